This is an optimization exercise on Yosys and OpenROAD, whose aim is small area and a short achievable clock period, not a production implementation. RTL that was checked went through simulation tests only; none was proved equivalent to the original. The runs stand in the order in which they began. Some may have run side by side, so a run need not build on the results above it, and the first need not be the original design. Not every run is shown, and edits may drop behaviour that the tests do not exercise. No functional check of the RTL was part of runs 4 to 6 and 9 to 11. Power is estimated from default activity; no workload was simulated.

### flow/config.mk
export PLATFORM = sky130hd
export DESIGN_NAME = tiny_irpwm
export DESIGN_NICKNAME = tiny_irpwm
export VERILOG_FILES = /design/flow/design.v
export SDC_FILE = /design/flow/constraint.sdc
export NUM_CORES = 4
export LEC_CHECK = 0
export CAP_MARGIN = 20
export CORE_MARGIN = 2
export CORE_UTILIZATION = 40
export SLEW_MARGIN = 20
### flow/constraint.sdc
create_clock -name core_clock -period 8.5 [get_ports {clk}]
set_input_delay 1.7000 -clock core_clock [delete_from_list [all_inputs] [get_ports {clk}]]
set_output_delay 1.7000 -clock core_clock [all_outputs]
set_load 0.01 [all_outputs]
### flow/design.v
module tiny_irpwm (
    input  wire        clk,
    input  wire        rst,
    input  wire        pwm_tick,
    input  wire        ir_tick,
    input  wire        ir_in,
    input  wire        h_sel,
    input  wire        h_we,
    input  wire [7:0]  h_addr,
    input  wire [31:0] h_wdata,
    output reg  [31:0] h_rdata,
    output wire [3:0]  ch_pin,
    output reg         tick_evt
);
    localparam integer CAP       = 100;
    localparam integer GAP_TICKS = 100;
    localparam [15:0]  TMAX      = 16'hFFFF;
    localparam [1:0] S_IDLE  = 2'd0;
    localparam [1:0] S_MARK  = 2'd1;
    localparam [1:0] S_SPACE = 2'd2;
    localparam [1:0] S_STOP  = 2'd3;
    localparam [7:0] A_PWM_CTRL  = 8'h00;
    localparam [7:0] A_PWM_PHASE = 8'h01;
    localparam [7:0] A_PWM_CNT   = 8'h02;
    localparam [7:0] A_PWM_TICKS = 8'h03;
    localparam [7:0] A_PWM_PINS  = 8'h04;
    localparam [7:0] A_IR_STATE  = 8'h10;
    localparam [7:0] A_IR_CTRL   = 8'h11;
    localparam [7:0] A_IR_TIMER  = 8'h12;
    localparam [7:0] A_IR_RAWLEN = 8'h13;
    reg        pwm_phase;         
    reg [6:0]  pwm_cnt;
    reg [31:0] pwm_ticks;
    reg        pwm_halt;
    reg [7:0]  pwm_level [0:3];
    reg [3:0]  pwm_pin;
    reg [1:0]  ir_state;
    reg [15:0] ir_timer;
    reg [7:0]  ir_rawlen;
    reg [15:0] ir_rawbuf [0:CAP-1];
    wire host_rd = h_sel & ~h_we;
    wire host_wr = h_sel &  h_we;
    reg        phase_t;
    reg [6:0]  cnt_t;
    reg [31:0] ticks_t;
    reg [3:0]  pin_t;
    integer    j;
    always @* begin
        phase_t = pwm_phase;
        cnt_t   = pwm_cnt;
        ticks_t = pwm_ticks;
        pin_t   = pwm_pin;
        if (pwm_tick) begin
            ticks_t = pwm_ticks + 32'd1;
            if (pwm_cnt == 7'd127) begin
                phase_t = ~pwm_phase;
                cnt_t   = 7'd0;
                for (j = 0; j < 4; j = j + 1)
                    pin_t[j] = (j[0] == phase_t) && !pwm_halt;
            end else begin
                cnt_t = pwm_cnt + 7'd1;
            end
            for (j = 0; j < 4; j = j + 1)
                if ((j[0] == phase_t) && ({1'b0, cnt_t} >= pwm_level[j]))
                    pin_t[j] = 1'b0;
            if (pwm_halt)
                pin_t = 4'b0000;
        end
    end
    wire        mark = ~ir_in;
    wire [15:0] t1   = (ir_timer == TMAX) ? TMAX : ir_timer + 16'd1;
    reg  [1:0]  state_t;
    reg  [15:0] timer_t;
    reg  [7:0]  rawlen_t;
    reg         rec;           
    reg  [7:0]  rec_idx;
    reg  [1:0]  rec_next;
    always @* begin
        state_t  = ir_state;
        timer_t  = ir_timer;
        rawlen_t = ir_rawlen;
        rec      = 1'b0;
        rec_idx  = ir_rawlen;
        rec_next = ir_state;
        if (ir_tick) begin
            case (ir_state)
                S_IDLE: begin
                    if (mark) begin
                        if (t1 < GAP_TICKS) begin
                            timer_t = 16'd0;
                        end else begin
                            rec      = 1'b1;
                            rec_idx  = 8'd0;
                            rec_next = S_MARK;
                        end
                    end else begin
                        timer_t = t1;
                    end
                end
                S_MARK: begin
                    if (!mark) begin
                        rec      = 1'b1;
                        rec_next = S_SPACE;
                    end else begin
                        timer_t = t1;
                    end
                end
                S_SPACE: begin
                    if (mark) begin
                        rec      = 1'b1;
                        rec_next = S_MARK;
                    end else begin
                        timer_t = t1;
                        if (t1 > GAP_TICKS)
                            state_t = S_STOP;
                    end
                end
                default: begin  
                    if (mark) timer_t = 16'd0;
                    else      timer_t = t1;
                end
            endcase
            if (rec) begin
                rawlen_t = rec_idx + 8'd1;
                timer_t  = 16'd0;
                state_t  = (rec_idx + 8'd1 == CAP) ? S_STOP : rec_next;
            end
        end
    end
    wire wr_ctrl   = host_wr && (h_addr == A_PWM_CTRL);
    wire wr_level  = host_wr && (h_addr[7:2] == 6'b000010);
    wire resume    = host_wr && (h_addr == A_IR_CTRL) && h_wdata[0]
                     && (state_t == S_STOP);
    always @(posedge clk) begin
        if (rst) begin
            pwm_phase    <= 1'b0;
            pwm_cnt      <= 7'd0;
            pwm_ticks    <= 32'd0;
            pwm_halt     <= 1'b0;
            pwm_pin      <= 4'b0000;
            pwm_level[0] <= 8'd0;
            pwm_level[1] <= 8'd0;
            pwm_level[2] <= 8'd0;
            pwm_level[3] <= 8'd0;
            ir_state     <= S_IDLE;
            ir_timer     <= 16'd0;
            ir_rawlen    <= 8'd0;
            tick_evt     <= 1'b0;
        end else begin
            pwm_phase <= phase_t;
            pwm_cnt   <= cnt_t;
            pwm_ticks <= ticks_t;
            tick_evt  <= pwm_tick;
            if (wr_ctrl) begin
                pwm_halt <= h_wdata[0];
                pwm_pin  <= h_wdata[0] ? 4'b0000 : pin_t;
            end else begin
                pwm_pin  <= pin_t;
            end
            if (wr_level)
                pwm_level[h_addr[1:0]] <= h_wdata[7:0];
            ir_timer <= timer_t;
            if (resume) begin
                ir_state  <= S_IDLE;
                ir_rawlen <= 8'd0;
            end else begin
                ir_state  <= state_t;
                ir_rawlen <= rawlen_t;
            end
        end
    end
    always @(posedge clk) begin
        if (!rst && rec)
            ir_rawbuf[rec_idx[6:0]] <= t1;
    end
    wire [6:0]  rd_k = h_addr[6:0];
    reg  [15:0] rd_buf;
    always @* begin
        if (rd_k >= CAP)
            rd_buf = 16'd0;
        else if (rec && (rec_idx[6:0] == rd_k))
            rd_buf = t1;
        else
            rd_buf = ir_rawbuf[rd_k];
    end
    always @* begin
        h_rdata = 32'd0;
        if (host_rd) begin
            if (h_addr[7]) begin
                h_rdata = {16'd0, rd_buf};
            end else begin
                case (h_addr)
                    A_PWM_CTRL:  h_rdata = {31'd0, pwm_halt};
                    A_PWM_PHASE: h_rdata = {31'd0, phase_t};
                    A_PWM_CNT:   h_rdata = {25'd0, cnt_t};
                    A_PWM_TICKS: h_rdata = ticks_t;
                    A_PWM_PINS:  h_rdata = {28'd0, pin_t};
                    8'h08, 8'h09, 8'h0A, 8'h0B:
                                 h_rdata = {24'd0, pwm_level[h_addr[1:0]]};
                    A_IR_STATE:  h_rdata = {30'd0, state_t};
                    A_IR_CTRL:   h_rdata = 32'd0;
                    A_IR_TIMER:  h_rdata = {16'd0, timer_t};
                    A_IR_RAWLEN: h_rdata = {24'd0, rawlen_t};
                    default:     h_rdata = 32'd0;
                endcase
            end
        end
    end
    assign ch_pin = pwm_pin;
endmodule
### flow/run.sh
#!/bin/bash
# synth_recipe.tcl (not shown) runs the flow's synth.tcl, then flattens the netlist and writes it again
# the make line also repeats each setting of config.mk as NAME=value (left out here)
make -C /OpenROAD-flow-scripts/flow DESIGN_CONFIG=/design/flow/config.mk WORK_HOME=/design/flow/orfs CLKGATE_MAP_FILE= SYNTH_SCRIPT=/design/flow/synth_recipe.tcl finish
==> out/metrics.yaml, run 1 <==
detail_route.vias_per_cell: 5.68
synth_flop_cell: "edfxtp_1"
synth_top_area_share_pct: 71.8
portBuffers: 59
clockPowerShare_pct: 43.2
die_w_um: 417
p_int_w: 0.0135
place_area_mm2: 0.0725
htreeDepth: 4
p_leak_nw: 26.7
cts_inserted_buffers: 172
swShare_pct: 20.9
grtUsageTotal_pct: 18.9
grt_max_degree: 104
initial_core_util_pct: 40.3
peakVddDrop_uv: 204
ant_nets: 0
multi_input_area_mm2: 0.0171
worstPathArrival_ns: 6.32
clk_pin_slew_ns: 0.06
seqPwrFrac_pct: 53.4
dpl.hpwl_mm: 98.0
crit_start: "ir_timer[4]$_SDFF_PP0_"
rows: 151
wirelength_mm: 164
p_sw_w: 0.00356
slew_viol_final: 0
drcViolationCount: 0
cts_root_buffer: "clkbuf_16"
synth_fp_nets: 3449
r2r_setup_slack_ns: 3.19
async_flop_share_pct: 0
finalHoldViolCount: 0
pwr_density_cell_mw_per_mm2: 218
postSynthAreaPerCell_um2: 20.2
synthCells: 3370
antenna_found_initial: 6
max_cap_viol_count: 0
reg2reg_depth: 10
overflow: 0
status: "timing/DRC/antenna clean"
worstSetupPathDepth: 18
r2r_end: "ir_rawbuf[30][14]$_DFFE_PP_"
post-route-period-util_pct: 94.3
slew_headroom_pct: 23.9
drive_gt1_share_pct: 27.1
r2r-start: "ir_timer[4]$_SDFF_PP0_"
worst_pin_slew_ns: 1.11
num-fill-cells: 14000
die_h_um: 417
cts_tree: "built"
ys_seq_area_share_pct: 74.0
cts.sink_count: 1704
worstSetupPathType: "reg2out"
syn-cell-area_mm2: 0.0682
period_needed_ns: 8.02
io_pins: 84
nets: 3674
grt_pass1_wl_mm: 239
yosys.area.top_type: "edfxtp_1"
coreArea_mm2: 0.169
wl_per_cell_um: 27.5
areaGrowthSynthToFinish_pct: 14.6
drtIter0Drc: 3846
ys_seq_elements: 1704
place_congestion: 0.935
rsz0062_at_grt: "false"
finalSetupTns_ns: 0
ff_latch_area_mm2: 0.0504
hp-class: "reg2reg"
grt_pass1_vias: 34100
vias: 33800
setup.worst_path.end: "h_rdata[1]"
clockBufferDepth: 3
cp-end-kind: "output pin"
crit_fanout: 40
clkLatencyLatePin_ns: 0.81
stdcell_area_mm2: 0.0782
worstPathBufferInverterCount: 1
cp-start-kind: "flip-flop"
die-area_mm2: 0.174
yosys_warnings: 1
finClkSkew_ns: 0.0294
max_freq_ghz: 0.125
crit_path_cell_trace: "nand4_2 > nor4_1 > mux2_4 > a2111oi_2 > nor4b_4 > nor4_4 > nor2b_1 > ha_1 > nor3b_1 > nand4_1 > nand2b_1 > a21oi_1 > nor2_1 > nand3_1 > o211ai_1 > o2bb2ai_1 > nor3_1 > clkdlybuf4s50_1"
cp_top_family: "simple AND/OR/NAND/NOR gates"
max_stage_delay_ns: 0.62
finalSetupViolations: 0
crit_slowest_cell: "clkdlybuf4s50_1"
power_frac_comb_pct: 3.4
dr.pass1.iters: 5
synth_area_leaders: "edfxtp_1, mux4_2, dfxtp_1, nor2_1, clkbuf_1"
synth-edff-count: 1632
critPathRequiredTime_ns: 6.80
synth_cell_types: 77
-- metrics by stage --
stage	worst slack [ns]	utilization, %	hold slack [ns]	std cells	power (W)
after floorplan	0.444	-	0.472	3370	0.00965
after global placement	0.884	42.8	0.491	5632	0.00986
after detailed placement	0.861	42.8	0.505	5632	0.00987
after CTS	0.212	46.0	0.525	5940	0.0172
after global routing	0.236	46.1	0.561	5948	0.0175
final	0.484	46.1	0.525	5950	0.0170
-- synthesized netlist by cell type (all sizes together), types with 18 or more instances --
library cell	number
xor2	32
nand4	22
nor3	18
o21ai	40
nand3	43
and3	22
inv	50
clkbuf	112
ha	32
dfxtp	72
mux4	510
nand2	106
nor2	276
mux2i	21
a21oi	66
nor2b	28
edfxtp	1632
buf	75
-- layer usage --
metal  routed length (µm)  GRT usage (%)
met1                71300           27.1
met2                77400           29.6
met3                10500           3.38
met4                 4640           5.72
met5                    0              0
-- what timing repair did --
item,CTS,global route
setup buffers,0,1
resized for setup,0,2
endpoints found under the setup margin,0,2
hold buffers,0,0
endpoints found under the hold margin,0,0
-- sequential cells by signal, indices dropped and copies added (netlist names) --
register	flops
tick_evt	1
pwm_pin	4
pwm_cnt	7
ir_state	2
ir_rawbuf	1600
pwm_halt	1
ir_timer	16
pwm_phase	1
pwm_ticks	32
ir_rawlen	8
pwm_level	32
-- cells by family after synthesis --
logic type                 Yosys count  share of synthesized area, %
AOI/OAI and AO/OA                  239                          2.36
xor gates and xnor gates            44                         0.565
adders and majority gates           32                         0.587
buffers and inverters              238                          1.41
DFF                               1704                          74.0
muxes                              537                          17.3
and+or+nand+nor                    576                          3.87
-- worst min-delay path by stage --
stage                             start                        to  slack (ns)  cells after the start
2_1_floorplan  pwm_ticks[31]$_SDFF_PP0_  pwm_ticks[31]$_SDFF_PP0_        0.47                      2
3_3_place_gp   pwm_ticks[31]$_SDFF_PP0_  pwm_ticks[31]$_SDFF_PP0_        0.49                      2
3_5_place_dp   pwm_ticks[31]$_SDFF_PP0_  pwm_ticks[31]$_SDFF_PP0_        0.51                      2
4_1_cts        pwm_ticks[31]$_SDFF_PP0_  pwm_ticks[31]$_SDFF_PP0_        0.53                      2
5_1_grt        pwm_ticks[31]$_SDFF_PP0_  pwm_ticks[31]$_SDFF_PP0_        0.56                      2
6_report       pwm_ticks[31]$_SDFF_PP0_  pwm_ticks[31]$_SDFF_PP0_        0.53                      2
-- power by group through the flow --
stage	clock network, W	logic (W)	registers [W]
global route	0.00783	0.000616	0.00910
detailed placement	0	0.000585	0.00928
finish	0.00736	0.000584	0.00910
CTS	0.00751	0.000587	0.00910
floorplan	0	0.000371	0.00928
global placement	0	0.000585	0.00928
-- layout by cell type (no fill, tap or decap), types with 8 or more instances in the layout --
master           synthesis  layout
clkbuf_16                0     173
edfxtp_1              1632    1632
clkbuf_1               112      33
nor2_1                 276     227
mux2i_1                 21      21
a31oi_1                 10      10
buf_12                   0      13
xnor2_1                 12      12
o22ai_1                 13      13
and2_1                   9       9
nand4_1                 21      21
a2111oi_0                8       8
ha_1                    32      32
dfxtp_1                 72      72
nand2_1                106     102
a211oi_1                13      13
a21oi_1                 66      65
and3_1                  22      22
nor3_1                  18      18
clkdlybuf4s50_1          0      53
nor2b_1                 28      28
inv_1                   49      47
xor2_1                  32      32
clkinv_2                 0      30
clkinv_1                 1      42
mux4_2                 510     510
o21ai_0                 39      36
a311oi_1                11      11
bufinv_16                0      13
nand2b_1                13      12
a21o_1                  12      12
nand3_1                 43      42
nor2_2                   0      46
buf_4                    2     157
-- worst min-delay path, delay by kind of cell, from the launching register on --
family                    cells  cell delay (ns)
DFF                           1             0.32
and+or+nand+nor               1             0.09
xor gates and xnor gates      1             0.08
-- area by class of cell --
class,count,share of cell area [%]
Antenna cell,3,0.00960
Clock buffer,206,5.70
Clock inverter,102,1.29
Inverter,51,0.246
Multi-Input combinational cell,1428,21.8
Sequential cell,1704,64.5
Tap cell,2218,3.55
Timing Repair Buffer,238,2.84
==> inputs of run 2 (changes only) <==
==> flow/design.v (replaced) <==
module tiny_irpwm (
    input  wire        clk,
    input  wire        rst,
    input  wire        pwm_tick,
    input  wire        ir_tick,
    input  wire        ir_in,
    input  wire        h_sel,
    input  wire        h_we,
    input  wire [7:0]  h_addr,
    input  wire [31:0] h_wdata,
    output reg  [31:0] h_rdata,
    output wire [3:0]  ch_pin,
    output reg         tick_evt
);
    localparam integer CAP = 100;
    localparam [1:0] S_IDLE  = 2'd0;
    localparam [1:0] S_MARK  = 2'd1;
    localparam [1:0] S_SPACE = 2'd2;
    localparam [1:0] S_STOP  = 2'd3;
    reg [31:0] pwm_ticks;         
    reg        pwm_halt;
    reg [7:0]  pwm_level0, pwm_level1, pwm_level2, pwm_level3;
    reg [3:0]  pwm_pin;
    reg [1:0]  ir_state;
    reg [15:0] ir_timer;
    reg [6:0]  ir_rawlen;         
    reg [15:0] ir_rawbuf [0:CAP-1];
    wire host_wr = h_sel & h_we;
    wire [31:0] ticks_inc = pwm_ticks + 32'd1;
    wire        flip      = &pwm_ticks[6:0];
    wire        ph_n      = ticks_inc[7];
    wire [7:0]  cnt_n     = {1'b0, ticks_inc[6:0]};
    reg  [3:0]  pin_tk;
    always @* begin
        if (pwm_halt) begin
            pin_tk = 4'b0000;
        end else begin
            if (flip)
                pin_tk = ph_n ? 4'b1010 : 4'b0101;
            else
                pin_tk = pwm_pin;
            if (!ph_n && cnt_n >= pwm_level0) pin_tk[0] = 1'b0;
            if ( ph_n && cnt_n >= pwm_level1) pin_tk[1] = 1'b0;
            if (!ph_n && cnt_n >= pwm_level2) pin_tk[2] = 1'b0;
            if ( ph_n && cnt_n >= pwm_level3) pin_tk[3] = 1'b0;
        end
    end
    wire [31:0] ticks_t = pwm_tick ? ticks_inc : pwm_ticks;
    wire [3:0]  pin_t   = pwm_tick ? pin_tk    : pwm_pin;
    wire        tmax = &ir_timer;
    wire [15:0] t1   = tmax ? ir_timer : ir_timer + 16'd1;
    wire        lt100 = (ir_timer < 16'd99);      
    wire        gt100 = (ir_timer >= 16'd100);    
    wire        full  = (ir_rawlen == 7'd99);     
    wire        mark  = ~ir_in;
    reg         rec;
    reg  [1:0]  state_t;
    reg  [15:0] timer_t;
    reg  [6:0]  rawlen_t;
    always @* begin
        rec      = 1'b0;
        state_t  = ir_state;
        timer_t  = ir_timer;
        rawlen_t = ir_rawlen;
        if (ir_tick) begin
            case (ir_state)
                S_IDLE:  rec = mark & ~lt100;
                S_MARK:  rec = ~mark;
                S_SPACE: rec = mark;
                default: rec = 1'b0;
            endcase
            if (rec) begin
                timer_t  = 16'd0;
                rawlen_t = ir_rawlen + 7'd1;
                state_t  = full ? S_STOP : (mark ? S_MARK : S_SPACE);
            end else begin
                timer_t = (mark && (ir_state == S_IDLE || ir_state == S_STOP)) ? 16'd0 : t1;
                if (ir_state == S_SPACE && gt100)
                    state_t = S_STOP;
            end
        end
    end
    wire wr_ctrl  = host_wr && (h_addr == 8'h00);
    wire wr_level = host_wr && (h_addr[7:2] == 6'b000010);
    wire resume   = host_wr && (h_addr == 8'h11) && h_wdata[0]
                    && (state_t == S_STOP);
    always @(posedge clk) begin
        if (rst) begin
            pwm_ticks  <= 32'd0;
            pwm_halt   <= 1'b0;
            pwm_pin    <= 4'b0000;
            pwm_level0 <= 8'd0;
            pwm_level1 <= 8'd0;
            pwm_level2 <= 8'd0;
            pwm_level3 <= 8'd0;
            ir_state   <= S_IDLE;
            ir_timer   <= 16'd0;
            ir_rawlen  <= 7'd0;
            tick_evt   <= 1'b0;
        end else begin
            pwm_ticks <= ticks_t;
            tick_evt  <= pwm_tick;
            if (wr_ctrl)
                pwm_halt <= h_wdata[0];
            pwm_pin <= (wr_ctrl && h_wdata[0]) ? 4'b0000 : pin_t;
            if (wr_level && h_addr[1:0] == 2'd0) pwm_level0 <= h_wdata[7:0];
            if (wr_level && h_addr[1:0] == 2'd1) pwm_level1 <= h_wdata[7:0];
            if (wr_level && h_addr[1:0] == 2'd2) pwm_level2 <= h_wdata[7:0];
            if (wr_level && h_addr[1:0] == 2'd3) pwm_level3 <= h_wdata[7:0];
            ir_timer <= timer_t;
            if (resume) begin
                ir_state  <= S_IDLE;
                ir_rawlen <= 7'd0;
            end else begin
                ir_state  <= state_t;
                ir_rawlen <= rawlen_t;
            end
        end
    end
    always @(posedge clk) begin
        if (!rst && rec)
            ir_rawbuf[ir_rawlen] <= t1;
    end
    wire [6:0]  rd_k = h_addr[6:0];
    wire [15:0] rd_mem = (rd_k < CAP) ? ir_rawbuf[rd_k] : 16'd0;
    wire        byp    = rec && (ir_rawlen == rd_k);
    wire [15:0] rd_buf = byp ? t1 : rd_mem;
    reg  [31:0] rd_reg;
    always @* begin
        case (h_addr[6:0])
            7'h00:   rd_reg = {31'd0, pwm_halt};
            7'h01:   rd_reg = {31'd0, ticks_t[7]};
            7'h02:   rd_reg = {25'd0, ticks_t[6:0]};
            7'h03:   rd_reg = ticks_t;
            7'h04:   rd_reg = {28'd0, pin_t};
            7'h08:   rd_reg = {24'd0, pwm_level0};
            7'h09:   rd_reg = {24'd0, pwm_level1};
            7'h0A:   rd_reg = {24'd0, pwm_level2};
            7'h0B:   rd_reg = {24'd0, pwm_level3};
            7'h10:   rd_reg = {30'd0, state_t};
            7'h12:   rd_reg = {16'd0, timer_t};
            7'h13:   rd_reg = {25'd0, rawlen_t};
            default: rd_reg = 32'd0;
        endcase
    end
    always @* begin
        if (h_addr[7])
            h_rdata = {16'd0, rd_buf};
        else
            h_rdata = rd_reg;
    end
    assign ch_pin = pwm_pin;
endmodule
==> run 2 against run 1 <==
Via count is 3.0% higher. Clock power increased by 0.8%. Core utilization up 0.12 points. Fmax rose by 6.6%. Routed wire length is 6.1% higher. Clock skew up 0.011 ns. Still clean on timing, DRC and antenna. Clock-buffer cell count increased by 15. Synthesized area is 0.85% lower. Sequential share of layout area is 0.089 points lower.
==> out/metrics.yaml, run 2 <==
antenna_found_initial: 3  # -3
period_needed_ns: 7.52  # -0.493 ns
finalSetupTns_ns: 0  # unchanged
ys_seq_elements: 1695  # -0.53%
setup.worst_path.end: "h_rdata[13]"
worstPathBufferInverterCount: 3  # +2
synth_top_area_share_pct: 71.0  # -0.80 points
cts_tree: "built"
die_h_um: 415  # -0.42%
cp_top_family: "buffers and inverters"
synth_fp_nets: 3494  # +1.3%
cts.sink_count: 1695  # -0.53%
coreArea_mm2: 0.168  # -1.1%
status: "timing/DRC/antenna clean"
synth_common_cells: "edfxtp_1, mux4_2, nor2_1"
syn-cell-area_mm2: 0.0676  # -0.85%
crit_fanout: 18  # -55%
critPathRequiredTime_ns: 6.80  # about the same
wl_per_cell_um: 28.9  # +5.1%
htreeDepth: 4  # unchanged
largest_reg_flops: 1600  # unchanged
rows: 150  # -0.66%
synth_area_leaders: "edfxtp_1, mux4_2, dfxtp_1, nor2_1, a22oi_1"
p_leak_nw: 25.2  # -5.8%
pwr_density_cell_mw_per_mm2: 220  # +1.1%
grt_pass1_vias: 34200  # +0.34%
die-area_mm2: 0.172  # -0.84%
io_pins: 84  # unchanged
dpl.hpwl_mm: 106  # +8.2%
grt_pass1_wl_mm: 250  # +4.6%
place_congestion: 0.911  # -2.5%
final_cell_mix: "edfxtp_1, mux4_2, nor2_1"
synthCells: 3411  # +1.2%
slew_headroom_pct: 25.1  # +1.1 points
yosys_warnings: 1  # unchanged
detail_route.vias_per_cell: 5.79  # +1.9%
post_cts_buffers: 0  # unchanged
crit_slowest_cell: "clkdlybuf4s50_1"
r2r_setup_slack_ns: 4.40  # +1.21 ns
use_met2_pct: 32.1  # +2.5 points
initial_core_util_pct: 40.4  # +0.10 points
hp-class: "reg2reg"
cp-start-kind: "input port"
finClkSkew_ns: 0.0400  # +0.0106 ns
busiest_layer: "met2"
final_common_cell: "edfxtp_1"
synth_cell_types: 80  # +3.9%
max_cap_viol_count: 0  # unchanged
areaGrowthSynthToFinish_pct: 14.6  # about the same
vias: 34800  # +3.0%
grt_max_degree: 104  # unchanged
postCtsHoldBufs: 0  # unchanged
async_flop_share_pct: 0  # unchanged
worstSetupPathDepth: 10  # -8
yosys.area.top_type: "edfxtp_1"
reg2reg_depth: 7  # -3
worstPathArrival_ns: 5.82  # -0.50 ns
hold_ws_ns: 0.526  # +0.00128 ns
wirelength_mm: 174  # +6.1%
synth-edff-count: 1600  # -2.0%
portBuffers: 59  # unchanged
synth_flop_cell: "edfxtp_1"
clockBufferDepth: 3  # unchanged
ys_seq_area_share_pct: 73.9  # -0.11 points
nets: 3741  # +1.8%
die_w_um: 415  # -0.42%
postSynthAreaPerCell_um2: 19.8  # -2.0%
r2r-start: "ir_timer[0]$_SDFF_PP0_"
grt.met3_usage_pct: 3.18  # -0.20 points
overflow: 0  # unchanged
drcViolationCount: 0  # unchanged
finalHoldViolCount: 0  # unchanged
post-route-period-util_pct: 88.5  # -5.8 points
dr.pass1.iters: 6  # +1
cts_root_buffer: "clkbuf_16"
worst_pin_slew_ns: 1.12  # +0.00609 ns
clkLatencyLatePin_ns: 0.81  # about the same
finalSetupViolations: 0  # unchanged
slew_viol_final: 0  # unchanged
cts_resized: 0  # unchanged
max_freq_ghz: 0.133  # +6.6%
peakVddDrop_uv: 225  # +10%
met1_usage_pct: 28.4  # +1.4 points
drtIter0Drc: 3845  # -0.026%
max_stage_delay_ns: 0.68  # +0.06 ns
rsz0062_at_grt: "false"
cts_inserted_buffers: 171  # -0.58%
r2r_end: "ir_rawbuf[5][10]$_DFFE_PP_"
cp-end-kind: "output pin"
hp-start: "pwm_ticks[31]$_SDFF_PP0_"
yosysMostFrequentCell: "edfxtp_1"
ant_nets: 0  # unchanged
crit_start: "ir_tick"
worstSetupPathType: "in2out"
grtUsageTotal_pct: 20.1  # +1.2 points
drive_gt1_share_pct: 25.7  # -1.5 points
crit_path_cell_trace: "clkdlybuf4s50_1 > and4bb_2 > nor3b_2 > a211oi_4 > buf_4 > o21a_1 > and3_1 > o221ai_1 > o221ai_1 > clkdlybuf4s50_1"
clk_pin_slew_ns: 0.05  # about the same
-- run 2: changes by cell type after synthesis, sizes merged, moves of 31 or more --
cell    before   now
edfxtp    1632  1600
clkbuf     112    64
a22oi        5   103
buf         75   122
nand3       43    77
mux4       510   436
mux2i       21    52
-- run 2: cell type report --
cell class | count | area, µm²
clock inverters | 98 | 935
well taps | 2204 | 2760
diodes | 2 | 5.00
multi-input cells | 1488 | 16800
flip-flops and latches | 1695 | 49900
clock buffers | 221 | 4600
fillers | 14000 | 90100
repair buffers | 260 | 2280
inverters | 42 | 158
-- run 2: cell families (layout without fill, tap and decap cells) --
family                     count (synthesis)  after routing  share of synthesized area, %
buffers and inverters                    228            621                          1.83
other                                      0              2                             0
AOI/OAI and AO/OA                        321            321                          3.44
xor gates and xnor gates                  58             58                         0.751
adders and majority gates                 36             36                         0.666
muxes                                    492            492                          15.4
DFF                                     1695           1695                          73.9
and+or+nand+nor                          581            581                          4.11
-- run 2: stage by stage --
step | power (W) | instances | utilization (%) | cell area [µm²] | worst slack, ns
2_1_floorplan | 0.00959 | 3411 | - | 67600 | 0.780
3_3_place_gp | 0.00984 | 5685 | 42.9 | 71900 | 1.08
3_5_place_dp | 0.00984 | 5687 | 42.9 | 71900 | 1.05
4_1_cts | 0.0172 | 6006 | 46.2 | 77400 | 1.03
5_1_grt | 0.0176 | 6008 | 46.2 | 77500 | 0.963
6_report | 0.0171 | 6010 | 46.2 | 77500 | 0.977
-- run 2: how the worst min path moves through the flow --
stage | end | slack, ns | cells past startpoint
after global routing | pwm_level2[6]$_SDFFE_PP0P_ | 0.54 | 2
final | pwm_ticks[31]$_SDFF_PP0_ | 0.53 | 2
after CTS | pwm_level3[6]$_SDFFE_PP0P_ | 0.53 | 2
after global placement | pwm_ticks[31]$_SDFF_PP0_ | 0.49 | 2
after detailed placement | pwm_level2[6]$_SDFFE_PP0P_ | 0.51 | 2
after floorplan | pwm_ticks[31]$_SDFF_PP0_ | 0.47 | 2
-- run 2: worst min-delay path, cell delays in order, from the launching register on --
cell and delay (ns):
dfxtp_1 0.32, xor2_1 0.09, nor2_1 0.08
-- run 2: power breakdown --
part,switching [W],leakage (nW),internal (W)
clock,0.00316,2.70,0.00426
combinational,0.000390,6.32,0.000262
sequential,0.00000285,16.1,0.00901
-- run 2: layer usage --
| layer | part of all wire [%] | up-vias |
|---|---|---|
| met3 | 7.2 | 251 |
| met2 | 48 | 1419 |
| met5 | 0.0052 | - |
| met1 | 42 | 18500 |
| li1 | - | 14600 |
| met4 | 2.9 | 2 |
==> inputs of run 3 (changes only) <==
--- a/flow/config.mk
+++ b/flow/config.mk
@@ -8,4 +8,5 @@
 export CAP_MARGIN = 20
 export CORE_MARGIN = 2
 export CORE_UTILIZATION = 40
+export SETUP_SLACK_MARGIN = 3.8
 export SLEW_MARGIN = 20
==> run 3 against run 2 <==
Still clean. Via count rose by 4.3%. Synthesized cell count did not move. Worst hold slack got worse by 0.0031 ns. Routed wire length rose by 8.6%. Critical path type unchanged. Highest routed layer unchanged.
==> out/metrics.yaml, run 3 <==
grtUsageTotal_pct: 21.7  # +1.6 points
worstPathBufferInverterCount: 2  # -1
final_common_cell: "edfxtp_1"
yosysMostFrequentCell: "edfxtp_1"
synth-simple-area-share_pct: 4.11  # unchanged
cp-start-kind: "input port"
synthCells: 3411  # unchanged
status: "timing/DRC/antenna clean"
antenna_found_initial: 7  # +4
place_congestion: 0.895  # -1.8%
synth_area_leaders: "edfxtp_1, mux4_2, dfxtp_1, nor2_1, a22oi_1"
die-area_mm2: 0.172  # unchanged
p_total_w: 0.0174  # +1.6%
crit_slowest_cell: "o211ai_1"
crit_start: "h_addr[4]"
drive_gt1_share_pct: 35.1  # +9.4 points
synth_fp_nets: 3494  # unchanged
max_freq_ghz: 0.166  # +25%
peakVddDrop_uv: 144  # -36%
cts_tree: "built"
synth_top_area_share_pct: 71.0  # unchanged
overflow: 0  # unchanged
r2r-start: "ir_timer[5]$_SDFF_PP0_"
final_util_pct: 48.8  # +2.6 points
crit_path_cell_trace: "buf_4 > nor3b_4 > nand2_1 > nor3_4 > a32oi_1 > o211ai_1 > a21oi_1 > o211ai_1 > buf_2"
initial_core_util_pct: 40.4  # unchanged
areaGrowthSynthToFinish_pct: 21.0
synth-compound-area-share_pct: 3.44  # unchanged
worstSetupPathType: "in2out"
period_needed_ns: 6.01  # -1.51 ns
syn-cell-area_mm2: 0.0676  # unchanged
cts.sink_count: 1695  # unchanged
largest_reg_flops: 1600  # unchanged
finalSetupTns_ns: 0  # unchanged
fin_ws_ns: 2.49  # +1.51 ns
stdcell_area_mm2: 0.0818  # +5.6%
clk_pin_slew_ns: 0.06  # about the same
synth_common_cells: "edfxtp_1, mux4_2, nor2_1"
coreArea_mm2: 0.168  # unchanged
place_area_mm2: 0.0721  # +0.27%
synth.mux.area_fraction_pct: 15.4  # unchanged
grt_pass1_wl_mm: 268  # +6.8%
ant_nets: 0  # unchanged
dr.pass1.iters: 6  # unchanged
postSynthAreaPerCell_um2: 19.8  # unchanged
synthAdderAreaFrac_pct: 0.666  # unchanged
finalHoldViolCount: 0  # unchanged
cts_root_buffer: "clkbuf_16"
synth_flop_cell: "edfxtp_1"
pre_cts_ws_ns: 1.16  # +0.110 ns
cts_inserted_buffers: 168  # -1.8%
yosys.area.top_type: "edfxtp_1"
max_stage_delay_ns: 0.54  # -0.14 ns
drtIter0Drc: 4204  # +9.3%
grt_max_degree: 102  # -1.9%
die_w_um: 415  # unchanged
finClkSkew_ns: 0.0410  # +0.00100 ns
die_h_um: 415  # unchanged
final_cell_mix: "edfxtp_1, mux4_2, buf_4"
cp_top_family: "compound AO/OA/AOI/OAI gates"
wl_per_cell_um: 30.6  # +5.9%
post-route-period-util_pct: 70.8  # -18 points
rsz0062_at_grt: "true"
async_flop_share_pct: 0  # unchanged
crit_fanout: 12  # -6
rows: 150  # unchanged
max_cap_viol_count: 0  # unchanged
nets: 3908  # +4.5%
ys_seq_area_share_pct: 73.9  # unchanged
r2r_setup_slack_ns: 4.81  # +0.41 ns
clkLatencyLatePin_ns: 0.82  # about the same
worstPathArrival_ns: 4.31  # -1.51 ns
io_pins: 84  # unchanged
detail_route.vias_per_cell: 5.89  # +1.6%
vias: 36300  # +4.3%
drcViolationCount: 0  # unchanged
p_leak_nw: 27.0  # +7.2%
cp-end-kind: "output pin"
worst_pin_slew_ns: 1.08  # -0.0424 ns
hp-start: "pwm_level3[6]$_SDFFE_PP0P_"
yosys_warnings: 1  # unchanged
postCtsHoldBufs: 0  # unchanged
grt_pass1_vias: 35800  # +4.6%
finalSetupViolations: 0  # unchanged
slew_viol_final: 0  # unchanged
dpl.hpwl_mm: 109  # +2.5%
hp-class: "reg2reg"
critPathRequiredTime_ns: 6.80  # about the same
wirelength_mm: 189  # +8.6%
synth-xor-area-share_pct: 0.751  # unchanged
slew_headroom_pct: 28.2  # +3.1 points
htreeDepth: 4  # unchanged
portBuffers: 59  # unchanged
cpMostUsedCell: "o211ai_1"
ys_seq_elements: 1695  # unchanged
synth_cell_types: 80  # unchanged
clockBufferDepth: 3  # unchanged
synth-edff-count: 1600  # unchanged
pwr_density_cell_mw_per_mm2: 212  # -3.8%
synth_comb_area_leader: "multiplexers"
run 3: cell counts after synthesis:
No cell type changed its count.
run 3: timing repair:
action	in CTS	in global routing
setup buffers	128	21
setup endpoints to repair	32	32
hold endpoints to repair	0	0
gates cloned	25	4
pin swaps	79	53
resized for setup	493	98
run 3: cell type report:
cell class | instances | area (µm²)
Sequential cell | 1695 | 50000
Timing Repair Buffer | 426 | 5040
Clock inverter | 105 | 1070
Inverter | 42 | 164
Multi-Input combinational cell | 1492 | 18400
Fill cell | 13600 | 85800
Antenna cell | 1 | 2.50
Tap cell | 2204 | 2760
Clock buffer | 203 | 4420
run 3: layer usage:
metal  share of wire, %  global-route usage, %  vias up
met4                3.3                   7.03        2
met5             0.0063                      0        -
li1                   -                      -    15000
met1                 41                   30.7    19400
met2                 47                   34.2     1646
met3                8.1                   4.01      292
run 3: final timing paths:
check / endpoint / depth (start not counted)
setup / recovery: h_rdata[4] / 9
hold / removal: pwm_level3[6]$_SDFFE_PP0P_ / 2
setup reg to reg: ir_rawbuf[22][7]$_DFFE_PP_ / 7
hold reg to reg: pwm_level3[6]$_SDFFE_PP0P_ / 2
run 3: worst min-delay path, delay by kind of cell (launching register included):
kind | cells | cell delay, ns
flip-flops | 1 | 0.34
multiplexers | 1 | 0.07
AND/OR/NAND/NOR | 1 | 0.07
run 3: kinds of logic (layout without fill, tap and decap cells):
kind of cell	Yosys count	after routing
multiplexers	492	493
other	0	1
XOR/XNOR	58	58
buffers and inverters	228	776
AND/OR/NAND/NOR	581	583
adder cells (fa/ha/maj)	36	36
AO/OA/AOI/OAI	321	322
flip-flops	1695	1695
run 3: power breakdown:
part           internal (W)  leakage [nW]  switching, W
logic              0.000397          8.14      0.000476
registers           0.00900          16.2    0.00000338
clock network       0.00431          2.69       0.00316
run 3: stage by stage:
step	std cells	hold slack, ns
finish	6168	0.523
global route	6167	0.538
CTS	6140	0.530
detailed placement	5679	0.511
global placement	5679	0.500
floorplan	3411	0.477
==> inputs of run 4 (changes only) <==
--- a/flow/design.v
+++ b/flow/design.v
@@ -122,7 +122,17 @@
             ir_rawbuf[ir_rawlen] <= t1;
     end
     wire [6:0]  rd_k = h_addr[6:0];
-    wire [15:0] rd_mem = (rd_k < CAP) ? ir_rawbuf[rd_k] : 16'd0;
+    wire [3:0]  dec_a = 4'd1 << rd_k[1:0];
+    wire [3:0]  dec_b = 4'd1 << rd_k[3:2];
+    wire [7:0]  dec_c = 8'd1 << rd_k[6:4];
+    reg  [15:0] rd_mem;
+    integer     e;
+    always @* begin
+        rd_mem = 16'd0;
+        for (e = 0; e < CAP; e = e + 1)
+            if (dec_a[e % 4] && dec_b[(e / 4) % 4] && dec_c[e / 16])
+                rd_mem = rd_mem | ir_rawbuf[e];
+    end
     wire        byp    = rec && (ir_rawlen == rd_k);
     wire [15:0] rd_buf = byp ? t1 : rd_mem;
     reg  [31:0] rd_reg;
--- a/flow/config.mk
+++ b/flow/config.mk
@@ -8,5 +8,8 @@
 export CAP_MARGIN = 20
 export CORE_MARGIN = 2
 export CORE_UTILIZATION = 40
+export CTS_BUF_LIST = sky130_fd_sc_hd__clkbuf_8
+export CTS_CLUSTER_DIAMETER = 50
+export CTS_CLUSTER_SIZE = 18
 export SETUP_SLACK_MARGIN = 3.8
 export SLEW_MARGIN = 20
==> run 4 against run 3 <==
Fmax fell by 14%. Register-to-register slack got worse by 0.79 ns. Still clean. Largest cell class unchanged. Routed wire length rose by 79%. Critical path type unchanged. Non-clock buffer count rose by 352. Highest routed layer unchanged. Die area fell by 3.7%. Sequential share of layout area rose by 0.33 points. Global-route usage rose by 17 points. Synthesized cell count rose by 20%. Combinational power fell by 11%. Clock power fell by 31%.
==> out/metrics.yaml, run 4 <==
status: "timing/DRC/antenna clean"
slew_headroom_pct: 14.1  # -14 points
rsz0062_at_grt: "true"
synth.mux.area_fraction_pct: 0.390  # -15 points
peakVddDrop_uv: 178  # +24%
finalHoldViolCount: 0  # unchanged
clkLatencyLatePin_ns: 0.99  # +0.17 ns
busiest_layer: "met2"
wirelength_mm: 339  # +79%
synth_area_leaders: "edfxtp_1, a22oi_1, dfxtp_1, nor2_1, nand2_1"
num-fill-cells: 13500  # -0.51%
clockBufferDepth: 3  # unchanged
max_stage_delay_ns: 0.91  # +0.37 ns
crit_slowest_cell: "nor4_4"
initial_core_util_pct: 40.2  # -0.20 points
pwr_density_cell_mw_per_mm2: 184  # -13%
synth_top_area_share_pct: 73.8  # +2.7 points
swShare_pct: 24.4  # +3.4 points
cp-start-kind: "input port"
hp-start: "pwm_level3[4]$_SDFFE_PP0P_"
use_met2_pct: 52.9  # +19 points
ys_seq_elements: 1695  # unchanged
drive_gt1_share_pct: 30.3  # -4.8 points
areaGrowthSynthToFinish_pct: 24.9
wl_per_cell_um: 47.7  # +56%
drtIter0Drc: 11800  # +180%
cts_root_buffer: "clkbuf_8"
max_freq_ghz: 0.143  # -14%
crit_fanout: 6  # -6
antenna_found_initial: 34  # +27
postSynthAreaPerCell_um2: 15.9  # -20%
finalSetupTns_ns: 0  # unchanged
cpMostUsedCell: "buf_12"
cp_top_family: "simple AND/OR/NAND/NOR gates"
clk_pin_slew_ns: 0.07  # about the same
p_sw_w: 0.00364  # about the same
grt_pass1_wl_mm: 428  # +60%
place_congestion: 1.10  # +22%
cts.sink_count: 1695  # unchanged
cp-end-kind: "output pin"
holdPathStages: 2  # unchanged
synthAdderAreaFrac_pct: 0.691  # +0.026 points
synthCells: 4095  # +20%
detail_route.vias_per_cell: 7.15  # +21%
p_int_w: 0.0113  # -18%
grtUsageTotal_pct: 39.2  # +17 points
htreeDepth: 4  # unchanged
async_flop_share_pct: 0  # unchanged
yosysMostFrequentCell: "edfxtp_1"
yosys_warnings: 1  # unchanged
grt_max_degree: 92  # -9.8%
dr.pass1.iters: 10  # +4
synth_flop_cell: "edfxtp_1"
instances_no_fill: 7110  # +15%
synth_comb_area_leader: "compound AO/OA/AOI/OAI gates"
ant_nets: 0  # unchanged
holdPathEnd: "pwm_level3[4]$_SDFFE_PP0P_"
io_pins: 84  # unchanged
dpl.hpwl_mm: 210  # +93%
critPathRequiredTime_ns: 6.80  # about the same
synth-simple-area-share_pct: 7.38  # +3.3 points
largest_reg_flops: 1600  # unchanged
r2r-start: "ir_timer[0]$_SDFF_PP0_"
met1_usage_pct: 47.7  # +17 points
worstPathArrival_ns: 5.29  # +0.98 ns
die_h_um: 408  # -1.8%
finalSetupViolations: 0  # unchanged
final_cell_mix: "edfxtp_1, buf_4, a22oi_1"
cts_tree: "built"
dpl.cell_count: 6561  # +16%
grt_pass1_vias: 44300  # +24%
synth_common_cells: "edfxtp_1, a22oi_1, nor2_1"
synth-compound-area-share_pct: 12.3  # +8.9 points
grt.met3_usage_pct: 21.3  # +17 points
slew_viol_final: 0  # unchanged
synth-edff-count: 1600  # unchanged
reg2reg_depth: 6  # -1
p_leak_nw: 27.9  # +3.3%
period_needed_ns: 6.99  # +0.977 ns
portBuffers: 59  # unchanged
power_frac_comb_pct: 5.2  # +0.2 points
synth-xor-area-share_pct: 0.780  # +0.029 points
post-route-period-util_pct: 82.2  # +11 points
ys_seq_area_share_pct: 76.7  # +2.8 points
die_w_um: 408  # -1.8%
worstPathBufferInverterCount: 6  # +4
rows: 148  # -1.3%
syn-cell-area_mm2: 0.0651  # -3.7%
r2r_end: "ir_rawbuf[28][9]$_DFFE_PP_"
r2r_setup_slack_ns: 4.02  # -0.79 ns
drcViolationCount: 0  # unchanged
crit_path_cell_trace: "buf_16 > buf_12 > buf_12 > nand4b_1 > buf_6 > nor2_1 > buf_4 > a22oi_2 > and3_4 > nand4_1 > nor4_4 > a31o_1 > o311ai_2 > buf_2"
synth_fp_nets: 4178  # +20%
vias: 50800  # +40%
final_common_cell: "edfxtp_1"
cts_inserted_buffers: 145  # -14%
worst_pin_slew_ns: 1.29  # +0.209 ns
finClkSkew_ns: 0.0789  # +0.0379 ns
nets: 4877  # +25%
seqPwrFrac_pct: 60.3  # +8.4 points
max_cap_viol_count: 0  # unchanged
overflow: 0  # unchanged
coreArea_mm2: 0.162  # -3.2%
worstSetupPathType: "in2out"
clockPowerShare_pct: 34.5  # -8.6 points
synth_cell_types: 88  # +10%
hp-class: "reg2reg"
die-area_mm2: 0.166  # -3.7%
yosys.area.top_type: "edfxtp_1"
==> run 4: cell types whose count changed after synthesis, moves of 30 or more <==
cell / change
clkbuf_1: +69
a32oi_1: +38
mux2i_1: -30
nor2_1: +70
nand2_1: +127
o22ai_1: +45
nor4_1: +48
and3_1: +46
a22oi_1: +419
a22o_1: +54
mux4_2: -436
a222oi_1: +60
nand4_1: +39
a221oi_1: +38
==> run 4: worst max-delay path by stage <==
stage | end | depth (start not counted) | slack, ns | from
2_1_floorplan | h_rdata[9] | 10 | 3.17 | h_addr[4]
3_3_place_gp | h_rdata[15] | 13 | 0.21 | h_addr[4]
3_5_place_dp | h_rdata[15] | 13 | 0.19 | h_addr[4]
4_1_cts | h_rdata[15] | 13 | 1.87 | h_addr[2]
5_1_grt | h_rdata[3] | 14 | 1.75 | h_addr[2]
6_report | h_rdata[3] | 14 | 1.51 | h_addr[2]
==> run 4: area by class of cell <==
cell class / instances / area [µm²] / share of cell area, %
clock inverters: 109 / 1060 / 1.30
clock buffers: 146 / 2010 / 2.47
diodes: 33 / 82.6 / 0.101
repair buffers: 778 / 8090 / 9.94
inverters: 39 / 160 / 0.197
flip-flops and latches: 1695 / 49900 / 61.4
well taps: 2175 / 2720 / 3.34
multi-input cells: 2135 / 17300 / 21.3
==> run 4: cell families (layout without fill, tap and decap cells) <==
group	count (synthesis)	count (layout)
DFF	1695	1695
AOI/OAI and AO/OA	1057	1057
and+or+nand+nor	955	958
buffers and inverters	269	1072
xor gates and xnor gates	58	59
adders and majority gates	36	36
muxes	25	25
other	0	33
==> run 4: per-layer routing <==
layer / vias to the layer above / wire, µm
met2: 5881 / 133000
met4: 30 / 30000
met3: 1359 / 65100
met1: 25400 / 110000
li1: 18200 / -
met5: - / 752
==> run 4: power groups by stage <==
| stage | registers [W] | clock network [W] | logic [W] |
|---|---|---|---|
| floorplan | 0.00921 | 0 | 0.000231 |
| global placement | 0.00921 | 0 | 0.000546 |
| detailed placement | 0.00921 | 0 | 0.000548 |
| CTS | 0.00902 | 0.00509 | 0.000673 |
| global route | 0.00902 | 0.00538 | 0.000753 |
| finish | 0.00902 | 0.00516 | 0.000773 |
==> run 4: worst reg2reg max path, cell delays in order, from the launching register on <==
cell and delay, ns:
dfxtp_1 0.50, ha_1 0.37, and4_1 0.25, nand4_1 0.63
and3_1 0.55, xor2_4 0.66, buf_4 1.02
==> run 4: through the flow <==
stage	util [%]	power [W]	setup WS, ns	hold WS [ns]	instance area, µm²
2_1_floorplan	-	0.00944	3.17	0.446	66000
3_3_place_gp	44.7	0.00976	0.212	0.463	72500
3_5_place_dp	44.8	0.00976	0.185	0.468	72600
4_1_cts	49.2	0.0148	1.87	0.481	79800
5_1_grt	50.1	0.0152	1.75	0.499	81300
6_report	50.2	0.0150	1.51	0.479	81400
==> run 4: repair_timing <==
action                                  4_1_cts  5_1_grt
cloned                                       14        9
resized for setup                           544      157
setup buffers                               163       70
hold buffers                                  0        0
hold endpoints to repair                      0        0
endpoints found under the setup margin       52       61
pin swaps                                   132      103
==> inputs of run 5 (changes only) <==
--- a/flow/design.v
+++ b/flow/design.v
@@ -121,43 +121,92 @@
         if (!rst && rec)
             ir_rawbuf[ir_rawlen] <= t1;
     end
-    wire [6:0]  rd_k = h_addr[6:0];
-    wire [3:0]  dec_a = 4'd1 << rd_k[1:0];
-    wire [3:0]  dec_b = 4'd1 << rd_k[3:2];
-    wire [7:0]  dec_c = 8'd1 << rd_k[6:4];
-    reg  [15:0] rd_mem;
-    integer     e;
-    always @* begin
-        rd_mem = 16'd0;
-        for (e = 0; e < CAP; e = e + 1)
-            if (dec_a[e % 4] && dec_b[(e / 4) % 4] && dec_c[e / 16])
-                rd_mem = rd_mem | ir_rawbuf[e];
-    end
-    wire        byp    = rec && (ir_rawlen == rd_k);
+    wire [7:0]  a = h_addr;
+    wire [3:0] dl, dm;
+    wire [6:0] dh;
+    genvar gi, gb;
+    generate
+        for (gi = 0; gi < 4; gi = gi + 1) begin : g_pre
+            assign dl[gi] = (a[1:0] == gi);
+            assign dm[gi] = (a[3:2] == gi);
+        end
+        for (gi = 0; gi < 7; gi = gi + 1) begin : g_preh
+            assign dh[gi] = a[7] & (a[6:4] == gi);
+        end
+    endgenerate
+    wire [CAP-1:0] sel;
+    generate
+        for (gi = 0; gi < CAP; gi = gi + 1) begin : g_sel
+            irp_and3 u_sel (.a(dl[gi % 4]), .b(dm[(gi / 4) % 4]), .c(dh[gi / 16]),
+                            .y(sel[gi]));
+        end
+    endgenerate
+    wire [15:0] rd_mem;
+    generate
+        for (gb = 0; gb < 16; gb = gb + 1) begin : g_bit
+            wire [33:0] t;
+            wire [8:0]  u;
+            wire [2:0]  v;
+            for (gi = 0; gi < 33; gi = gi + 1) begin : g_t
+                irp_aoi222 u_t (
+                    .a1(sel[3*gi]),   .a2(ir_rawbuf[3*gi][gb]),
+                    .b1(sel[3*gi+1]), .b2(ir_rawbuf[3*gi+1][gb]),
+                    .c1(sel[3*gi+2]), .c2(ir_rawbuf[3*gi+2][gb]),
+                    .y(t[gi]));
+            end
+            irp_nand2 u_t33 (.a(sel[99]), .b(ir_rawbuf[99][gb]), .y(t[33]));
+            for (gi = 0; gi < 8; gi = gi + 1) begin : g_u
+                irp_nand4 u_u (.a(t[4*gi]), .b(t[4*gi+1]), .c(t[4*gi+2]), .d(t[4*gi+3]),
+                               .y(u[gi]));
+            end
+            irp_nand2 u_u8 (.a(t[32]), .b(t[33]), .y(u[8]));
+            for (gi = 0; gi < 3; gi = gi + 1) begin : g_v
+                irp_nor3 u_v (.a(u[3*gi]), .b(u[3*gi+1]), .c(u[3*gi+2]), .y(v[gi]));
+            end
+            irp_nand3 u_w (.a(v[0]), .b(v[1]), .c(v[2]), .y(rd_mem[gb]));
+        end
+    endgenerate
+    wire        byp    = a[7] && rec && (ir_rawlen == a[6:0]);
     wire [15:0] rd_buf = byp ? t1 : rd_mem;
     reg  [31:0] rd_reg;
     always @* begin
-        case (h_addr[6:0])
-            7'h00:   rd_reg = {31'd0, pwm_halt};
-            7'h01:   rd_reg = {31'd0, ticks_t[7]};
-            7'h02:   rd_reg = {25'd0, ticks_t[6:0]};
-            7'h03:   rd_reg = ticks_t;
-            7'h04:   rd_reg = {28'd0, pin_t};
-            7'h08:   rd_reg = {24'd0, pwm_level0};
-            7'h09:   rd_reg = {24'd0, pwm_level1};
-            7'h0A:   rd_reg = {24'd0, pwm_level2};
-            7'h0B:   rd_reg = {24'd0, pwm_level3};
-            7'h10:   rd_reg = {30'd0, state_t};
-            7'h12:   rd_reg = {16'd0, timer_t};
-            7'h13:   rd_reg = {25'd0, rawlen_t};
+        case (a)
+            8'h00:   rd_reg = {31'd0, pwm_halt};
+            8'h01:   rd_reg = {31'd0, ticks_t[7]};
+            8'h02:   rd_reg = {25'd0, ticks_t[6:0]};
+            8'h03:   rd_reg = ticks_t;
+            8'h04:   rd_reg = {28'd0, pin_t};
+            8'h08:   rd_reg = {24'd0, pwm_level0};
+            8'h09:   rd_reg = {24'd0, pwm_level1};
+            8'h0A:   rd_reg = {24'd0, pwm_level2};
+            8'h0B:   rd_reg = {24'd0, pwm_level3};
+            8'h10:   rd_reg = {30'd0, state_t};
+            8'h12:   rd_reg = {16'd0, timer_t};
+            8'h13:   rd_reg = {25'd0, rawlen_t};
             default: rd_reg = 32'd0;
         endcase
     end
     always @* begin
-        if (h_addr[7])
-            h_rdata = {16'd0, rd_buf};
-        else
-            h_rdata = rd_reg;
+        h_rdata = rd_reg | {16'd0, rd_buf};
     end
     assign ch_pin = pwm_pin;
 endmodule
+module irp_and3 (input wire a, input wire b, input wire c, output wire y);
+    assign y = a & b & c;
+endmodule
+module irp_aoi222 (input wire a1, input wire a2, input wire b1, input wire b2,
+                   input wire c1, input wire c2, output wire y);
+    assign y = ~((a1 & a2) | (b1 & b2) | (c1 & c2));
+endmodule
+module irp_nand2 (input wire a, input wire b, output wire y);
+    assign y = ~(a & b);
+endmodule
+module irp_nand3 (input wire a, input wire b, input wire c, output wire y);
+    assign y = ~(a & b & c);
+endmodule
+module irp_nand4 (input wire a, input wire b, input wire c, input wire d, output wire y);
+    assign y = ~(a & b & c & d);
+endmodule
+module irp_nor3 (input wire a, input wire b, input wire c, output wire y);
+    assign y = ~(a | b | c);
+endmodule
--- a/flow/config.mk
+++ b/flow/config.mk
@@ -13,3 +13,5 @@
 export CTS_CLUSTER_SIZE = 18
 export SETUP_SLACK_MARGIN = 3.8
 export SLEW_MARGIN = 20
+export SYNTH_HIERARCHICAL = 1
+export SYNTH_MINIMUM_KEEP_SIZE = 0
==> run 5 against run 4 <==
Cell count decreased by 16%. Synthesized area down 4.4%. Sequential share of layout area up 7.8 points. Clock power is 3% lower. Clock-buffer cell count is 5 higher. Register-to-register slack better by 0.38 ns. Flip-flop and latch count stayed put. Critical path depth is 1 lower. Global-route usage is 17 points lower. Critical path type unchanged. Largest cell class unchanged. Largest power group unchanged. Highest routed layer unchanged.
==> out/metrics.yaml, run 5 <==
status: "timing/DRC/antenna clean"
dpl.hpwl_mm: 104  # -50%
multi_input_area_mm2: 0.0131  # -24%
clkLatencyLatePin_ns: 0.91  # -0.08 ns
ant_nets: 0  # unchanged
final_common_cell: "edfxtp_1"
crit_fanout: 8  # +2
drcViolationCount: 0  # unchanged
finalSetupViolations: 0  # unchanged
die_w_um: 399  # -2.2%
crit_slowest_cell: "a222oi_1"
clk_pin_slew_ns: 0.10  # +0.03 ns
p_int_w: 0.0112  # -0.99%
htreeDepth: 4  # unchanged
max_cap_viol_count: 0  # unchanged
ys_seq_area_share_pct: 80.2  # +3.5 points
cts_root_buffer: "clkbuf_8"
place_congestion: 0.915  # -16%
seqPwrFrac_pct: 62.8  # +2.5 points
portBuffers: 59  # unchanged
pwr_density_cell_mw_per_mm2: 199  # +8.3%
synth_fp_nets: 3438  # -18%
dr.pass1.iters: 12  # +2
synth_top_area_share_pct: 77.1  # +3.4 points
grt_max_degree: 103  # +12%
reg2reg_depth: 7  # +1
hold_ws_ns: 0.527  # +0.0481 ns
synth_flop_cell: "edfxtp_1"
crit_start: "h_addr[2]"
worstPathArrival_ns: 5.06  # -0.23 ns
worstSetupPathType: "in2out"
nets: 3903  # -20%
cts.sink_count: 1695  # unchanged
finalSetupTns_ns: 0  # unchanged
areaGrowthSynthToFinish_pct: 15.9
worstPathBufferInverterCount: 4  # -2
final_cell_mix: "edfxtp_1, a222oi_1, buf_4"
postSynthAreaPerCell_um2: 18.6  # +17%
grt_pass1_wl_mm: 252  # -41%
die-area_mm2: 0.159  # -4.3%
crit_path_cell_trace: "buf_8 > nor2b_4 > buf_12 > buf_6 > and3_4 > a222oi_1 > nand4_1 > nor3_4 > nand3_2 > a221o_1 > a221oi_2 > o211ai_1 > buf_2"
worst_pin_slew_ns: 1.15  # -0.135 ns
hp-class: "reg2reg"
io_pins: 84  # unchanged
overflow: 0  # unchanged
synth_area_leaders: "edfxtp_1, a222oi_1, dfxtp_1, nand4_1, nor2_1"
finClkSkew_ns: 0.0521  # -0.0268 ns
antenna_found_initial: 13  # -62%
period_needed_ns: 6.76  # -0.228 ns
slew_headroom_pct: 23.3  # +9.2 points
die_h_um: 399  # -2.2%
synth_cell_types: 76  # -14%
largest_reg_flops: 1600  # unchanged
cp-start-kind: "input port"
finalHoldViolCount: 0  # unchanged
cts_tree: "built"
ys_seq_elements: 1695  # unchanged
max_freq_ghz: 0.148  # +3.4%
clockPowerShare_pct: 34.8  # +0.3 points
initial_core_util_pct: 40.3  # +0.18 points
rsz0062_at_grt: "true"
peakVddDrop_uv: 169  # -4.8%
synth-edff-count: 1600  # unchanged
yosysMostFrequentCell: "edfxtp_1"
async_flop_share_pct: 0  # unchanged
r2r_setup_slack_ns: 4.40  # +0.38 ns
coreArea_mm2: 0.154  # -4.8%
detail_route.vias_per_cell: 6.20  # -13%
slew_viol_final: 0  # unchanged
drive_gt1_share_pct: 20.9  # -9.4 points
yosys_warnings: 7  # +6
drtIter0Drc: 6372  # -46%
yosys.area.top_type: "edfxtp_1"
grt_pass1_vias: 35000  # -21%
postCtsHoldBufs: 0  # unchanged
rows: 144  # -2.7%
synthCells: 3355  # -18%
p_leak_nw: 24.1  # -14%
wirelength_mm: 178  # -47%
p_sw_w: 0.00318  # -13%
grtUsageTotal_pct: 22.1  # -17 points
power_frac_comb_pct: 2.4  # -2.8 points
swShare_pct: 22.1  # -2.3 points
post-route-period-util_pct: 79.6  # -2.7 points
vias: 37000  # -27%
worstSetupPathDepth: 13  # -1
num-fill-cells: 12900  # -4.3%
setup.worst_path.end: "h_rdata[1]"
max_stage_delay_ns: 0.55  # -0.36 ns
cp_top_family: "compound AO/OA/AOI/OAI gates"
critPathRequiredTime_ns: 6.80  # about the same
cts_inserted_buffers: 145  # unchanged
syn-cell-area_mm2: 0.0623  # -4.4%
r2r_end: "ir_rawbuf[47][7]$_DFFE_PP_"
r2r-start: "ir_timer[0]$_SDFF_PP0_"
wl_per_cell_um: 29.8  # -37%
ff_latch_area_mm2: 0.0499  # about the same
cp-end-kind: "output pin"
clockBufferDepth: 3  # unchanged
synth_common_cells: "edfxtp_1, a222oi_1, nor2_1"
## run 5: cell count changes after synthesis, moves of 59 or more
cell / change
nand2_1: -106
a22oi_1: -505
clkbuf_1: -104
buf_2: -63
a22o_1: -68
a21oi_1: -59
a222oi_1: +463
nand4_1: +95
nor2_1: -75
## run 5: logic make-up (layout without fill, tap and decap cells)
logic type,count (synthesis),count (layout),synth area share (%)
buffers and inverters,94,656,0.649
other,0,3,0
multiplexers,45,45,0.878
adder cells (fa/ha/maj),36,36,0.723
flip-flops,1695,1695,80.2
XOR/XNOR,59,59,0.830
AND/OR/NAND/NOR,783,796,6.82
AO/OA/AOI/OAI,643,643,9.91
## run 5: worst min-delay path by stage
stage,start,endpoint,slack [ns],depth (start not counted)
floorplan,pwm_level3[7]$_SDFFE_PP0P_,pwm_level3[7]$_SDFFE_PP0P_,0.47,2
global placement,pwm_ticks[31]$_SDFF_PP0_,pwm_ticks[31]$_SDFF_PP0_,0.50,2
detailed placement,pwm_ticks[31]$_SDFF_PP0_,pwm_ticks[31]$_SDFF_PP0_,0.51,2
CTS,pwm_ticks[31]$_SDFF_PP0_,pwm_ticks[31]$_SDFF_PP0_,0.53,2
global route,pwm_level1[5]$_SDFFE_PP0P_,pwm_level1[5]$_SDFFE_PP0P_,0.57,2
finish,pwm_ticks[31]$_SDFF_PP0_,pwm_ticks[31]$_SDFF_PP0_,0.53,2
## run 5: per-layer routing
layer | GRT usage, % | up-vias | part of all wire [%]
met3 | 5.91 | 328 | 11
met4 | 7.56 | 10 | 3.3
met5 | 0 | - | 0.033
met2 | 33.9 | 2025 | 46
li1 | - | 15700 | -
met1 | 30.4 | 19000 | 39
## run 5: final cells by class
type,instances,area share (%)
sequential,1695,69.2
clock buffer,151,2.88
antenna,3,0.0104
tap,2044,3.54
clock inverter,106,1.48
inverter,39,0.208
multi-input combinational,1579,18.2
timing repair buffer,360,4.50
## run 5: per-module statistics from Yosys (local to each module, per instance)
| module | cells inside | cell area, µm² |
|---|---|---|
| irp_nand2 | 1 | 3.75 |
| tiny_irpwm | 2503 | 54900 |
| irp_nand3 | 1 | 5.00 |
| irp_and3 | 1 | 6.26 |
| irp_nand4 | 1 | 6.26 |
| irp_aoi222 | 1 | 10.0 |
| irp_nor3 | 1 | 10.0 |
## run 5: tightest hold or removal path, delay by kind of cell (launching register included)
kind	cells	cell delay [ns]
DFF	1	0.33
and+or+nand+nor	1	0.08
xor gates and xnor gates	1	0.08
## run 5: power groups by stage
stage / combinational, W / sequential (W) / clock (W)
global placement: 0.000278 / 0.00921 / 0
CTS: 0.000332 / 0.00902 / 0.00511
finish: 0.000345 / 0.00902 / 0.00501
global route: 0.000356 / 0.00902 / 0.00538
floorplan: 0.000138 / 0.00921 / 0
detailed placement: 0.000279 / 0.00921 / 0
## run 5: stage by stage
step | power (W) | worst slack (ns) | instances | instance area, µm² | util, %
after floorplan | 0.00935 | 2.92 | 3355 | 62700 | -
after global routing | 0.0148 | 1.80 | 5976 | 72200 | 46.8
after detailed placement | 0.00949 | 0.420 | 5576 | 67000 | 43.4
after CTS | 0.0145 | 1.88 | 5969 | 72100 | 46.7
after global placement | 0.00949 | 0.471 | 5576 | 67000 | 43.4
final | 0.0144 | 1.74 | 5977 | 72200 | 46.8
## run 5: what timing repair did
action,4_1_cts,5_1_grt
gates cloned,15,0
endpoints found under the setup margin,32,48
resized for setup,295,17
pin swaps,228,60
setup buffers,121,4
==> inputs of run 6 (changes only) <==
--- a/flow/design.v
+++ b/flow/design.v
@@ -24,7 +24,7 @@
     reg [1:0]  ir_state;
     reg [15:0] ir_timer;
     reg [6:0]  ir_rawlen;         
-    reg [15:0] ir_rawbuf [0:CAP-1];
+    reg [15:0] ir_rawbuf_n [0:CAP-1];   
     wire host_wr = h_sel & h_we;
     wire [31:0] ticks_inc = pwm_ticks + 32'd1;
     wire        flip      = &pwm_ticks[6:0];
@@ -119,7 +119,7 @@
     end
     always @(posedge clk) begin
         if (!rst && rec)
-            ir_rawbuf[ir_rawlen] <= t1;
+            ir_rawbuf_n[ir_rawlen] <= ~t1;
     end
     wire [7:0]  a = h_addr;
     wire [3:0] dl, dm;
@@ -134,40 +134,45 @@
             assign dh[gi] = a[7] & (a[6:4] == gi);
         end
     endgenerate
-    wire [CAP-1:0] sel;
+    wire [15:0] dlm;
+    generate
+        for (gi = 0; gi < 16; gi = gi + 1) begin : g_dlm
+            irp_and2 u_dlm (.a(dl[gi % 4]), .b(dm[gi / 4]), .y(dlm[gi]));
+        end
+    endgenerate
+    wire [CAP-1:0] sel_n;
     generate
         for (gi = 0; gi < CAP; gi = gi + 1) begin : g_sel
-            irp_and3 u_sel (.a(dl[gi % 4]), .b(dm[(gi / 4) % 4]), .c(dh[gi / 16]),
-                            .y(sel[gi]));
-        end
-    endgenerate
-    wire [15:0] rd_mem;
+            irp_nand2 u_sel (.a(dlm[gi % 16]), .b(dh[gi / 16]), .y(sel_n[gi]));
+        end
+    endgenerate
+    wire        byp = a[7] && rec && (ir_rawlen == a[6:0]);
+    wire [15:0] rd_mem_n;      
     generate
         for (gb = 0; gb < 16; gb = gb + 1) begin : g_bit
-            wire [33:0] t;
-            wire [8:0]  u;
-            wire [2:0]  v;
-            for (gi = 0; gi < 33; gi = gi + 1) begin : g_t
-                irp_aoi222 u_t (
-                    .a1(sel[3*gi]),   .a2(ir_rawbuf[3*gi][gb]),
-                    .b1(sel[3*gi+1]), .b2(ir_rawbuf[3*gi+1][gb]),
-                    .c1(sel[3*gi+2]), .c2(ir_rawbuf[3*gi+2][gb]),
-                    .y(t[gi]));
+            wire [12:0] u;
+            wire [3:0]  h;
+            for (gi = 0; gi < 12; gi = gi + 1) begin : g_u
+                irp_ao8n u_u (
+                    .s_n(sel_n[8*gi+7:8*gi]),
+                    .d_n({ir_rawbuf_n[8*gi+7][gb], ir_rawbuf_n[8*gi+6][gb],
+                          ir_rawbuf_n[8*gi+5][gb], ir_rawbuf_n[8*gi+4][gb],
+                          ir_rawbuf_n[8*gi+3][gb], ir_rawbuf_n[8*gi+2][gb],
+                          ir_rawbuf_n[8*gi+1][gb], ir_rawbuf_n[8*gi][gb]}),
+                    .y(u[gi]));
             end
-            irp_nand2 u_t33 (.a(sel[99]), .b(ir_rawbuf[99][gb]), .y(t[33]));
-            for (gi = 0; gi < 8; gi = gi + 1) begin : g_u
-                irp_nand4 u_u (.a(t[4*gi]), .b(t[4*gi+1]), .c(t[4*gi+2]), .d(t[4*gi+3]),
-                               .y(u[gi]));
-            end
-            irp_nand2 u_u8 (.a(t[32]), .b(t[33]), .y(u[8]));
-            for (gi = 0; gi < 3; gi = gi + 1) begin : g_v
-                irp_nor3 u_v (.a(u[3*gi]), .b(u[3*gi+1]), .c(u[3*gi+2]), .y(v[gi]));
-            end
-            irp_nand3 u_w (.a(v[0]), .b(v[1]), .c(v[2]), .y(rd_mem[gb]));
-        end
-    endgenerate
-    wire        byp    = a[7] && rec && (ir_rawlen == a[6:0]);
-    wire [15:0] rd_buf = byp ? t1 : rd_mem;
+            irp_ao4n u_u12 (
+                .s_n(sel_n[99:96]),
+                .d_n({ir_rawbuf_n[99][gb], ir_rawbuf_n[98][gb],
+                      ir_rawbuf_n[97][gb], ir_rawbuf_n[96][gb]}),
+                .y(u[12]));
+            irp_nand4 u_h0 (.a(u[0]), .b(u[1]), .c(u[2]),  .d(u[3]),  .y(h[0]));
+            irp_nand4 u_h1 (.a(u[4]), .b(u[5]), .c(u[6]),  .d(u[7]),  .y(h[1]));
+            irp_nand4 u_h2 (.a(u[8]), .b(u[9]), .c(u[10]), .d(u[11]), .y(h[2]));
+            irp_inv   u_h3 (.a(u[12]), .y(h[3]));
+            irp_nor4  u_m  (.a(h[0]), .b(h[1]), .c(h[2]), .d(h[3]), .y(rd_mem_n[gb]));
+        end
+    endgenerate
     reg  [31:0] rd_reg;
     always @* begin
         case (a)
@@ -186,27 +191,39 @@
             default: rd_reg = 32'd0;
         endcase
     end
-    always @* begin
-        h_rdata = rd_reg | {16'd0, rd_buf};
+    wire [15:0] rd_oth_n = ~(rd_reg[15:0] | ({16{byp}} & t1));
+    wire [15:0] rd_lo;
+    generate
+        for (gb = 0; gb < 16; gb = gb + 1) begin : g_out
+            irp_oai21 u_o (.a1(rd_mem_n[gb]), .a2(byp), .b1(rd_oth_n[gb]), .y(rd_lo[gb]));
+        end
+    endgenerate
+    always @* begin
+        h_rdata = {rd_reg[31:16], rd_lo};
     end
     assign ch_pin = pwm_pin;
 endmodule
-module irp_and3 (input wire a, input wire b, input wire c, output wire y);
-    assign y = a & b & c;
-endmodule
-module irp_aoi222 (input wire a1, input wire a2, input wire b1, input wire b2,
-                   input wire c1, input wire c2, output wire y);
-    assign y = ~((a1 & a2) | (b1 & b2) | (c1 & c2));
+module irp_ao8n (input wire [7:0] s_n, input wire [7:0] d_n, output wire y);
+    assign y = ~|(~s_n & ~d_n);
+endmodule
+module irp_ao4n (input wire [3:0] s_n, input wire [3:0] d_n, output wire y);
+    assign y = ~|(~s_n & ~d_n);
+endmodule
+module irp_and2 (input wire a, input wire b, output wire y);
+    assign y = a & b;
+endmodule
+module irp_inv (input wire a, output wire y);
+    assign y = ~a;
 endmodule
 module irp_nand2 (input wire a, input wire b, output wire y);
     assign y = ~(a & b);
 endmodule
-module irp_nand3 (input wire a, input wire b, input wire c, output wire y);
-    assign y = ~(a & b & c);
-endmodule
 module irp_nand4 (input wire a, input wire b, input wire c, input wire d, output wire y);
     assign y = ~(a & b & c & d);
 endmodule
-module irp_nor3 (input wire a, input wire b, input wire c, output wire y);
-    assign y = ~(a | b | c);
-endmodule
+module irp_nor4 (input wire a, input wire b, input wire c, input wire d, output wire y);
+    assign y = ~(a | b | c | d);
+endmodule
+module irp_oai21 (input wire a1, input wire a2, input wire b1, output wire y);
+    assign y = ~((a1 | a2) & b1);
+endmodule
==> run 6 against run 5 <==
Die area up 1.8%. Sequential share of layout area fell by 3.9 points. Critical path depth is 1 higher. Worst hold slack worse by 0.053 ns. Synthesized cell count is 11% higher. Critical path type unchanged. Largest power group unchanged. Highest routed layer unchanged.
==> out/metrics.yaml, run 6 <==
overflow: 0  # unchanged
final_common_cell: "edfxtp_1"
finalSetupTns_ns: 0  # unchanged
clk_pin_slew_ns: 0.08  # -0.02 ns
ys_seq_elements: 1695  # unchanged
async_flop_share_pct: 0  # unchanged
grtUsageTotal_pct: 21.8  # -0.23 points
cts_root_buffer: "clkbuf_8"
p_int_w: 0.0111  # -0.71%
syn-cell-area_mm2: 0.0634  # +1.8%
grt_pass1_wl_mm: 257  # +1.8%
ys_seq_area_share_pct: 78.8  # -1.4 points
holdPathEnd: "pwm_level0[2]$_SDFFE_PP0P_"
cp-end-kind: "output pin"
final_cell_mix: "edfxtp_1, o22ai_1, buf_4"
max_freq_ghz: 0.160  # +8.1%
synth-edff-count: 1600  # unchanged
yosys_warnings: 7  # unchanged
synth_fp_nets: 3793  # +10%
postCtsHoldBufs: 0  # unchanged
place_congestion: 0.874  # -4.5%
max_cap_viol_count: 0  # unchanged
drtIter0Drc: 4764  # -25%
die_h_um: 402  # +0.90%
p_sw_w: 0.00307  # -3.4%
worst_pin_slew_ns: 1.08  # -0.0713 ns
cts_inserted_buffers: 137  # -5.5%
pre_cts_ws_ns: 0.608  # +0.188 ns
post-route-period-util_pct: 73.6  # -6.0 points
detail_route.vias_per_cell: 5.91  # -4.7%
peakVddDrop_uv: 187  # +10%
crit_path_cell_trace: "buf_12 > buf_12 > nand2_8 > inv_8 > and2_4 > buf_12 > nand2_8 > buf_4 > o22ai_1 > nor4_2 > nand4_1 > nor4_4 > o21ai_2 > buf_2"
areaGrowthSynthToFinish_pct: 20.6
worstSetupPathType: "in2out"
r2r_setup_slack_ns: 4.59  # +0.19 ns
wirelength_mm: 183  # +2.4%
finClkSkew_ns: 0.0415  # -0.0106 ns
hp-start: "pwm_level0[2]$_SDFFE_PP0P_"
synth-compound-area-share_pct: 9.33  # -0.58 points
synth_comb_area_leader: "compound AO/OA/AOI/OAI gates"
hp-class: "reg2reg"
synth_top_area_share_pct: 75.8  # -1.4 points
postSynthAreaPerCell_um2: 17.1  # -7.9%
cp_top_family: "simple AND/OR/NAND/NOR gates"
synth_flop_cell: "edfxtp_1"
antenna_found_initial: 3  # -10
worstPathBufferInverterCount: 6  # +2
grt_max_degree: 103  # unchanged
holdPathStages: 2  # unchanged
drcViolationCount: 0  # unchanged
rows: 146  # +1.4%
cts.sink_count: 1695  # unchanged
initial_core_util_pct: 40.2  # -0.15 points
seqPwrFrac_pct: 63.6  # +0.8 points
period_needed_ns: 6.26  # -0.506 ns
synth-simple-area-share_pct: 8.92  # +2.1 points
ant_nets: 0  # unchanged
synth_cell_types: 80  # +5.3%
vias: 38200  # +3.2%
status: "timing/DRC/antenna clean"
finalHoldViolCount: 0  # unchanged
cpMostUsedCell: "buf_12"
critPathRequiredTime_ns: 6.80  # about the same
pwr_density_cell_mw_per_mm2: 186  # -6.8%
coreArea_mm2: 0.158  # +2.2%
swShare_pct: 21.6  # -0.46 points
synthAdderAreaFrac_pct: 0.710  # -0.013 points
clockBufferDepth: 3  # unchanged
rsz0062_at_grt: "true"
drive_gt1_share_pct: 27.0  # +6.1 points
max_stage_delay_ns: 0.53  # -0.02 ns
worstPathArrival_ns: 4.56  # -0.50 ns
die_w_um: 402  # +0.90%
slew_headroom_pct: 27.7  # +4.4 points
yosysMostFrequentCell: "edfxtp_1"
largest_reg_flops: 1600  # unchanged
yosys.area.top_type: "edfxtp_1"
r2r_end: "ir_rawbuf_n[48][8]$_DFFE_PP_"
io_pins: 84  # unchanged
cts_tree: "built"
dr.pass1.iters: 7  # -5
wl_per_cell_um: 28.2  # -5.4%
cp-start-kind: "input port"
die-area_mm2: 0.162  # +1.8%
slew_viol_final: 0  # unchanged
clkLatencyLatePin_ns: 0.93  # +0.02 ns
nets: 4384  # +12%
power_frac_comb_pct: 2.1  # -0.3 points
r2r-start: "ir_timer[10]$_SDFF_PP0_"
synth_common_cells: "edfxtp_1, o22ai_1, nor2_1"
fin_ws_ns: 2.24  # +0.506 ns
crit_start: "h_addr[0]"
synth-xor-area-share_pct: 0.842  # +0.013 points
dpl.hpwl_mm: 107  # +2.8%
htreeDepth: 4  # unchanged
portBuffers: 59  # unchanged
reg2reg_depth: 6  # -1
finalSetupViolations: 0  # unchanged
synthCells: 3710  # +11%
crit_fanout: 5  # -3
crit_slowest_cell: "nor4_4"
clockPowerShare_pct: 34.4  # -0.4 points
grt_pass1_vias: 36100  # +3.1%
synth.mux.area_fraction_pct: 0.767  # -0.11 points
synth_area_leaders: "edfxtp_1, o22ai_1, nor4_2, dfxtp_1, nor2_1"
p_leak_nw: 20.0  # -17%
run 6: changes by cell type in the layout (fill, tap and decap cells not counted), sizes merged, moves of 18 or more:
cell,previous run,this run
buf,327,468
nor4,8,213
o22ai,1,806
nor3,66,32
nand2,101,177
a222oi,528,4
and3,124,16
clkdlybuf4s50,33,15
nand4,150,68
run 6: timing repair:
action                     CTS  global route
gates resized for setup    655           150
cloned                      14             6
setup buffers              151            69
hold endpoints to repair     0             0
setup endpoints to repair   50            32
pin swaps                  198           126
run 6: area by class of cell:
type                            instances  area [µm²]
Clock inverter                         98        1050
Sequential cell                      1695       50000
Inverter                               57         239
Multi-Input combinational cell       1917       15600
Tap cell                             2072        2590
Fill cell                           13100       81300
Timing Repair Buffer                  493        5090
Clock buffer                          139        1910
Antenna cell                            2        5.00
run 6: cells by family (layout without fill, tap and decap cells):
logic type / after synthesis / count (layout)
buffers and inverters: 107 / 787
muxes: 38 / 38
xor gates and xnor gates: 61 / 61
and+or+nand+nor: 848 / 857
DFF: 1695 / 1695
other: 0 / 2
AOI/OAI and AO/OA: 925 / 925
adders and majority gates: 36 / 36
run 6: how the worst max path moves through the flow:
stage	slack [ns]	to	cells past startpoint
2_1_floorplan	3.30	h_rdata[0]	9
3_3_place_gp	0.60	h_rdata[11]	10
3_5_place_dp	0.61	h_rdata[11]	10
4_1_cts	2.36	h_rdata[3]	14
6_report	2.24	h_rdata[7]	14
5_1_grt	2.27	h_rdata[0]	13
run 6: modules after synthesis, one instance, submodules excluded:
module / cells inside / flip-flops and latches
irp_ao8n: 5 / 0
irp_inv: 1 / 0
irp_and2: 1 / 0
irp_nor4: 1 / 0
irp_nand4: 1 / 0
tiny_irpwm: 2490 / 1695
irp_nand2: 1 / 0
irp_oai21: 1 / 0
irp_ao4n: 3 / 0
run 6: power by group through the flow:
stage,Combinational [W],Clock (W),Sequential [W]
CTS,0.000273,0.00496,0.00902
global route,0.000308,0.00524,0.00902
finish,0.000295,0.00488,0.00902
detailed placement,0.000215,0,0.00921
global placement,0.000211,0,0.00921
floorplan,0.000109,0,0.00921
run 6: per-stage QoR:
stage / hold WS, ns / util [%] / power [W] / cells / cell area [µm²]
2_1_floorplan: 0.442 / - / 0.00932 / 3710 / 63700
3_3_place_gp: 0.457 / 43.2 / 0.00942 / 5991 / 68200
3_5_place_dp: 0.463 / 43.3 / 0.00942 / 5993 / 68300
4_1_cts: 0.475 / 47.5 / 0.0143 / 6395 / 75000
5_1_grt: 0.495 / 48.5 / 0.0146 / 6473 / 76500
6_report: 0.474 / 48.5 / 0.0142 / 6473 / 76500
run 6: worst register-to-register path: stages (launching register included):
cell	delay, ns
dfxtp_1	0.63
nand3_1	0.13
nor2_1	0.43
a21o_1	0.41
nor2_1	0.18
xnor2_4	0.74
buf_4	0.89
run 6: routing by layer:
layer | wire [µm] | global-route usage [%] | up-vias | share of wire (%)
li1 | - | - | 16600 | -
met1 | 76800 | 31.1 | 19600 | 42
met2 | 82900 | 33.0 | 1696 | 45
met3 | 15800 | 4.36 | 301 | 8.7
met4 | 7140 | 8.66 | 2 | 3.9
met5 | 7 | 0 | - | 0.0038
==> inputs of run 7 (changes only) <==
--- a/flow/design.v
+++ b/flow/design.v
@@ -24,7 +24,7 @@
     reg [1:0]  ir_state;
     reg [15:0] ir_timer;
     reg [6:0]  ir_rawlen;         
-    reg [15:0] ir_rawbuf_n [0:CAP-1];   
+    reg [15:0] ir_rawbuf [0:CAP-1];
     wire host_wr = h_sel & h_we;
     wire [31:0] ticks_inc = pwm_ticks + 32'd1;
     wire        flip      = &pwm_ticks[6:0];
@@ -119,7 +119,7 @@
     end
     always @(posedge clk) begin
         if (!rst && rec)
-            ir_rawbuf_n[ir_rawlen] <= ~t1;
+            ir_rawbuf[ir_rawlen] <= t1;
     end
     wire [7:0]  a = h_addr;
     wire [3:0] dl, dm;
@@ -140,37 +140,39 @@
             irp_and2 u_dlm (.a(dl[gi % 4]), .b(dm[gi / 4]), .y(dlm[gi]));
         end
     endgenerate
-    wire [CAP-1:0] sel_n;
+    wire [CAP-1:0] sel;
     generate
         for (gi = 0; gi < CAP; gi = gi + 1) begin : g_sel
-            irp_nand2 u_sel (.a(dlm[gi % 16]), .b(dh[gi / 16]), .y(sel_n[gi]));
+            irp_and2 u_sel (.a(dlm[gi % 16]), .b(dh[gi / 16]), .y(sel[gi]));
         end
     endgenerate
     wire        byp = a[7] && rec && (ir_rawlen == a[6:0]);
-    wire [15:0] rd_mem_n;      
+    wire [15:0] rd_mem;
     generate
         for (gb = 0; gb < 16; gb = gb + 1) begin : g_bit
+            wire [49:0] t;
             wire [12:0] u;
-            wire [3:0]  h;
+            wire [3:0]  v;
             for (gi = 0; gi < 12; gi = gi + 1) begin : g_u
-                irp_ao8n u_u (
-                    .s_n(sel_n[8*gi+7:8*gi]),
-                    .d_n({ir_rawbuf_n[8*gi+7][gb], ir_rawbuf_n[8*gi+6][gb],
-                          ir_rawbuf_n[8*gi+5][gb], ir_rawbuf_n[8*gi+4][gb],
-                          ir_rawbuf_n[8*gi+3][gb], ir_rawbuf_n[8*gi+2][gb],
-                          ir_rawbuf_n[8*gi+1][gb], ir_rawbuf_n[8*gi][gb]}),
+                irp_ao8 u_u (
+                    .s(sel[8*gi+7:8*gi]),
+                    .d({ir_rawbuf[8*gi+7][gb], ir_rawbuf[8*gi+6][gb],
+                        ir_rawbuf[8*gi+5][gb], ir_rawbuf[8*gi+4][gb],
+                        ir_rawbuf[8*gi+3][gb], ir_rawbuf[8*gi+2][gb],
+                        ir_rawbuf[8*gi+1][gb], ir_rawbuf[8*gi][gb]}),
                     .y(u[gi]));
             end
-            irp_ao4n u_u12 (
-                .s_n(sel_n[99:96]),
-                .d_n({ir_rawbuf_n[99][gb], ir_rawbuf_n[98][gb],
-                      ir_rawbuf_n[97][gb], ir_rawbuf_n[96][gb]}),
-                .y(u[12]));
-            irp_nand4 u_h0 (.a(u[0]), .b(u[1]), .c(u[2]),  .d(u[3]),  .y(h[0]));
-            irp_nand4 u_h1 (.a(u[4]), .b(u[5]), .c(u[6]),  .d(u[7]),  .y(h[1]));
-            irp_nand4 u_h2 (.a(u[8]), .b(u[9]), .c(u[10]), .d(u[11]), .y(h[2]));
-            irp_inv   u_h3 (.a(u[12]), .y(h[3]));
-            irp_nor4  u_m  (.a(h[0]), .b(h[1]), .c(h[2]), .d(h[3]), .y(rd_mem_n[gb]));
+            irp_aoi22 u_t48 (.a1(sel[96]), .a2(ir_rawbuf[96][gb]),
+                             .b1(sel[97]), .b2(ir_rawbuf[97][gb]), .y(t[48]));
+            irp_aoi22 u_t49 (.a1(sel[98]), .a2(ir_rawbuf[98][gb]),
+                             .b1(sel[99]), .b2(ir_rawbuf[99][gb]), .y(t[49]));
+            irp_nand2 u_u12 (.a(t[48]), .b(t[49]), .y(u[12]));
+            for (gi = 0; gi < 3; gi = gi + 1) begin : g_v
+                irp_nor3 u_v (.a(u[3*gi]), .b(u[3*gi+1]), .c(u[3*gi+2]), .y(v[gi]));
+            end
+            irp_nor4 u_v3 (.a(u[9]), .b(u[10]), .c(u[11]), .d(u[12]), .y(v[3]));
+            irp_aoi41 u_w (.a1(v[0]), .a2(v[1]), .a3(v[2]), .a4(v[3]), .b1(byp),
+                           .y(rd_mem[gb]));
         end
     endgenerate
     reg  [31:0] rd_reg;
@@ -191,11 +193,11 @@
             default: rd_reg = 32'd0;
         endcase
     end
-    wire [15:0] rd_oth_n = ~(rd_reg[15:0] | ({16{byp}} & t1));
+    wire [15:0] rd_oth = rd_reg[15:0] | ({16{byp}} & t1);
     wire [15:0] rd_lo;
     generate
         for (gb = 0; gb < 16; gb = gb + 1) begin : g_out
-            irp_oai21 u_o (.a1(rd_mem_n[gb]), .a2(byp), .b1(rd_oth_n[gb]), .y(rd_lo[gb]));
+            irp_or2 u_o (.a(rd_mem[gb]), .b(rd_oth[gb]), .y(rd_lo[gb]));
         end
     endgenerate
     always @* begin
@@ -203,17 +205,22 @@
     end
     assign ch_pin = pwm_pin;
 endmodule
-module irp_ao8n (input wire [7:0] s_n, input wire [7:0] d_n, output wire y);
-    assign y = ~|(~s_n & ~d_n);
-endmodule
-module irp_ao4n (input wire [3:0] s_n, input wire [3:0] d_n, output wire y);
-    assign y = ~|(~s_n & ~d_n);
+module irp_ao8 (input wire [7:0] s, input wire [7:0] d, output wire y);
+    assign y = |(s & d);
 endmodule
 module irp_and2 (input wire a, input wire b, output wire y);
     assign y = a & b;
 endmodule
-module irp_inv (input wire a, output wire y);
-    assign y = ~a;
+module irp_or2 (input wire a, input wire b, output wire y);
+    assign y = a | b;
+endmodule
+module irp_aoi22 (input wire a1, input wire a2, input wire b1, input wire b2,
+                  output wire y);
+    assign y = ~((a1 & a2) | (b1 & b2));
+endmodule
+module irp_aoi41 (input wire a1, input wire a2, input wire a3, input wire a4,
+                  input wire b1, output wire y);
+    assign y = ~((a1 & a2 & a3 & a4) | b1);
 endmodule
 module irp_nand2 (input wire a, input wire b, output wire y);
     assign y = ~(a & b);
@@ -221,9 +228,9 @@
 module irp_nand4 (input wire a, input wire b, input wire c, input wire d, output wire y);
     assign y = ~(a & b & c & d);
 endmodule
+module irp_nor3 (input wire a, input wire b, input wire c, output wire y);
+    assign y = ~(a | b | c);
+endmodule
 module irp_nor4 (input wire a, input wire b, input wire c, input wire d, output wire y);
     assign y = ~(a | b | c | d);
 endmodule
-module irp_oai21 (input wire a1, input wire a2, input wire b1, output wire y);
-    assign y = ~((a1 | a2) & b1);
-endmodule
==> run 7 against run 6 <==
Still clean on timing, DRC and antenna. Worst hold slack better by 0.057 ns. Register-to-register slack better by 0.24 ns. Synthesized area is 0.83% higher. Total power is 1.2% higher. Synthesized cell count is 0.32% higher. Flip-flop and latch count stayed put. Routed wire length is 1.1% higher. Critical path type unchanged. Largest power group unchanged.
==> out/metrics.yaml, run 7 <==
synthCells: 3722  # +0.32%
status: "timing/DRC/antenna clean"
stdcell_area_mm2: 0.0748  # -2.3%
worstSetupPathType: "in2out"
yosysMostFrequentCell: "edfxtp_1"
place_congestion: 0.849  # -2.8%
final_common_cell: "edfxtp_1"
instances_no_fill: 6391  # -1.3%
portBuffers: 59  # unchanged
ys_seq_area_share_pct: 78.1  # -0.65 points
async_flop_share_pct: 0  # unchanged
wirelength_mm: 185  # +1.1%
place_area_mm2: 0.0685  # +0.29%
clockBufferDepth: 3  # unchanged
r2r-start: "ir_timer[9]$_SDFF_PP0_"
synth_common_cells: "edfxtp_1, a22oi_1, nor2_1"
max_cap_viol_count: 0  # unchanged
p_total_w: 0.0144  # +1.2%
synth_flop_cell: "edfxtp_1"
swShare_pct: 22.1  # +0.52 points
io_pins: 84  # unchanged
crit_fanout: 8  # +3
die_h_um: 404  # +0.41%
finalHoldViolCount: 0  # unchanged
reg2reg_depth: 7  # +1
clk_pin_slew_ns: 0.10  # +0.02 ns
worst_pin_slew_ns: 1.15  # +0.0676 ns
yosys.area.top_type: "edfxtp_1"
p_sw_w: 0.00318  # +3.7%
worstPathArrival_ns: 4.26  # -0.30 ns
cts_tree: "built"
die-area_mm2: 0.163  # +0.82%
period_needed_ns: 5.96  # -0.296 ns
drcViolationCount: 0  # unchanged
postCtsHoldBufs: 0  # unchanged
slew_viol_final: 0  # unchanged
dpl.hpwl_mm: 105  # -2.0%
seqPwrFrac_pct: 62.9  # -0.7 points
critPathRequiredTime_ns: 6.80  # about the same
rows: 146  # unchanged
cts.sink_count: 1695  # unchanged
wl_per_cell_um: 28.9  # +2.4%
synth_top_area_share_pct: 75.1  # -0.62 points
dr.pass1.iters: 6  # -1
hp-class: "reg2reg"
overflow: 0  # unchanged
finClkSkew_ns: 0.0715  # +0.0300 ns
rsz0062_at_grt: "true"
htreeDepth: 4  # unchanged
clockPowerShare_pct: 34.5  # about the same
cts_inserted_buffers: 142  # +3.6%
ant_nets: 0  # unchanged
r2r_end: "ir_rawbuf[59][15]$_DFFE_PP_"
die_w_um: 404  # +0.41%
fin_ws_ns: 2.54  # +0.296 ns
initial_core_util_pct: 40.3  # +0.15 points
slew_headroom_pct: 23.6  # -4.2 points
finalSetupTns_ns: 0  # unchanged
cp-start-kind: "input port"
yosys_warnings: 7  # unchanged
final_cell_mix: "edfxtp_1, a22oi_1, buf_4"
synth_area_leaders: "edfxtp_1, a22oi_1, dfxtp_1, nand4_1, nor2_1"
antenna_found_initial: 7  # +4
cts_root_buffer: "clkbuf_8"
drtIter0Drc: 4695  # -1.4%
finalSetupViolations: 0  # unchanged
drive_gt1_share_pct: 23.9  # -3.1 points
vias: 37700  # -1.3%
clkLatencyLatePin_ns: 0.93  # about the same
detail_route.vias_per_cell: 5.90  # about the same
p_leak_nw: 24.1  # +20%
largest_reg_flops: 1600  # unchanged
postSynthAreaPerCell_um2: 17.2  # +0.51%
dpl.cell_count: 5940  # -0.88%
setup.worst_path.end: "h_rdata[7]"
grt_pass1_wl_mm: 257  # about the same
pwr_density_cell_mw_per_mm2: 192  # +3.6%
peakVddDrop_uv: 165  # -12%
synth-edff-count: 1600  # unchanged
syn-cell-area_mm2: 0.0639  # +0.83%
grt_max_degree: 102  # -0.97%
grt_pass1_vias: 36000  # -0.23%
coreArea_mm2: 0.159  # +0.46%
synth_cell_types: 68  # -15%
areaGrowthSynthToFinish_pct: 16.9
post-route-period-util_pct: 70.1  # -3.5 points
nets: 4284  # -2.3%
grtUsageTotal_pct: 21.9  # +0.084 points
power_frac_comb_pct: 2.6  # +0.5 points
pre_cts_ws_ns: 0.674  # +0.0662 ns
synth_fp_nets: 3805  # +0.32%
r2r_setup_slack_ns: 4.83  # +0.24 ns
cp-end-kind: "output pin"
ys_seq_elements: 1695  # unchanged
p_int_w: 0.0112  # +0.55%
crit_start: "h_addr[2]"
max_freq_ghz: 0.168  # +5.0%
[run 7: changes by cell type after synthesis, sizes merged, moves of 10 or more]
cell and change:
nor2 -10, and2 +106, nor3 +35, a22oi +803, nor4 -190, o221ai +13, nand2 -83, inv -10
or2 +14, o22ai -805, a41oi +16, nand4 +136
[run 7: kinds of logic after synthesis]
| logic type | share of synthesized area [%] |
|---|---|
| AOI/OAI and AO/OA | 11.4 |
| xor gates and xnor gates | 0.794 |
| adders and majority gates | 0.704 |
| buffers and inverters | 0.599 |
| DFF | 78.1 |
| muxes | 0.847 |
| and+or+nand+nor | 7.55 |
[run 7: power by group through the flow]
stage / Combinational (W) / Clock (W) / Sequential [W]
final: 0.000368 / 0.00496 / 0.00903
after CTS: 0.000350 / 0.00504 / 0.00903
after global placement: 0.000293 / 0 / 0.00922
after detailed placement: 0.000297 / 0 / 0.00922
after global routing: 0.000381 / 0.00536 / 0.00904
after floorplan: 0.000144 / 0 / 0.00922
[run 7: area by class of cell]
cell class                      instances  area, µm²
Antenna cell                            9       22.5
Clock inverter                        108       1080
Inverter                               47        188
Clock buffer                          145       2000
Sequential cell                      1695      50000
Tap cell                             2072       2590
Timing Repair Buffer                  356       3260
Multi-Input combinational cell       1959      15700
Fill cell                           13400      83800
[run 7: what timing repair did]
| item | in CTS | in global routing |
|---|---|---|
| gates resized for setup | 414 | 93 |
| cloned | 20 | 11 |
| pin swaps | 184 | 92 |
| setup buffers | 131 | 27 |
| setup endpoints to repair | 32 | 32 |
[run 7: through the flow]
step	util (%)	hold WS [ns]
floorplan	-	0.472
global placement	43.2	0.503
detailed placement	43.2	0.507
CTS	46.7	0.535
global route	47.2	0.554
finish	47.2	0.531
[run 7: worst min-delay path by stage]
stage                                     from                    endpoint  slack, ns  depth (start not counted)
global route        pwm_level2[5]$_SDFFE_PP0P_  pwm_level2[5]$_SDFFE_PP0P_       0.55                          2
finish              pwm_level0[0]$_SDFFE_PP0P_  pwm_level0[0]$_SDFFE_PP0P_       0.53                          2
detailed placement  pwm_level0[0]$_SDFFE_PP0P_  pwm_level0[0]$_SDFFE_PP0P_       0.51                          2
floorplan           pwm_level0[7]$_SDFFE_PP0P_  pwm_level0[7]$_SDFFE_PP0P_       0.47                          2
CTS                 pwm_level0[0]$_SDFFE_PP0P_  pwm_level0[0]$_SDFFE_PP0P_       0.54                          2
global placement      pwm_ticks[31]$_SDFF_PP0_    pwm_ticks[31]$_SDFF_PP0_       0.50                          2
[run 7: per-layer routing]
layer  wire length [µm]  GRT usage (%)  share of wire, %
met1              76500           30.9                41
met2              86400           34.6                47
met3              16100           3.99               8.7
met4               5640           7.04               3.1
met5                 34          0.178             0.018
[run 7: critical path, stage by stage]
cell,delay [ns]
buf_12,0.12
nor2b_4,0.14
and2_4,0.24
buf_4,0.17
and2_4,0.18
buf_4,0.14
a22oi_1,0.20
nand4_1,0.24
nor3_4,0.41
a41oi_2,0.25
or2_1,0.30
buf_2,0.15
[run 7: modules after synthesis, one instance, submodules excluded]
module | times used | flip-flops and latches
tiny_irpwm | 1 | 1695
irp_nor4 | 16 | 0
irp_aoi41 | 16 | 0
irp_and2 | 116 | 0
irp_aoi22 | 32 | 0
irp_nand2 | 16 | 0
irp_nor3 | 48 | 0
irp_ao8 | 192 | 0
irp_or2 | 16 | 0
==> inputs of run 8 (changes only) <==
--- a/flow/config.mk
+++ b/flow/config.mk
@@ -7,10 +7,11 @@
 export LEC_CHECK = 0
 export CAP_MARGIN = 20
 export CORE_MARGIN = 2
-export CORE_UTILIZATION = 40
+export CORE_UTILIZATION = 55
 export CTS_BUF_LIST = sky130_fd_sc_hd__clkbuf_8
 export CTS_CLUSTER_DIAMETER = 50
 export CTS_CLUSTER_SIZE = 18
+export PLACE_DENSITY = 0.7
 export SETUP_SLACK_MARGIN = 3.8
 export SLEW_MARGIN = 20
 export SYNTH_HIERARCHICAL = 1
==> run 8 against run 7 <==
Clock skew decreased by 0.021 ns. Still clean. Worst hold slack lost 0.0020 ns. Clock power down 2%. Critical endpoint is now h_rdata[15].
==> out/metrics.yaml, run 8 <==
vias: 39200  # +3.9%
synth_common_cells: "edfxtp_1, a22oi_1, nor2_1"
rsz0062_at_grt: "true"
reg2reg_depth: 9  # +2
final_cell_mix: "edfxtp_1, a22oi_1, buf_4"
cts_inserted_buffers: 136  # -4.2%
grtUsageTotal_pct: 30.7  # +8.7 points
clockBufferDepth: 3  # unchanged
overflow: 0  # unchanged
cp-end-kind: "output pin"
cp-start-kind: "input port"
max_freq_ghz: 0.166  # -1.2%
htreeDepth: 4  # unchanged
die-area_mm2: 0.119  # -27%
crit_fanout: 8  # unchanged
r2r-start: "ir_timer[0]$_SDFF_PP0_"
synthCells: 3722  # unchanged
antenna_found_initial: 9  # +2
postSynthAreaPerCell_um2: 17.2  # unchanged
yosys.area.top_type: "edfxtp_1"
ys_seq_elements: 1695  # unchanged
nets: 4336  # +1.2%
synth_cell_types: 68  # unchanged
synth_top_area_share_pct: 75.1  # unchanged
holdPathEnd: "pwm_level1[1]$_SDFFE_PP0P_"
p_leak_nw: 24.5  # +1.9%
synth_area_leaders: "edfxtp_1, a22oi_1, dfxtp_1, nand4_1, nor2_1"
cts.sink_count: 1695  # unchanged
drtIter0Drc: 5645  # +20%
grt_max_degree: 77  # -25%
postCtsHoldBufs: 0  # unchanged
clkLatencyLatePin_ns: 0.91  # -0.02 ns
syn-cell-area_mm2: 0.0639  # unchanged
cts_tree: "built"
yosysMostFrequentCell: "edfxtp_1"
hp-start: "pwm_level1[1]$_SDFFE_PP0P_"
cts_root_buffer: "clkbuf_8"
place_congestion: 0.924  # +8.8%
peakVddDrop_uv: 188  # +14%
dpl.cell_count: 5390  # -9.3%
dpl.hpwl_mm: 107  # +1.5%
die_w_um: 345  # -15%
areaGrowthSynthToFinish_pct: 17.3
finalHoldViolCount: 0  # unchanged
dr.pass1.iters: 6  # unchanged
wirelength_mm: 185  # +0.26%
synth-edff-count: 1600  # unchanged
rows: 125  # -14%
grt_pass1_wl_mm: 258  # +0.52%
slew_headroom_pct: 30.9  # +7.4 points
die_h_um: 345  # -15%
synth_fp_nets: 3805  # unchanged
holdPathStages: 2  # unchanged
worst_pin_slew_ns: 1.04  # -0.110 ns
finalSetupTns_ns: 0  # unchanged
ys_seq_area_share_pct: 78.1  # unchanged
portBuffers: 59  # unchanged
initial_core_util_pct: 55.3  # +15 points
detail_route.vias_per_cell: 6.67  # +13%
post-route-period-util_pct: 71.0  # +0.83 points
final_common_cell: "edfxtp_1"
clk_pin_slew_ns: 0.10  # about the same
drcViolationCount: 0  # unchanged
final_util_pct: 64.8  # +18 points
instances_no_fill: 5877  # -8.0%
critPathRequiredTime_ns: 6.80  # about the same
max_cap_viol_count: 0  # unchanged
num-fill-cells: 7846  # -41%
hp-class: "reg2reg"
pwr_density_cell_mw_per_mm2: 191  # -0.82%
wl_per_cell_um: 31.5  # +9.0%
worstSetupPathType: "in2out"
r2r_setup_slack_ns: 4.15  # -0.68 ns
yosys_warnings: 7  # unchanged
io_pins: 84  # unchanged
status: "timing/DRC/antenna clean"
finClkSkew_ns: 0.0510  # -0.0206 ns
period_needed_ns: 6.03  # +0.0704 ns
ant_nets: 0  # unchanged
finalSetupViolations: 0  # unchanged
slew_viol_final: 0  # unchanged
drive_gt1_share_pct: 27.1  # +3.1 points
grt_pass1_vias: 36900  # +2.3%
coreArea_mm2: 0.116  # -27%
worstPathArrival_ns: 4.33  # +0.07 ns
largest_reg_flops: 1600  # unchanged
synth_flop_cell: "edfxtp_1"
r2r_end: "ir_rawbuf[30][8]$_DFFE_PP_"
async_flop_share_pct: 0  # unchanged
## run 8: routing by layer
| layer | up-vias | global-route usage (%) | routed length, µm |
|---|---|---|---|
| met5 | - | 0 | 91 |
| met2 | 2486 | 46.4 | 85600 |
| met3 | 390 | 8.76 | 23500 |
| met4 | 10 | 11.8 | 7400 |
| li1 | 16500 | - | - |
| met1 | 19700 | 42.5 | 68500 |
## run 8: Yosys stat by module, one instance, submodules excluded
module | cell area, µm² | cells | flops+latches
irp_or2 | 6.26 | 1 | 0
tiny_irpwm | 54800 | 2502 | 1695
irp_nor4 | 12.5 | 1 | 0
irp_nand2 | 3.75 | 1 | 0
irp_and2 | 6.26 | 1 | 0
irp_aoi41 | 16.3 | 1 | 0
irp_ao8 | 36.3 | 5 | 0
irp_aoi22 | 12.5 | 1 | 0
irp_nor3 | 10.0 | 1 | 0
## run 8: per-stage QoR
stage	hold WS (ns)	setup slack, ns	total power [W]	instance area [µm²]
2_1_floorplan	0.472	3.49	0.00937	64500
3_3_place_gp	0.497	0.907	0.00951	67800
3_5_place_dp	0.505	0.949	0.00951	67800
4_1_cts	0.533	2.64	0.0143	74000
5_1_grt	0.556	2.48	0.0146	75000
6_report	0.529	2.47	0.0143	75000
## run 8: cells by family (layout without fill, tap and decap cells)
logic type	count (synthesis)	in the layout	share of synthesized area (%)
muxes	44	44	0.847
adders and majority gates	36	36	0.704
other	0	6	0
buffers and inverters	98	680	0.599
DFF	1695	1695	78.1
xor gates and xnor gates	58	62	0.794
AOI/OAI and AO/OA	938	942	11.4
and+or+nand+nor	853	888	7.55
## run 8: cell type report
type | instances | area (µm²) | area share, %
Multi-Input combinational cell | 1972 | 16300 | 21.8
Timing Repair Buffer | 401 | 3650 | 4.87
Sequential cell | 1695 | 50000 | 66.6
Inverter | 47 | 186 | 0.248
Antenna cell | 6 | 15.0 | 0.0200
Clock buffer | 136 | 1870 | 2.49
Clock inverter | 96 | 1100 | 1.47
Tap cell | 1524 | 1910 | 2.54
## run 8: worst max-delay path by stage
stage | start | endpoint | slack (ns) | cells past startpoint
CTS | h_addr[3] | h_rdata[3] | 2.64 | 11
finish | h_addr[3] | h_rdata[15] | 2.47 | 12
detailed placement | h_addr[1] | h_rdata[10] | 0.95 | 10
global placement | h_addr[0] | h_rdata[13] | 0.91 | 11
floorplan | h_addr[0] | h_rdata[10] | 3.49 | 10
global route | ir_timer[0]$_SDFF_PP0_ | h_rdata[1] | 2.48 | 11
## run 8: power breakdown
| group | switching, W | total (W) | internal (W) |
|---|---|---|---|
| Sequential | 0.00000844 | 0.00903 | 0.00903 |
| Clock | 0.00281 | 0.00488 | 0.00207 |
| Combinational | 0.000249 | 0.000378 | 0.000129 |
| Total | 0.00307 | 0.0143 | 0.0112 |
## run 8: repair_timing
item / CTS / global route
cloned: 37 / 10
pin swaps: 246 / 128
setup buffers: 151 / 51
endpoints found under the setup margin: 85 / 40
resized for setup: 615 / 99
## run 8: worst max-delay path: stages
cell     delay (ns)
buf_12         0.11
nor2b_4        0.15
and2_4         0.24
buf_6          0.14
and2_4         0.19
buf_4          0.14
a22oi_2        0.23
nand4_1        0.29
nor4_4         0.49
a41oi_2        0.17
or2_4          0.33
buf_6          0.13
==> inputs of run 9 (changes only) <==
--- a/flow/design.v
+++ b/flow/design.v
@@ -122,28 +122,39 @@
             ir_rawbuf[ir_rawlen] <= t1;
     end
     wire [7:0]  a = h_addr;
+    wire [7:0]  a_n;
+    genvar gi, gb;
+    generate
+        for (gi = 0; gi < 7; gi = gi + 1) begin : g_inv
+            irp_inv u_inv (.a(a[gi]), .y(a_n[gi]));
+        end
+    endgenerate
+    assign a_n[7] = 1'b0;    
     wire [3:0] dl, dm;
-    wire [6:0] dh;
-    genvar gi, gb;
+    wire [6:0] dh_n;
     generate
         for (gi = 0; gi < 4; gi = gi + 1) begin : g_pre
-            assign dl[gi] = (a[1:0] == gi);
-            assign dm[gi] = (a[3:2] == gi);
+            irp_nor2 u_dl (.a(gi & 1 ? a_n[0] : a[0]), .b(gi & 2 ? a_n[1] : a[1]), .y(dl[gi]));
+            irp_nor2 u_dm (.a(gi & 1 ? a_n[2] : a[2]), .b(gi & 2 ? a_n[3] : a[3]), .y(dm[gi]));
         end
         for (gi = 0; gi < 7; gi = gi + 1) begin : g_preh
-            assign dh[gi] = a[7] & (a[6:4] == gi);
-        end
-    endgenerate
-    wire [15:0] dlm;
+            irp_nand4 u_dh (.a(a[7]),
+                            .b(gi & 1 ? a[4] : a_n[4]),
+                            .c(gi & 2 ? a[5] : a_n[5]),
+                            .d(gi & 4 ? a[6] : a_n[6]),
+                            .y(dh_n[gi]));
+        end
+    endgenerate
+    wire [15:0] dlm_n;
     generate
         for (gi = 0; gi < 16; gi = gi + 1) begin : g_dlm
-            irp_and2 u_dlm (.a(dl[gi % 4]), .b(dm[gi / 4]), .y(dlm[gi]));
+            irp_nand2 u_dlm (.a(dl[gi % 4]), .b(dm[gi / 4]), .y(dlm_n[gi]));
         end
     endgenerate
     wire [CAP-1:0] sel;
     generate
         for (gi = 0; gi < CAP; gi = gi + 1) begin : g_sel
-            irp_and2 u_sel (.a(dlm[gi % 16]), .b(dh[gi / 16]), .y(sel[gi]));
+            irp_nor2 u_sel (.a(dlm_n[gi % 16]), .b(dh_n[gi / 16]), .y(sel[gi]));
         end
     endgenerate
     wire        byp = a[7] && rec && (ir_rawlen == a[6:0]);
@@ -208,8 +219,11 @@
 module irp_ao8 (input wire [7:0] s, input wire [7:0] d, output wire y);
     assign y = |(s & d);
 endmodule
-module irp_and2 (input wire a, input wire b, output wire y);
-    assign y = a & b;
+module irp_inv (input wire a, output wire y);
+    assign y = ~a;
+endmodule
+module irp_nor2 (input wire a, input wire b, output wire y);
+    assign y = ~(a | b);
 endmodule
 module irp_or2 (input wire a, input wire b, output wire y);
     assign y = a | b;
--- a/flow/config.mk
+++ b/flow/config.mk
@@ -7,11 +7,10 @@
 export LEC_CHECK = 0
 export CAP_MARGIN = 20
 export CORE_MARGIN = 2
-export CORE_UTILIZATION = 55
+export CORE_UTILIZATION = 40
 export CTS_BUF_LIST = sky130_fd_sc_hd__clkbuf_8
 export CTS_CLUSTER_DIAMETER = 50
 export CTS_CLUSTER_SIZE = 18
-export PLACE_DENSITY = 0.7
 export SETUP_SLACK_MARGIN = 3.8
 export SLEW_MARGIN = 20
 export SYNTH_HIERARCHICAL = 1
==> run 9 against run 8 <==
Still clean. Clock power rose by 1%. Via count fell by 0.57%. Core utilization fell by 17 points. Clock-buffer cell count rose by 9. Clock skew rose by 0.00064 ns. Global-route usage fell by 8.3 points. Sequential power barely moved. Setup slack got worse by 0.14 ns. Critical path depth rose by 1. Non-clock buffer count rose by 109. Cell area rose by 1.8%. Cell count rose by 11%.
==> out/metrics.yaml, run 9 <==
status: "timing/DRC/antenna clean"
drtIter0Drc: 4842  # -14%
areaGrowthSynthToFinish_pct: 19.6
synth_common_cells: "edfxtp_1, a22oi_1, nor2_1"
post-route-period-util_pct: 72.6  # +1.6 points
stdcell_area_mm2: 0.0764  # +1.8%
max_cap_viol_count: 0  # unchanged
cp-start-kind: "input port"
finalHoldViolCount: 0  # unchanged
async_flop_share_pct: 0  # unchanged
period_needed_ns: 6.17  # +0.137 ns
worstPathBufferInverterCount: 6  # +2
finalSetupTns_ns: 0  # unchanged
vias: 39000  # -0.57%
yosys.area.top_type: "edfxtp_1"
finalSetupViolations: 0  # unchanged
dr.pass1.iters: 5  # -1
postCtsHoldBufs: 0  # unchanged
yosys_warnings: 7  # unchanged
grt_max_degree: 102  # +32%
max_freq_ghz: 0.162  # -2.2%
pwr_density_cell_mw_per_mm2: 186  # -2.3%
synth-edff-count: 1600  # unchanged
cts_root_buffer: "clkbuf_8"
dpl.hpwl_mm: 107  # +0.67%
yosysMostFrequentCell: "edfxtp_1"
crit_path_cell_trace: "buf_8 > nand4_1 > buf_4 > buf_8 > nor2_4 > buf_6 > buf_4 > a22oi_1 > nand4_1 > nor4_4 > a41oi_4 > or2_4 > buf_2"
crit_fanout: 6  # -2
synth_flop_cell: "edfxtp_1"
grt_pass1_vias: 37200  # +1.0%
cts.sink_count: 1695  # unchanged
place_area_mm2: 0.0690  # +1.7%
cts_inserted_buffers: 143  # +5.1%
coreArea_mm2: 0.159  # +37%
clockBufferDepth: 3  # unchanged
portBuffers: 59  # unchanged
clk_pin_slew_ns: 0.07  # -0.03 ns
ys_seq_area_share_pct: 78.2  # +0.093 points
overflow: 0  # unchanged
synth_area_leaders: "edfxtp_1, a22oi_1, dfxtp_1, nand4_1, nor2_1"
ys_seq_elements: 1695  # unchanged
rows: 146  # +17%
worstPathArrival_ns: 4.47  # +0.14 ns
initial_core_util_pct: 40.3  # -15 points
wl_per_cell_um: 28.4  # -9.8%
antenna_found_initial: 4  # -5
worstSetupPathType: "in2out"
cts_tree: "built"
grtUsageTotal_pct: 22.4  # -8.3 points
final_cell_mix: "edfxtp_1, a22oi_1, buf_4"
worst_pin_slew_ns: 1.11  # +0.0736 ns
ant_nets: 0  # unchanged
wirelength_mm: 186  # +0.51%
max_stage_delay_ns: 0.59  # +0.10 ns
largest_reg_flops: 1600  # unchanged
crit_slowest_cell: "nor4_4"
clkLatencyLatePin_ns: 0.94  # +0.03 ns
final_util_pct: 48.2  # -17 points
cp_top_family: "simple AND/OR/NAND/NOR gates"
synthCells: 3760  # +1.0%
syn-cell-area_mm2: 0.0639  # -0.12%
critPathRequiredTime_ns: 6.80  # about the same
synth_fp_nets: 3843  # +1.0%
htreeDepth: 4  # unchanged
rsz0062_at_grt: "true"
postSynthAreaPerCell_um2: 17.0  # -1.1%
cp-end-kind: "output pin"
grt_pass1_wl_mm: 264  # +2.4%
slew_viol_final: 0  # unchanged
synth_cell_types: 73  # +7.4%
drive_gt1_share_pct: 25.3  # -1.7 points
place_congestion: 0.926  # +0.17%
nets: 4453  # +2.7%
synth_top_area_share_pct: 75.2  # +0.090 points
die_h_um: 404  # +17%
die_w_um: 404  # +17%
detail_route.vias_per_cell: 5.95  # -11%
slew_headroom_pct: 25.9  # -5.0 points
dpl.cell_count: 6079  # +13%
drcViolationCount: 0  # unchanged
final_common_cell: "edfxtp_1"
finClkSkew_ns: 0.0516  # +0.000643 ns
die-area_mm2: 0.163  # +37%
p_leak_nw: 26.3  # +7.1%
io_pins: 84  # unchanged
hp-class: "reg2reg"
instances_no_fill: 6552  # +11%
peakVddDrop_uv: 169  # -10%
-- run 9: final cells by class --
| cell class | count | area, µm² |
|---|---|---|
| fill | 13300 | 82200 |
| sequential | 1695 | 50000 |
| multi-input combinational | 1974 | 15600 |
| timing repair buffer | 510 | 4920 |
| tap | 2072 | 2590 |
| clock buffer | 145 | 2000 |
| clock inverter | 108 | 1050 |
| inverter | 46 | 220 |
| antenna | 2 | 5.00 |
-- run 9: path summary, 6_finish.rpt --
kind                                                  from                           to  slack (ns)  cells after the start
worst max-delay path                             h_addr[6]                  h_rdata[12]        2.33                     13
worst min-delay path            pwm_level3[5]$_SDFFE_PP0P_   pwm_level3[5]$_SDFFE_PP0P_        0.53                      2
worst max register to register      ir_state[1]$_SDFF_PP0_  ir_rawbuf[16][13]$_DFFE_PP_        4.60                     11
worst min register to register  pwm_level3[5]$_SDFFE_PP0P_   pwm_level3[5]$_SDFFE_PP0P_        0.53                      2
-- run 9: Yosys stat by module, one instance, submodules excluded, a selection --
| module | copies in the design | cell area, µm² | flip-flops and latches | cells |
|---|---|---|---|---|
| irp_nor4 | 16 | 12.5 | 0 | 1 |
| irp_or2 | 16 | 6.26 | 0 | 1 |
| irp_nor3 | 48 | 10.0 | 0 | 1 |
| irp_inv | 7 | 3.75 | 0 | 1 |
| irp_nand2 | 32 | 3.75 | 0 | 1 |
| irp_nor2 | 108 | 3.75 | 0 | 1 |
| irp_nand4 | 7 | 6.26 | 0 | 1 |
| irp_ao8 | 192 | 36.3 | 0 | 5 |
-- run 9: what timing repair did --
item,in CTS,in global routing
setup endpoints to repair,48,32
setup buffers,159,33
pin swaps,174,85
gates resized for setup,647,117
gates cloned,21,5
-- run 9: cell families (layout without fill, tap and decap cells) --
family          Yosys count  count (layout)  share of synthesized area, %
other cells               0               2                             0
mux                      46              46                         0.883
xor+xnor                 59              61                         0.809
buf+inv                  98             809                         0.621
flops                  1695            1695                          78.2
fa+ha+maj                36              36                         0.705
compound gates          937             938                          11.4
simple gates            889             893                          7.41
-- run 9: tightest hold or removal path: cells and delay by family, from the launching register on --
kind | cells | cell delay [ns]
flip-flops | 1 | 0.35
multiplexers | 1 | 0.07
AND/OR/NAND/NOR | 1 | 0.08
-- run 9: report_power, final --
| part | leakage, nW | total [W] | internal (W) | switching, W |
|---|---|---|---|---|
| logic | 6.97 | 0.000278 | 0.000101 | 0.000177 |
| clock network | 1.59 | 0.00494 | 0.00201 | 0.00293 |
| registers | 17.7 | 0.00900 | 0.00900 | 0.00000372 |
| total | 26.3 | 0.0142 | 0.0111 | 0.00311 |
-- run 9: per-layer routing --
layer,global-route usage [%],wire length [µm],up-vias
met4,8.42,7260,2
met5,0,7,-
li1,-,-,16800
met2,35.0,86900,1821
met3,3.28,14600,293
met1,31.8,77200,20100
-- run 9: per-stage QoR --
step	hold slack (ns)	power, W	setup WS [ns]
2_1_floorplan	0.477	0.00929	3.26
3_3_place_gp	0.499	0.00939	0.643
3_5_place_dp	0.512	0.00939	0.649
4_1_cts	0.533	0.0143	2.52
5_1_grt	0.561	0.0146	2.43
6_report	0.532	0.0142	2.33
==> inputs of run 10 (changes only) <==
--- a/flow/design.v
+++ b/flow/design.v
@@ -158,32 +158,33 @@
         end
     endgenerate
     wire        byp = a[7] && rec && (ir_rawlen == a[6:0]);
-    wire [15:0] rd_mem;
+    wire [15:0] rd_oth;
+    wire [15:0] rd_lo;
     generate
         for (gb = 0; gb < 16; gb = gb + 1) begin : g_bit
             wire [49:0] t;
             wire [12:0] u;
             wire [3:0]  v;
             for (gi = 0; gi < 12; gi = gi + 1) begin : g_u
-                irp_ao8 u_u (
+                irp_ao8m u_u (
                     .s(sel[8*gi+7:8*gi]),
                     .d({ir_rawbuf[8*gi+7][gb], ir_rawbuf[8*gi+6][gb],
                         ir_rawbuf[8*gi+5][gb], ir_rawbuf[8*gi+4][gb],
                         ir_rawbuf[8*gi+3][gb], ir_rawbuf[8*gi+2][gb],
                         ir_rawbuf[8*gi+1][gb], ir_rawbuf[8*gi][gb]}),
+                    .m(byp),
                     .y(u[gi]));
             end
             irp_aoi22 u_t48 (.a1(sel[96]), .a2(ir_rawbuf[96][gb]),
                              .b1(sel[97]), .b2(ir_rawbuf[97][gb]), .y(t[48]));
             irp_aoi22 u_t49 (.a1(sel[98]), .a2(ir_rawbuf[98][gb]),
                              .b1(sel[99]), .b2(ir_rawbuf[99][gb]), .y(t[49]));
-            irp_nand2 u_u12 (.a(t[48]), .b(t[49]), .y(u[12]));
-            for (gi = 0; gi < 3; gi = gi + 1) begin : g_v
-                irp_nor3 u_v (.a(u[3*gi]), .b(u[3*gi+1]), .c(u[3*gi+2]), .y(v[gi]));
-            end
-            irp_nor4 u_v3 (.a(u[9]), .b(u[10]), .c(u[11]), .d(u[12]), .y(v[3]));
-            irp_aoi41 u_w (.a1(v[0]), .a2(v[1]), .a3(v[2]), .a4(v[3]), .b1(byp),
-                           .y(rd_mem[gb]));
+            irp_aoi21 u_u12 (.a1(t[48]), .a2(t[49]), .b1(byp), .y(u[12]));
+            irp_nor4 u_v0 (.a(u[0]), .b(u[1]),  .c(u[2]),  .d(u[3]),  .y(v[0]));
+            irp_nor4 u_v1 (.a(u[4]), .b(u[5]),  .c(u[6]),  .d(u[7]),  .y(v[1]));
+            irp_nor3 u_v2 (.a(u[8]), .b(u[9]),  .c(u[10]), .y(v[2]));
+            irp_nor3 u_v3 (.a(u[11]), .b(u[12]), .c(rd_oth[gb]), .y(v[3]));
+            irp_nand4 u_w (.a(v[0]), .b(v[1]), .c(v[2]), .d(v[3]), .y(rd_lo[gb]));
         end
     endgenerate
     reg  [31:0] rd_reg;
@@ -204,38 +205,28 @@
             default: rd_reg = 32'd0;
         endcase
     end
-    wire [15:0] rd_oth = rd_reg[15:0] | ({16{byp}} & t1);
-    wire [15:0] rd_lo;
-    generate
-        for (gb = 0; gb < 16; gb = gb + 1) begin : g_out
-            irp_or2 u_o (.a(rd_mem[gb]), .b(rd_oth[gb]), .y(rd_lo[gb]));
-        end
-    endgenerate
+    assign rd_oth = rd_reg[15:0] | ({16{byp}} & t1);
     always @* begin
         h_rdata = {rd_reg[31:16], rd_lo};
     end
     assign ch_pin = pwm_pin;
 endmodule
-module irp_ao8 (input wire [7:0] s, input wire [7:0] d, output wire y);
-    assign y = |(s & d);
+module irp_ao8m (input wire [7:0] s, input wire [7:0] d, input wire m, output wire y);
+    assign y = (|(s & d)) & ~m;
+endmodule
+module irp_aoi21 (input wire a1, input wire a2, input wire b1, output wire y);
+    assign y = ~((a1 & a2) | b1);
 endmodule
 module irp_inv (input wire a, output wire y);
     assign y = ~a;
 endmodule
 module irp_nor2 (input wire a, input wire b, output wire y);
     assign y = ~(a | b);
-endmodule
-module irp_or2 (input wire a, input wire b, output wire y);
-    assign y = a | b;
 endmodule
 module irp_aoi22 (input wire a1, input wire a2, input wire b1, input wire b2,
                   output wire y);
     assign y = ~((a1 & a2) | (b1 & b2));
 endmodule
-module irp_aoi41 (input wire a1, input wire a2, input wire a3, input wire a4,
-                  input wire b1, output wire y);
-    assign y = ~((a1 & a2 & a3 & a4) | b1);
-endmodule
 module irp_nand2 (input wire a, input wire b, output wire y);
     assign y = ~(a & b);
 endmodule
==> run 10 against run 9 <==
Fmax shrank 1.4%. Clock-buffer cell count increased by 6. Cell count fell by 1.1%. Setup slack got worse by 0.090 ns. Clock power about the same. Sequential power barely moved. Non-clock buffer count shrank 75. Combinational power shrank 19%. Largest cell class unchanged.
==> out/metrics.yaml, run 10 <==
status: "timing/DRC/antenna clean"
areaGrowthSynthToFinish_pct: 18.5
synth_cell_types: 73  # unchanged
synth_fp_nets: 3827  # -0.42%
htreeDepth: 4  # unchanged
die-area_mm2: 0.164  # +0.53%
synth_common_cells: "edfxtp_1, a22oi_1, nor2_1"
finalSetupTns_ns: 0  # unchanged
pwr_density_cell_mw_per_mm2: 186  # about the same
drtIter0Drc: 4992  # +3.1%
max_freq_ghz: 0.160  # -1.4%
pre_cts_ws_ns: 0.554  # -0.0958 ns
vias: 39100  # +0.42%
slew_viol_final: 0  # unchanged
postSynthAreaPerCell_um2: 17.2  # +0.96%
worst_pin_slew_ns: 1.00  # -0.107 ns
ff_latch_area_mm2: 0.0500  # about the same
dpl.hpwl_mm: 111  # +3.1%
worstSetupPathType: "in2out"
syn-cell-area_mm2: 0.0642  # +0.53%
overflow: 0  # unchanged
cts.sink_count: 1695  # unchanged
yosys.area.top_type: "edfxtp_1"
nets: 4363  # -2.0%
place_congestion: 0.859  # -7.2%
grt_max_degree: 102  # unchanged
cp-end-kind: "output pin"
ys_seq_elements: 1695  # unchanged
coreArea_mm2: 0.160  # +0.92%
grtUsageTotal_pct: 23.2  # +0.83 points
rows: 147  # +0.68%
finalHoldViolCount: 0  # unchanged
final_common_cell: "edfxtp_1"
antenna_found_initial: 9  # +5
hp-class: "reg2reg"
clk_pin_slew_ns: 0.06  # about the same
portBuffers: 59  # unchanged
wirelength_mm: 192  # +3.4%
drive_gt1_share_pct: 23.9  # -1.4 points
synthCells: 3744  # -0.43%
crit_fanout: 6  # unchanged
ant_nets: 0  # unchanged
die_w_um: 405  # +0.26%
async_flop_share_pct: 0  # unchanged
finalSetupViolations: 0  # unchanged
worstPathArrival_ns: 4.56  # +0.09 ns
cts_root_buffer: "clkbuf_8"
cts_inserted_buffers: 147  # +2.8%
synth_top_area_share_pct: 74.8  # -0.40 points
clkLatencyLatePin_ns: 0.95  # about the same
finClkSkew_ns: 0.0700  # +0.0184 ns
dr.pass1.iters: 6  # +1
r2r_setup_slack_ns: 4.41  # -0.19 ns
die_h_um: 405  # +0.26%
largest_reg_flops: 1600  # unchanged
synth-edff-count: 1600  # unchanged
clockBufferDepth: 3  # unchanged
max_cap_viol_count: 0  # unchanged
synth_flop_cell: "edfxtp_1"
period_needed_ns: 6.26  # +0.0904 ns
multi_input_area_mm2: 0.0161  # +3.1%
grt_pass1_vias: 37600  # +0.99%
io_pins: 84  # unchanged
yosys_warnings: 7  # unchanged
synth_area_leaders: "edfxtp_1, a22oi_1, dfxtp_1, a41oi_1, nor2_1"
p_leak_nw: 25.0  # -4.9%
slew_headroom_pct: 33.1  # +7.2 points
final_cell_mix: "edfxtp_1, a22oi_1, nor2_1"
grt_pass1_wl_mm: 272  # +2.9%
drcViolationCount: 0  # unchanged
cp-start-kind: "input port"
yosysMostFrequentCell: "edfxtp_1"
critPathRequiredTime_ns: 6.80  # about the same
initial_core_util_pct: 40.1  # -0.15 points
num-fill-cells: 13400  # +1.0%
detail_route.vias_per_cell: 6.04  # +1.5%
rsz0062_at_grt: "true"
ys_seq_area_share_pct: 77.8  # -0.41 points
fin_ws_ns: 2.24  # -0.0904 ns
wl_per_cell_um: 29.7  # +4.6%
post-route-period-util_pct: 73.6  # +1.1 points
peakVddDrop_uv: 118  # -30%
cts_tree: "built"
-- run 10: path summary, 6_finish.rpt --
check | start | to | cells after the start
setup reg to reg | ir_state[0]$_SDFF_PP0_ | ir_rawbuf[16][12]$_DFFE_PP_ | 12
hold / removal | ir_timer[0]$_SDFF_PP0_ | ir_timer[0]$_SDFF_PP0_ | 2
hold reg to reg | ir_timer[0]$_SDFF_PP0_ | ir_timer[0]$_SDFF_PP0_ | 2
setup / recovery | ir_in | h_rdata[1] | 14
-- run 10: what timing repair did --
action                     in CTS  in global routing
gates cloned                   16                  1
setup buffers                  61                 31
resized for setup             452                127
hold buffers                    0                  0
setup endpoints to repair      64                 32
pin swaps                      84                 57
-- run 10: per-layer routing --
layer	vias up	GRT usage, %	routed length [µm]
li1	16800	-	-
met1	20100	32.6	79300
met2	1882	35.9	88200
met3	313	4.81	18700
met4	2	7.78	6260
met5	-	0	8
-- run 10: logic make-up (layout without fill, tap and decap cells) --
group	after synthesis	count (layout)	synth area share, %
compound gates	1129	1129	13.7
xor+xnor	59	60	0.805
fa+ha+maj	36	36	0.701
buf+inv	98	737	0.618
flops	1695	1695	77.8
mux	46	46	0.879
other cells	0	6	0
simple gates	681	684	5.47
-- run 10: cell type report --
| class | count | share of cell area, % |
|---|---|---|
| multi-input cells | 1955 | 21.2 |
| diodes | 6 | 0.0197 |
| repair buffers | 435 | 5.42 |
| well taps | 2086 | 3.43 |
| flip-flops and latches | 1695 | 65.7 |
| clock inverters | 105 | 1.31 |
| clock buffers | 151 | 2.73 |
| inverters | 46 | 0.227 |
-- run 10: power by group --
part | total (W) | internal [W] | leakage (nW) | switching [W]
sequential | 0.00900 | 0.00900 | 17.7 | 0.00000331
combinational | 0.000226 | 0.0000707 | 5.69 | 0.000155
clock | 0.00494 | 0.00200 | 1.58 | 0.00294
-- run 10: worst max-delay path, cell delays in order --
cell and delay (ns):
buf_12 0.08, buf_6 0.10, nor3_4 0.03, or3_4 0.38
a31oi_4 0.18, and3_4 0.26, buf_12 0.13, buf_6 0.11
buf_12 0.13, buf_16 0.15, a41oi_4 0.07, nor4_4 0.56
nand4_1 0.38, buf_2 0.26
-- run 10: per-module statistics from Yosys, one instance, submodules excluded, excerpt --
module,flip-flops and latches,area [µm²]
irp_ao8m,0,38.8
irp_aoi21,0,8.76
tiny_irpwm,1695,54900
irp_nor3,0,10.0
irp_nand2,0,3.75
irp_nor2,0,3.75
irp_nor4,0,12.5
irp_aoi22,0,12.5
irp_inv,0,3.75
-- run 10: stage by stage --
stage	area (µm²)	hold WS [ns]	util, %	power [W]	std cells
floorplan	64500	0.477	-	0.00928	3744
global placement	69600	0.499	43.5	0.00939	6107
detailed placement	69600	0.515	43.5	0.00939	6107
CTS	75300	0.512	47.1	0.0142	6440
global route	76100	0.540	47.5	0.0146	6475
finish	76100	0.519	47.5	0.0142	6479
==> inputs of run 11 (changes only) <==
--- a/flow/design.v
+++ b/flow/design.v
@@ -53,6 +53,8 @@
     wire        gt100 = (ir_timer >= 16'd100);    
     wire        full  = (ir_rawlen == 7'd99);     
     wire        mark  = ~ir_in;
+    wire        rec_m = (ir_state == S_IDLE && !lt100) || ir_state == S_SPACE;   
+    wire        rec_s = (ir_state == S_MARK);                                    
     reg         rec;
     reg  [1:0]  state_t;
     reg  [15:0] timer_t;
@@ -138,10 +140,9 @@
             irp_nor2 u_dm (.a(gi & 1 ? a_n[2] : a[2]), .b(gi & 2 ? a_n[3] : a[3]), .y(dm[gi]));
         end
         for (gi = 0; gi < 7; gi = gi + 1) begin : g_preh
-            irp_nand4 u_dh (.a(a[7]),
-                            .b(gi & 1 ? a[4] : a_n[4]),
-                            .c(gi & 2 ? a[5] : a_n[5]),
-                            .d(gi & 4 ? a[6] : a_n[6]),
+            irp_nand3 u_dh (.a(gi & 1 ? a[4] : a_n[4]),
+                            .b(gi & 2 ? a[5] : a_n[5]),
+                            .c(gi & 4 ? a[6] : a_n[6]),
                             .y(dh_n[gi]));
         end
     endgenerate
@@ -159,6 +160,10 @@
     endgenerate
     wire        byp = a[7] && rec && (ir_rawlen == a[6:0]);
     wire [15:0] rd_oth;
+    wire        len_eq = (ir_rawlen == a[6:0]);
+    wire        rd_use;
+    irp_use u_use (.a7(a[7]), .tick(ir_tick), .s(ir_in),
+                   .bs(len_eq & rec_s), .bm(len_eq & rec_m), .y(rd_use));
     wire [15:0] rd_lo;
     generate
         for (gb = 0; gb < 16; gb = gb + 1) begin : g_bit
@@ -166,24 +171,23 @@
             wire [12:0] u;
             wire [3:0]  v;
             for (gi = 0; gi < 12; gi = gi + 1) begin : g_u
-                irp_ao8m u_u (
+                irp_ao8 u_u (
                     .s(sel[8*gi+7:8*gi]),
                     .d({ir_rawbuf[8*gi+7][gb], ir_rawbuf[8*gi+6][gb],
                         ir_rawbuf[8*gi+5][gb], ir_rawbuf[8*gi+4][gb],
                         ir_rawbuf[8*gi+3][gb], ir_rawbuf[8*gi+2][gb],
                         ir_rawbuf[8*gi+1][gb], ir_rawbuf[8*gi][gb]}),
-                    .m(byp),
                     .y(u[gi]));
             end
             irp_aoi22 u_t48 (.a1(sel[96]), .a2(ir_rawbuf[96][gb]),
                              .b1(sel[97]), .b2(ir_rawbuf[97][gb]), .y(t[48]));
             irp_aoi22 u_t49 (.a1(sel[98]), .a2(ir_rawbuf[98][gb]),
                              .b1(sel[99]), .b2(ir_rawbuf[99][gb]), .y(t[49]));
-            irp_aoi21 u_u12 (.a1(t[48]), .a2(t[49]), .b1(byp), .y(u[12]));
-            irp_nor4 u_v0 (.a(u[0]), .b(u[1]),  .c(u[2]),  .d(u[3]),  .y(v[0]));
-            irp_nor4 u_v1 (.a(u[4]), .b(u[5]),  .c(u[6]),  .d(u[7]),  .y(v[1]));
-            irp_nor3 u_v2 (.a(u[8]), .b(u[9]),  .c(u[10]), .y(v[2]));
-            irp_nor3 u_v3 (.a(u[11]), .b(u[12]), .c(rd_oth[gb]), .y(v[3]));
+            irp_nand2 u_u12 (.a(t[48]), .b(t[49]), .y(u[12]));
+            irp_oai41 u_v0 (.a1(u[0]), .a2(u[1]),  .a3(u[2]),  .a4(u[3]),  .b1(rd_use), .y(v[0]));
+            irp_oai41 u_v1 (.a1(u[4]), .a2(u[5]),  .a3(u[6]),  .a4(u[7]),  .b1(rd_use), .y(v[1]));
+            irp_oai41 u_v2 (.a1(u[8]), .a2(u[9]),  .a3(u[10]), .a4(u[11]), .b1(rd_use), .y(v[2]));
+            irp_aoi21 u_v3 (.a1(u[12]), .a2(rd_use), .b1(rd_oth[gb]), .y(v[3]));
             irp_nand4 u_w (.a(v[0]), .b(v[1]), .c(v[2]), .d(v[3]), .y(rd_lo[gb]));
         end
     endgenerate
@@ -211,8 +215,16 @@
     end
     assign ch_pin = pwm_pin;
 endmodule
-module irp_ao8m (input wire [7:0] s, input wire [7:0] d, input wire m, output wire y);
-    assign y = (|(s & d)) & ~m;
+module irp_ao8 (input wire [7:0] s, input wire [7:0] d, output wire y);
+    assign y = |(s & d);
+endmodule
+module irp_use (input wire a7, input wire tick, input wire s, input wire bs,
+                input wire bm, output wire y);
+    assign y = a7 & ~(tick & (s ? bs : bm));
+endmodule
+module irp_oai41 (input wire a1, input wire a2, input wire a3, input wire a4,
+                  input wire b1, output wire y);
+    assign y = ~((a1 | a2 | a3 | a4) & b1);
 endmodule
 module irp_aoi21 (input wire a1, input wire a2, input wire b1, output wire y);
     assign y = ~((a1 & a2) | b1);
@@ -230,6 +242,9 @@
 module irp_nand2 (input wire a, input wire b, output wire y);
     assign y = ~(a & b);
 endmodule
+module irp_nand3 (input wire a, input wire b, input wire c, output wire y);
+    assign y = ~(a & b & c);
+endmodule
 module irp_nand4 (input wire a, input wire b, input wire c, input wire d, output wire y);
     assign y = ~(a & b & c & d);
 endmodule
==> run 11 against run 10 <==
Via count grew 0.26%. Sequential share of layout area is 0.73 points lower. Critical path depth fell by 2. Register-to-register slack better by 0.35 ns. Largest cell class unchanged. Sequential power barely moved. Largest power group unchanged. Highest routed layer unchanged. Fmax down 0.97%. Cell area grew 1.1%.
==> out/metrics.yaml, run 11 <==
status: "timing/DRC/antenna clean"
clockBufferDepth: 3  # unchanged
syn-cell-area_mm2: 0.0639  # -0.52%
seqPwrFrac_pct: 63.2  # -0.3 points
yosys.area.top_type: "edfxtp_1"
dr.pass1.iters: 5  # -1
synth-edff-count: 1600  # unchanged
crit_fanout: 16  # +10
crit_slowest_cell: "o41ai_4"
top_layer: "met5"
finalSetupViolations: 0  # unchanged
p_leak_nw: 26.1  # +4.6%
drive_gt1_share_pct: 26.6  # +2.6 points
areaGrowthSynthToFinish_pct: 20.4
grt_max_degree: 102  # unchanged
slew_viol_final: 0  # unchanged
cpMostUsedCell: "nand4_1"
place_congestion: 0.895  # +4.2%
grt_pass1_wl_mm: 265  # -2.7%
synth_common_cells: "edfxtp_1, a22oi_1, nor2_1"
final_common_cell: "edfxtp_1"
wirelength_mm: 191  # -0.90%
pwr_density_cell_mw_per_mm2: 185  # -0.55%
coreArea_mm2: 0.159  # -0.91%
die_w_um: 404  # -0.26%
wirelength_met1_mm: 76.5  # -3.5%
max_stage_delay_ns: 0.59  # +0.03 ns
worst_pin_slew_ns: 1.13  # +0.129 ns
async_flop_share_pct: 0  # unchanged
p_int_w: 0.0112  # +0.80%
swShare_pct: 21.7  # -0.18 points
finalSetupTns_ns: 0  # unchanged
largest_reg_flops: 1600  # unchanged
htreeDepth: 4  # unchanged
finClkSkew_ns: 0.0626  # -0.00740 ns
period_needed_ns: 6.32  # +0.0612 ns
die-area_mm2: 0.163  # -0.51%
power_frac_comb_pct: 2.5  # +0.9 points
max_cap_viol_count: 0  # unchanged
route.met2.wl_mm: 90.3  # +2.4%
worstPathArrival_ns: 4.62  # +0.06 ns
ys_seq_elements: 1695  # unchanged
post-route-period-util_pct: 74.4  # +0.72 points
critPathRequiredTime_ns: 6.80  # about the same
nets: 4481  # +2.7%
ant_nets: 0  # unchanged
peakVddDrop_uv: 184  # +56%
synth_fp_nets: 3846  # +0.50%
max_freq_ghz: 0.158  # -0.97%
cp-end-kind: "output pin"
cts_inserted_buffers: 140  # -4.8%
clk_pin_slew_ns: 0.08  # +0.02 ns
grt_pass1_vias: 36800  # -2.1%
final_cell_mix: "edfxtp_1, a22oi_1, buf_4"
num-fill-cells: 13200  # -1.4%
antenna_found_initial: 5  # -4
synth_area_leaders: "edfxtp_1, a22oi_1, dfxtp_1, nand4_1, nor2_1"
postSynthAreaPerCell_um2: 17.0  # -1.0%
drtIter0Drc: 4633  # -7.2%
worstSetupPathType: "in2out"
detail_route.vias_per_cell: 5.96  # -1.2%
slew_headroom_pct: 24.5  # -8.6 points
rsz0062_at_grt: "true"
clockPowerShare_pct: 34.3  # -0.6 points
overflow: 0  # unchanged
initial_core_util_pct: 40.3  # +0.16 points
crit_path_cell_trace: "buf_6 > buf_8 > clkinvlp_4 > nand3_4 > buf_12 > buf_4 > nor2_4 > a22oi_1 > nand4_1 > o41ai_4 > nand4_1 > buf_2"
vias: 39200  # +0.26%
dpl.hpwl_mm: 110  # -0.57%
yosysMostFrequentCell: "edfxtp_1"
rows: 146  # -0.68%
grtUsageTotal_pct: 22.6  # -0.59 points
cp_top_family: "simple AND/OR/NAND/NOR gates"
finalHoldViolCount: 0  # unchanged
clkLatencyLatePin_ns: 0.94  # about the same
cts_root_buffer: "clkbuf_8"
ys_seq_area_share_pct: 78.2  # +0.40 points
synth_cell_types: 71  # -2.7%
synth_flop_cell: "edfxtp_1"
postCtsHoldBufs: 0  # unchanged
cts.sink_count: 1695  # unchanged
p_sw_w: 0.00309  # -0.26%
io_pins: 84  # unchanged
worstPathBufferInverterCount: 6  # -1
cp-start-kind: "input port"
p_total_w: 0.0143  # +0.57%
drcViolationCount: 0  # unchanged
yosys_warnings: 7  # unchanged
portBuffers: 59  # unchanged
die_h_um: 404  # -0.26%
wl_per_cell_um: 29.0  # -2.4%
wl_met3_mm: 17.2  # -8.1%
synth_top_area_share_pct: 75.2  # +0.39 points
cts_tree: "built"
hp-class: "reg2reg"
synthCells: 3763  # +0.51%
## run 11: cell count changes after synthesis, sizes merged, moves of 13 or more
cell	previous run	this run
a41oi	192	1
nand4	48	225
o41ai	0	48
nor4	38	6
nand2	76	107
nor3	52	25
nor2	355	335
nand2b	6	19
## run 11: worst reg2reg max path, stage by stage, from the launching register on
cell     delay [ns]
dfxtp_1        0.46
ha_2           0.30
nand3_1        0.12
or2_1          0.30
or3_4          0.47
and3_2         0.38
xor2_4         0.22
buf_4          0.26
buf_4          0.73
## run 11: repair_timing
item / in CTS / in global routing
pin swaps: 154 / 145
gates cloned: 17 / 9
setup buffers: 110 / 101
endpoints found under the setup margin: 32 / 32
gates resized for setup: 589 / 250
## run 11: cells by family (layout without fill, tap and decap cells)
| family | count (synthesis) | count (layout) | synth area share [%] |
|---|---|---|---|
| buffers and inverters | 106 | 841 | 0.684 |
| and+or+nand+nor | 833 | 834 | 6.38 |
| DFF | 1695 | 1695 | 78.2 |
| other | 0 | 2 | 0 |
| muxes | 39 | 39 | 0.781 |
| xor gates and xnor gates | 59 | 63 | 0.809 |
| AOI/OAI and AO/OA | 995 | 995 | 12.4 |
| adders and majority gates | 36 | 36 | 0.705 |
## run 11: modules after synthesis, one instance, submodules excluded, a selection
module,times used,cells,area [µm²]
irp_ao8,192,5,36.3
irp_aoi22,32,1,12.5
irp_inv,7,1,3.75
irp_nand2,32,1,3.75
irp_nand4,16,1,6.26
irp_nor2,108,1,3.75
## run 11: path summary, 6_finish.rpt
path | startpoint | to | slack (ns) | cells after the start
setup / recovery | h_addr[4] | h_rdata[6] | 2.18 | 12
hold / removal | pwm_level0[1]$_SDFFE_PP0P_ | pwm_level0[1]$_SDFFE_PP0P_ | 0.47 | 2
setup reg to reg | ir_timer[1]$_SDFF_PP0_ | ir_rawbuf[13][5]$_DFFE_PP_ | 4.76 | 8
hold reg to reg | pwm_level0[1]$_SDFFE_PP0P_ | pwm_level0[1]$_SDFFE_PP0P_ | 0.47 | 2
## run 11: cell type report
| cell class | instances | area, µm² | area share (%) |
|---|---|---|---|
| sequential | 1695 | 50000 | 65.0 |
| multi-input combinational | 1967 | 16000 | 20.8 |
| inverter | 54 | 230 | 0.299 |
| timing repair buffer | 540 | 5170 | 6.72 |
| clock inverter | 104 | 1020 | 1.32 |
| tap | 2072 | 2590 | 3.37 |
| antenna | 2 | 5.00 | 0.00650 |
| clock buffer | 143 | 1970 | 2.56 |
## run 11: metrics by stage
stage	std cells	worst slack (ns)	hold slack (ns)	cell area, µm²	util, %
detailed placement	6090	0.636	0.460	68900	43.5
global placement	6090	0.704	0.459	68900	43.5
finish	6577	2.18	0.473	76900	48.5
floorplan	3763	2.36	0.441	64000	-
CTS	6464	2.40	0.471	75000	47.3
global route	6577	2.18	0.501	76900	48.5
## run 11: layer usage
metal	up-vias	global-route usage (%)
met2	1819	35.9
met5	-	0
met3	319	4.31
li1	16900	-
met1	20200	31.3
met4	2	7.82
## run 11: power groups by stage
stage / combinational (W) / clock, W / sequential [W]
2_1_floorplan: 0.000111 / 0 / 0.00920
3_3_place_gp: 0.000238 / 0 / 0.00920
3_5_place_dp: 0.000240 / 0 / 0.00920
4_1_cts: 0.000322 / 0.00497 / 0.00901
5_1_grt: 0.000362 / 0.00525 / 0.00901
6_report: 0.000353 / 0.00489 / 0.00901
==> inputs of run 12 (changes only) <==
==> flow/design.v: back to that of run 7 <==
--- a/flow/config.mk
+++ b/flow/config.mk
@@ -5,13 +5,13 @@
 export SDC_FILE = /design/flow/constraint.sdc
 export NUM_CORES = 4
 export LEC_CHECK = 0
-export CAP_MARGIN = 20
+export CAP_MARGIN = 5
 export CORE_MARGIN = 2
 export CORE_UTILIZATION = 40
 export CTS_BUF_LIST = sky130_fd_sc_hd__clkbuf_8
 export CTS_CLUSTER_DIAMETER = 50
 export CTS_CLUSTER_SIZE = 18
 export SETUP_SLACK_MARGIN = 3.8
-export SLEW_MARGIN = 20
+export SLEW_MARGIN = 5
 export SYNTH_HIERARCHICAL = 1
 export SYNTH_MINIMUM_KEEP_SIZE = 0
==> run 12 against run 11 <==
Global-route usage fell by 0.61 points. Total power grew 0.83%. Cell area decreased by 2.6%. Worst hold slack improved by 0.059 ns. Setup slack improved by 0.28 ns. Critical endpoint is now h_rdata[13]. Still clean on timing, DRC and antenna. Critical path depth decreased by 1.
==> out/metrics.yaml, run 12 <==
detail_route.vias_per_cell: 5.91  # -0.85%
nets: 4306  # -3.9%
hp-class: "reg2reg"
finalSetupTns_ns: 0  # unchanged
pwr_density_cell_mw_per_mm2: 192  # +3.5%
slew_viol_final: 0  # unchanged
wl_per_cell_um: 29.1  # +0.41%
grt_pass1_vias: 36100  # -2.1%
antenna_found_initial: 7  # +2
critPathRequiredTime_ns: 6.80  # about the same
cts_inserted_buffers: 143  # +2.1%
finalHoldViolCount: 0  # unchanged
p_total_w: 0.0144  # +0.83%
clkLatencyLatePin_ns: 0.93  # about the same
final_util_pct: 47.3  # -1.2 points
die_w_um: 404  # about the same
grt_pass1_wl_mm: 257  # -2.7%
syn-cell-area_mm2: 0.0639  # +0.11%
postCtsHoldBufs: 0  # unchanged
finalSetupViolations: 0  # unchanged
synth_fp_nets: 3805  # -1.1%
max_cap_viol_count: 0  # unchanged
drcViolationCount: 0  # unchanged
crit_slowest_cell: "nor3_4"
overflow: 0  # unchanged
cpMostUsedCell: "and2_4"
dr.pass1.iters: 9  # +4
cts_tree: "built"
p_leak_nw: 24.3  # -6.9%
hold_ws_ns: 0.532  # +0.0591 ns
max_freq_ghz: 0.166  # +4.7%
ys_seq_elements: 1695  # unchanged
grt_max_degree: 102  # unchanged
synth_cell_types: 68  # -4.2%
yosys_warnings: 7  # unchanged
die_h_um: 404  # about the same
clockBufferDepth: 3  # unchanged
max_stage_delay_ns: 0.46  # -0.13 ns
htreeDepth: 4  # unchanged
portBuffers: 59  # unchanged
grtUsageTotal_pct: 22.0  # -0.61 points
crit_path_cell_trace: "buf_12 > nor2b_4 > and2_4 > and2_4 > buf_4 > a22oi_1 > nand4_1 > nor3_4 > a41oi_2 > or2_1 > buf_6"
worstPathArrival_ns: 4.34  # -0.28 ns
postSynthAreaPerCell_um2: 17.2  # +1.2%
cts.sink_count: 1695  # unchanged
areaGrowthSynthToFinish_pct: 17.2
finClkSkew_ns: 0.0736  # +0.0110 ns
pre_cts_ws_ns: 0.671  # +0.0346 ns
io_pins: 84  # unchanged
clk_pin_slew_ns: 0.10  # +0.02 ns
worstSetupPathType: "in2out"
worst_pin_slew_ns: 1.24  # +0.111 ns
dpl.hpwl_mm: 105  # -4.6%
peakVddDrop_uv: 166  # -9.7%
wirelength_mm: 187  # -2.1%
initial_core_util_pct: 40.3  # +0.043 points
yosys.area.top_type: "edfxtp_1"
synthCells: 3722  # -1.1%
fin_ws_ns: 2.46  # +0.283 ns
vias: 37900  # -3.3%
yosysMostFrequentCell: "edfxtp_1"
cp-end-kind: "output pin"
rows: 146  # unchanged
synth_flop_cell: "edfxtp_1"
ys_seq_area_share_pct: 78.1  # -0.083 points
synth_area_leaders: "edfxtp_1, a22oi_1, dfxtp_1, nand4_1, nor2_1"
ant_nets: 0  # unchanged
crit_fanout: 6  # -10
final_cell_mix: "edfxtp_1, a22oi_1, buf_4"
period_needed_ns: 6.04  # -0.283 ns
synth_top_area_share_pct: 75.1  # -0.079 points
cp-start-kind: "input port"
die-area_mm2: 0.163  # +0.10%
async_flop_share_pct: 0  # unchanged
drive_gt1_share_pct: 24.7  # -1.9 points
synth_common_cells: "edfxtp_1, a22oi_1, nor2_1"
coreArea_mm2: 0.159  # unchanged
largest_reg_flops: 1600  # unchanged
final_common_cell: "edfxtp_1"
status: "timing/DRC/antenna clean"
post-route-period-util_pct: 71.0  # -3.3 points
slew_headroom_pct: 17.1  # -7.4 points
synth-edff-count: 1600  # unchanged
place_congestion: 0.849  # -5.1%
cts_root_buffer: "clkbuf_8"
drtIter0Drc: 4605  # -0.60%
rsz0062_at_grt: "true"
## run 12: cell types whose count changed in the layout (fill, tap and decap cells not counted), moves of 43 or more
cell     delta
and2_4    +124
buf_6      -82
a22oi_1    +81
a22oi_2    -76
buf_4      -53
nor2_1     -47
o41ai_4    -43
## run 12: final timing paths
kind                               from                          to  slack (ns)  cells after the start
max                           h_addr[2]                 h_rdata[13]        2.46                     11
min reg2reg  pwm_level0[0]$_SDFFE_PP0P_  pwm_level0[0]$_SDFFE_PP0P_        0.53                      2
min          pwm_level0[0]$_SDFFE_PP0P_  pwm_level0[0]$_SDFFE_PP0P_        0.53                      2
max reg2reg      ir_timer[0]$_SDFF_PP0_   ir_rawbuf[6][1]$_DFFE_PP_        4.62                     11
## run 12: stage by stage
| stage | area [µm²] | instances |
|---|---|---|
| after floorplan | 64500 | 3722 |
| after global placement | 68500 | 5940 |
| after detailed placement | 68500 | 5940 |
| after CTS | 73900 | 6334 |
| after global routing | 75000 | 6410 |
| final | 75000 | 6413 |
## run 12: cell families after synthesis
logic type      share of synthesized area [%]
flops                                    78.1
simple gates                             7.55
compound gates                           11.4
mux                                     0.847
buf+inv                                 0.599
xor+xnor                                0.794
fa+ha+maj                               0.704
## run 12: layout make-up
| class | count | area, µm² |
|---|---|---|
| clock inverters | 109 | 1070 |
| diodes | 8 | 20.0 |
| flip-flops and latches | 1695 | 50000 |
| multi-input cells | 1962 | 15800 |
| repair buffers | 374 | 3350 |
| fillers | 13400 | 83600 |
| inverters | 47 | 188 |
| well taps | 2072 | 2590 |
| clock buffers | 146 | 2010 |
## run 12: what timing repair did
action | 4_1_cts | 5_1_grt
setup buffers | 114 | 57
setup endpoints to repair | 32 | 32
pin swaps | 172 | 116
resized for setup | 402 | 149
cloned | 25 | 14
## run 12: per-layer routing
layer	vias up	track usage [%]	part of all wire, %
met2	1742	34.2	46
met4	2	8.07	3.6
met3	296	4.17	9.5
li1	16500	-	-
met1	19400	30.8	41
met5	-	0	0.0086
## run 12: power breakdown
| part | leakage (nW) | switching, W | internal (W) | total, W |
|---|---|---|---|---|
| registers | 16.1 | 0.00000681 | 0.00903 | 0.00903 |
| logic | 6.68 | 0.000250 | 0.000129 | 0.000379 |
| clock network | 1.56 | 0.00295 | 0.00201 | 0.00496 |
| total | 24.3 | 0.00320 | 0.0112 | 0.0144 |
## run 12: per-module statistics from Yosys, one instance, submodules excluded, excerpt
| module | copies in the design | area [µm²] | flops+latches |
|---|---|---|---|
| irp_nor3 | 48 | 10.0 | 0 |
| irp_aoi41 | 16 | 16.3 | 0 |
| irp_aoi22 | 32 | 12.5 | 0 |
| irp_or2 | 16 | 6.26 | 0 |
| irp_nor4 | 16 | 12.5 | 0 |
| irp_and2 | 116 | 6.26 | 0 |
| irp_ao8 | 192 | 36.3 | 0 |
| tiny_irpwm | 1 | 54800 | 1695 |
## run 12: worst max-delay path, delay by kind of cell
family	cells	cell delay (ns)
AOI/OAI and AO/OA	2	0.46
buffers and inverters	3	0.42
and+or+nand+nor	6	1.75
==> inputs of run 13 (changes only) <==
==> flow/config.mk (replaced) <==
export PLATFORM = sky130hd
export DESIGN_NAME = tiny_irpwm
export DESIGN_NICKNAME = tiny_irpwm
export VERILOG_FILES = /design/flow/design.v
export SDC_FILE = /design/flow/constraint.sdc
export NUM_CORES = 4
export LEC_CHECK = 0
export CAP_MARGIN = 20
export CORE_MARGIN = 2
export CORE_UTILIZATION = 40
export CTS_BUF_LIST = sky130_fd_sc_hd__clkbuf_16
export CTS_CLUSTER_DIAMETER = 60
export CTS_CLUSTER_SIZE = 30
export SETUP_SLACK_MARGIN = 3.8
export SLEW_MARGIN = 20
export SYNTH_HIERARCHICAL = 1
export SYNTH_MINIMUM_KEEP_SIZE = 0
==> run 13 against run 12 <==
Still clean. Critical endpoint is now h_rdata[11]. Fmax fell by 0.47%. Routed wire length shrank 4.3%. Largest cell class unchanged. Highest routed layer unchanged. Cell count fell by 1.2%. Sequential share of layout area down 0.44 points. Clock power is 22% higher. Core utilization up 0.31 points. Non-clock buffer count is 18 lower.
==> out/metrics.yaml, run 13 <==
grtUsageTotal_pct: 21.4  # -0.62 points
cts_root_buffer: "clkbuf_16"
peakVddDrop_uv: 189  # +14%
postCtsHoldBufs: 0  # unchanged
max_stage_delay_ns: 0.51  # +0.05 ns
cts.sink_count: 1695  # unchanged
worstSetupPathType: "in2out"
initial_core_util_pct: 40.3  # unchanged
finalHoldViolCount: 0  # unchanged
wl_per_cell_um: 28.2  # -3.1%
yosys.area.top_type: "edfxtp_1"
drcViolationCount: 0  # unchanged
finalSetupTns_ns: 0  # unchanged
vias: 37100  # -2.0%
synthAdderAreaFrac_pct: 0.704  # unchanged
final_common_cell: "edfxtp_1"
syn-cell-area_mm2: 0.0639  # unchanged
coreArea_mm2: 0.159  # unchanged
p_leak_nw: 24.5  # +0.59%
synth_comb_area_leader: "compound AO/OA/AOI/OAI gates"
pwr_density_cell_mw_per_mm2: 205  # +6.7%
finalSetupViolations: 0  # unchanged
max_cap_viol_count: 0  # unchanged
slew_headroom_pct: 21.7  # +4.6 points
post-route-period-util_pct: 71.4  # +0.33 points
r2r_setup_slack_ns: 4.53  # -0.09 ns
cp-end-kind: "output pin"
stdcell_area_mm2: 0.0755  # +0.65%
antenna_found_initial: 5  # -2
synth-edff-count: 1600  # unchanged
r2r_end: "ir_rawbuf[6][1]$_DFFE_PP_"
r2r-start: "ir_timer[0]$_SDFF_PP0_"
grt_pass1_vias: 35600  # -1.4%
rows: 146  # unchanged
grt_max_degree: 103  # +0.98%
async_flop_share_pct: 0  # unchanged
num-fill-cells: 13300  # -0.64%
crit_start: "h_addr[0]"
final_cell_mix: "edfxtp_1, a22oi_1, buf_4"
largest_reg_flops: 1600  # unchanged
die_h_um: 404  # unchanged
wirelength_mm: 179  # -4.3%
synth_fp_nets: 3805  # unchanged
nets: 4241  # -1.5%
synth_cell_types: 68  # unchanged
rsz0062_at_grt: "true"
clockBufferDepth: 3  # unchanged
die_w_um: 404  # unchanged
yosysMostFrequentCell: "edfxtp_1"
cts_tree: "built"
detail_route.vias_per_cell: 5.86  # -0.83%
cpMostUsedCell: "and2_4"
drive_gt1_share_pct: 22.9  # -1.8 points
synth.mux.area_fraction_pct: 0.847  # unchanged
critPathRequiredTime_ns: 6.80  # about the same
synth-simple-area-share_pct: 7.55  # unchanged
postSynthAreaPerCell_um2: 17.2  # unchanged
synth_common_cells: "edfxtp_1, a22oi_1, nor2_1"
clk_pin_slew_ns: 0.07  # -0.03 ns
drtIter0Drc: 4552  # -1.2%
synthCells: 3722  # unchanged
slew_viol_final: 0  # unchanged
synth_top_area_share_pct: 75.1  # unchanged
synth-compound-area-share_pct: 11.4  # unchanged
synth-xor-area-share_pct: 0.794  # unchanged
status: "timing/DRC/antenna clean"
crit_path_cell_trace: "buf_12 > nor2b_4 > and2_4 > and2_4 > buf_4 > a22oi_2 > nand4_1 > nor4_4 > a41oi_2 > or2_1 > buf_2"
worst_pin_slew_ns: 1.17  # -0.0687 ns
die-area_mm2: 0.163  # unchanged
ys_seq_area_share_pct: 78.1  # unchanged
place_congestion: 0.849  # unchanged
dpl.hpwl_mm: 105  # about the same
io_pins: 84  # unchanged
crit_slowest_cell: "nor4_4"
dr.pass1.iters: 6  # -3
synth_flop_cell: "edfxtp_1"
clkLatencyLatePin_ns: 0.78  # -0.15 ns
ys_seq_elements: 1695  # unchanged
htreeDepth: 3  # -1
synth_area_leaders: "edfxtp_1, a22oi_1, dfxtp_1, nand4_1, nor2_1"
portBuffers: 59  # unchanged
finClkSkew_ns: 0.0592  # -0.0143 ns
grt_pass1_wl_mm: 252  # -2.0%
cp-start-kind: "input port"
max_freq_ghz: 0.165  # -0.47%
period_needed_ns: 6.07  # +0.0283 ns
crit_fanout: 9  # +3
place_area_mm2: 0.0685  # about the same
overflow: 0  # unchanged
yosys_warnings: 7  # unchanged
setup.worst_path.end: "h_rdata[11]"
hp-class: "reg2reg"
areaGrowthSynthToFinish_pct: 18.0
worstPathArrival_ns: 4.37  # +0.03 ns
ant_nets: 0  # unchanged
cts_inserted_buffers: 113  # -21%
reg2reg_depth: 10  # -1
[run 13: critical path, delay by kind of cell]
kind | cells | cell delay [ns]
AOI/OAI and AO/OA | 2 | 0.43
buffers and inverters | 3 | 0.42
and+or+nand+nor | 6 | 1.79
[run 13: per-module statistics from Yosys (local to each module, per instance), a selection]
| module | cells | area, µm² | times used |
|---|---|---|---|
| irp_ao8 | 5 | 36.3 | 192 |
| irp_nand2 | 1 | 3.75 | 16 |
| irp_or2 | 1 | 6.26 | 16 |
| irp_nor3 | 1 | 10.0 | 48 |
| irp_nor4 | 1 | 12.5 | 16 |
| tiny_irpwm | 2502 | 54800 | 1 |
[run 13: worst min path at each step]
stage                          startpoint                          to  slack [ns]  cells past startpoint
6_report       pwm_level0[0]$_SDFFE_PP0P_  pwm_level0[0]$_SDFFE_PP0P_        0.53                      2
5_1_grt        pwm_level2[5]$_SDFFE_PP0P_  pwm_level2[5]$_SDFFE_PP0P_        0.55                      2
4_1_cts        pwm_level0[0]$_SDFFE_PP0P_  pwm_level0[0]$_SDFFE_PP0P_        0.53                      2
3_5_place_dp   pwm_level0[0]$_SDFFE_PP0P_  pwm_level0[0]$_SDFFE_PP0P_        0.51                      2
3_3_place_gp     pwm_ticks[31]$_SDFF_PP0_    pwm_ticks[31]$_SDFF_PP0_        0.50                      2
2_1_floorplan  pwm_level0[7]$_SDFFE_PP0P_  pwm_level0[7]$_SDFFE_PP0P_        0.47                      2
[run 13: timing repair]
action	4_1_cts	5_1_grt
pin swaps	169	112
gates cloned	13	3
setup endpoints to repair	32	32
resized for setup	391	66
setup buffers	103	56
[run 13: metrics by stage]
stage	setup slack, ns	hold slack [ns]	std cells	util, %	power, W
3_5_place_dp	0.674	0.507	5940	43.2	0.00952
6_report	2.43	0.526	6336	47.6	0.0154
3_3_place_gp	0.698	0.503	5940	43.2	0.00952
5_1_grt	2.48	0.551	6333	47.6	0.0159
2_1_floorplan	3.49	0.472	3722	-	0.00937
4_1_cts	2.52	0.529	6272	47.1	0.0155
[run 13: power by group]
| part | total [W] | internal, W | switching (W) |
|---|---|---|---|
| sequential | 0.00903 | 0.00903 | 0.00000688 |
| clock | 0.00605 | 0.00288 | 0.00317 |
| combinational | 0.000358 | 0.000121 | 0.000237 |
| total | 0.0154 | 0.0120 | 0.00341 |
[run 13: cell type report]
type	count	area (µm²)	area share [%]
Tap cell	2072	2590	3.44
Multi-Input combinational cell	1945	15400	20.4
Timing Repair Buffer	356	3150	4.18
Clock buffer	113	2830	3.75
Antenna cell	5	12.5	0.0166
Inverter	47	188	0.249
Sequential cell	1695	50000	66.2
Clock inverter	103	1310	1.74
[run 13: routing by layer]
metal / GRT usage (%) / routed length, µm / vias to the layer above
met5: 0 / 13 / -
met4: 6.08 / 5510 / 2
met3: 3.75 / 14200 / 230
met2: 33.9 / 83800 / 1457
met1: 30.3 / 75200 / 19100
li1: - / - / 16300
[run 13: cells by family (layout without fill, tap and decap cells)]
kind of cell | count (synthesis) | count (layout)
AO/OA/AOI/OAI | 938 | 940
XOR/XNOR | 58 | 58
adder cells (fa/ha/maj) | 36 | 36
buffers and inverters | 98 | 619
flip-flops | 1695 | 1695
multiplexers | 44 | 44
other | 0 | 5
AND/OR/NAND/NOR | 853 | 867
==> inputs of run 14 (changes only) <==
--- a/flow/config.mk
+++ b/flow/config.mk
@@ -8,10 +8,11 @@
 export CAP_MARGIN = 20
 export CORE_MARGIN = 2
 export CORE_UTILIZATION = 40
-export CTS_BUF_LIST = sky130_fd_sc_hd__clkbuf_16
-export CTS_CLUSTER_DIAMETER = 60
-export CTS_CLUSTER_SIZE = 30
+export CTS_BUF_LIST = sky130_fd_sc_hd__clkbuf_8
+export CTS_CLUSTER_DIAMETER = 50
+export CTS_CLUSTER_SIZE = 18
 export SETUP_SLACK_MARGIN = 3.8
 export SLEW_MARGIN = 20
 export SYNTH_HIERARCHICAL = 1
 export SYNTH_MINIMUM_KEEP_SIZE = 0
+export TNS_END_PERCENT = 20
==> run 14 against run 13 <==
Global-route usage grew 0.82 points. Sequential share of layout area grew 1.6 points. Total power shrank 6.0%. Fmax shrank 0.79%. Register-to-register slack gained 0.16 ns. Flip-flop and latch count is the same. Via count grew 1.5%. First-iteration DRC count grew 8.2%. Clock power shrank 15%. Still clean. Setup slack lost 0.048 ns.
==> out/metrics.yaml, run 14 <==
status: "timing/DRC/antenna clean"
synth-edff-count: 1600  # unchanged
crit_fanout: 7  # -2
clockPowerShare_pct: 35.4  # -3.8 points
r2r-start: "ir_timer[10]$_SDFF_PP0_"
grt_max_degree: 101  # -1.9%
dr.pass1.iters: 5  # -1
hp-class: "reg2reg"
cp-start-kind: "input port"
yosysMostFrequentCell: "edfxtp_1"
portBuffers: 59  # unchanged
async_flop_share_pct: 0  # unchanged
grtUsageTotal_pct: 22.2  # +0.82 points
coreArea_mm2: 0.159  # unchanged
num-fill-cells: 13500  # +2.1%
drcViolationCount: 0  # unchanged
postCtsHoldBufs: 0  # unchanged
synth_cell_types: 68  # unchanged
ys_seq_elements: 1695  # unchanged
r2r_end: "ir_rawbuf[5][7]$_DFFE_PP_"
die_w_um: 404  # unchanged
cts_root_buffer: "clkbuf_8"
swShare_pct: 21.9  # -0.14 points
worstSetupPathType: "in2out"
max_freq_ghz: 0.164  # -0.79%
htreeDepth: 4  # +1
synth_area_leaders: "edfxtp_1, a22oi_1, dfxtp_1, nand4_1, nor2_1"
drtIter0Drc: 4925  # +8.2%
place_congestion: 0.843  # -0.80%
holdPathEnd: "pwm_level1[1]$_SDFFE_PP0P_"
post-route-period-util_pct: 71.9  # +0.57 points
synth_top_area_share_pct: 75.1  # unchanged
critPathRequiredTime_ns: 6.80  # about the same
cts.sink_count: 1695  # unchanged
synth_flop_cell: "edfxtp_1"
holdPathStages: 2  # unchanged
p_leak_nw: 23.6  # -3.3%
period_needed_ns: 6.11  # +0.0481 ns
detail_route.vias_per_cell: 5.98  # +2.0%
dpl.cell_count: 5943  # +0.051%
final_cell_mix: "edfxtp_1, a22oi_1, nor2_1"
r2r_setup_slack_ns: 4.69  # +0.16 ns
slew_viol_final: 0  # unchanged
hp-start: "pwm_level1[1]$_SDFFE_PP0P_"
nets: 4205  # -0.85%
synth_fp_nets: 3805  # unchanged
rsz0062_at_grt: "true"
power_frac_comb_pct: 2.4  # about the same
clk_pin_slew_ns: 0.09  # +0.02 ns
finalSetupTns_ns: 0  # unchanged
ant_nets: 0  # unchanged
vias: 37700  # +1.5%
postSynthAreaPerCell_um2: 17.2  # unchanged
instances_no_fill: 6308  # -0.44%
areaGrowthSynthToFinish_pct: 15.1
cts_inserted_buffers: 145  # +28%
synth_common_cells: "edfxtp_1, a22oi_1, nor2_1"
clockBufferDepth: 3  # unchanged
wirelength_mm: 184  # +3.2%
reg2reg_depth: 8  # -2
yosys_warnings: 7  # unchanged
cts_tree: "built"
synthCells: 3722  # unchanged
seqPwrFrac_pct: 62.3  # +3.8 points
finClkSkew_ns: 0.0310  # -0.0282 ns
max_cap_viol_count: 0  # unchanged
slew_headroom_pct: 25.1  # +3.4 points
finalHoldViolCount: 0  # unchanged
io_pins: 84  # unchanged
wl_per_cell_um: 29.2  # +3.7%
final_common_cell: "edfxtp_1"
p_int_w: 0.0113  # -5.9%
ys_seq_area_share_pct: 78.1  # unchanged
die-area_mm2: 0.163  # unchanged
drive_gt1_share_pct: 21.0  # -1.9 points
finalSetupViolations: 0  # unchanged
overflow: 0  # unchanged
p_sw_w: 0.00318  # -6.6%
peakVddDrop_uv: 181  # -4.3%
initial_core_util_pct: 40.3  # unchanged
pwr_density_cell_mw_per_mm2: 197  # -3.7%
antenna_found_initial: 5  # unchanged
cp-end-kind: "output pin"
rows: 146  # unchanged
grt_pass1_wl_mm: 260  # +3.2%
dpl.hpwl_mm: 109  # +3.4%
grt_pass1_vias: 36300  # +2.0%
syn-cell-area_mm2: 0.0639  # unchanged
yosys.area.top_type: "edfxtp_1"
worst_pin_slew_ns: 1.12  # -0.0506 ns
clkLatencyLatePin_ns: 0.92  # +0.14 ns
worstPathArrival_ns: 4.41  # +0.04 ns
largest_reg_flops: 1600  # unchanged
die_h_um: 404  # unchanged
-- run 14: cell counts after synthesis --
No cell type changed its count.
-- run 14: worst max path at each step --
stage	to	cells past startpoint	slack [ns]	start
after floorplan	h_rdata[10]	10	3.49	h_addr[0]
after global placement	h_rdata[12]	11	0.68	h_addr[0]
after detailed placement	h_rdata[12]	11	0.67	h_addr[0]
after CTS	h_rdata[8]	12	2.43	h_addr[0]
after global routing	h_rdata[10]	12	2.37	h_addr[0]
final	h_rdata[2]	12	2.39	h_addr[2]
-- run 14: layout make-up --
cell class                 instances  area (µm²)  area share [%]
timing repair buffer             290        2490            3.39
inverter                          47         184           0.250
antenna                            2        5.00         0.00680
clock inverter                   111        1200            1.62
clock buffer                     148        2040            2.77
tap                             2072        2590            3.52
multi-input combinational       1943       15200            20.6
sequential                      1695       50000            67.8
-- run 14: critical path: stages --
cell,delay [ns]
buf_6,0.13
and2_4,0.16
and2_4,0.23
buf_6,0.17
and2_4,0.19
buf_4,0.16
a22oi_1,0.18
nand4_1,0.30
nor3_4,0.38
a41oi_2,0.18
or2_4,0.33
dlygate4sd2_1,0.29
-- run 14: timing repair --
action                                  4_1_cts  5_1_grt
pin swaps                                   155       38
cloned                                       15        1
gates resized for setup                     345       28
setup buffers                                74       14
endpoints found under the setup margin       32       32
-- run 14: cells by family after synthesis --
group / after synthesis / synth area share, %
flip-flops: 1695 / 78.1
AO/OA/AOI/OAI: 938 / 11.4
AND/OR/NAND/NOR: 853 / 7.55
buffers and inverters: 98 / 0.599
XOR/XNOR: 58 / 0.794
multiplexers: 44 / 0.847
adder cells (fa/ha/maj): 36 / 0.704
-- run 14: metal layers --
layer | share of wire [%] | up-vias | GRT usage, %
met5 | 0.020 | - | 0
met4 | 3.0 | 6 | 7.19
met3 | 8.7 | 271 | 4.20
met2 | 47 | 1743 | 35.0
met1 | 41 | 19400 | 31.0
li1 | - | 16300 | -
-- run 14: power by group through the flow --
stage / Combinational, W / Clock, W / Sequential, W
3_5_place_dp: 0.000300 / 0 / 0.00922
6_report: 0.000341 / 0.00513 / 0.00903
3_3_place_gp: 0.000293 / 0 / 0.00922
4_1_cts: 0.000331 / 0.00522 / 0.00903
5_1_grt: 0.000353 / 0.00552 / 0.00903
2_1_floorplan: 0.000144 / 0 / 0.00922
-- run 14: modules after synthesis (local to each module, per instance), a selection --
| module | cells inside | flip-flops and latches | copies in the design | area [µm²] |
|---|---|---|---|---|
| irp_ao8 | 5 | 0 | 192 | 36.3 |
| irp_aoi41 | 1 | 0 | 16 | 16.3 |
| irp_aoi22 | 1 | 0 | 32 | 12.5 |
| irp_nor3 | 1 | 0 | 48 | 10.0 |
| irp_and2 | 1 | 0 | 116 | 6.26 |
| irp_or2 | 1 | 0 | 16 | 6.26 |
| irp_nand2 | 1 | 0 | 16 | 3.75 |
-- run 14: per-stage QoR --
stage / util (%) / cell area [µm²] / hold slack, ns / total power (W) / setup WS, ns
final: 46.4 / 73600 / 0.528 / 0.0145 / 2.39
after global routing: 46.4 / 73600 / 0.555 / 0.0149 / 2.37
after CTS: 46.3 / 73400 / 0.534 / 0.0146 / 2.43
after detailed placement: 43.2 / 68500 / 0.505 / 0.00952 / 0.665
after global placement: 43.2 / 68400 / 0.502 / 0.00952 / 0.679
after floorplan: - / 64400 / 0.472 / 0.00937 / 3.49

==> afterwards: timing with drivers on the ports <==
How much do the figures lean on ideal ports? The routed layouts below were timed once more, with nothing changed but the port constraints.
Step 1 sets driving cells, clkbuf_16 on the clock port and buf_2 on the other inputs (assumed; they add their load-dependent delay and slew).
Step 2 moves the port delays by t, midway between the first and last clock arrival at a register: inputs arrive t later, outputs are due t later. That takes back most of the time a late clock gives input paths.
Three values: no drivers, after step 1, after step 2; two values: the first two.
run	shift t [ns]	setup WS [ns]	hold slack, ns	worst setup path after step 2
run 1	0.883	0.484 / 0.399 / 0.573	0.525 / 0.525 / 0.525	input to output
run 2	0.879	0.977 / 0.921 / 0.921	0.526 / 0.526 / 0.526	input to output
run 3	0.879	2.486 / 2.010 / 2.010	0.523 / 0.523 / 0.523	input to output
run 4	1.043	1.509 / 1.417 / 1.417	0.479 / 0.479 / 0.479	input to output
run 5	0.968	1.737 / 1.585 / 1.585	0.527 / 0.527 / 0.527	input to output
run 6	0.982	2.242 / 2.156 / 2.156	0.474 / 0.474 / 0.474	input to output
run 7	0.970	2.538 / 2.418 / 2.418	0.531 / 0.531 / 0.531	input to output
run 8	0.954	2.468 / 2.345 / 2.345	0.529 / 0.529 / 0.529	input to output
run 9	0.989	2.330 / 2.167 / 2.167	0.532 / 0.532 / 0.532	input to output
run 10	0.992	2.240 / 2.113 / 2.113	0.519 / 0.519 / 0.519	input to output
run 11	0.984	2.179 / 2.072 / 2.072	0.473 / 0.473 / 0.473	input to output
run 12	0.974	2.462 / 2.381 / 2.381	0.532 / 0.532 / 0.532	input to output
run 13	0.830	2.433 / 2.353 / 2.353	0.526 / 0.526 / 0.526	input to output
run 14	0.978	2.385 / 2.250 / 2.250	0.528 / 0.528 / 0.528	input to output
After both steps setup and hold are still met in every run listed. The setup slack of run 3, which loses most, moves by -0.476 ns with the drivers and by -0.476 ns with both steps.
